Source: an optimization exercise on an open RTL-to-GDS flow (aim: small area, a short achievable clock period and few clock cycles per item). Production flows keep margins and buffers that such runs may drop. At most, simulation tests tie the RTL to the original design; equivalence was not proved. The runs stand in the order in which they began. Some may have run side by side, so a run need not build on the results above it, and the first need not be the original design. Some runs may be left out. An edit can pass the tests and still lose a function that they never use. The RTL of runs 2 to 4 and 7 was laid out without a check of its function. Power and IR drop assume default switching activity.

`flow/config.mk`:
```
export PLATFORM = sky130hd
export DESIGN_NAME = ssvm
export DESIGN_NICKNAME = ssvm
export VERILOG_FILES = /design/flow/design.v
export SDC_FILE = /design/flow/constraint.sdc
export NUM_CORES = 4
export LEC_CHECK = 0
export CAP_MARGIN = 20
export CORE_MARGIN = 2
export CORE_UTILIZATION = 40
export PLACE_DENSITY = 0.6
export SLEW_MARGIN = 20
```
`flow/constraint.sdc`:
```
create_clock -name core_clock -period 10.0 [get_ports {clk}]
set_input_delay 2.0000 -clock core_clock [delete_from_list [all_inputs] [get_ports {clk}]]
set_output_delay 2.0000 -clock core_clock [all_outputs]
set_load 0.01 [all_outputs]
```
`flow/design.v`:
```
module ssvm (
    input  wire        clk,
    input  wire        rst_n,
    input  wire        start,
    input  wire        stop,
    input  wire [15:0] sample_rate,
    input  wire [63:0] prog_len,       
    input  wire [3:0]  active,
    input  wire        req,
    output wire        ready,
    output reg         sample_valid,
    output reg  [15:0] sample_out,
    output reg         run,
    output wire [3:0]  halted,
    output wire [11:0] fault_code,     
    output wire [63:0] fault_pc,       
    output reg         mem_req,
    output reg  [26:0] mem_addr,       
    input  wire        mem_ack,
    input  wire [15:0] mem_rdata
);
    localparam [16:0] BASE_CLOCK = 17'd111861;        
    localparam [40:0] DIVIDEND   = {BASE_CLOCK, 24'd0};
    localparam [2:0] SP_PROG    = 3'd0;
    localparam [2:0] SP_ENV_HDR = 3'd1;
    localparam [2:0] SP_ENV_DAT = 3'd2;
    localparam [2:0] SP_PEN_HDR = 3'd3;
    localparam [2:0] SP_PEN_DAT = 3'd4;
    localparam [7:0] OP_TONE  = 8'h01;
    localparam [7:0] OP_REST  = 8'h02;
    localparam [7:0] OP_VOL   = 8'h03;
    localparam [7:0] OP_ENV   = 8'h04;
    localparam [7:0] OP_PENV  = 8'h05;
    localparam [7:0] OP_NOISE = 8'h06;
    localparam [7:0] OP_SYNC  = 8'h07;
    localparam [7:0] OP_LOOP  = 8'h08;
    localparam [7:0] OP_END   = 8'hFF;
    localparam [2:0] F_ILLEGAL_OPCODE = 3'd1;
    localparam [2:0] F_TRUNCATED      = 3'd2;
    localparam [2:0] F_ILLEGAL_OPER   = 3'd3;
    localparam [2:0] F_UNDEF_ENV      = 3'd4;
    localparam [2:0] F_UNDEF_PENV     = 3'd5;
    function [15:0] vol_table;
        input [3:0] i;
        case (i)
            4'd0:  vol_table = 16'd8191;
            4'd1:  vol_table = 16'd6506;
            4'd2:  vol_table = 16'd5168;
            4'd3:  vol_table = 16'd4105;
            4'd4:  vol_table = 16'd3261;
            4'd5:  vol_table = 16'd2590;
            4'd6:  vol_table = 16'd2057;
            4'd7:  vol_table = 16'd1634;
            4'd8:  vol_table = 16'd1298;
            4'd9:  vol_table = 16'd1031;
            4'd10: vol_table = 16'd819;
            4'd11: vol_table = 16'd651;
            4'd12: vol_table = 16'd517;
            4'd13: vol_table = 16'd411;
            4'd14: vol_table = 16'd326;
            default: vol_table = 16'd0;
        endcase
    endfunction
    function [2:0] op_len;
        input [7:0] op;
        case (op)
            OP_TONE:  op_len = 3'd5;
            OP_REST:  op_len = 3'd3;
            OP_VOL:   op_len = 3'd2;
            OP_ENV:   op_len = 3'd2;
            OP_PENV:  op_len = 3'd2;
            OP_NOISE: op_len = 3'd5;
            OP_SYNC:  op_len = 3'd6;
            OP_LOOP:  op_len = 3'd1;
            OP_END:   op_len = 3'd1;
            default:  op_len = 3'd0;
        endcase
    endfunction
    function [3:0] level_to_hwvol;
        input [15:0] level;
        if (level[15])
            level_to_hwvol = 4'd15;
        else if (level >= 16'd15)
            level_to_hwvol = 4'd0;
        else
            level_to_hwvol = 4'd15 - level[3:0];
    endfunction
    reg [15:0] pc_r        [0:3];
    reg [15:0] wait_r      [0:3];
    reg        loop_valid  [0:3];
    reg [15:0] loop_target [0:3];
    reg        note_on     [0:3];
    reg [3:0]  hw_vol      [0:3];
    reg [15:0] div_r       [0:3];
    reg [31:0] inc_r       [0:3];
    reg [23:0] phase_r     [0:3];
    reg        osc_noise   [0:3];
    reg        fb_white    [0:3];
    reg [14:0] lfsr_r      [0:3];
    reg [7:0]  env_id      [0:3];
    reg [15:0] env_pos     [0:3];
    reg [7:0]  penv_id     [0:3];
    reg [15:0] penv_pos    [0:3];
    reg        halted_r    [0:3];
    reg [2:0]  fault_r     [0:3];
    reg [15:0] fault_pc_r  [0:3];
    reg [16:0] frame_acc;
    genvar gi;
    generate
        for (gi = 0; gi < 4; gi = gi + 1) begin : g_status
            assign halted[gi]              = halted_r[gi];
            assign fault_code[gi*3 +: 3]   = fault_r[gi];
            assign fault_pc[gi*16 +: 16]   = fault_pc_r[gi];
        end
    endgenerate
    localparam [4:0] S_IDLE       = 5'd0,
                     S_CH_START   = 5'd1,
                     S_ENV_LEN    = 5'd2,
                     S_ENV_LOOP   = 5'd3,
                     S_ENV_LEVEL  = 5'd4,
                     S_PEN_LEN    = 5'd5,
                     S_PEN_LOOP   = 5'd6,
                     S_PEN_VALUE  = 5'd7,
                     S_WAIT_STEP  = 5'd8,
                     S_FETCH      = 5'd9,
                     S_OPCODE     = 5'd10,
                     S_OPERAND    = 5'd11,
                     S_EXEC       = 5'd12,
                     S_TABLE_CHK  = 5'd13,
                     S_ONSET_ENV  = 5'd14,
                     S_ONSET_PEN  = 5'd15,
                     S_NOTE_DONE  = 5'd16,
                     S_RENDER     = 5'd17,
                     S_NOISE_SH   = 5'd18,
                     S_NEXT_CH    = 5'd19,
                     S_MEM        = 5'd20,
                     S_DIV_SETUP  = 5'd21,
                     S_DIV_RUN    = 5'd22;
    reg [4:0]  state;
    reg [4:0]  mem_ret;        
    reg [4:0]  div_ret;        
    reg [15:0] rd;             
    reg [1:0]  ch;
    reg        tick_now;
    reg        folded;
    reg [17:0] sum;
    reg [7:0]  opc;
    reg [2:0]  len;
    reg [2:0]  nbyte;          
    reg [7:0]  ob1, ob2, ob3, ob4, ob5;
    reg [15:0] newpos;
    reg [15:0] div_in;
    reg [40:0] div_rem;
    reg [40:0] div_quo;
    reg [32:0] div_den;
    reg [5:0]  div_cnt;
    reg [8:0]  shift_cnt;
    assign ready = run && (state == S_IDLE);
    wire [15:0] cur_len   = prog_len[ch*16 +: 16];
    wire [15:0] cur_pc    = pc_r[ch];
    wire [16:0] pc_end    = {1'b0, cur_pc} + {14'd0, op_len(opc)};
    wire [15:0] max_reg   = (ch == 2'd3) ? 16'hFFFF : 16'd1023;
    wire [15:0] frames_b3 = {ob4, ob3};    
    wire [15:0] frames_b4 = {ob5, ob4};    
    wire [15:0] frames_op = (opc == OP_SYNC) ? frames_b4 :
                            (opc == OP_REST) ? {ob2, ob1} : frames_b3;
    wire [15:0] div_clamped = (div_in > max_reg) ? max_reg : div_in;
    wire [16:0] div_eff     = (div_clamped == 16'd0) ?
                              ((ch == 2'd3) ? 17'h10000 : 17'h00400) :
                              {1'b0, div_clamped};
    wire [32:0] den_prod    = div_eff * sample_rate;
    wire [41:0] rem_shift   = {div_rem, div_quo[40]};
    wire        rem_ge      = rem_shift >= {9'd0, div_den};
    wire [41:0] rem_next    = rem_ge ? (rem_shift - {9'd0, div_den}) : rem_shift;
    wire [15:0] amp         = vol_table(hw_vol[ch]);
    wire [32:0] phase_sum   = {9'd0, phase_r[ch]} + {1'b0, inc_r[ch]};
    wire        out_pos     = osc_noise[ch] ? lfsr_r[ch][0] : ~phase_r[ch][23];
    wire [17:0] samp        = out_pos ? {2'b00, amp} : (18'd0 - {2'b00, amp});
    wire        silent      = halted_r[ch] || (fault_r[ch] != 3'd0) || !note_on[ch];
    wire [14:0] lfsr_cur    = lfsr_r[ch];
    wire        lfsr_fb     = fb_white[ch] ? (lfsr_cur[0] ^ lfsr_cur[1]) : lfsr_cur[0];
    integer i;
    always @(posedge clk) begin
        if (!rst_n) begin
            run          <= 1'b0;
            state        <= S_IDLE;
            sample_valid <= 1'b0;
            sample_out   <= 16'd0;
            mem_req      <= 1'b0;
            mem_addr     <= 27'd0;
            mem_ret      <= S_IDLE;
            div_ret      <= S_IDLE;
            rd           <= 16'd0;
            ch           <= 2'd0;
            tick_now     <= 1'b0;
            folded       <= 1'b0;
            sum          <= 18'd0;
            opc          <= 8'd0;
            len          <= 3'd0;
            nbyte        <= 3'd0;
            ob1 <= 8'd0; ob2 <= 8'd0; ob3 <= 8'd0; ob4 <= 8'd0; ob5 <= 8'd0;
            newpos       <= 16'd0;
            div_in       <= 16'd0;
            div_rem      <= 41'd0;
            div_quo      <= 41'd0;
            div_den      <= 33'd0;
            div_cnt      <= 6'd0;
            shift_cnt    <= 9'd0;
            frame_acc    <= 17'd0;
            for (i = 0; i < 4; i = i + 1) begin
                pc_r[i]        <= 16'd0;
                wait_r[i]      <= 16'd0;
                loop_valid[i]  <= 1'b0;
                loop_target[i] <= 16'd0;
                note_on[i]     <= 1'b0;
                hw_vol[i]      <= 4'd15;
                div_r[i]       <= 16'd0;
                inc_r[i]       <= 32'd0;
                phase_r[i]     <= 24'd0;
                osc_noise[i]   <= 1'b0;
                fb_white[i]    <= 1'b0;
                lfsr_r[i]      <= 15'h4000;
                env_id[i]      <= 8'hFF;
                env_pos[i]     <= 16'd0;
                penv_id[i]     <= 8'hFF;
                penv_pos[i]    <= 16'd0;
                halted_r[i]    <= 1'b0;
                fault_r[i]     <= 3'd0;
                fault_pc_r[i]  <= 16'd0;
            end
        end else begin
            sample_valid <= 1'b0;
            case (state)
            S_IDLE: begin
                if (start) begin
                    run       <= 1'b1;
                    frame_acc <= {1'b0, sample_rate};
                    for (i = 0; i < 4; i = i + 1) begin
                        pc_r[i]        <= 16'd0;
                        wait_r[i]      <= 16'd0;
                        loop_valid[i]  <= 1'b0;
                        loop_target[i] <= 16'd0;
                        note_on[i]     <= 1'b0;
                        hw_vol[i]      <= 4'd15;
                        div_r[i]       <= 16'd0;
                        inc_r[i]       <= 32'd0;
                        phase_r[i]     <= 24'd0;
                        osc_noise[i]   <= 1'b0;
                        fb_white[i]    <= 1'b0;
                        lfsr_r[i]      <= 15'h4000;
                        env_id[i]      <= 8'hFF;
                        env_pos[i]     <= 16'd0;
                        penv_id[i]     <= 8'hFF;
                        penv_pos[i]    <= 16'd0;
                        halted_r[i]    <= 1'b0;
                        fault_r[i]     <= 3'd0;
                        fault_pc_r[i]  <= 16'd0;
                    end
                end else if (stop) begin
                    run <= 1'b0;
                end else if (run && req) begin
                    ch    <= 2'd0;
                    sum   <= 18'd0;
                    state <= S_CH_START;
                    if (frame_acc >= {1'b0, sample_rate}) begin
                        frame_acc <= frame_acc - {1'b0, sample_rate};
                        tick_now  <= 1'b1;
                    end else begin
                        tick_now  <= 1'b0;
                    end
                end
            end
            S_CH_START: begin
                if (tick_now && !halted_r[ch] && fault_r[ch] == 3'd0)
                    state <= S_ENV_LEN;
                else
                    state <= S_RENDER;
            end
            S_ENV_LEN: begin
                if (env_id[ch] == 8'hFF) begin
                    state <= S_PEN_LEN;
                end else begin
                    mem_req  <= 1'b1;
                    mem_addr <= {SP_ENV_HDR, env_id[ch], 16'd0};
                    mem_ret  <= S_ENV_LOOP;
                    state    <= S_MEM;
                end
            end
            S_ENV_LOOP: begin
                if ({1'b0, env_pos[ch]} + 17'd1 >= {1'b0, rd}) begin
                    mem_req  <= 1'b1;
                    mem_addr <= {SP_ENV_HDR, env_id[ch], 16'd1};
                    mem_ret  <= S_ENV_LEVEL;
                    state    <= S_MEM;
                    newpos   <= 16'hFFFF;    
                end else begin
                    newpos   <= env_pos[ch] + 16'd1;
                    mem_req  <= 1'b1;
                    mem_addr <= {SP_ENV_DAT, env_id[ch], env_pos[ch] + 16'd1};
                    mem_ret  <= S_ENV_LEVEL;
                    state    <= S_MEM;
                end
            end
            S_ENV_LEVEL: begin
                if (newpos == 16'hFFFF) begin
                    newpos   <= rd;
                    mem_req  <= 1'b1;
                    mem_addr <= {SP_ENV_DAT, env_id[ch], rd};
                    mem_ret  <= S_ENV_LEVEL;
                    state    <= S_MEM;
                end else begin
                    env_pos[ch] <= newpos;
                    hw_vol[ch]  <= level_to_hwvol(rd);
                    state       <= S_PEN_LEN;
                end
            end
            S_PEN_LEN: begin
                if (penv_id[ch] == 8'hFF) begin
                    state <= S_WAIT_STEP;
                end else begin
                    mem_req  <= 1'b1;
                    mem_addr <= {SP_PEN_HDR, penv_id[ch], 16'd0};
                    mem_ret  <= S_PEN_LOOP;
                    state    <= S_MEM;
                end
            end
            S_PEN_LOOP: begin
                if ({1'b0, penv_pos[ch]} + 17'd1 >= {1'b0, rd}) begin
                    mem_req  <= 1'b1;
                    mem_addr <= {SP_PEN_HDR, penv_id[ch], 16'd1};
                    mem_ret  <= S_PEN_VALUE;
                    state    <= S_MEM;
                    newpos   <= 16'hFFFF;
                end else begin
                    newpos   <= penv_pos[ch] + 16'd1;
                    mem_req  <= 1'b1;
                    mem_addr <= {SP_PEN_DAT, penv_id[ch], penv_pos[ch] + 16'd1};
                    mem_ret  <= S_PEN_VALUE;
                    state    <= S_MEM;
                end
            end
            S_PEN_VALUE: begin
                if (newpos == 16'hFFFF) begin
                    newpos   <= rd;
                    mem_req  <= 1'b1;
                    mem_addr <= {SP_PEN_DAT, penv_id[ch], rd};
                    mem_ret  <= S_PEN_VALUE;
                    state    <= S_MEM;
                end else begin
                    penv_pos[ch] <= newpos;
                    div_in       <= rd;
                    div_ret      <= S_WAIT_STEP;
                    state        <= S_DIV_SETUP;
                end
            end
            S_WAIT_STEP: begin
                folded <= 1'b0;
                if (wait_r[ch] > 16'd1) begin
                    wait_r[ch] <= wait_r[ch] - 16'd1;
                    state      <= S_RENDER;
                end else begin
                    wait_r[ch] <= 16'd0;
                    state      <= S_FETCH;
                end
            end
            S_FETCH: begin
                if (cur_pc == cur_len) begin
                    opc   <= OP_END;
                    state <= S_EXEC;
                end else begin
                    mem_req  <= 1'b1;
                    mem_addr <= {SP_PROG, 6'd0, ch, cur_pc};
                    mem_ret  <= S_OPCODE;
                    state    <= S_MEM;
                end
            end
            S_OPCODE: begin
                opc   <= rd[7:0];
                len   <= op_len(rd[7:0]);
                nbyte <= 3'd1;
                state <= S_OPERAND;
            end
            S_OPERAND: begin
                if (len == 3'd0) begin
                    fault_r[ch]    <= F_ILLEGAL_OPCODE;
                    fault_pc_r[ch] <= cur_pc;
                    note_on[ch]    <= 1'b0;
                    state          <= S_RENDER;
                end else if (pc_end > {1'b0, cur_len}) begin
                    fault_r[ch]    <= F_TRUNCATED;
                    fault_pc_r[ch] <= cur_pc;
                    note_on[ch]    <= 1'b0;
                    state          <= S_RENDER;
                end else if (nbyte == len) begin
                    state <= S_EXEC;
                end else begin
                    mem_req  <= 1'b1;
                    mem_addr <= {SP_PROG, 6'd0, ch, cur_pc + {13'd0, nbyte}};
                    mem_ret  <= S_OPERAND;
                    state    <= S_MEM;
                end
            end
            S_EXEC: begin
                case (opc)
                OP_TONE: begin
                    osc_noise[ch] <= 1'b0;
                    div_in        <= {ob2, ob1};
                    div_ret       <= S_ONSET_ENV;
                    state         <= S_DIV_SETUP;
                end
                OP_REST: begin
                    note_on[ch] <= 1'b0;
                    wait_r[ch]  <= {ob2, ob1};
                    pc_r[ch]    <= cur_pc + 16'd3;
                    state       <= ({ob2, ob1} != 16'd0) ? S_RENDER : S_FETCH;
                end
                OP_VOL: begin
                    hw_vol[ch] <= (ob1 >= 8'd15) ? 4'd0 : (4'd15 - ob1[3:0]);
                    pc_r[ch]   <= cur_pc + 16'd2;
                    state      <= S_FETCH;
                end
                OP_ENV: begin
                    if (ob1 == 8'hFF) begin
                        env_id[ch] <= 8'hFF;
                        pc_r[ch]   <= cur_pc + 16'd2;
                        state      <= S_FETCH;
                    end else begin
                        mem_req  <= 1'b1;
                        mem_addr <= {SP_ENV_HDR, ob1, 16'd0};
                        mem_ret  <= S_TABLE_CHK;
                        state    <= S_MEM;
                    end
                end
                OP_PENV: begin
                    if (ob1 == 8'hFF) begin
                        penv_id[ch] <= 8'hFF;
                        pc_r[ch]    <= cur_pc + 16'd2;
                        state       <= S_FETCH;
                    end else begin
                        mem_req  <= 1'b1;
                        mem_addr <= {SP_PEN_HDR, ob1, 16'd0};
                        mem_ret  <= S_TABLE_CHK;
                        state    <= S_MEM;
                    end
                end
                OP_NOISE: begin
                    if (ob1 >= 8'd2 || ob2 >= 8'd3) begin
                        fault_r[ch]    <= F_ILLEGAL_OPER;
                        fault_pc_r[ch] <= cur_pc;
                        note_on[ch]    <= 1'b0;
                        state          <= S_RENDER;
                    end else begin
                        osc_noise[ch] <= 1'b1;
                        fb_white[ch]  <= ob1[0];
                        div_in        <= (ob2 == 8'd0) ? 16'd16 :
                                         (ob2 == 8'd1) ? 16'd32 : 16'd64;
                        div_ret       <= S_ONSET_ENV;
                        state         <= S_DIV_SETUP;
                    end
                end
                OP_SYNC: begin
                    if (ob1 >= 8'd2) begin
                        fault_r[ch]    <= F_ILLEGAL_OPER;
                        fault_pc_r[ch] <= cur_pc;
                        note_on[ch]    <= 1'b0;
                        state          <= S_RENDER;
                    end else begin
                        osc_noise[ch] <= 1'b1;
                        fb_white[ch]  <= ob1[0];
                        div_in        <= {ob3, ob2};
                        div_ret       <= S_ONSET_ENV;
                        state         <= S_DIV_SETUP;
                    end
                end
                OP_LOOP: begin
                    loop_target[ch] <= cur_pc + 16'd1;
                    loop_valid[ch]  <= 1'b1;
                    pc_r[ch]        <= cur_pc + 16'd1;
                    state           <= S_FETCH;
                end
                default: begin
                    if (loop_valid[ch] && !folded) begin
                        pc_r[ch] <= loop_target[ch];
                        folded   <= 1'b1;
                        state    <= S_FETCH;
                    end else begin
                        halted_r[ch] <= 1'b1;
                        note_on[ch]  <= 1'b0;
                        state        <= S_RENDER;
                    end
                end
                endcase
            end
            S_TABLE_CHK: begin
                if (rd == 16'd0) begin
                    fault_r[ch]    <= (opc == OP_ENV) ? F_UNDEF_ENV : F_UNDEF_PENV;
                    fault_pc_r[ch] <= cur_pc;
                    note_on[ch]    <= 1'b0;
                    state          <= S_RENDER;
                end else begin
                    if (opc == OP_ENV) begin
                        env_id[ch]  <= ob1;
                        env_pos[ch] <= 16'd0;
                    end else begin
                        penv_id[ch]  <= ob1;
                        penv_pos[ch] <= 16'd0;
                    end
                    pc_r[ch] <= cur_pc + 16'd2;
                    state    <= S_FETCH;
                end
            end
            S_ONSET_ENV: begin
                if (env_id[ch] == 8'hFF) begin
                    state <= S_ONSET_PEN;
                end else if (mem_ret != S_ONSET_ENV) begin
                    env_pos[ch] <= 16'd0;
                    mem_req     <= 1'b1;
                    mem_addr    <= {SP_ENV_DAT, env_id[ch], 16'd0};
                    mem_ret     <= S_ONSET_ENV;
                    state       <= S_MEM;
                end else begin
                    hw_vol[ch] <= level_to_hwvol(rd);
                    mem_ret    <= S_IDLE;
                    state      <= S_ONSET_PEN;
                end
            end
            S_ONSET_PEN: begin
                if (penv_id[ch] == 8'hFF) begin
                    state <= S_NOTE_DONE;
                end else if (mem_ret != S_ONSET_PEN) begin
                    penv_pos[ch] <= 16'd0;
                    mem_req      <= 1'b1;
                    mem_addr     <= {SP_PEN_DAT, penv_id[ch], 16'd0};
                    mem_ret      <= S_ONSET_PEN;
                    state        <= S_MEM;
                end else begin
                    mem_ret <= S_IDLE;
                    div_in  <= rd;
                    div_ret <= S_NOTE_DONE;
                    state   <= S_DIV_SETUP;
                end
            end
            S_NOTE_DONE: begin
                note_on[ch] <= 1'b1;
                wait_r[ch]  <= frames_op;
                pc_r[ch]    <= cur_pc + {13'd0, len};
                state       <= (frames_op != 16'd0) ? S_RENDER : S_FETCH;
            end
            S_RENDER: begin
                if (silent) begin
                    state <= S_NEXT_CH;
                end else begin
                    if (active[ch])
                        sum <= sum + samp;
                    phase_r[ch] <= phase_sum[23:0];
                    if (osc_noise[ch]) begin
                        shift_cnt <= phase_sum[32:24];
                        state     <= S_NOISE_SH;
                    end else begin
                        state     <= S_NEXT_CH;
                    end
                end
            end
            S_NOISE_SH: begin
                if (shift_cnt == 9'd0) begin
                    state <= S_NEXT_CH;
                end else begin
                    lfsr_r[ch] <= {lfsr_fb, lfsr_cur[14:1]};
                    shift_cnt  <= shift_cnt - 9'd1;
                end
            end
            S_NEXT_CH: begin
                if (ch == 2'd3) begin
                    frame_acc    <= frame_acc + 17'd60;
                    sample_out   <= sum[15:0];
                    sample_valid <= 1'b1;
                    state        <= S_IDLE;
                end else begin
                    ch    <= ch + 2'd1;
                    state <= S_CH_START;
                end
            end
            S_MEM: begin
                if (mem_ack) begin
                    mem_req <= 1'b0;
                    rd      <= mem_rdata;
                    state   <= mem_ret;
                    if (mem_ret == S_OPERAND) begin
                        case (nbyte)
                            3'd1: ob1 <= mem_rdata[7:0];
                            3'd2: ob2 <= mem_rdata[7:0];
                            3'd3: ob3 <= mem_rdata[7:0];
                            3'd4: ob4 <= mem_rdata[7:0];
                            default: ob5 <= mem_rdata[7:0];
                        endcase
                        nbyte <= nbyte + 3'd1;
                    end
                end
            end
            S_DIV_SETUP: begin
                div_r[ch] <= div_clamped;
                div_den   <= den_prod;
                div_rem   <= 41'd0;
                div_quo   <= DIVIDEND;
                div_cnt   <= 6'd41;
                state     <= S_DIV_RUN;
            end
            S_DIV_RUN: begin
                if (div_cnt == 6'd0) begin
                    inc_r[ch] <= div_quo[31:0];
                    state     <= div_ret;
                end else begin
                    div_rem <= rem_next[40:0];
                    div_quo <= {div_quo[39:0], rem_ge};
                    div_cnt <= div_cnt - 6'd1;
                end
            end
            default: state <= S_IDLE;
            endcase
        end
    end
endmodule
```
`flow/run.sh`:
```
#!/bin/bash
# synth_recipe.tcl (not shown) runs the flow's synth.tcl, then flattens the netlist and writes it again
# the make line also repeats each setting of config.mk as NAME=value (left out here)
make -C /OpenROAD-flow-scripts/flow DESIGN_CONFIG=/design/flow/config.mk WORK_HOME=/design/flow/orfs CLKGATE_MAP_FILE= SYNTH_SCRIPT=/design/flow/synth_recipe.tcl finish
```
==> run summary, run 1 <==
| Stage | Quantity | Value |
|---|---|---|
| sta | Final-report max-slew violation count | 0 |
| route | Number of DRC violations after detailed routing | 0 |
| pwr | P per Cell Area | 137 nW/µm² |
| global route | Global route total overflow | 0 |
| pwr | Worst voltage drop across the vdd grid | 144 µV |
| global route | Number of antenna violations at the first check in global routing | 10 |
| yosys | Post-Synthesis Cell Area | 68200 µm² |
| clocking | Sinks on the clock net | 1109 |
| clocking | Clk pin slew, worst setup/hold paths | 0.06 ns |
| place | Cell area after placement | 72400 µm² |
| finish | Layout overhead on the synthesized area | 12.3% |
| finish | Final net count | 7451 |
| clocking | TritonCTS clock tree | built |
| critical path | Crit Path Max Fanout | 17 |
| flow run | Total of max-cap violations | 0 |
| yosys | Mapped Cells | 6805 |
| sta | Setup violators final | 0 |
| status | Status | complete, no violations |
| finish | Number of fillers in the final layout | 15.9k |
| floorplan | Die X-Extent | 417 µm |
| critical path | Endpoint arrival time on the critical path | 9.64 ns |
| global route | Most utilized layer in the global route result | met2 |
| global route | Met2 usage in global routing | 38.3% |
| yosys | Post-synth ARST share | 0% |
| critical path | Peak per-stage delay on the critical path | 0.57 ns |
| critical path | Startpoint kind of the worst setup timing path | flop |
| finish | Reg area | 29800 µm² |
| yosys | Portion of the post-synthesis area used by sequential elements | 43.8% |
| yosys | Number of flip-flops and latches in the synthesized netlist | 1109 |
| floorplan | Effective utilization at floorplan | 40.3% |
| yosys | Per-instance average area after synthesis | 10.0 µm² |
| route | Number of DRC violations after detailed-routing iteration 0 | 5257 |
| route | Total Routed Length | 207000 µm |
| critical path | Flop2flop setup slack | 1.01 ns |
| route | Via count | 52.5k |
| sta | Final count of hold timing violations | 0 |
| pwr | Proportion of power drawn by flip-flops and latches | 48.7% |
| place | Gpl congestion | 0.955 |
| floorplan | Die ar. | 174000 µm² |
| sta | Setup Skew | 0.0480 ns |
| finish | Number of cells in the finished layout apart from fillers | 9180 |
| route | Number of iterations in the first detailed-routing pass | 6 |
| critical path | CP endpoint kind | flop |
| critical path | R2R depth | 31 |
| global route | Global-route wire length before repair | 318000 µm |
| clocking | Quantity of gates resized following cts | 0 |
| finish | Area taken by multi-input logic gates | 35100 µm² |
| critical path | Crit path top cell by count | fa_1 |
| place | Total of buffers placed on input and output ports | 232 |
| yosys | Net count after synthesis | 7408 |
| worst hold path | Min-Delay Startpoint | loop_valid[1]$_DFF_P_ |
| critical path | Top Family by Delay on Critical Path | adder cells |
| critical path | CP max stage cell | a2111oi_0 |
| finish | Layout cell share with drive strength beyond 1 | 9.27% |
| critical path | Critical Setup Path Class | reg2reg |
| place | Pre-CTS setup slack | 0.730 ns |
| clocking | Number of buffers inserted by post-CTS setup repair | 0 |
| sta | Summed negative setup slack over all endpoints | 0 ns |
| critical path | Required arrival time at the worst endpoint | 10.65 ns |
| critical path | Worst flop-to-flop path endpoint | div_den[25]$_SDFFE_PN0P_ |
| clocking | Max Root-Sink Buffers | 3 |
| global route | Global router's overall resource usage | 23.5% |
| sta | Share of the cycle needed by the critical path after routing | 89.9% |
| finish | Design area | 76600 µm² |
| route | Average vias per placed instance | 5.72 |
| worst hold path | Hold endpoint | loop_valid[1]$_DFF_P_ |
| worst hold path | Worst Hold Depth | 2 |
| pwr | NetSw | 2.49 mW |
| sta | Transition time at the pin with the least slew margin | 1.22 ns |
| global route | Vias in the first global route | 52.0k |
| pwr | Sw Ratio | 23.7% |
| route | ANT nets after route | 0 |
| floorplan | Row cnt | 151 |
| clocking | Max H-tree Level | 3 |
| global route | Pin count of the biggest net entering global routing | 129 |
| pwr | Relative contribution of combinational cells to total power | 7.4% |
| clocking | Cell at the root of the clock tree | clkbuf_16 |
| clocking | Clock latency of the later-clocked register in the worst-skew pair | 0.77 ns |
| sta | Worst max-slew margin expressed relative to the limit | 18.1% |
| clocking | CTS Hold Buffers Added | 0 |
| floorplan | Die boundary height | 417 µm |
| critical path | Buf/Inv on CP | 5 |
| finish | Share of the core filled with cells in the final layout | 45.2% |
| sta | Unrepaired setup endpoints after global routing | no |
| yosys | Library cells used by synthesis | 105 |
| place | Dpl cells | 8942 |
| floorplan | Core footprint | 169000 µm² |
| pwr | Tot Pwr | 10.5 mW |
| yosys | Number of enable-type register cells in the synthesized netlist | 763 |
| sta | Final worst path period need | 8.99 ns |
| clocking | Number of CTS-inserted buffers | 121 |
| sta | Worst Setup Slack, final | 1.01 ns |
| floorplan | IO Pins | 233 |
| sta | Worst-case hold slack | 0.445 ns |
| pwr | Clk pwr share | 43.9% |
| yosys | Count of warnings emitted by yosys | 1 |
| pwr | Leakage power of the design | 29.2 nW |
| global route | Met1 GRT Util | 31.7% |
| sta | Max Freq | 0.111 GHz |
| route | WL/cell | 22.6 µm |
| worst hold path | Type of the most critical hold path | reg2reg |
| yosys | Most instantiated flip-flop cell in the synthesis netlist | edfxtp_1 |
| global route | M3 GR Usage | 3.19% |
| critical path | Reg-to-reg startpoint | ch[1]$_SDFFE_PN0P_ |
| place | Detailed-placement wirelength estimate | 145000 µm |
| pwr | Internal power | 7.99 mW |
==> power by group through the flow <==
stage                     clock, mW  sequential [mW]  combinational, mW
final                          4.61             5.10              0.773
after global routing           4.86             5.12              0.836
after CTS                      4.68             5.10              0.770
after detailed placement          0             5.20              0.766
after global placement            0             5.19              0.760
after floorplan                   0             5.19              0.465
==> worst register-to-register path, delay by kind of cell (launching register included) <==
family	cells	cell delay [ns]
buffers and inverters	5	0.71
AO/OA/AOI/OAI	9	2.54
adder cells (fa/ha/maj)	9	4.03
XOR/XNOR	1	0.14
flip-flops	1	0.34
AND/OR/NAND/NOR	7	1.17
==> registers in the layout (all words and copies together), names as in the netlist, 60 cells and up, named ones only <==
register / flops
inc_r: 128
phase_r: 96
env_pos: 64
fault_pc_r: 64
loop_target: 64
pc_r: 64
penv_pos: 64
wait_r: 64
lfsr_r: 60
==> logic make-up after synthesis <==
kind of cell	count (synthesis)	synth area share, %
XOR/XNOR	223	2.88
flip-flops	1109	43.8
adder cells (fa/ha/maj)	497	11.5
multiplexers	277	7.59
buffers and inverters	854	5.03
AND/OR/NAND/NOR	2630	18.0
AO/OA/AOI/OAI	1215	11.3
==> cells in the mapped netlist (12+ instances only) <==
cell / instances / share of area [%]
a21o_1: 62 / 0.68
o22ai_1: 16 / 0.15
o221ai_1: 21 / 0.27
ha_1: 282 / 5.2
o21ai_1: 24 / 0.18
nor4_1: 44 / 0.40
a32oi_1: 12 / 0.15
nor2b_1: 101 / 0.93
xnor2_1: 165 / 2.1
nand2b_1: 42 / 0.39
nor2_1: 850 / 4.7
buf_4: 13 / 0.14
nor3_1: 143 / 1.0
o21ai_0: 275 / 2.0
a21oi_1: 393 / 2.9
or4_1: 12 / 0.13
clkbuf_1: 339 / 1.9
o31ai_1: 15 / 0.17
nand2_1: 739 / 4.1
a31oi_1: 42 / 0.39
mux2i_1: 79 / 1.2
fa_1: 215 / 6.3
or3_1: 23 / 0.21
a22oi_1: 12 / 0.13
a221oi_1: 36 / 0.46
mux4_2: 190 / 6.3
nand4_1: 60 / 0.55
a211oi_1: 64 / 0.70
nand3_1: 145 / 1.1
and3_1: 170 / 1.6
and2_1: 166 / 1.5
buf_1: 16 / 0.088
o21bai_1: 16 / 0.18
dfxtp_1: 346 / 10
a2111oi_0: 24 / 0.31
edfxtp_1: 763 / 34
or2_2: 86 / 0.79
o21a_1: 30 / 0.33
buf_2: 37 / 0.27
inv_1: 421 / 2.3
xor2_1: 57 / 0.73
o211ai_1: 39 / 0.43
==> how the worst max path moves through the flow <==
stage | from | endpoint | slack, ns | cells after the start
2_1_floorplan | ch[0]$_SDFFE_PN0P_ | div_den[25]$_SDFFE_PN0P_ | 1.42 | 32
3_3_place_gp | sample_rate[6] | div_den[25]$_SDFFE_PN0P_ | 0.84 | 24
3_5_place_dp | ch[1]$_SDFFE_PN0P_ | div_den[25]$_SDFFE_PN0P_ | 0.73 | 31
4_1_cts | ch[1]$_SDFFE_PN0P_ | div_den[25]$_SDFFE_PN0P_ | 0.65 | 31
5_1_grt | ch[1]$_SDFFE_PN0P_ | div_den[25]$_SDFFE_PN0P_ | 0.22 | 31
6_report | ch[1]$_SDFFE_PN0P_ | div_den[25]$_SDFFE_PN0P_ | 1.01 | 31
==> cells in the final DEF (no fill, tap or decap), types with 215 or more instances in the layout <==
| cell | instances |
|---|---|
| nor2_1 | 847 |
| edfxtp_1 | 763 |
| nand2_1 | 739 |
| inv_1 | 421 |
| a21oi_1 | 391 |
| dfxtp_1 | 343 |
| ha_1 | 278 |
| o21ai_0 | 265 |
| clkdlybuf4s50_1 | 231 |
| fa_1 | 215 |
==> layer usage <==
metal | vias to the layer above | part of all wire (%)
met3 | 350 | 6.6
met4 | 10 | 3.8
met1 | 25900 | 42
met5 | - | 0.028
met2 | 1919 | 47
li1 | 24300 | -
==> final cells by class <==
type	instances	area share, %
inverter	436	2.15
timing repair buffer	338	4.09
sequential	1109	39.0
multi-input combinational	4842	45.8
antenna	7	0.0229
clock buffer	170	4.50
clock inverter	60	0.845
tap	2218	3.62
Testbench counts, summed over its fixed seeds: cycles 1,099,788, samples 72,000.
==> inputs of run 2 (changes only) <==
==> flow/design.v (replaced) <==
module ssvm (
    input  wire        clk,
    input  wire        rst_n,
    input  wire        start,
    input  wire        stop,
    input  wire [15:0] sample_rate,
    input  wire [63:0] prog_len,       
    input  wire [3:0]  active,
    input  wire        req,
    output wire        ready,
    output reg         sample_valid,
    output reg  [15:0] sample_out,
    output reg         run,
    output wire [3:0]  halted,
    output wire [11:0] fault_code,     
    output wire [63:0] fault_pc,       
    output reg         mem_req,
    output reg  [26:0] mem_addr,       
    input  wire        mem_ack,
    input  wire [15:0] mem_rdata
);
    localparam [2:0] SP_PROG    = 3'd0;
    localparam [2:0] SP_ENV_HDR = 3'd1;
    localparam [2:0] SP_ENV_DAT = 3'd2;
    localparam [2:0] SP_PEN_HDR = 3'd3;
    localparam [2:0] SP_PEN_DAT = 3'd4;
    localparam [7:0] OP_TONE  = 8'h01;
    localparam [7:0] OP_REST  = 8'h02;
    localparam [7:0] OP_VOL   = 8'h03;
    localparam [7:0] OP_ENV   = 8'h04;
    localparam [7:0] OP_PENV  = 8'h05;
    localparam [7:0] OP_NOISE = 8'h06;
    localparam [7:0] OP_SYNC  = 8'h07;
    localparam [7:0] OP_LOOP  = 8'h08;
    localparam [7:0] OP_END   = 8'hFF;
    localparam [2:0] F_ILLEGAL_OPCODE = 3'd1;
    localparam [2:0] F_TRUNCATED      = 3'd2;
    localparam [2:0] F_ILLEGAL_OPER   = 3'd3;
    localparam [2:0] F_UNDEF_ENV      = 3'd4;
    localparam [2:0] F_UNDEF_PENV     = 3'd5;
    function [13:0] vol_table;
        input [3:0] i;
        case (i)
            4'd0:  vol_table = 14'd8191;
            4'd1:  vol_table = 14'd6506;
            4'd2:  vol_table = 14'd5168;
            4'd3:  vol_table = 14'd4105;
            4'd4:  vol_table = 14'd3261;
            4'd5:  vol_table = 14'd2590;
            4'd6:  vol_table = 14'd2057;
            4'd7:  vol_table = 14'd1634;
            4'd8:  vol_table = 14'd1298;
            4'd9:  vol_table = 14'd1031;
            4'd10: vol_table = 14'd819;
            4'd11: vol_table = 14'd651;
            4'd12: vol_table = 14'd517;
            4'd13: vol_table = 14'd411;
            4'd14: vol_table = 14'd326;
            default: vol_table = 14'd0;
        endcase
    endfunction
    function [2:0] op_len;
        input [7:0] op;
        case (op)
            OP_TONE:  op_len = 3'd5;
            OP_REST:  op_len = 3'd3;
            OP_VOL:   op_len = 3'd2;
            OP_ENV:   op_len = 3'd2;
            OP_PENV:  op_len = 3'd2;
            OP_NOISE: op_len = 3'd5;
            OP_SYNC:  op_len = 3'd6;
            OP_LOOP:  op_len = 3'd1;
            OP_END:   op_len = 3'd1;
            default:  op_len = 3'd0;
        endcase
    endfunction
    function [3:0] level_to_hwvol;
        input [15:0] level;
        if (level[15])
            level_to_hwvol = 4'd15;
        else if (level >= 16'd15)
            level_to_hwvol = 4'd0;
        else
            level_to_hwvol = 4'd15 - level[3:0];
    endfunction
    reg        l_on    [0:3];
    reg [3:0]  l_vol   [0:3];
    reg [31:0] l_inc   [0:3];
    reg        l_noise [0:3];
    reg        l_white [0:3];
    reg [23:0] phase   [0:3];
    reg [14:0] lfsr    [0:3];
    reg        l_st    [0:3];    
    reg        c24     [0:3];    
    reg [15:0] pc_r    [0:3];
    reg [15:0] wait_r  [0:3];
    reg        lvalid  [0:3];
    reg [15:0] ltarget [0:3];
    reg [7:0]  env_id  [0:3];
    reg [15:0] env_pos [0:3];
    reg [7:0]  pen_id  [0:3];
    reg [15:0] pen_pos [0:3];
    reg        e_halt  [0:3];
    reg [2:0]  e_fault [0:3];
    reg        e_on    [0:3];
    reg [3:0]  e_vol   [0:3];
    reg [31:0] e_inc   [0:3];
    reg        e_noise [0:3];
    reg        e_white [0:3];
    genvar gi;
    generate
        for (gi = 0; gi < 4; gi = gi + 1) begin : g_status
            assign halted[gi]            = l_st[gi] & e_halt[gi];
            assign fault_code[gi*3 +: 3] = l_st[gi] ? e_fault[gi] : 3'd0;
            assign fault_pc[gi*16 +: 16] = (l_st[gi] && e_fault[gi] != 3'd0) ? pc_r[gi] : 16'd0;
        end
    endgenerate
    localparam [1:0] R_IDLE = 2'd0, R_TWAIT = 2'd1, R_REND = 2'd2, R_SLOW = 2'd3;
    reg [1:0]  rstate;
    reg [17:0] facc;          
    reg [8:0]  kshift;        
    reg        tk_rdy;        
    assign ready = run && (rstate == R_IDLE);
    wire take     = ready && req && !start && !stop;
    wire due      = !facc[17];
    wire fire     = (take && !due) || (rstate == R_REND) || (rstate == R_SLOW);
    wire first    = (rstate != R_SLOW);
    wire commit   = ((take && due) || (rstate == R_TWAIT)) && tk_rdy;
    wire [8:0] kk = (rstate == R_SLOW) ? kshift : 9'd0;
    reg  [17:0] contrib  [0:3];
    reg  [23:0] ph_next  [0:3];
    reg         ph_cy    [0:3];
    reg  [14:0] lf_next  [0:3];
    reg         more     [0:3];
    reg  [13:0] amp;
    reg         pos;
    reg  [7:0]  hi;
    reg  [8:0]  cnt;
    reg         s1, s2, nz;
    reg  [14:0] l1, l2;
    integer c;
    always @* begin
        for (c = 0; c < 4; c = c + 1) begin
            amp  = vol_table(l_vol[c]);
            pos  = l_noise[c] ? lfsr[c][0] : ~phase[c][23];
            contrib[c] = (l_on[c] && active[c]) ? (pos ? {4'd0, amp} : (18'd0 - {4'd0, amp})) : 18'd0;
            {ph_cy[c], ph_next[c]} = {1'b0, phase[c]} + {1'b0, l_inc[c][23:0]};
            hi   = l_inc[c][31:24];
            cnt  = {1'b0, hi} + {8'd0, c24[c]};
            nz   = l_on[c] && l_noise[c];
            if (first) begin
                s1 = (hi != 8'd0) || ph_cy[c];
                s2 = (hi[7:1] != 7'd0) || (hi[0] && ph_cy[c]);
                more[c] = nz && (hi[7:1] != 7'd0);
            end else begin
                s1 = cnt > kk;
                s2 = cnt > kk + 9'd1;
                more[c] = nz && (cnt > kk + 9'd2);
            end
            l1 = {lfsr[c][0] ^ (l_white[c] & lfsr[c][1]), lfsr[c][14:1]};
            l2 = {l1[0] ^ (l_white[c] & l1[1]), l1[14:1]};
            if (!nz || !s1)
                lf_next[c] = lfsr[c];
            else if (!s2)
                lf_next[c] = l1;
            else
                lf_next[c] = l2;
        end
    end
    wire [17:0] mix = contrib[0] + contrib[1] + contrib[2] + contrib[3];
    wire        rdone = !(more[0] || more[1] || more[2] || more[3]);
    localparam [4:0] E_OFF   = 5'd0,
                     E_Q1    = 5'd1,
                     E_CH    = 5'd2,
                     E_ELEN  = 5'd3,
                     E_ELOOP = 5'd4,
                     E_ELEV  = 5'd5,
                     E_PEN   = 5'd6,
                     E_PLEN  = 5'd7,
                     E_PLOOP = 5'd8,
                     E_PVAL  = 5'd9,
                     E_WAIT  = 5'd10,
                     E_FETCH = 5'd11,
                     E_OP    = 5'd12,
                     E_OPD   = 5'd13,
                     E_TCHK  = 5'd14,
                     E_ON1   = 5'd15,
                     E_ON1R  = 5'd16,
                     E_ON2   = 5'd17,
                     E_ON2R  = 5'd18,
                     E_NDONE = 5'd19,
                     E_NEXT  = 5'd20,
                     E_FIN   = 5'd21,
                     E_WDIV  = 5'd22;
    reg [4:0]  es;
    reg [4:0]  wret;
    reg [1:0]  ec;
    reg [7:0]  opc;
    reg [2:0]  ob;
    reg [15:0] dv;
    reg [2:0]  avail;         
    reg        folded;
    reg [31:0] q1;
    wire [15:0] cur_len = prog_len[ec*16 +: 16];
    wire [15:0] cur_pc  = pc_r[ec];
    wire [15:0] cur_ep  = env_pos[ec];
    wire [15:0] cur_pp  = pen_pos[ec];
    wire [7:0]  cur_eid = env_id[ec];
    wire [7:0]  cur_pid = pen_id[ec];
    wire [15:0] cur_wt  = wait_r[ec];
    wire [7:0]  rb      = mem_rdata[7:0];
    wire [2:0]  rb_len  = op_len(rb);
    wire [15:0] rem     = cur_len - cur_pc;
    wire [2:0]  pc_x    = (es == E_OPD) ? ob + 3'd1 : ob;
    wire [15:0] pc_add  = cur_pc + {13'd0, pc_x};
    wire [16:0] pos_inc = {1'b0, (es == E_ELEN) ? cur_ep : cur_pp} + 17'd1;
    reg        d_busy;
    reg        d_q1;
    reg [1:0]  d_ch;
    reg [3:0]  d_cnt;
    reg [16:0] d_r;
    reg [31:0] d_q;
    reg [16:0] d_d;
    wire [17:0] d_s1  = {d_r, d_q[31]};
    wire        d_g1  = d_s1 >= {1'b0, d_d};
    wire [16:0] d_r1  = d_g1 ? (d_s1[16:0] - d_d) : d_s1[16:0];
    wire [17:0] d_s2  = {d_r1, d_q[30]};
    wire        d_g2  = d_s2 >= {1'b0, d_d};
    wire [16:0] d_r2  = d_g2 ? (d_s2[16:0] - d_d) : d_s2[16:0];
    wire [31:0] d_qn  = {d_q[29:0], d_g1, d_g2};
    wire [15:0] dv_max  = (ec == 2'd3) ? 16'hFFFF : 16'd1023;
    wire [15:0] dv_cl   = (dv > dv_max) ? dv_max : dv;
    wire [16:0] dv_eff  = (dv_cl == 16'd0) ? ((ec == 2'd3) ? 17'h10000 : 17'h00400)
                                           : {1'b0, dv_cl};
    integer i;
    always @(posedge clk) begin
        if (!rst_n) begin
            run          <= 1'b0;
            rstate       <= R_IDLE;
            sample_valid <= 1'b0;
            mem_req      <= 1'b0;
            es           <= E_OFF;
            tk_rdy       <= 1'b0;
            d_busy       <= 1'b0;
        end else begin
            sample_valid <= 1'b0;
            if (mem_ack)
                mem_req <= 1'b0;
            if (d_busy) begin
                d_r   <= d_r2;
                d_q   <= d_qn;
                d_cnt <= d_cnt - 4'd1;
                if (d_cnt == 4'd0) begin
                    d_busy <= 1'b0;
                    if (d_q1)
                        q1 <= d_qn;
                    else
                        e_inc[d_ch] <= d_qn;
                end
            end
            case (es)
            E_Q1: begin
                if (!d_busy && !mem_req) begin
                    ec <= 2'd0;
                    es <= E_CH;
                end
            end
            E_CH: begin
                if (e_halt[ec] || e_fault[ec] != 3'd0) begin
                    es <= E_NEXT;
                end else if (cur_eid != 8'hFF) begin
                    mem_req  <= 1'b1;
                    mem_addr <= {SP_ENV_HDR, cur_eid, 16'd0};
                    es       <= E_ELEN;
                end else begin
                    es <= E_PEN;
                end
            end
            E_ELEN: if (mem_ack) begin
                mem_req <= 1'b1;
                if (pos_inc >= {1'b0, mem_rdata}) begin
                    mem_addr <= {SP_ENV_HDR, cur_eid, 16'd1};
                    es       <= E_ELOOP;
                end else begin
                    env_pos[ec] <= pos_inc[15:0];
                    mem_addr    <= {SP_ENV_DAT, cur_eid, pos_inc[15:0]};
                    es          <= E_ELEV;
                end
            end
            E_ELOOP: if (mem_ack) begin
                env_pos[ec] <= mem_rdata;
                mem_req  <= 1'b1;
                mem_addr <= {SP_ENV_DAT, cur_eid, mem_rdata};
                es       <= E_ELEV;
            end
            E_ELEV: if (mem_ack) begin
                e_vol[ec]   <= level_to_hwvol(mem_rdata);
                es          <= E_PEN;
            end
            E_PEN: begin
                if (cur_pid != 8'hFF) begin
                    mem_req  <= 1'b1;
                    mem_addr <= {SP_PEN_HDR, cur_pid, 16'd0};
                    es       <= E_PLEN;
                end else begin
                    es <= E_WAIT;
                end
            end
            E_PLEN: if (mem_ack) begin
                mem_req <= 1'b1;
                if (pos_inc >= {1'b0, mem_rdata}) begin
                    mem_addr <= {SP_PEN_HDR, cur_pid, 16'd1};
                    es       <= E_PLOOP;
                end else begin
                    pen_pos[ec] <= pos_inc[15:0];
                    mem_addr    <= {SP_PEN_DAT, cur_pid, pos_inc[15:0]};
                    es          <= E_PVAL;
                end
            end
            E_PLOOP: if (mem_ack) begin
                pen_pos[ec] <= mem_rdata;
                mem_req  <= 1'b1;
                mem_addr <= {SP_PEN_DAT, cur_pid, mem_rdata};
                es       <= E_PVAL;
            end
            E_PVAL: if (mem_ack) begin
                dv          <= mem_rdata;
                wret        <= E_WAIT;
                es          <= E_WDIV;
            end
            E_WAIT: begin
                folded <= 1'b0;
                if (cur_wt > 16'd1) begin
                    wait_r[ec] <= cur_wt - 16'd1;
                    es         <= E_NEXT;
                end else begin
                    wait_r[ec] <= 16'd0;
                    es         <= E_FETCH;
                end
            end
            E_FETCH: begin
                ob    <= 3'd1;
                avail <= (rem[15:3] != 13'd0) ? 3'd7 : rem[2:0];
                if (rem == 16'd0) begin
                    if (lvalid[ec] && !folded) begin
                        pc_r[ec] <= ltarget[ec];
                        folded   <= 1'b1;
                    end else begin
                        e_halt[ec] <= 1'b1;
                        e_on[ec]   <= 1'b0;
                        es         <= E_NEXT;
                    end
                end else begin
                    mem_req  <= 1'b1;
                    mem_addr <= {SP_PROG, 6'd0, ec, cur_pc};
                    es       <= E_OP;
                end
            end
            E_OP: if (mem_ack) begin
                opc <= rb;
                if (rb_len == 3'd0) begin
                    e_fault[ec] <= F_ILLEGAL_OPCODE;
                    e_on[ec]    <= 1'b0;
                    es          <= E_NEXT;
                end else if (rb_len > avail) begin
                    e_fault[ec] <= F_TRUNCATED;
                    e_on[ec]    <= 1'b0;
                    es          <= E_NEXT;
                end else if (rb == OP_END) begin
                    if (lvalid[ec] && !folded) begin
                        pc_r[ec] <= ltarget[ec];
                        folded   <= 1'b1;
                        es       <= E_FETCH;
                    end else begin
                        e_halt[ec] <= 1'b1;
                        e_on[ec]   <= 1'b0;
                        es         <= E_NEXT;
                    end
                end else if (rb == OP_LOOP) begin
                    ltarget[ec] <= pc_add;
                    lvalid[ec]  <= 1'b1;
                    pc_r[ec]    <= pc_add;
                    es          <= E_FETCH;
                end else begin
                    mem_req  <= 1'b1;
                    mem_addr <= {SP_PROG, 6'd0, ec, pc_add};
                    es       <= E_OPD;
                end
            end
            E_OPD: if (mem_ack) begin
                ob <= ob + 3'd1;
                mem_req  <= 1'b1;
                mem_addr <= {SP_PROG, 6'd0, ec, pc_add};
                case (opc)
                OP_TONE: begin
                    case (ob)
                        3'd1: dv[7:0]  <= rb;
                        3'd2: dv[15:8] <= rb;
                        3'd3: wait_r[ec][7:0] <= rb;
                        default: begin
                            wait_r[ec][15:8] <= rb;
                            e_noise[ec] <= 1'b0;
                            mem_req     <= 1'b0;
                            es          <= E_ON1;
                        end
                    endcase
                end
                OP_REST: begin
                    if (ob == 3'd1) begin
                        wait_r[ec][7:0] <= rb;
                    end else begin
                        wait_r[ec][15:8] <= rb;
                        e_on[ec] <= 1'b0;
                        pc_r[ec] <= pc_add;
                        mem_req  <= 1'b0;
                        es       <= ({rb, cur_wt[7:0]} != 16'd0) ? E_NEXT : E_FETCH;
                    end
                end
                OP_VOL: begin
                    e_vol[ec] <= (rb >= 8'd15) ? 4'd0 : (4'd15 - rb[3:0]);
                    pc_r[ec]  <= pc_add;
                    mem_req   <= 1'b0;
                    es        <= E_FETCH;
                end
                OP_ENV, OP_PENV: begin
                    dv[7:0] <= rb;
                    if (rb == 8'hFF) begin
                        if (opc == OP_ENV)
                            env_id[ec] <= 8'hFF;
                        else
                            pen_id[ec] <= 8'hFF;
                        pc_r[ec] <= pc_add;
                        mem_req  <= 1'b0;
                        es       <= E_FETCH;
                    end else begin
                        mem_addr <= {(opc == OP_ENV) ? SP_ENV_HDR : SP_PEN_HDR, rb, 16'd0};
                        es       <= E_TCHK;
                    end
                end
                OP_NOISE: begin
                    case (ob)
                        3'd1: begin
                            if (rb >= 8'd2) begin
                                e_fault[ec] <= F_ILLEGAL_OPER;
                                e_on[ec]    <= 1'b0;
                                mem_req     <= 1'b0;
                                es          <= E_NEXT;
                            end
                            e_white[ec] <= rb[0];
                        end
                        3'd2: begin
                            if (rb >= 8'd3) begin
                                e_fault[ec] <= F_ILLEGAL_OPER;
                                e_on[ec]    <= 1'b0;
                                mem_req     <= 1'b0;
                                es          <= E_NEXT;
                            end
                            dv <= (rb == 8'd0) ? 16'd16 : (rb == 8'd1) ? 16'd32 : 16'd64;
                        end
                        3'd3: wait_r[ec][7:0] <= rb;
                        default: begin
                            wait_r[ec][15:8] <= rb;
                            e_noise[ec] <= 1'b1;
                            mem_req     <= 1'b0;
                            es          <= E_ON1;
                        end
                    endcase
                end
                default: begin  
                    case (ob)
                        3'd1: begin
                            if (rb >= 8'd2) begin
                                e_fault[ec] <= F_ILLEGAL_OPER;
                                e_on[ec]    <= 1'b0;
                                mem_req     <= 1'b0;
                                es          <= E_NEXT;
                            end
                            e_white[ec] <= rb[0];
                        end
                        3'd2: dv[7:0]  <= rb;
                        3'd3: dv[15:8] <= rb;
                        3'd4: wait_r[ec][7:0] <= rb;
                        default: begin
                            wait_r[ec][15:8] <= rb;
                            e_noise[ec] <= 1'b1;
                            mem_req     <= 1'b0;
                            es          <= E_ON1;
                        end
                    endcase
                end
                endcase
            end
            E_TCHK: if (mem_ack) begin
                if (mem_rdata == 16'd0) begin
                    e_fault[ec] <= (opc == OP_ENV) ? F_UNDEF_ENV : F_UNDEF_PENV;
                    e_on[ec]    <= 1'b0;
                    es          <= E_NEXT;
                end else begin
                    if (opc == OP_ENV) begin
                        env_id[ec]  <= dv[7:0];
                        env_pos[ec] <= 16'd0;
                    end else begin
                        pen_id[ec]  <= dv[7:0];
                        pen_pos[ec] <= 16'd0;
                    end
                    pc_r[ec] <= pc_add;
                    es       <= E_FETCH;
                end
            end
            E_ON1: begin
                if (cur_eid != 8'hFF) begin
                    env_pos[ec] <= 16'd0;
                    mem_req     <= 1'b1;
                    mem_addr    <= {SP_ENV_DAT, cur_eid, 16'd0};
                    es          <= E_ON1R;
                end else begin
                    es <= E_ON2;
                end
            end
            E_ON1R: if (mem_ack) begin
                e_vol[ec] <= level_to_hwvol(mem_rdata);
                es        <= E_ON2;
            end
            E_ON2: begin
                wret <= E_NDONE;
                if (cur_pid != 8'hFF) begin
                    pen_pos[ec] <= 16'd0;
                    mem_req     <= 1'b1;
                    mem_addr    <= {SP_PEN_DAT, cur_pid, 16'd0};
                    es          <= E_ON2R;
                end else begin
                    es <= E_WDIV;
                end
            end
            E_ON2R: if (mem_ack) begin
                dv <= mem_rdata;
                es <= E_WDIV;
            end
            E_NDONE: begin
                e_on[ec] <= 1'b1;
                pc_r[ec] <= pc_add;
                es       <= (cur_wt != 16'd0) ? E_NEXT : E_FETCH;
            end
            E_WDIV: begin
                if (!d_busy || d_ch == ec) begin
                    d_busy <= 1'b1;
                    d_q1   <= 1'b0;
                    d_ch   <= ec;
                    d_cnt  <= 4'd15;
                    d_r    <= 17'd0;
                    d_q    <= q1;
                    d_d    <= dv_eff;
                    es     <= wret;
                end
            end
            E_NEXT: begin
                ec <= ec + 2'd1;
                es <= (ec == 2'd3) ? E_FIN : E_CH;
            end
            E_FIN: begin
                if (!d_busy) begin
                    tk_rdy <= 1'b1;
                    es     <= E_OFF;
                end
            end
            default: ;
            endcase
            if (fire) begin
                if (first) begin
                    sample_out <= mix[15:0];
                    for (i = 0; i < 4; i = i + 1) begin
                        if (l_on[i])
                            phase[i] <= ph_next[i];
                        c24[i] <= ph_cy[i];
                    end
                end
                for (i = 0; i < 4; i = i + 1)
                    lfsr[i] <= lf_next[i];
                if (rdone) begin
                    sample_valid <= 1'b1;
                    rstate       <= R_IDLE;
                end else begin
                    kshift <= kk + 9'd2;
                    rstate <= R_SLOW;
                end
            end
            if (take) begin
                facc <= facc + 18'd60 - (due ? {2'b00, sample_rate} : 18'd0);
                if (due)
                    rstate <= R_TWAIT;
            end
            if (commit) begin
                for (i = 0; i < 4; i = i + 1) begin
                    l_on[i]    <= e_on[i];
                    l_vol[i]   <= e_vol[i];
                    l_inc[i]   <= e_inc[i];
                    l_noise[i] <= e_noise[i];
                    l_white[i] <= e_white[i];
                    l_st[i]    <= e_halt[i] || (e_fault[i] != 3'd0);
                end
                tk_rdy <= 1'b0;
                ec     <= 2'd0;
                es     <= E_CH;
                rstate <= R_REND;
            end
            if (start) begin
                run    <= 1'b1;
                rstate <= R_IDLE;
                facc   <= 18'd0;
                tk_rdy <= 1'b0;
                es     <= E_Q1;
                d_busy <= 1'b1;
                d_q1   <= 1'b1;
                d_cnt  <= 4'd15;
                d_r    <= 17'd436;           
                d_q    <= 32'hF500_0000;     
                d_d    <= {1'b0, sample_rate};
                for (i = 0; i < 4; i = i + 1) begin
                    l_on[i]    <= 1'b0;
                    phase[i]   <= 24'd0;
                    lfsr[i]    <= 15'h4000;
                    l_st[i]    <= 1'b0;
                    pc_r[i]    <= 16'd0;
                    wait_r[i]  <= 16'd0;
                    lvalid[i]  <= 1'b0;
                    env_id[i]  <= 8'hFF;
                    pen_id[i]  <= 8'hFF;
                    e_halt[i]  <= 1'b0;
                    e_fault[i] <= 3'd0;
                    e_on[i]    <= 1'b0;
                    e_vol[i]   <= 4'd15;
                end
            end else if (stop) begin
                run <= 1'b0;
                es  <= E_OFF;
            end
        end
    end
endmodule
==> run 2 against run 1 <==
Compared with the run above:
- routed wire length is 13% lower
- sequential share of layout area rose by 4.3 points
- synthesized cell count shrank 16%
- total power increased by 3.2%
- die area shrank 8.7%
- sequential cell count shrank 5
- non-clock buffer count decreased by 24
- final cell count is 12% lower
- first-iteration DRC count fell by 15%
- utilization grew 0.77 points
- hold slack got worse by 0.036 ns
- combinational power is 46% higher
- critical path type is now in2reg
- largest power group unchanged
==> run summary, run 2 <==
| Stage | Quantity | Value | Change |
|---|---|---|---|
| status | Status | complete, no violations | unchanged |
| critical path | Endpoint arrival time on the critical path | 7.35 ns | was 9.64 ns |
| clocking | Number of CTS-inserted buffers | 117 | was 121 |
| global route | Most utilized layer in the global route result | met2 | unchanged |
| pwr | Leakage power of the design | 26.3 nW | was 29.2 nW |
| critical path | CP endpoint kind | flop | unchanged |
| pwr | Worst voltage drop across the vdd grid | 143 µV | was 144 µV |
| sta | Transition time at the pin with the least slew margin | 1.17 ns | was 1.22 ns |
| place | Total of buffers placed on input and output ports | 232 | unchanged |
| global route | Met1 GRT Util | 30.9% | was 31.7% |
| pwr | Tot Pwr | 10.8 mW | was 10.5 mW |
| yosys | Post-synth ARST share | 0% | unchanged |
| sta | Setup violators final | 0 | unchanged |
| route | Number of iterations in the first detailed-routing pass | 8 | was 6 |
| sta | Final count of hold timing violations | 0 | unchanged |
| yosys | Portion of the post-synthesis area used by sequential elements | 49.3% | was 43.8% |
| clocking | Max Root-Sink Buffers | 3 | unchanged |
| floorplan | Core footprint | 154000 µm² | was 169000 µm² |
| clocking | Clk pin slew, worst setup/hold paths | 0.06 ns | about the same |
| clocking | Cell at the root of the clock tree | clkbuf_16 | unchanged |
| route | Total Routed Length | 180000 µm | was 207000 µm |
| critical path | Reg-to-reg startpoint | es[4]$_SDFFE_PP0P_ | was ch[1]$_SDFFE_PN0P_ |
| global route | Global-route wire length before repair | 274000 µm | was 318000 µm |
| finish | Layout cell share with drive strength beyond 1 | 8.44% | was 9.27% |
| finish | Number of fillers in the final layout | 14.3k | was 15.9k |
| pwr | P per Cell Area | 152 nW/µm² | was 137 nW/µm² |
| finish | Design area | 71000 µm² | was 76600 µm² |
| yosys | Count of warnings emitted by yosys | 15 | was 1 |
| finish | Number of cells in the finished layout apart from fillers | 8054 | was 9180 |
| yosys | Number of flip-flops and latches in the synthesized netlist | 1104 | was 1109 |
| floorplan | Die X-Extent | 398 µm | was 417 µm |
| yosys | Per-instance average area after synthesis | 10.9 µm² | was 10.0 µm² |
| place | Detailed-placement wirelength estimate | 128000 µm | was 145000 µm |
| sta | Max Freq | 0.149 GHz | was 0.111 GHz |
| finish | Layout overhead on the synthesized area | 14.0% | was 12.3% |
| route | ANT nets after route | 0 | unchanged |
| finish | Final net count | 6424 | was 7451 |
| yosys | Net count after synthesis | 6229 | was 7408 |
| place | Dpl cells | 7828 | was 8942 |
| route | Number of DRC violations after detailed routing | 0 | unchanged |
| place | Cell area after placement | 66800 µm² | was 72400 µm² |
| global route | Number of antenna violations at the first check in global routing | 5 | was 10 |
| floorplan | Die boundary height | 398 µm | was 417 µm |
| flow run | Total of max-cap violations | 0 | unchanged |
| finish | Largest registers ranked by flip-flop count | e_inc x128, l_inc x128, phase x96 | was inc_r x128, phase_r x96 |
| global route | Global router's overall resource usage | 22.3% | was 23.5% |
| global route | Vias in the first global route | 44.6k | was 52.0k |
| yosys | Cell with the most instances after synthesis | edfxtp_1 | was nor2_1 |
| critical path | Required arrival time at the worst endpoint | 10.64 ns | was 10.65 ns |
| finish | Area taken by multi-input logic gates | 29800 µm² | was 35100 µm² |
| yosys | Synth area leader | edfxtp_1 | unchanged |
| clocking | Max H-tree Level | 3 | unchanged |
| critical path | R2R depth | 20 | was 31 |
| sta | Setup Skew | 0.0397 ns | was 0.0480 ns |
| sta | Worst max-slew margin expressed relative to the limit | 22.2% | was 18.1% |
| global route | Global route total overflow | 0 | unchanged |
| floorplan | IO Pins | 233 | unchanged |
| sta | Final-report max-slew violation count | 0 | unchanged |
| sta | Unrepaired setup endpoints after global routing | no | unchanged |
| finish | Highest-count cells in the layout ignoring fill and taps | edfxtp_1 (858), nand2_1 (599), nor2_1 (541), ha_1 (373), a21oi_1 (279) | was nor2_1 (847), edfxtp_1 (763), nand2_1 (739), inv_1 (421), a21oi_1 (391) |
| sta | Share of the cycle needed by the critical path after routing | 67.2% | was 89.9% |
| route | Via count | 45.8k | was 52.5k |
| sta | Final worst path period need | 6.72 ns | was 8.99 ns |
| global route | M3 GR Usage | 3.11% | was 3.19% |
| finish | Reg area | 30700 µm² | was 29800 µm² |
| floorplan | Row cnt | 144 | was 151 |
| critical path | Startpoint kind of the worst setup timing path | input port | was flop |
| clocking | Quantity of gates resized following cts | 0 | unchanged |
| yosys | Commonest cells in the netlist | edfxtp_1 (858), nand2_1 (600), nor2_1 (550) | was nor2_1 (850), edfxtp_1 (763), nand2_1 (739) |
| clocking | CTS Hold Buffers Added | 0 | unchanged |
| sta | Summed negative setup slack over all endpoints | 0 ns | unchanged |
| floorplan | Die ar. | 159000 µm² | was 174000 µm² |
| route | WL/cell | 22.3 µm | was 22.6 µm |
| floorplan | Effective utilization at floorplan | 40.3% | about the same |
| yosys | Leading cell types by total area after synthesis | edfxtp_1 (41%), dfxtp_1 (7.9%), ha_1 (7.5%) | was edfxtp_1 (34%), dfxtp_1 (10%), fa_1 (6.3%) |
| critical path | Crit Path Max Fanout | 26 | was 17 |
| critical path | Worst setup path startpoint | mem_rdata[5] | was ch[1]$_SDFFE_PN0P_ |
| critical path | Critical Path Sink | pc_r[3][15]$_SDFFE_PP0P_ | was div_den[25]$_SDFFE_PN0P_ |
| yosys | Mapped Cells | 5710 | was 6805 |
| clocking | TritonCTS clock tree | built | unchanged |
| global route | Pin count of the biggest net entering global routing | 153 | was 129 |
| worst hold path | Min-Delay Startpoint | e_inc[3][31]$_DFFE_PP_ | was loop_valid[1]$_DFF_P_ |
| route | Number of DRC violations after detailed-routing iteration 0 | 4479 | was 5257 |
| place | Gpl congestion | 0.974 | was 0.955 |
| critical path | Worst flop-to-flop path endpoint | mem_addr[3]$_DFFE_PP_ | was div_den[25]$_SDFFE_PN0P_ |
| yosys | Most instantiated flip-flop cell in the synthesis netlist | edfxtp_1 | unchanged |
| yosys | Post-Synthesis Cell Area | 62200 µm² | was 68200 µm² |
| yosys | Synth top area share | 41.4% | was 33.6% |
| clocking | Clock latency of the later-clocked register in the worst-skew pair | 0.75 ns | was 0.77 ns |
| finish | Most frequent standard cell in the layout excluding fill and tap cells | edfxtp_1 | was nor2_1 |
| clocking | Number of buffers inserted by post-CTS setup repair | 0 | unchanged |
| yosys | Number of enable-type register cells in the synthesized netlist | 858 | was 763 |
| worst hold path | Type of the most critical hold path | reg2reg | unchanged |
| yosys | Library cells used by synthesis | 101 | was 105 |
| clocking | Sinks on the clock net | 1104 | was 1109 |
| critical path | Critical Setup Path Class | in2reg | was reg2reg |
| route | Average vias per placed instance | 5.69 | was 5.72 |
| critical path | Flop2flop setup slack | 3.77 ns | was 1.01 ns |
| global route | Met2 usage in global routing | 35.9% | was 38.3% |
-- run 2: cell count changes after synthesis, sizes merged, moves of 95 or more --
cell / change
and3: -128
dfxtp: -100
mux2i: +109
a21oi: -110
inv: -203
clkbuf: -161
nor2: -299
fa: -176
edfxtp: +95
nand2: -139
-- run 2: worst min-delay path by stage --
stage | endpoint | slack [ns] | depth (start not counted)
finish | l_inc[3][31]$_DFFE_PP_ | 0.41 | 0
global route | l_inc[0][20]$_DFFE_PP_ | 0.42 | 0
floorplan | l_inc[0][0]$_DFFE_PP_ | 0.40 | 0
detailed placement | l_inc[0][10]$_DFFE_PP_ | 0.40 | 0
CTS | l_inc[3][25]$_DFFE_PP_ | 0.42 | 0
global placement | l_inc[0][2]$_DFFE_PP_ | 0.40 | 0
-- run 2: area by class of cell --
| cell class | instances | share of cell area [%] |
|---|---|---|
| well taps | 2044 | 3.60 |
| flip-flops and latches | 1104 | 43.3 |
| multi-input cells | 4138 | 42.0 |
| repair buffers | 314 | 4.21 |
| inverters | 230 | 1.22 |
| clock buffers | 155 | 4.54 |
| diodes | 2 | 0.00705 |
| clock inverters | 67 | 1.17 |
-- run 2: critical path, stage by stage --
cell and delay [ns]:
clkdlybuf4s50_1 0.42, buf_4 0.25, nor4_2 0.72, nand2_1 0.24, nor3_1 0.53, nor2_1 0.09, nor2_1 0.11, a31oi_1 0.07
ha_1 0.33, a32oi_1 0.13, nor3_1 0.21, and4_1 0.31, nand4b_1 0.15, buf_4 0.37, and3b_1 0.37, nor2_4 0.61
mux2_2 0.41
-- run 2: logic make-up (layout without fill, tap and decap cells) --
kind of cell / after synthesis / after routing / share of synthesized area (%)
adder cells (fa/ha/maj): 414 / 414 / 8.79
AND/OR/NAND/NOR: 1940 / 1940 / 14.8
AO/OA/AOI/OAI: 1186 / 1186 / 12.3
flip-flops: 1104 / 1104 / 49.3
multiplexers: 346 / 346 / 8.15
XOR/XNOR: 252 / 252 / 3.55
other: 0 / 2 / 0
buffers and inverters: 468 / 766 / 3.07
-- run 2: power by group --
| part | total [mW] | switching, mW | internal, mW |
|---|---|---|---|
| sequential | 5.07 | 0.0637 | 5.01 |
| clock | 4.61 | 1.92 | 2.69 |
| combinational | 1.13 | 0.666 | 0.467 |
-- run 2: stage by stage --
| step | utilization (%) | hold slack, ns | worst slack (ns) |
|---|---|---|---|
| final | 46.0 | 0.410 | 3.28 |
| after global routing | 46.0 | 0.418 | 2.93 |
| after CTS | 46.0 | 0.416 | 3.45 |
| after detailed placement | 43.3 | 0.405 | 2.62 |
| after global placement | 43.3 | 0.401 | 2.69 |
| after floorplan | - | 0.400 | 0.250 |
-- run 2: per-layer routing --
| layer | vias to the layer above | wire [µm] |
|---|---|---|
| li1 | 21500 | - |
| met1 | 22400 | 80000 |
| met2 | 1538 | 82600 |
| met3 | 322 | 10900 |
| met4 | 4 | 6160 |
| met5 | - | 23 |
==> inputs of run 3 (changes only) <==
--- a/flow/design.v
+++ b/flow/design.v
@@ -39,23 +39,41 @@
     localparam [2:0] F_UNDEF_ENV      = 3'd4;
     localparam [2:0] F_UNDEF_PENV     = 3'd5;
-    function [13:0] vol_table;
-        input [3:0] i;
-        case (i)
-            4'd0:  vol_table = 14'd8191;
-            4'd1:  vol_table = 14'd6506;
-            4'd2:  vol_table = 14'd5168;
-            4'd3:  vol_table = 14'd4105;
-            4'd4:  vol_table = 14'd3261;
-            4'd5:  vol_table = 14'd2590;
-            4'd6:  vol_table = 14'd2057;
-            4'd7:  vol_table = 14'd1634;
-            4'd8:  vol_table = 14'd1298;
-            4'd9:  vol_table = 14'd1031;
-            4'd10: vol_table = 14'd819;
-            4'd11: vol_table = 14'd651;
-            4'd12: vol_table = 14'd517;
-            4'd13: vol_table = 14'd411;
-            4'd14: vol_table = 14'd326;
-            default: vol_table = 14'd0;
+    function [15:0] sval;
+        input [3:0] v;
+        input       p;
+        case ({p, v})
+            5'd16: sval = 16'h1FFF;
+            5'd17: sval = 16'h196A;
+            5'd18: sval = 16'h1430;
+            5'd19: sval = 16'h1009;
+            5'd20: sval = 16'h0CBD;
+            5'd21: sval = 16'h0A1E;
+            5'd22: sval = 16'h0809;
+            5'd23: sval = 16'h0662;
+            5'd24: sval = 16'h0512;
+            5'd25: sval = 16'h0407;
+            5'd26: sval = 16'h0333;
+            5'd27: sval = 16'h028B;
+            5'd28: sval = 16'h0205;
+            5'd29: sval = 16'h019B;
+            5'd30: sval = 16'h0146;
+            5'd31: sval = 16'h0000;
+            5'd0: sval = 16'hE001;
+            5'd1: sval = 16'hE696;
+            5'd2: sval = 16'hEBD0;
+            5'd3: sval = 16'hEFF7;
+            5'd4: sval = 16'hF343;
+            5'd5: sval = 16'hF5E2;
+            5'd6: sval = 16'hF7F7;
+            5'd7: sval = 16'hF99E;
+            5'd8: sval = 16'hFAEE;
+            5'd9: sval = 16'hFBF9;
+            5'd10: sval = 16'hFCCD;
+            5'd11: sval = 16'hFD75;
+            5'd12: sval = 16'hFDFB;
+            5'd13: sval = 16'hFE65;
+            5'd14: sval = 16'hFEBA;
+            5'd15: sval = 16'h0000;
+            default: sval = 16'h0000;
         endcase
     endfunction
@@ -128,10 +146,9 @@
     wire commit   = ((take && due) || (rstate == R_TWAIT)) && tk_rdy;
     wire [8:0] kk = (rstate == R_SLOW) ? kshift : 9'd0;
-    reg  [17:0] contrib  [0:3];
+    reg  [15:0] contrib  [0:3];
     reg  [23:0] ph_next  [0:3];
     reg         ph_cy    [0:3];
     reg  [14:0] lf_next  [0:3];
     reg         more     [0:3];
-    reg  [13:0] amp;
     reg         pos;
     reg  [7:0]  hi;
@@ -142,7 +159,6 @@
     always @* begin
         for (c = 0; c < 4; c = c + 1) begin
-            amp  = vol_table(l_vol[c]);
             pos  = l_noise[c] ? lfsr[c][0] : ~phase[c][23];
-            contrib[c] = (l_on[c] && active[c]) ? (pos ? {4'd0, amp} : (18'd0 - {4'd0, amp})) : 18'd0;
+            contrib[c] = l_on[c] ? sval(l_vol[c], pos) : 16'd0;
             {ph_cy[c], ph_next[c]} = {1'b0, phase[c]} + {1'b0, l_inc[c][23:0]};
             hi   = l_inc[c][31:24];
@@ -168,5 +184,22 @@
         end
     end
-    wire [17:0] mix = contrib[0] + contrib[1] + contrib[2] + contrib[3];
+    wire [15:0] s01 = contrib[0] + contrib[1];
+    wire [15:0] s23 = contrib[2] + contrib[3];
+    reg  [15:0] m01, m23;
+    always @* begin
+        case (active[1:0])
+            2'b00: m01 = 16'd0;
+            2'b01: m01 = contrib[0];
+            2'b10: m01 = contrib[1];
+            default: m01 = s01;
+        endcase
+        case (active[3:2])
+            2'b00: m23 = 16'd0;
+            2'b01: m23 = contrib[2];
+            2'b10: m23 = contrib[3];
+            default: m23 = s23;
+        endcase
+    end
+    wire [15:0] mix = m01 + m23;
     wire        rdone = !(more[0] || more[1] || more[2] || more[3]);
     localparam [4:0] E_OFF   = 5'd0,
@@ -202,4 +235,6 @@
     reg        folded;
     reg [31:0] q1;
+    reg        ack_q;         
+    reg [15:0] rd_q;
     wire [15:0] cur_len = prog_len[ec*16 +: 16];
     wire [15:0] cur_pc  = pc_r[ec];
@@ -209,5 +244,5 @@
     wire [7:0]  cur_pid = pen_id[ec];
     wire [15:0] cur_wt  = wait_r[ec];
-    wire [7:0]  rb      = mem_rdata[7:0];
+    wire [7:0]  rb      = rd_q[7:0];
     wire [2:0]  rb_len  = op_len(rb);
     wire [15:0] rem     = cur_len - cur_pc;
@@ -243,6 +278,9 @@
             tk_rdy       <= 1'b0;
             d_busy       <= 1'b0;
+            ack_q        <= 1'b0;
         end else begin
             sample_valid <= 1'b0;
+            ack_q        <= mem_ack && mem_req;
+            rd_q         <= mem_rdata;
             if (mem_ack)
                 mem_req <= 1'b0;
@@ -277,7 +315,7 @@
                 end
             end
-            E_ELEN: if (mem_ack) begin
+            E_ELEN: if (ack_q) begin
                 mem_req <= 1'b1;
-                if (pos_inc >= {1'b0, mem_rdata}) begin
+                if (pos_inc >= {1'b0, rd_q}) begin
                     mem_addr <= {SP_ENV_HDR, cur_eid, 16'd1};
                     es       <= E_ELOOP;
@@ -288,12 +326,12 @@
                 end
             end
-            E_ELOOP: if (mem_ack) begin
-                env_pos[ec] <= mem_rdata;
+            E_ELOOP: if (ack_q) begin
+                env_pos[ec] <= rd_q;
                 mem_req  <= 1'b1;
-                mem_addr <= {SP_ENV_DAT, cur_eid, mem_rdata};
+                mem_addr <= {SP_ENV_DAT, cur_eid, rd_q};
                 es       <= E_ELEV;
             end
-            E_ELEV: if (mem_ack) begin
-                e_vol[ec]   <= level_to_hwvol(mem_rdata);
+            E_ELEV: if (ack_q) begin
+                e_vol[ec]   <= level_to_hwvol(rd_q);
                 es          <= E_PEN;
             end
@@ -307,7 +345,7 @@
                 end
             end
-            E_PLEN: if (mem_ack) begin
+            E_PLEN: if (ack_q) begin
                 mem_req <= 1'b1;
-                if (pos_inc >= {1'b0, mem_rdata}) begin
+                if (pos_inc >= {1'b0, rd_q}) begin
                     mem_addr <= {SP_PEN_HDR, cur_pid, 16'd1};
                     es       <= E_PLOOP;
@@ -318,12 +356,12 @@
                 end
             end
-            E_PLOOP: if (mem_ack) begin
-                pen_pos[ec] <= mem_rdata;
+            E_PLOOP: if (ack_q) begin
+                pen_pos[ec] <= rd_q;
                 mem_req  <= 1'b1;
-                mem_addr <= {SP_PEN_DAT, cur_pid, mem_rdata};
+                mem_addr <= {SP_PEN_DAT, cur_pid, rd_q};
                 es       <= E_PVAL;
             end
-            E_PVAL: if (mem_ack) begin
-                dv          <= mem_rdata;
+            E_PVAL: if (ack_q) begin
+                dv          <= rd_q;
                 wret        <= E_WAIT;
                 es          <= E_WDIV;
@@ -357,5 +395,5 @@
                 end
             end
-            E_OP: if (mem_ack) begin
+            E_OP: if (ack_q) begin
                 opc <= rb;
                 if (rb_len == 3'd0) begin
@@ -388,5 +426,5 @@
                 end
             end
-            E_OPD: if (mem_ack) begin
+            E_OPD: if (ack_q) begin
                 ob <= ob + 3'd1;
                 mem_req  <= 1'b1;
@@ -491,6 +529,6 @@
                 endcase
             end
-            E_TCHK: if (mem_ack) begin
-                if (mem_rdata == 16'd0) begin
+            E_TCHK: if (ack_q) begin
+                if (rd_q == 16'd0) begin
                     e_fault[ec] <= (opc == OP_ENV) ? F_UNDEF_ENV : F_UNDEF_PENV;
                     e_on[ec]    <= 1'b0;
@@ -518,6 +556,6 @@
                 end
             end
-            E_ON1R: if (mem_ack) begin
-                e_vol[ec] <= level_to_hwvol(mem_rdata);
+            E_ON1R: if (ack_q) begin
+                e_vol[ec] <= level_to_hwvol(rd_q);
                 es        <= E_ON2;
             end
@@ -533,6 +571,6 @@
                 end
             end
-            E_ON2R: if (mem_ack) begin
-                dv <= mem_rdata;
+            E_ON2R: if (ack_q) begin
+                dv <= rd_q;
                 es <= E_WDIV;
             end
--- a/flow/config.mk
+++ b/flow/config.mk
@@ -10,3 +10,4 @@
 export CORE_UTILIZATION = 40
 export PLACE_DENSITY = 0.6
+export SETUP_SLACK_MARGIN = 5
 export SLEW_MARGIN = 20
==> run 3 against run 2 <==
Compared with the run above:
- sequential share of layout area fell by 2.9 points
- sequential power rose by 3%
- worst setup slack improved by 1.7 ns
- non-clock buffer count rose by 195
- via count rose by 10%
- global-route usage rose by 1.5 points
- largest cell class is now multi-input combinational cells
==> run summary, run 3 <==
| Stage | Quantity | Value | Change |
|---|---|---|---|
| finish | Layout overhead on the synthesized area | 19.4% | was 14.0% |
| route | Total Routed Length | 202000 µm | was 180000 µm |
| global route | Global route total overflow | 0 | unchanged |
| yosys | Cell with the most instances after synthesis | edfxtp_1 | unchanged |
| pwr | P per Cell Area | 151 nW/µm² | was 152 nW/µm² |
| route | Number of DRC violations after detailed-routing iteration 0 | 4946 | was 4479 |
| flow run | Total of max-cap violations | 0 | unchanged |
| sta | Summed negative setup slack over all endpoints | 0 ns | unchanged |
| floorplan | Die boundary height | 406 µm | was 398 µm |
| global route | Most utilized layer in the global route result | met2 | unchanged |
| route | Average vias per placed instance | 5.80 | was 5.69 |
| yosys | Count of warnings emitted by yosys | 15 | unchanged |
| sta | Setup violators final | 0 | unchanged |
| yosys | Post-synth ARST share | 0% | unchanged |
| yosys | Synth top area share | 40.5% | was 41.4% |
| yosys | Number of enable-type register cells in the synthesized netlist | 874 | was 858 |
| clocking | Sinks on the clock net | 1121 | was 1104 |
| global route | Met1 GRT Util | 32.4% | was 30.9% |
| critical path | Startpoint kind of the worst setup timing path | input port | unchanged |
| global route | Vias in the first global route | 48.3k | was 44.6k |
| route | Number of DRC violations after detailed routing | 0 | unchanged |
| finish | Largest registers ranked by flip-flop count | e_inc x128, l_inc x128, phase x96 | unchanged |
| yosys | Per-instance average area after synthesis | 10.7 µm² | was 10.9 µm² |
| critical path | Ordered cell list for the critical path | clkdlybuf4s50_1 -> mux4_2 -> ha_4 -> and2_4 -> o211ai_1 -> buf_4 -> a32oi_4 -> buf_4 -> xnor2_1 -> and4_4 -> nand3_4 -> buf_12 -> o21ai_4 -> clkbuf_16 -> mux2_4 | was clkdlybuf4s50_1 -> buf_4 -> nor4_2 -> nand2_1 -> nor3_1 -> nor2_1 -> nor2_1 -> a31oi_1 -> ha_1 -> a32oi_1 -> nor3_1 -> and4_1 -> nand4b_1 -> buf_4 -> and3b_1 -> nor2_4 -> mux2_2 |
| critical path | Buf/Inv on CP | 5 | was 3 |
| floorplan | IO Pins | 233 | unchanged |
| yosys | Library cells used by synthesis | 101 | unchanged |
| finish | Area taken by multi-input logic gates | 33500 µm² | was 29800 µm² |
| status | Status | complete, no violations | unchanged |
| place | Gpl congestion | 0.962 | was 0.974 |
| yosys | Mapped Cells | 6061 | was 5710 |
| clocking | Cell at the root of the clock tree | clkbuf_16 | unchanged |
| clocking | Number of CTS-inserted buffers | 120 | was 117 |
| sta | Setup Skew | 0.0686 ns | was 0.0397 ns |
| sta | Final-report max-slew violation count | 0 | unchanged |
| sta | Worst Setup Slack, final | 5.01 ns | was 3.28 ns |
| global route | Pin count of the biggest net entering global routing | 153 | unchanged |
| clocking | Max Root-Sink Buffers | 3 | unchanged |
| floorplan | Die ar. | 165000 µm² | was 159000 µm² |
| critical path | Peak per-stage delay on the critical path | 0.53 ns | was 0.72 ns |
| yosys | Leading cell types by total area after synthesis | edfxtp_1 (41%), ha_1 (7.8%), dfxtp_1 (7.6%) | was edfxtp_1 (41%), dfxtp_1 (7.9%), ha_1 (7.5%) |
| critical path | Required arrival time at the worst endpoint | 10.65 ns | was 10.64 ns |
| sta | Worst max-slew margin expressed relative to the limit | 24.9% | was 22.2% |
| global route | Global router's overall resource usage | 23.8% | was 22.3% |
| sta | Unrepaired setup endpoints after global routing | yes | was no |
| sta | Max Freq | 0.200 GHz | was 0.149 GHz |
| yosys | Most instantiated flip-flop cell in the synthesis netlist | edfxtp_1 | unchanged |
| finish | Number of fillers in the final layout | 14.6k | was 14.3k |
| pwr | Leakage power of the design | 29.2 nW | was 26.3 nW |
| floorplan | Effective utilization at floorplan | 40.3% | about the same |
| finish | Highest-count cells in the layout ignoring fill and taps | edfxtp_1 (874), nand2_1 (599), nor2_1 (577), ha_1 (361), a21oi_1 (295) | was edfxtp_1 (858), nand2_1 (599), nor2_1 (541), ha_1 (373), a21oi_1 (279) |
| critical path | Crit path top cell by count | buf_4 |  |
| yosys | Synth area leader | edfxtp_1 | unchanged |
| place | Pre-CTS setup slack | 3.42 ns | was 2.62 ns |
| place | Total of buffers placed on input and output ports | 232 | unchanged |
| critical path | Top Family by Delay on Critical Path | buffers and inverters | was simple AND/OR/NAND/NOR gates |
| route | Via count | 50.4k | was 45.8k |
| finish | Reg area | 31200 µm² | was 30700 µm² |
| floorplan | Core footprint | 161000 µm² | was 154000 µm² |
| sta | Transition time at the pin with the least slew margin | 1.10 ns | was 1.17 ns |
| clocking | Clk pin slew, worst setup/hold paths | 0.06 ns | about the same |
| global route | M3 GR Usage | 3.71% | was 3.11% |
| pwr | Worst voltage drop across the vdd grid | 163 µV | was 143 µV |
| critical path | Critical Setup Path Class | in2reg | unchanged |
| finish | Most frequent standard cell in the layout excluding fill and tap cells | edfxtp_1 | unchanged |
| clocking | TritonCTS clock tree | built | unchanged |
| global route | Number of antenna violations at the first check in global routing | 9 | was 5 |
| yosys | Number of flip-flops and latches in the synthesized netlist | 1121 | was 1104 |
| sta | Final count of hold timing violations | 0 | unchanged |
| finish | Share of the core filled with cells in the final layout | 48.1% | was 46.0% |
| yosys | Net count after synthesis | 6582 | was 6229 |
| route | Number of iterations in the first detailed-routing pass | 7 | was 8 |
| floorplan | Die X-Extent | 406 µm | was 398 µm |
| global route | Global-route wire length before repair | 300000 µm | was 274000 µm |
| sta | Final worst path period need | 4.99 ns | was 6.72 ns |
| route | WL/cell | 23.2 µm | was 22.3 µm |
| global route | Met2 usage in global routing | 37.8% | was 35.9% |
| critical path | Crit Path Max Fanout | 8 | was 26 |
| worst hold path | Type of the most critical hold path | reg2reg | unchanged |
| yosys | Portion of the post-synthesis area used by sequential elements | 48.2% | was 49.3% |
| sta | Share of the cycle needed by the critical path after routing | 49.9% | was 67.2% |
| floorplan | Row cnt | 147 | was 144 |
| clocking | Max H-tree Level | 3 | unchanged |
| critical path | CP endpoint kind | flop | unchanged |
| place | Detailed-placement wirelength estimate | 139000 µm | was 128000 µm |
| route | ANT nets after route | 0 | unchanged |
| yosys | Post-Synthesis Cell Area | 64800 µm² | was 62200 µm² |
| critical path | Endpoint arrival time on the critical path | 5.64 ns | was 7.35 ns |
| finish | Layout cell share with drive strength beyond 1 | 15.4% | was 8.44% |
| clocking | Clock latency of the later-clocked register in the worst-skew pair | 0.78 ns | was 0.75 ns |
| finish | Final net count | 6943 | was 6424 |
| yosys | Commonest cells in the netlist | edfxtp_1 (874), nand2_1 (609), nor2_1 (597) | was edfxtp_1 (858), nand2_1 (600), nor2_1 (550) |
| critical path | CP max stage cell | mux4_2 | was nor4_2 |
## run 3: changes by cell type after synthesis, sizes merged, moves of 27 or more
cell and change:
clkbuf +31, fa -27, nor2 +43, mux2 +67
nor3 +31, and2 +46, ha +29
## run 3: kinds of logic (layout without fill, tap and decap cells)
| group | Yosys count | after routing | share of synthesized area, % |
|---|---|---|---|
| and+or+nand+nor | 2079 | 2087 | 15.3 |
| adders and majority gates | 415 | 415 | 8.16 |
| xor gates and xnor gates | 219 | 219 | 2.96 |
| AOI/OAI and AO/OA | 1348 | 1350 | 14.1 |
| buffers and inverters | 498 | 953 | 3.12 |
| DFF | 1121 | 1121 | 48.2 |
| muxes | 381 | 381 | 8.28 |
| other | 0 | 2 | 0 |
## run 3: worst reg2reg max path: cells and delay by family (launching register included)
| family | cells | cell delay (ns) |
|---|---|---|
| flops | 1 | 0.61 |
| compound gates | 6 | 1.24 |
| fa+ha+maj | 1 | 0.27 |
| mux | 2 | 0.99 |
| simple gates | 2 | 0.43 |
| buf+inv | 5 | 1.29 |
## run 3: routing by layer
metal | routed length, µm | vias to the layer above
met3 | 13900 | 420
li1 | - | 23400
met2 | 92000 | 1918
met4 | 8500 | 8
met1 | 87300 | 24700
met5 | 55 | -
## run 3: through the flow
| step | std cells | hold slack [ns] | instance area, µm² | total power, mW |
|---|---|---|---|---|
| 2_1_floorplan | 6061 | 0.400 | 65200 | 6.41 |
| 3_3_place_gp | 8264 | 0.400 | 69800 | 6.87 |
| 3_5_place_dp | 8265 | 0.405 | 69800 | 6.89 |
| 4_1_cts | 8620 | 0.375 | 76000 | 11.7 |
| 5_1_grt | 8686 | 0.396 | 77300 | 12.1 |
| 6_report | 8688 | 0.372 | 77300 | 11.7 |
## run 3: worst paths after layout
kind,startpoint,to,slack [ns],depth (start not counted)
max,prog_len[24],pc_r[1][7]$_SDFFE_PP0P_,5.01,15
min,e_noise[2]$_DFFE_PP_,l_noise[2]$_DFFE_PP_,0.37,0
max reg2reg,flop,pc_r[1][7]$_SDFFE_PP0P_,5.06,16
min reg2reg,e_noise[2]$_DFFE_PP_,l_noise[2]$_DFFE_PP_,0.37,0
## run 3: area by class of cell
type | count | area share (%)
flip-flops and latches | 1121 | 40.4
inverters | 218 | 1.11
multi-input cells | 4452 | 43.3
diodes | 2 | 0.00648
well taps | 2160 | 3.50
clock inverters | 78 | 1.17
repair buffers | 509 | 6.42
clock buffers | 148 | 4.11
## run 3: timing repair
| item | CTS | global route |
|---|---|---|
| gates cloned | 13 | 3 |
| endpoints found under the setup margin | 342 | 353 |
| hold buffers | 0 | 0 |
| gates resized for setup | 226 | 159 |
| hold endpoints to repair | 0 | 0 |
| setup buffers | 116 | 61 |
| pin swaps | 74 | 110 |
## run 3: where the power goes
part           internal, mW  switching, mW
logic                 0.824           1.07
clock network          2.60           2.00
registers              5.12         0.0716
total                  8.55           3.14
==> inputs of run 4 (changes only) <==
--- a/flow/config.mk
+++ b/flow/config.mk
@@ -10,4 +10,3 @@
 export CORE_UTILIZATION = 40
 export PLACE_DENSITY = 0.6
-export SETUP_SLACK_MARGIN = 5
 export SLEW_MARGIN = 20
==> run 4 against run 3 <==
Compared with the run above:
- synthesized cell count stayed put
- critical path depth rose by 3
- still clean on timing, DRC and antenna
- largest cell class unchanged
- global-route usage decreased by 0.79 points
- design area down 4.8%
==> run summary, run 4 <==
| Stage | Quantity | Value | Change |
|---|---|---|---|
| finish | Layout overhead on the synthesized area | 13.6% | was 19.4% |
| clocking | CTS Hold Buffers Added | 0 | unchanged |
| critical path | CP max stage cell | and2_1 | was mux4_2 |
| place | Total of buffers placed on input and output ports | 232 | unchanged |
| critical path | Ordered cell list for the critical path | buf_4 -> and2_1 -> nand2_1 -> mux2_2 -> ha_1 -> inv_1 -> a221oi_2 -> nand4_1 -> xnor2_1 -> ha_1 -> nand4_1 -> nor2_1 -> a2111oi_0 -> a31oi_1 -> nor3_1 -> a32oi_1 -> o21bai_1 -> and2_1 | was clkdlybuf4s50_1 -> mux4_2 -> ha_4 -> and2_4 -> o211ai_1 -> buf_4 -> a32oi_4 -> buf_4 -> xnor2_1 -> and4_4 -> nand3_4 -> buf_12 -> o21ai_4 -> clkbuf_16 -> mux2_4 |
| yosys | Leading cell types by total area after synthesis | edfxtp_1 (41%), ha_1 (7.8%), dfxtp_1 (7.6%) | unchanged |
| pwr | Worst voltage drop across the vdd grid | 145 µV | was 163 µV |
| critical path | R2R depth | 18 | was 16 |
| place | Gpl congestion | 0.960 | was 0.962 |
| yosys | Count of warnings emitted by yosys | 15 | unchanged |
| clocking | Sinks on the clock net | 1121 | unchanged |
| clocking | Max H-tree Level | 3 | unchanged |
| floorplan | Row cnt | 147 | unchanged |
| critical path | Critical Setup Path Class | reg2reg | was in2reg |
| critical path | Reg-to-reg startpoint | es[0]$_SDFFE_PN0P_ |  |
| critical path | Worst setup path startpoint | es[0]$_SDFFE_PN0P_ | was prog_len[24] |
| route | WL/cell | 22.7 µm | was 23.2 µm |
| global route | Global router's overall resource usage | 23.0% | was 23.8% |
| yosys | Post-synthesis simple-gate area fraction | 15.3% | unchanged |
| yosys | Per-instance average area after synthesis | 10.7 µm² | unchanged |
| clocking | Quantity of gates resized following cts | 0 | was 226 |
| yosys | Synth area leader | edfxtp_1 | unchanged |
| finish | Design area | 73600 µm² | was 77300 µm² |
| clocking | TritonCTS clock tree | built | unchanged |
| route | Average vias per placed instance | 5.76 | was 5.80 |
| status | Status | complete, no violations | unchanged |
| critical path | Critical Path Sink | pen_pos[1][7]$_DFFE_PP_ | was pc_r[1][7]$_SDFFE_PP0P_ |
| route | Number of DRC violations after detailed-routing iteration 0 | 4809 | was 4946 |
| yosys | Cell with the most instances after synthesis | edfxtp_1 | unchanged |
| yosys | Synthesized-area fraction occupied by ao, oa, aoi and oai cells | 14.1% | unchanged |
| critical path | Buf/Inv on CP | 2 | was 5 |
| critical path | Startpoint kind of the worst setup timing path | flop | was input port |
| global route | Number of antenna violations at the first check in global routing | 7 | was 9 |
| pwr | Leakage power of the design | 27.6 nW | was 29.2 nW |
| critical path | CP endpoint kind | flop | unchanged |
| clocking | Clock latency of the later-clocked register in the worst-skew pair | 0.78 ns | about the same |
| yosys | Library cells used by synthesis | 101 | unchanged |
| sta | Worst max-slew margin expressed relative to the limit | 22.8% | was 24.9% |
| yosys | Synth top area share | 40.5% | unchanged |
| yosys | Post-Synthesis Cell Area | 64800 µm² | unchanged |
| sta | Summed negative setup slack over all endpoints | 0 ns | unchanged |
| sta | Share of the cycle needed by the critical path after routing | 68.6% | was 49.9% |
| floorplan | Die X-Extent | 406 µm | unchanged |
| place | Pre-CTS setup slack | 3.19 ns | was 3.42 ns |
| clocking | Max Root-Sink Buffers | 3 | unchanged |
| route | Total Routed Length | 193000 µm | was 202000 µm |
| pwr | Proportion of power drawn by flip-flops and latches | 45.7% | was 44.4% |
| place | Detailed-placement wirelength estimate | 136000 µm | was 139000 µm |
| clocking | Clk pin slew, worst setup/hold paths | 0.07 ns | was 0.06 ns |
| pwr | NetSw | 3.00 mW | was 3.14 mW |
| route | ANT nets after route | 0 | unchanged |
| sta | Transition time at the pin with the least slew margin | 1.16 ns | was 1.10 ns |
| critical path | Top Family by Delay on Critical Path | simple AND/OR/NAND/NOR gates | was buffers and inverters |
| yosys | Number of enable-type register cells in the synthesized netlist | 874 | unchanged |
| yosys | Combinational family with the most area after synthesis | simple AND/OR/NAND/NOR gates | unchanged |
| sta | Setup violators final | 0 | unchanged |
| yosys | Commonest cells in the netlist | edfxtp_1 (874), nand2_1 (609), nor2_1 (597) | unchanged |
| pwr | Internal power | 8.41 mW | was 8.55 mW |
| route | Number of DRC violations after detailed routing | 0 | unchanged |
| sta | Unrepaired setup endpoints after global routing | no | was yes |
| clocking | Cell at the root of the clock tree | clkbuf_16 | unchanged |
| finish | Final net count | 6745 | was 6943 |
| sta | Final-report max-slew violation count | 0 | unchanged |
| yosys | Multiplexer share of the synthesized area | 8.28% | unchanged |
| worst hold path | Type of the most critical hold path | reg2reg | unchanged |
| sta | Final worst path period need | 6.86 ns | was 4.99 ns |
| yosys | Number of flip-flops and latches in the synthesized netlist | 1121 | unchanged |
| clocking | Number of CTS-inserted buffers | 120 | unchanged |
| yosys | Adder and majority cell fraction of the synthesized area | 8.16% | unchanged |
| floorplan | Die boundary height | 406 µm | unchanged |
| pwr | Relative contribution of combinational cells to total power | 13.7% | was 16.2% |
| route | Via count | 48.9k | was 50.4k |
| global route | Pin count of the biggest net entering global routing | 153 | unchanged |
| yosys | Mapped Cells | 6061 | unchanged |
| finish | Most frequent standard cell in the layout excluding fill and tap cells | edfxtp_1 | unchanged |
| floorplan | Effective utilization at floorplan | 40.3% | unchanged |
| global route | Global route total overflow | 0 | unchanged |
| pwr | Clk pwr share | 40.6% | was 39.3% |
| pwr | Sw Ratio | 26.3% | was 26.9% |
| sta | Final count of hold timing violations | 0 | unchanged |
| finish | Layout cell share with drive strength beyond 1 | 9.39% | was 15.4% |
| sta | Max Freq | 0.146 GHz | was 0.200 GHz |
| sta | Worst Setup Slack, final | 3.14 ns | was 5.01 ns |
| finish | Number of fillers in the final layout | 14.9k | was 14.6k |
| critical path | Required arrival time at the worst endpoint | 10.39 ns | was 10.65 ns |
| yosys | Net count after synthesis | 6582 | unchanged |
| floorplan | Die ar. | 165000 µm² | unchanged |
| floorplan | Core footprint | 161000 µm² | unchanged |
| yosys | Post-synthesis xor/xnor area fraction | 2.96% | unchanged |
| sta | Setup Skew | 0.0828 ns | was 0.0686 ns |
| flow run | Total of max-cap violations | 0 | unchanged |
| critical path | Crit. path cell count | 18 | was 15 |
| pwr | P per Cell Area | 155 nW/µm² | was 151 nW/µm² |
| critical path | Flop2flop setup slack | 3.14 ns | was 5.06 ns |
| floorplan | IO Pins | 233 | unchanged |
| yosys | Most instantiated flip-flop cell in the synthesis netlist | edfxtp_1 | unchanged |
| finish | Largest registers ranked by flip-flop count | e_inc x128, l_inc x128, phase x96 | unchanged |
| route | Number of iterations in the first detailed-routing pass | 8 | was 7 |
| global route | Global-route wire length before repair | 292000 µm | was 300000 µm |
| finish | Highest-count cells in the layout ignoring fill and taps | edfxtp_1 (874), nand2_1 (608), nor2_1 (588), ha_1 (403), a21oi_1 (305) | was edfxtp_1 (874), nand2_1 (599), nor2_1 (577), ha_1 (361), a21oi_1 (295) |
| global route | Vias in the first global route | 47.2k | was 48.3k |
| critical path | Worst flop-to-flop path endpoint | pen_pos[1][7]$_DFFE_PP_ | was pc_r[1][7]$_SDFFE_PP0P_ |
| yosys | Post-synth ARST share | 0% | unchanged |
| clocking | Number of buffers inserted by post-CTS setup repair | 0 | was 116 |
| yosys | Portion of the post-synthesis area used by sequential elements | 48.2% | unchanged |
| critical path | Endpoint arrival time on the critical path | 7.25 ns | was 5.64 ns |
| critical path | Peak per-stage delay on the critical path | 0.76 ns | was 0.53 ns |
| critical path | Crit Path Max Fanout | 25 | was 8 |
| place | Cell area after placement | 69400 µm² | was 69800 µm² |
## run 4: cell counts after synthesis
No cell type changed its count.
## run 4: routing by layer
| layer | GRT usage (%) | part of all wire [%] | up-vias |
|---|---|---|---|
| met4 | 8.68 | 3.9 | 4 |
| met5 | 0 | 0.012 | - |
| li1 | - | - | 22900 |
| met2 | 37.0 | 46 | 1760 |
| met3 | 3.23 | 6.2 | 360 |
| met1 | 31.4 | 44 | 23800 |
## run 4: area by class of cell
type                       count  area, µm²  share of cell area (%)
clock inverter                82        942                    1.28
tap                         2160       2700                    3.67
inverter                     218        820                    1.11
clock buffer                 145       3190                    4.33
antenna                        3       7.51                  0.0102
timing repair buffer         321       3000                    4.08
multi-input combinational   4442      31700                    43.1
sequential                  1121      31200                    42.4
## run 4: power groups by stage
stage / sequential [mW] / combinational [mW] / clock (mW)
CTS: 5.21 / 1.56 / 4.73
global route: 5.22 / 1.73 / 4.90
floorplan: 5.26 / 1.12 / 0
global placement: 5.31 / 1.53 / 0
finish: 5.21 / 1.57 / 4.63
detailed placement: 5.31 / 1.55 / 0
## run 4: how the worst min path moves through the flow
stage | startpoint | end | slack (ns) | depth (start not counted)
finish | e_inc[1][29]$_DFFE_PP_ | l_inc[1][29]$_DFFE_PP_ | 0.37 | 0
floorplan | e_inc[0][0]$_DFFE_PP_ | l_inc[0][0]$_DFFE_PP_ | 0.40 | 0
CTS | e_inc[1][29]$_DFFE_PP_ | l_inc[1][29]$_DFFE_PP_ | 0.36 | 0
global route | e_inc[2][22]$_DFFE_PP_ | l_inc[2][22]$_DFFE_PP_ | 0.38 | 0
detailed placement | e_inc[0][21]$_DFFE_PP_ | l_inc[0][21]$_DFFE_PP_ | 0.40 | 0
global placement | e_inc[0][15]$_DFFE_PP_ | l_inc[0][15]$_DFFE_PP_ | 0.40 | 0
## run 4: logic make-up after synthesis
group           count (synthesis)
simple gates                 2079
buf+inv                       498
flops                        1121
mux                           381
compound gates               1348
fa+ha+maj                     415
xor+xnor                      219
## run 4: through the flow
stage	hold WS, ns	cells	utilization, %	power [mW]
after detailed placement	0.405	8262	43.2	6.86
after CTS	0.363	8489	45.8	11.5
after global placement	0.400	8262	43.2	6.84
after global routing	0.384	8489	45.8	11.8
after floorplan	0.400	6061	-	6.38
final	0.373	8492	45.8	11.4
==> inputs of run 5 (changes only) <==
--- a/flow/design.v
+++ b/flow/design.v
@@ -268,4 +268,68 @@
     wire [16:0] dv_eff  = (dv_cl == 16'd0) ? ((ec == 2'd3) ? 17'h10000 : 17'h00400)
                                            : {1'b0, dv_cl};
+    task next_ch;
+        begin
+            ec <= ec + 2'd1;
+            es <= (ec == 2'd3) ? E_FIN : E_CH;
+        end
+    endtask
+    task do_wait;
+        begin
+            folded <= 1'b0;
+            if (cur_wt > 16'd1) begin
+                wait_r[ec] <= cur_wt - 16'd1;
+                next_ch;
+            end else begin
+                wait_r[ec] <= 16'd0;
+                es         <= E_FETCH;
+            end
+        end
+    endtask
+    task do_pen;
+        begin
+            if (cur_pid != 8'hFF) begin
+                mem_req  <= 1'b1;
+                mem_addr <= {SP_PEN_HDR, cur_pid, 16'd0};
+                es       <= E_PLEN;
+            end else begin
+                do_wait;
+            end
+        end
+    endtask
+    task do_on2;
+        begin
+            wret <= E_NDONE;
+            if (cur_pid != 8'hFF) begin
+                pen_pos[ec] <= 16'd0;
+                mem_req     <= 1'b1;
+                mem_addr    <= {SP_PEN_DAT, cur_pid, 16'd0};
+                es          <= E_ON2R;
+            end else begin
+                es <= E_WDIV;
+            end
+        end
+    endtask
+    task do_on1;
+        begin
+            if (cur_eid != 8'hFF) begin
+                env_pos[ec] <= 16'd0;
+                mem_req     <= 1'b1;
+                mem_addr    <= {SP_ENV_DAT, cur_eid, 16'd0};
+                es          <= E_ON1R;
+            end else begin
+                do_on2;
+            end
+        end
+    endtask
+    task do_ndone;
+        begin
+            e_on[ec] <= 1'b1;
+            pc_r[ec] <= pc_add;
+            if (cur_wt != 16'd0)
+                next_ch;
+            else
+                es <= E_FETCH;
+        end
+    endtask
     integer i;
     always @(posedge clk) begin
@@ -306,5 +370,5 @@
             E_CH: begin
                 if (e_halt[ec] || e_fault[ec] != 3'd0) begin
-                    es <= E_NEXT;
+                    next_ch;
                 end else if (cur_eid != 8'hFF) begin
                     mem_req  <= 1'b1;
@@ -312,5 +376,5 @@
                     es       <= E_ELEN;
                 end else begin
-                    es <= E_PEN;
+                    do_pen;
                 end
             end
@@ -334,14 +398,5 @@
             E_ELEV: if (ack_q) begin
                 e_vol[ec]   <= level_to_hwvol(rd_q);
-                es          <= E_PEN;
-            end
-            E_PEN: begin
-                if (cur_pid != 8'hFF) begin
-                    mem_req  <= 1'b1;
-                    mem_addr <= {SP_PEN_HDR, cur_pid, 16'd0};
-                    es       <= E_PLEN;
-                end else begin
-                    es <= E_WAIT;
-                end
+                do_pen;
             end
             E_PLEN: if (ack_q) begin
@@ -367,14 +422,4 @@
                 es          <= E_WDIV;
             end
-            E_WAIT: begin
-                folded <= 1'b0;
-                if (cur_wt > 16'd1) begin
-                    wait_r[ec] <= cur_wt - 16'd1;
-                    es         <= E_NEXT;
-                end else begin
-                    wait_r[ec] <= 16'd0;
-                    es         <= E_FETCH;
-                end
-            end
             E_FETCH: begin
                 ob    <= 3'd1;
@@ -387,5 +432,5 @@
                         e_halt[ec] <= 1'b1;
                         e_on[ec]   <= 1'b0;
-                        es         <= E_NEXT;
+                        next_ch;
                     end
                 end else begin
@@ -400,9 +445,9 @@
                     e_fault[ec] <= F_ILLEGAL_OPCODE;
                     e_on[ec]    <= 1'b0;
-                    es          <= E_NEXT;
+                    next_ch;
                 end else if (rb_len > avail) begin
                     e_fault[ec] <= F_TRUNCATED;
                     e_on[ec]    <= 1'b0;
-                    es          <= E_NEXT;
+                    next_ch;
                 end else if (rb == OP_END) begin
                     if (lvalid[ec] && !folded) begin
@@ -413,5 +458,5 @@
                         e_halt[ec] <= 1'b1;
                         e_on[ec]   <= 1'b0;
-                        es         <= E_NEXT;
+                        next_ch;
                     end
                 end else if (rb == OP_LOOP) begin
@@ -440,5 +485,5 @@
                             e_noise[ec] <= 1'b0;
                             mem_req     <= 1'b0;
-                            es          <= E_ON1;
+                            do_on1;
                         end
                     endcase
@@ -452,5 +497,8 @@
                         pc_r[ec] <= pc_add;
                         mem_req  <= 1'b0;
-                        es       <= ({rb, cur_wt[7:0]} != 16'd0) ? E_NEXT : E_FETCH;
+                        if ({rb, cur_wt[7:0]} != 16'd0)
+                            next_ch;
+                        else
+                            es <= E_FETCH;
                     end
                 end
@@ -483,5 +531,5 @@
                                 e_on[ec]    <= 1'b0;
                                 mem_req     <= 1'b0;
-                                es          <= E_NEXT;
+                                next_ch;
                             end
                             e_white[ec] <= rb[0];
@@ -492,5 +540,5 @@
                                 e_on[ec]    <= 1'b0;
                                 mem_req     <= 1'b0;
-                                es          <= E_NEXT;
+                                next_ch;
                             end
                             dv <= (rb == 8'd0) ? 16'd16 : (rb == 8'd1) ? 16'd32 : 16'd64;
@@ -501,5 +549,5 @@
                             e_noise[ec] <= 1'b1;
                             mem_req     <= 1'b0;
-                            es          <= E_ON1;
+                            do_on1;
                         end
                     endcase
@@ -512,5 +560,5 @@
                                 e_on[ec]    <= 1'b0;
                                 mem_req     <= 1'b0;
-                                es          <= E_NEXT;
+                                next_ch;
                             end
                             e_white[ec] <= rb[0];
@@ -523,5 +571,5 @@
                             e_noise[ec] <= 1'b1;
                             mem_req     <= 1'b0;
-                            es          <= E_ON1;
+                            do_on1;
                         end
                     endcase
@@ -533,5 +581,5 @@
                     e_fault[ec] <= (opc == OP_ENV) ? F_UNDEF_ENV : F_UNDEF_PENV;
                     e_on[ec]    <= 1'b0;
-                    es          <= E_NEXT;
+                    next_ch;
                 end else begin
                     if (opc == OP_ENV) begin
@@ -546,28 +594,7 @@
                 end
             end
-            E_ON1: begin
-                if (cur_eid != 8'hFF) begin
-                    env_pos[ec] <= 16'd0;
-                    mem_req     <= 1'b1;
-                    mem_addr    <= {SP_ENV_DAT, cur_eid, 16'd0};
-                    es          <= E_ON1R;
-                end else begin
-                    es <= E_ON2;
-                end
-            end
             E_ON1R: if (ack_q) begin
                 e_vol[ec] <= level_to_hwvol(rd_q);
-                es        <= E_ON2;
-            end
-            E_ON2: begin
-                wret <= E_NDONE;
-                if (cur_pid != 8'hFF) begin
-                    pen_pos[ec] <= 16'd0;
-                    mem_req     <= 1'b1;
-                    mem_addr    <= {SP_PEN_DAT, cur_pid, 16'd0};
-                    es          <= E_ON2R;
-                end else begin
-                    es <= E_WDIV;
-                end
+                do_on2;
             end
             E_ON2R: if (ack_q) begin
@@ -575,9 +602,4 @@
                 es <= E_WDIV;
             end
-            E_NDONE: begin
-                e_on[ec] <= 1'b1;
-                pc_r[ec] <= pc_add;
-                es       <= (cur_wt != 16'd0) ? E_NEXT : E_FETCH;
-            end
             E_WDIV: begin
                 if (!d_busy || d_ch == ec) begin
@@ -589,11 +611,10 @@
                     d_q    <= q1;
                     d_d    <= dv_eff;
-                    es     <= wret;
+                    if (wret == E_WAIT)
+                        do_wait;
+                    else
+                        do_ndone;
                 end
             end
-            E_NEXT: begin
-                ec <= ec + 2'd1;
-                es <= (ec == 2'd3) ? E_FIN : E_CH;
-            end
             E_FIN: begin
                 if (!d_busy) begin
--- a/flow/config.mk
+++ b/flow/config.mk
@@ -10,3 +10,4 @@
 export CORE_UTILIZATION = 40
 export PLACE_DENSITY = 0.6
+export SETUP_SLACK_MARGIN = 5
 export SLEW_MARGIN = 20
==> run 5 against run 4 <==
Compared with the run above:
- largest power group unchanged
- design area is 4.7% higher
- sequential share of layout area is 1.9 points lower
- register-to-register slack better by 1.5 ns
- first-iteration DRC count is 9.8% higher
- count of clock-buffer cells in the layout is 21 higher
- still clean on timing, DRC and antenna
- worst setup slack better by 1.5 ns
- highest routed layer unchanged
- sequential power is 1% higher
==> run summary, run 5 <==
| Stage | Quantity | Value | Change |
|---|---|---|---|
| status | Status | complete, no violations | unchanged |
| clocking | Max H-tree Level | 3 | unchanged |
| route | WL/cell | 23.6 µm | was 22.7 µm |
| critical path | Crit Path Max Fanout | 8 | was 25 |
| clocking | Max Root-Sink Buffers | 3 | unchanged |
| place | Dpl cells | 8165 | was 8262 |
| sta | Max Freq | 0.186 GHz | was 0.146 GHz |
| floorplan | Die X-Extent | 404 µm | was 406 µm |
| route | Via count | 51.0k | was 48.9k |
| yosys | Synth area leader | edfxtp_1 | unchanged |
| sta | Worst-case hold slack | 0.389 ns | was 0.373 ns |
| critical path | Peak per-stage delay on the critical path | 0.41 ns | was 0.76 ns |
| critical path | CP max stage cell | edfxtp_1 | was and2_1 |
| critical path | Crit. path cell count | 27 | was 18 |
| route | Number of DRC violations after detailed-routing iteration 0 | 5282 | was 4809 |
| floorplan | Effective utilization at floorplan | 40.3% | about the same |
| finish | Layout cell share with drive strength beyond 1 | 17.0% | was 9.39% |
| worst hold path | Type of the most critical hold path | reg2reg | unchanged |
| finish | Share of the core filled with cells in the final layout | 48.6% | was 45.8% |
| sta | Final worst path period need | 5.38 ns | was 6.86 ns |
| finish | Highest-count cells in the layout ignoring fill and taps | edfxtp_1 (874), nor2_1 (587), nand2_1 (507), ha_1 (363), a21oi_1 (330) | was edfxtp_1 (874), nand2_1 (608), nor2_1 (588), ha_1 (403), a21oi_1 (305) |
| clocking | Clock latency of the later-clocked register in the worst-skew pair | 0.78 ns | about the same |
| critical path | Critical Setup Path Class | reg2reg | unchanged |
| finish | Area taken by multi-input logic gates | 33100 µm² | was 31700 µm² |
| sta | Summed negative setup slack over all endpoints | 0 ns | unchanged |
| critical path | Worst flop-to-flop path endpoint | d_r[16]$_SDFFCE_PP0P_ | was pen_pos[1][7]$_DFFE_PP_ |
| yosys | Commonest cells in the netlist | edfxtp_1 (874), nor2_1 (623), nand2_1 (516) | was edfxtp_1 (874), nand2_1 (609), nor2_1 (597) |
| global route | Number of antenna violations at the first check in global routing | 6 | was 7 |
| flow run | Total of max-cap violations | 0 | unchanged |
| yosys | Net count after synthesis | 6577 | was 6582 |
| sta | Transition time at the pin with the least slew margin | 1.17 ns | was 1.16 ns |
| clocking | TritonCTS clock tree | built | unchanged |
| clocking | Sinks on the clock net | 1121 | unchanged |
| yosys | Mapped Cells | 6056 | was 6061 |
| place | Gpl congestion | 0.999 | was 0.960 |
| yosys | Number of flip-flops and latches in the synthesized netlist | 1121 | unchanged |
| sta | Final-report max-slew violation count | 0 | unchanged |
| finish | Final net count | 6990 | was 6745 |
| route | ANT nets after route | 0 | unchanged |
| yosys | Synth top area share | 41.1% | was 40.5% |
| clocking | Number of CTS-inserted buffers | 117 | was 120 |
| finish | Design area | 77000 µm² | was 73600 µm² |
| sta | Share of the cycle needed by the critical path after routing | 53.8% | was 68.6% |
| critical path | Required arrival time at the worst endpoint | 10.50 ns | was 10.39 ns |
| yosys | Number of enable-type register cells in the synthesized netlist | 874 | unchanged |
| yosys | Post-Synthesis Cell Area | 63900 µm² | was 64800 µm² |
| clocking | Clk pin slew, worst setup/hold paths | 0.06 ns | was 0.07 ns |
| floorplan | IO Pins | 233 | unchanged |
| yosys | Post-synth ARST share | 0% | unchanged |
| sta | Unrepaired setup endpoints after global routing | yes | was no |
| pwr | Leakage power of the design | 29.0 nW | was 27.6 nW |
| global route | Global router's overall resource usage | 23.9% | was 23.0% |
| finish | Number of fillers in the final layout | 14.1k | was 14.9k |
| finish | Reg area | 31200 µm² | about the same |
| finish | Largest registers ranked by flip-flop count | e_inc x128, l_inc x128, phase x96 | unchanged |
| sta | Setup violators final | 0 | unchanged |
| critical path | CP endpoint kind | flop | unchanged |
| place | Detailed-placement wirelength estimate | 138000 µm | was 136000 µm |
| clocking | Cell at the root of the clock tree | clkbuf_16 | unchanged |
| place | Cell area after placement | 69100 µm² | was 69400 µm² |
| place | Total of buffers placed on input and output ports | 232 | unchanged |
| yosys | Portion of the post-synthesis area used by sequential elements | 48.8% | was 48.2% |
| route | Total Routed Length | 204000 µm | was 193000 µm |
| yosys | Most instantiated flip-flop cell in the synthesis netlist | edfxtp_1 | unchanged |
| yosys | Per-instance average area after synthesis | 10.5 µm² | was 10.7 µm² |
| critical path | Reg-to-reg startpoint | d_q[31]$_SDFFCE_PP1P_ | was es[0]$_SDFFE_PN0P_ |
| sta | Worst max-slew margin expressed relative to the limit | 21.1% | was 22.8% |
| critical path | Worst setup path startpoint | d_q[31]$_SDFFCE_PP1P_ | was es[0]$_SDFFE_PN0P_ |
| finish | Layout overhead on the synthesized area | 20.6% | was 13.6% |
| route | Average vias per placed instance | 5.89 | was 5.76 |
| yosys | Count of warnings emitted by yosys | 15 | unchanged |
| critical path | Buf/Inv on CP | 7 | was 2 |
| floorplan | Die boundary height | 404 µm | was 406 µm |
| floorplan | Core footprint | 158000 µm² | was 161000 µm² |
| finish | Number of cells in the finished layout apart from fillers | 8648 | was 8492 |
| critical path | Top Family by Delay on Critical Path | compound AO/OA/AOI/OAI gates | was simple AND/OR/NAND/NOR gates |
| pwr | Worst voltage drop across the vdd grid | 157 µV | was 145 µV |
| global route | Global route total overflow | 0 | unchanged |
| place | Pre-CTS setup slack | 3.43 ns | was 3.19 ns |
| critical path | Critical Path Sink | d_r[16]$_SDFFCE_PP0P_ | was pen_pos[1][7]$_DFFE_PP_ |
| finish | Most frequent standard cell in the layout excluding fill and tap cells | edfxtp_1 | unchanged |
| route | Number of iterations in the first detailed-routing pass | 9 | was 8 |
| critical path | Endpoint arrival time on the critical path | 5.88 ns | was 7.25 ns |
| pwr | P per Cell Area | 152 nW/µm² | was 155 nW/µm² |
| global route | Vias in the first global route | 49.1k | was 47.2k |
| sta | Final count of hold timing violations | 0 | unchanged |
| pwr | Tot Pwr | 11.7 mW | was 11.4 mW |
| yosys | Cell with the most instances after synthesis | edfxtp_1 | unchanged |
| critical path | Flop2flop setup slack | 4.62 ns | was 3.14 ns |
| global route | Pin count of the biggest net entering global routing | 148 | was 153 |
| yosys | Library cells used by synthesis | 94 | was 101 |
| global route | Global-route wire length before repair | 301000 µm | was 292000 µm |
| sta | Worst Setup Slack, final | 4.62 ns | was 3.14 ns |
| clocking | CTS Hold Buffers Added | 0 | unchanged |
| floorplan | Die ar. | 163000 µm² | was 165000 µm² |
| floorplan | Row cnt | 146 | was 147 |
| sta | Setup Skew | 0.0651 ns | was 0.0828 ns |
| yosys | Leading cell types by total area after synthesis | edfxtp_1 (41%), ha_1 (7.9%), dfxtp_1 (7.7%) | was edfxtp_1 (41%), ha_1 (7.8%), dfxtp_1 (7.6%) |
| critical path | Crit path top cell by count | buf_6 |  |
| critical path | Startpoint kind of the worst setup timing path | flop | unchanged |
| route | Number of DRC violations after detailed routing | 0 | unchanged |
| critical path | R2R depth | 27 | was 18 |
-- run 5: changes by cell type after synthesis, sizes merged, moves of 29 or more --
cell	change
a211oi	-31
a21o	-40
a21oi	+64
and2	-79
mux2	-61
mux2i	-29
nand2	-90
nand3	+66
o211ai	+39
o21ai	+96
-- run 5: cells by family (layout without fill, tap and decap cells) --
group,count (synthesis),count (layout),share of synthesized area (%)
AND/OR/NAND/NOR,2047,2056,15.2
AO/OA/AOI/OAI,1430,1445,14.4
flip-flops,1121,1121,48.8
buffers and inverters,506,999,3.06
adder cells (fa/ha/maj),415,415,8.27
multiplexers,292,292,6.90
XOR/XNOR,245,245,3.36
other,0,3,0
-- run 5: routing by layer --
layer | track usage [%] | routed length, µm | vias up
met2 | 38.9 | 94400 | 2166
met4 | 9.56 | 8760 | 4
met5 | 0 | 24 | -
met1 | 31.7 | 86000 | 24800
li1 | - | - | 23500
met3 | 4.07 | 15400 | 489
-- run 5: power breakdown --
| part | switching [mW] | total, mW | internal [mW] |
|---|---|---|---|
| Sequential | 0.103 | 5.26 | 5.15 |
| Clock | 1.94 | 4.43 | 2.49 |
| Combinational | 1.12 | 1.99 | 0.879 |
| Total | 3.16 | 11.7 | 8.52 |
-- run 5: repair_timing --
action                     4_1_cts  5_1_grt
setup endpoints to repair      416      462
setup buffers                  130       90
cloned                          23       14
resized for setup              265      231
pin swaps                      100      141
-- run 5: how the worst min path moves through the flow --
stage,startpoint,to,slack (ns),cells after the start
after floorplan,e_inc[0][0]$_DFFE_PP_,l_inc[0][0]$_DFFE_PP_,0.40,0
after global placement,e_inc[1][3]$_DFFE_PP_,l_inc[1][3]$_DFFE_PP_,0.40,0
after detailed placement,e_inc[0][1]$_DFFE_PP_,l_inc[0][1]$_DFFE_PP_,0.40,0
after CTS,e_inc[0][17]$_DFFE_PP_,l_inc[0][17]$_DFFE_PP_,0.38,0
after global routing,e_inc[0][17]$_DFFE_PP_,l_inc[0][17]$_DFFE_PP_,0.38,0
final,e_inc[0][17]$_DFFE_PP_,l_inc[0][17]$_DFFE_PP_,0.39,0
-- run 5: layout make-up --
cell class | instances | area share (%)
diodes | 3 | 0.00975
clock buffers | 166 | 4.31
clock inverters | 57 | 0.807
inverters | 224 | 1.13
multi-input cells | 4453 | 43.0
flip-flops and latches | 1121 | 40.5
well taps | 2072 | 3.37
repair buffers | 551 | 6.81
repair inverters | 1 | 0.00650
-- run 5: worst register-to-register path: stages, from the launching register on --
cell	delay, ns
edfxtp_1	0.41
inv_2	0.11
ha_4	0.14
inv_2	0.03
fa_2	0.36
a21oi_4	0.15
o21ai_2	0.08
a211oi_2	0.30
o31ai_2	0.12
o41ai_2	0.25
o211ai_1	0.25
buf_6	0.21
mux2_4	0.33
ha_4	0.27
nor2b_4	0.15
o21ai_2	0.06
nand2b_1	0.13
a31oi_4	0.12
a2111oi_4	0.40
o31a_1	0.19
o31a_1	0.22
buf_6	0.14
buf_12	0.10
a211oi_4	0.04
buf_6	0.15
buf_4	0.14
a221oi_2	0.25
nor2_1	0.07
Testbench counts for the RTL of run 5, summed over its fixed seeds: cycles 75,976, samples 72,000.
==> inputs of run 6 (changes only) <==
--- a/flow/config.mk
+++ b/flow/config.mk
@@ -8,6 +8,6 @@
 export CAP_MARGIN = 20
 export CORE_MARGIN = 2
-export CORE_UTILIZATION = 40
-export PLACE_DENSITY = 0.6
+export CORE_UTILIZATION = 60
+export PLACE_DENSITY = 0.75
 export SETUP_SLACK_MARGIN = 5
 export SLEW_MARGIN = 20
==> run 6 against run 5 <==
Compared with the run above:
- register-to-register slack worse by 0.099 ns
- design area shrank 1.1%
- clock power increased by 2%
- synthesized cell count is the same
- critical path type unchanged
- largest power group unchanged
- sequential power about the same
- combinational power hardly changed
- die area is 33% lower
- still clean on timing, DRC and antenna
==> run summary, run 6 <==
| Stage | Quantity | Value | Change |
|---|---|---|---|
| finish | Layout cell share with drive strength beyond 1 | 17.5% | was 17.0% |
| critical path | Reg-to-reg startpoint | d_q[31]$_SDFFCE_PP1P_ | unchanged |
| yosys | Number of enable-type register cells in the synthesized netlist | 874 | unchanged |
| route | Number of DRC violations after detailed-routing iteration 0 | 6151 | was 5282 |
| sta | Final-report max-slew violation count | 0 | unchanged |
| route | Via count | 52.0k | was 51.0k |
| global route | Vias in the first global route | 49.6k | was 49.1k |
| yosys | Post-synth ARST share | 0% | unchanged |
| worst hold path | Min-Delay Startpoint | e_noise[3]$_DFFE_PP_ | was e_inc[0][17]$_DFFE_PP_ |
| finish | Number of antenna repair diodes | 0 | was 3 |
| yosys | Per-instance average area after synthesis | 10.5 µm² | unchanged |
| floorplan | Effective utilization at floorplan | 60.6% | was 40.3% |
| route | Detailed-routed wire length on met3 | 18400 µm | was 15400 µm |
| status | Status | complete, no violations | unchanged |
| floorplan | Die boundary height | 330 µm | was 404 µm |
| yosys | Synth top area share | 41.1% | unchanged |
| yosys | Portion of the post-synthesis area used by sequential elements | 48.8% | unchanged |
| yosys | Net count after synthesis | 6577 | unchanged |
| sta | Worst Setup Slack, final | 4.52 ns | was 4.62 ns |
| critical path | R2R depth | 25 | was 27 |
| yosys | Cell with the most instances after synthesis | edfxtp_1 | unchanged |
| critical path | Critical Setup Path Class | reg2reg | unchanged |
| finish | Most frequent standard cell in the layout excluding fill and tap cells | edfxtp_1 | unchanged |
| finish | Number of cells in the finished layout apart from fillers | 7955 | was 8648 |
| pwr | Clk pwr share | 38.3% | was 37.9% |
| clocking | CTS Hold Buffers Added | 0 | unchanged |
| clocking | TritonCTS clock tree | built | unchanged |
| yosys | Synth area leader | edfxtp_1 | unchanged |
| sta | Setup violators final | 0 | unchanged |
| floorplan | Row cnt | 119 | was 146 |
| route | WL/cell | 24.9 µm | was 23.6 µm |
| flow run | Total of max-cap violations | 0 | unchanged |
| worst hold path | Hold endpoint | l_noise[3]$_DFFE_PP_ | was l_inc[0][17]$_DFFE_PP_ |
| place | Pre-CTS setup slack | 3.47 ns | was 3.43 ns |
| place | Dpl cells | 7483 | was 8165 |
| yosys | Number of flip-flops and latches in the synthesized netlist | 1121 | unchanged |
| worst hold path | Worst Hold Depth | 0 | unchanged |
| yosys | Mapped Cells | 6056 | unchanged |
| route | Average vias per placed instance | 6.54 | was 5.89 |
| pwr | Sw Ratio | 26.8% | was 27.1% |
| finish | Number of fillers in the final layout | 7283 | was 14.1k |
| place | Detailed-placement wirelength estimate | 130000 µm | was 138000 µm |
| finish | Largest registers ranked by flip-flop count | e_inc x128, l_inc x128, phase x96 | unchanged |
| yosys | Library cells used by synthesis | 94 | unchanged |
| sta | Summed negative setup slack over all endpoints | 0 ns | unchanged |
| route | Top routing layer in use | met5 | unchanged |
| route | Sum of met2 wire segment lengths after detailed routing | 91100 µm | was 94400 µm |
| clocking | Max Root-Sink Buffers | 3 | unchanged |
| route | Total Routed Length | 198000 µm | was 204000 µm |
| pwr | Leakage power of the design | 29.0 nW | about the same |
| floorplan | Die X-Extent | 330 µm | was 404 µm |
| sta | Worst max-slew margin expressed relative to the limit | 26.4% | was 21.1% |
| critical path | Flop2flop setup slack | 4.52 ns | was 4.62 ns |
| yosys | Post-Synthesis Cell Area | 63900 µm² | unchanged |
| sta | Unrepaired setup endpoints after global routing | yes | unchanged |
| sta | Max Freq | 0.183 GHz | was 0.186 GHz |
| pwr | Relative contribution of combinational cells to total power | 17.1% | about the same |
| pwr | Internal power | 8.61 mW | was 8.52 mW |
| global route | Pin count of the biggest net entering global routing | 154 | was 148 |
| yosys | Commonest cells in the netlist | edfxtp_1 (874), nor2_1 (623), nand2_1 (516) | unchanged |
| route | Number of DRC violations after detailed routing | 0 | unchanged |
| clocking | Max H-tree Level | 3 | unchanged |
| finish | Final net count | 6985 | was 6990 |
| pwr | P per Cell Area | 154 nW/µm² | was 152 nW/µm² |
| sta | Share of the cycle needed by the critical path after routing | 54.8% | was 53.8% |
| route | Detailed-route wire length on metal 1 | 77400 µm | was 86000 µm |
| worst hold path | Type of the most critical hold path | reg2reg | unchanged |
| sta | Final worst path period need | 5.48 ns | was 5.38 ns |
| global route | Number of antenna violations at the first check in global routing | 6 | unchanged |
| critical path | Endpoint arrival time on the critical path | 5.95 ns | was 5.88 ns |
| yosys | Count of warnings emitted by yosys | 15 | unchanged |
| pwr | Proportion of power drawn by flip-flops and latches | 44.6% | was 45.0% |
| global route | Global route total overflow | 0 | unchanged |
| clocking | Cell at the root of the clock tree | clkbuf_16 | unchanged |
| place | Total of buffers placed on input and output ports | 232 | unchanged |
| sta | Final count of hold timing violations | 0 | unchanged |
| yosys | Most instantiated flip-flop cell in the synthesis netlist | edfxtp_1 | unchanged |
| finish | Layout overhead on the synthesized area | 19.2% | was 20.6% |
| floorplan | IO Pins | 233 | unchanged |
| clocking | Number of CTS-inserted buffers | 116 | was 117 |
| pwr | NetSw | 3.15 mW | was 3.16 mW |
| critical path | Worst flop-to-flop path endpoint | d_r[0]$_SDFFCE_PP0P_ | was d_r[16]$_SDFFCE_PP0P_ |
| clocking | Clock latency of the later-clocked register in the worst-skew pair | 0.76 ns | was 0.78 ns |
| place | Gpl congestion | 1.04 | was 0.999 |
| critical path | Required arrival time at the worst endpoint | 10.47 ns | was 10.50 ns |
| route | ANT nets after route | 0 | unchanged |
| floorplan | Die ar. | 109000 µm² | was 163000 µm² |
| yosys | Leading cell types by total area after synthesis | edfxtp_1 (41%), ha_1 (7.9%), dfxtp_1 (7.7%) | unchanged |
| route | Number of iterations in the first detailed-routing pass | 19 | was 9 |
| floorplan | Core footprint | 105000 µm² | was 158000 µm² |
| clocking | Sinks on the clock net | 1121 | unchanged |
| critical path | Crit Path Max Fanout | 6 | was 8 |
| sta | Transition time at the pin with the least slew margin | 1.10 ns | was 1.17 ns |
| sta | Setup Skew | 0.0627 ns | was 0.0651 ns |
| global route | Global-route wire length before repair | 293000 µm | was 301000 µm |
| global route | Global router's overall resource usage | 35.0% | was 23.9% |
| clocking | Clk pin slew, worst setup/hold paths | 0.06 ns | about the same |
| pwr | Worst voltage drop across the vdd grid | 179 µV | was 157 µV |
| critical path | CP endpoint kind | flop | unchanged |
| critical path | Startpoint kind of the worst setup timing path | flop | unchanged |
| finish | Highest-count cells in the layout ignoring fill and taps | edfxtp_1 (874), nor2_1 (589), nand2_1 (502), ha_1 (358), a21oi_1 (333) | was edfxtp_1 (874), nor2_1 (587), nand2_1 (507), ha_1 (363), a21oi_1 (330) |
[run 6: cell count changes in the layout (fill, tap and decap cells not counted), moves of 6 or more]
cell / delta
clkdlybuf4s50_1: -14
clkinv_1: -6
o21ai_1: -7
a21oi_2: -6
dlymetal6s2s_1: -14
clkbuf_1: -8
dlygate4sd2_1: +23
buf_4: +22
buf_6: -11
[run 6: area by class of cell]
class	count	area, µm²	area share (%)
multi-input cells	4450	33300	43.7
flip-flops and latches	1121	31200	41.0
repair buffers	551	5060	6.64
clock buffers	161	3360	4.41
well taps	1391	1740	2.29
inverters	224	872	1.15
clock inverters	57	646	0.848
[run 6: routing by layer]
layer  track usage (%)  vias up
met3              6.52      658
met5                 0        -
met1              46.4    25100
li1                  -    23400
met2              55.4     2887
met4              17.8       10
[run 6: logic make-up after synthesis]
family | share of synthesized area, %
flops | 48.8
buf+inv | 3.06
xor+xnor | 3.36
mux | 6.90
compound gates | 14.4
simple gates | 15.2
fa+ha+maj | 8.27
[run 6: power by group through the flow]
stage	logic [mW]	clock network, mW	registers [mW]
final	2.01	4.51	5.25
after global routing	2.16	4.71	5.26
after CTS	1.81	4.54	5.25
after detailed placement	1.61	0	5.35
after global placement	1.58	0	5.35
after floorplan	1.21	0	5.30
[run 6: how the worst max path moves through the flow]
stage | to | start | slack [ns]
after floorplan | es[2]$_SDFFE_PP0P_ | prog_len[58] | 4.39
after global placement | pc_r[0][15]$_SDFFE_PP0P_ | prog_len[36] | 3.53
after detailed placement | pen_pos[0][12]$_DFFE_PP_ | es[4]$_SDFFE_PP0P_ | 3.47
after CTS | d_r[0]$_SDFFCE_PP0P_ | d_q[31]$_SDFFCE_PP1P_ | 4.83
after global routing | d_r[5]$_SDFFCE_PP1P_ | d_q[31]$_SDFFCE_PP1P_ | 4.28
final | d_r[0]$_SDFFCE_PP0P_ | d_q[31]$_SDFFCE_PP1P_ | 4.52
[run 6: repair_timing]
item / 4_1_cts / 5_1_grt
pin swaps: 75 / 119
gates cloned: 19 / 7
setup buffers: 126 / 101
gates resized for setup: 296 / 224
setup endpoints to repair: 376 / 382
[run 6: stage by stage]
stage	hold WS, ns	util, %	power (mW)	instance area (µm²)
after floorplan	0.400	-	6.51	64700
after global placement	0.400	64.7	6.93	68200
after detailed placement	0.405	64.7	6.97	68200
after CTS	0.364	70.4	11.6	74300
after global routing	0.386	72.2	12.1	76200
final	0.371	72.2	11.8	76200
[run 6: worst max-delay path: stages (launching register included)]
cell       delay (ns)
edfxtp_1         0.40
inv_2            0.10
ha_4             0.14
inv_2            0.04
fa_2             0.37
a21oi_4          0.15
o21ai_2          0.09
a211oi_2         0.30
o31ai_2          0.13
o41ai_2          0.29
o211ai_1         0.22
buf_6            0.20
buf_4            0.14
a21oi_1          0.25
ha_1             0.38
and2_1           0.22
a31oi_4          0.19
a2111oi_4        0.10
o31a_1           0.31
o31a_1           0.27
a211oi_4         0.26
buf_6            0.14
buf_6            0.10
buf_16           0.12
mux2i_1          0.09
o221a_2          0.23
==> inputs of run 7 (changes only) <==
--- a/flow/design.v
+++ b/flow/design.v
@@ -233,9 +233,12 @@
     reg [15:0] dv;
     reg [2:0]  avail;         
+    reg [16:0] npos;          
+    reg        ill_q;         
+    reg        trunc_q;       
     reg        folded;
     reg [31:0] q1;
     reg        ack_q;         
     reg [15:0] rd_q;
-    wire [15:0] cur_len = prog_len[ec*16 +: 16];
+    reg  [15:0] cur_len;      
     wire [15:0] cur_pc  = pc_r[ec];
     wire [15:0] cur_ep  = env_pos[ec];
@@ -245,23 +248,31 @@
     wire [15:0] cur_wt  = wait_r[ec];
     wire [7:0]  rb      = rd_q[7:0];
-    wire [2:0]  rb_len  = op_len(rb);
+    wire [2:0]  in_len  = op_len(mem_rdata[7:0]);
     wire [15:0] rem     = cur_len - cur_pc;
     wire [2:0]  pc_x    = (es == E_OPD) ? ob + 3'd1 : ob;
     wire [15:0] pc_add  = cur_pc + {13'd0, pc_x};
-    wire [16:0] pos_inc = {1'b0, (es == E_ELEN) ? cur_ep : cur_pp} + 17'd1;
+    wire [16:0] pos_inc = {1'b0, (es == E_CH && cur_eid != 8'hFF) ? cur_ep : cur_pp} + 17'd1;
     reg        d_busy;
     reg        d_q1;
     reg [1:0]  d_ch;
-    reg [3:0]  d_cnt;
+    reg [4:0]  d_cnt;
     reg [16:0] d_r;
     reg [31:0] d_q;
     reg [16:0] d_d;
-    wire [17:0] d_s1  = {d_r, d_q[31]};
-    wire        d_g1  = d_s1 >= {1'b0, d_d};
-    wire [16:0] d_r1  = d_g1 ? (d_s1[16:0] - d_d) : d_s1[16:0];
-    wire [17:0] d_s2  = {d_r1, d_q[30]};
-    wire        d_g2  = d_s2 >= {1'b0, d_d};
-    wire [16:0] d_r2  = d_g2 ? (d_s2[16:0] - d_d) : d_s2[16:0];
-    wire [31:0] d_qn  = {d_q[29:0], d_g1, d_g2};
+    reg        d_wide;        
+    wire [17:0] w_s   = {d_r, d_q[31]};
+    wire [18:0] w_t   = {1'b0, w_s} - {2'b00, d_d};
+    wire        w_g   = !w_t[18];
+    wire [16:0] w_r   = w_g ? w_t[16:0] : w_s[16:0];
+    wire [11:0] n_s1  = {d_r[10:0], d_q[31]};
+    wire [12:0] n_t1  = {1'b0, n_s1} - {2'b00, d_d[10:0]};
+    wire        n_g1  = !n_t1[12];
+    wire [10:0] n_r1  = n_g1 ? n_t1[10:0] : n_s1[10:0];
+    wire [11:0] n_s2  = {n_r1, d_q[30]};
+    wire [12:0] n_t2  = {1'b0, n_s2} - {2'b00, d_d[10:0]};
+    wire        n_g2  = !n_t2[12];
+    wire [10:0] n_r2  = n_g2 ? n_t2[10:0] : n_s2[10:0];
+    wire [16:0] d_r2  = d_wide ? w_r : {6'd0, n_r2};
+    wire [31:0] d_qn  = d_wide ? {d_q[30:0], w_g} : {d_q[29:0], n_g1, n_g2};
     wire [15:0] dv_max  = (ec == 2'd3) ? 16'hFFFF : 16'd1023;
     wire [15:0] dv_cl   = (dv > dv_max) ? dv_max : dv;
@@ -291,4 +302,5 @@
                 mem_req  <= 1'b1;
                 mem_addr <= {SP_PEN_HDR, cur_pid, 16'd0};
+                npos     <= pos_inc;
                 es       <= E_PLEN;
             end else begin
@@ -346,5 +358,8 @@
             sample_valid <= 1'b0;
             ack_q        <= mem_ack && mem_req;
+            cur_len      <= prog_len[ec*16 +: 16];
             rd_q         <= mem_rdata;
+            ill_q        <= (in_len == 3'd0);
+            trunc_q      <= (in_len > avail);
             if (mem_ack)
                 mem_req <= 1'b0;
@@ -352,6 +367,6 @@
                 d_r   <= d_r2;
                 d_q   <= d_qn;
-                d_cnt <= d_cnt - 4'd1;
-                if (d_cnt == 4'd0) begin
+                d_cnt <= d_cnt - 5'd1;
+                if (d_cnt == 5'd0) begin
                     d_busy <= 1'b0;
                     if (d_q1)
@@ -363,5 +378,5 @@
             case (es)
             E_Q1: begin
-                if (!d_busy && !mem_req) begin
+                if (!mem_req) begin
                     ec <= 2'd0;
                     es <= E_CH;
@@ -374,4 +389,5 @@
                     mem_req  <= 1'b1;
                     mem_addr <= {SP_ENV_HDR, cur_eid, 16'd0};
+                    npos     <= pos_inc;
                     es       <= E_ELEN;
                 end else begin
@@ -381,10 +397,10 @@
             E_ELEN: if (ack_q) begin
                 mem_req <= 1'b1;
-                if (pos_inc >= {1'b0, rd_q}) begin
+                if (npos >= {1'b0, rd_q}) begin
                     mem_addr <= {SP_ENV_HDR, cur_eid, 16'd1};
                     es       <= E_ELOOP;
                 end else begin
-                    env_pos[ec] <= pos_inc[15:0];
-                    mem_addr    <= {SP_ENV_DAT, cur_eid, pos_inc[15:0]};
+                    env_pos[ec] <= npos[15:0];
+                    mem_addr    <= {SP_ENV_DAT, cur_eid, npos[15:0]};
                     es          <= E_ELEV;
                 end
@@ -402,10 +418,10 @@
             E_PLEN: if (ack_q) begin
                 mem_req <= 1'b1;
-                if (pos_inc >= {1'b0, rd_q}) begin
+                if (npos >= {1'b0, rd_q}) begin
                     mem_addr <= {SP_PEN_HDR, cur_pid, 16'd1};
                     es       <= E_PLOOP;
                 end else begin
-                    pen_pos[ec] <= pos_inc[15:0];
-                    mem_addr    <= {SP_PEN_DAT, cur_pid, pos_inc[15:0]};
+                    pen_pos[ec] <= npos[15:0];
+                    mem_addr    <= {SP_PEN_DAT, cur_pid, npos[15:0]};
                     es          <= E_PVAL;
                 end
@@ -442,9 +458,9 @@
             E_OP: if (ack_q) begin
                 opc <= rb;
-                if (rb_len == 3'd0) begin
+                if (ill_q) begin
                     e_fault[ec] <= F_ILLEGAL_OPCODE;
                     e_on[ec]    <= 1'b0;
                     next_ch;
-                end else if (rb_len > avail) begin
+                end else if (trunc_q) begin
                     e_fault[ec] <= F_TRUNCATED;
                     e_on[ec]    <= 1'b0;
@@ -603,9 +619,10 @@
             end
             E_WDIV: begin
-                if (!d_busy || d_ch == ec) begin
+                if (!d_busy || (d_ch == ec && !d_q1)) begin
                     d_busy <= 1'b1;
                     d_q1   <= 1'b0;
                     d_ch   <= ec;
-                    d_cnt  <= 4'd15;
+                    d_wide <= (dv_eff[16:11] != 6'd0);
+                    d_cnt  <= (dv_eff[16:11] != 6'd0) ? 5'd31 : 5'd15;
                     d_r    <= 17'd0;
                     d_q    <= q1;
@@ -671,5 +688,6 @@
                 d_busy <= 1'b1;
                 d_q1   <= 1'b1;
-                d_cnt  <= 4'd15;
+                d_wide <= 1'b1;              
+                d_cnt  <= 5'd31;
                 d_r    <= 17'd436;           
                 d_q    <= 32'hF500_0000;     
--- a/flow/config.mk
+++ b/flow/config.mk
@@ -8,6 +8,6 @@
 export CAP_MARGIN = 20
 export CORE_MARGIN = 2
-export CORE_UTILIZATION = 60
-export PLACE_DENSITY = 0.75
+export CORE_UTILIZATION = 40
+export PLACE_DENSITY = 0.6
 export SETUP_SLACK_MARGIN = 5
 export SLEW_MARGIN = 20
==> run 7 against run 6 <==
Compared with the run above:
- highest routed layer unchanged
- combinational power fell by 37%
- critical path type unchanged
- non-clock buffer count decreased by 56
- sequential power grew 1%
- sequential share of layout area up 0.89 points
- largest power group unchanged
==> run summary, run 7 <==
| Stage | Quantity | Value | Change |
|---|---|---|---|
| sta | Share of the cycle needed by the critical path after routing | 51.3% | was 54.8% |
| clocking | Max H-tree Level | 3 | unchanged |
| global route | Global router's overall resource usage | 23.0% | was 35.0% |
| yosys | Leading cell types by total area after synthesis | edfxtp_1 (41%), ha_1 (7.7%), dfxtp_1 (7.5%) | was edfxtp_1 (41%), ha_1 (7.9%), dfxtp_1 (7.7%) |
| finish | Final net count | 7150 | was 6985 |
| sta | Worst-case hold slack | 0.416 ns | was 0.371 ns |
| yosys | Portion of the post-synthesis area used by sequential elements | 49.0% | was 48.8% |
| clocking | Clk pin slew, worst setup/hold paths | 0.06 ns | about the same |
| global route | Global route total overflow | 0 | unchanged |
| global route | Vias in the first global route | 49.6k | about the same |
| floorplan | IO Pins | 233 | unchanged |
| global route | Global-route wire length before repair | 301000 µm | was 293000 µm |
| critical path | CP endpoint kind | flop | unchanged |
| floorplan | Core footprint | 164000 µm² | was 105000 µm² |
| sta | Transition time at the pin with the least slew margin | 1.14 ns | was 1.10 ns |
| route | Number of DRC violations after detailed-routing iteration 0 | 5077 | was 6151 |
| finish | Share of the core filled with cells in the final layout | 47.0% | was 72.2% |
| floorplan | Row cnt | 149 | was 119 |
| yosys | Library cells used by synthesis | 91 | was 94 |
| route | Total Routed Length | 199000 µm | was 198000 µm |
| worst hold path | Type of the most critical hold path | reg2reg | unchanged |
| sta | Final count of hold timing violations | 0 | unchanged |
| finish | Most frequent standard cell in the layout excluding fill and tap cells | edfxtp_1 | unchanged |
| critical path | Critical Setup Path Class | reg2reg | unchanged |
| sta | Final-report max-slew violation count | 0 | unchanged |
| yosys | Number of enable-type register cells in the synthesized netlist | 911 | was 874 |
| critical path | Startpoint kind of the worst setup timing path | flop | unchanged |
| sta | Max Freq | 0.195 GHz | was 0.183 GHz |
| finish | Highest-count cells in the layout ignoring fill and taps | edfxtp_1 (911), nand2_1 (764), nor2_1 (637), a21oi_1 (378), ha_1 (375) | was edfxtp_1 (874), nor2_1 (589), nand2_1 (502), ha_1 (358), a21oi_1 (333) |
| flow run | Total of max-cap violations | 0 | unchanged |
| critical path | Required arrival time at the worst endpoint | 10.47 ns | about the same |
| clocking | TritonCTS clock tree | built | unchanged |
| clocking | Sinks on the clock net | 1158 | was 1121 |
| critical path | Endpoint arrival time on the critical path | 5.60 ns | was 5.95 ns |
| route | Via count | 51.0k | was 52.0k |
| worst hold path | Worst Hold Depth | 0 | unchanged |
| place | Detailed-placement wirelength estimate | 139000 µm | was 130000 µm |
| sta | Unrepaired setup endpoints after global routing | yes | unchanged |
| pwr | Worst voltage drop across the vdd grid | 146 µV | was 179 µV |
| yosys | Count of warnings emitted by yosys | 15 | unchanged |
| clocking | Cell at the root of the clock tree | clkbuf_16 | unchanged |
| pwr | Leakage power of the design | 28.7 nW | was 29.0 nW |
| floorplan | Die ar. | 168000 µm² | was 109000 µm² |
| finish | Largest registers ranked by flip-flop count | e_inc x128, l_inc x128, phase x96 | unchanged |
| yosys | Most instantiated flip-flop cell in the synthesis netlist | edfxtp_1 | unchanged |
| status | Status | complete, no violations | unchanged |
| route | ANT nets after route | 0 | unchanged |
| floorplan | Die X-Extent | 410 µm | was 330 µm |
| route | Number of DRC violations after detailed routing | 0 | unchanged |
| yosys | Cell with the most instances after synthesis | edfxtp_1 | unchanged |
| place | Dpl cells | 8538 | was 7483 |
| yosys | Number of flip-flops and latches in the synthesized netlist | 1158 | was 1121 |
| place | Gpl congestion | 0.974 | was 1.04 |
| global route | Pin count of the biggest net entering global routing | 154 | unchanged |
| floorplan | Die boundary height | 410 µm | was 330 µm |
| clocking | Clock latency of the later-clocked register in the worst-skew pair | 0.79 ns | was 0.76 ns |
| yosys | Net count after synthesis | 6819 | was 6577 |
| clocking | Number of CTS-inserted buffers | 118 | was 116 |
| finish | Number of cells in the finished layout apart from fillers | 8923 | was 7955 |
| finish | Layout overhead on the synthesized area | 17.0% | was 19.2% |
| yosys | Per-instance average area after synthesis | 10.5 µm² | about the same |
| sta | Setup Skew | 0.0809 ns | was 0.0627 ns |
| clocking | Max Root-Sink Buffers | 3 | unchanged |
| sta | Final worst path period need | 5.13 ns | was 5.48 ns |
| route | Average vias per placed instance | 5.72 | was 6.54 |
| critical path | R2R depth | 23 | was 25 |
| route | WL/cell | 22.3 µm | was 24.9 µm |
| sta | Summed negative setup slack over all endpoints | 0 ns | unchanged |
| yosys | Commonest cells in the netlist | edfxtp_1 (911), nand2_1 (773), nor2_1 (652) | was edfxtp_1 (874), nor2_1 (623), nand2_1 (516) |
| yosys | Post-synth ARST share | 0% | unchanged |
| yosys | Synth area leader | edfxtp_1 | unchanged |
| route | Number of iterations in the first detailed-routing pass | 10 | was 19 |
| pwr | P per Cell Area | 145 nW/µm² | was 154 nW/µm² |
| sta | Setup violators final | 0 | unchanged |
| critical path | Crit Path Max Fanout | 6 | unchanged |
| yosys | Post-Synthesis Cell Area | 66000 µm² | was 63900 µm² |
| yosys | Synth top area share | 41.5% | was 41.1% |
| finish | Layout cell share with drive strength beyond 1 | 13.0% | was 17.5% |
| yosys | Mapped Cells | 6297 | was 6056 |
| place | Total of buffers placed on input and output ports | 232 | unchanged |
| global route | Number of antenna violations at the first check in global routing | 5 | was 6 |
| floorplan | Effective utilization at floorplan | 40.1% | was 60.6% |
| sta | Worst max-slew margin expressed relative to the limit | 24.1% | was 26.4% |
run 7: changes by cell type in the layout (fill, tap and decap cells not counted), moves of 45 or more:
cell | before | now
nand2_1 | 502 | 764
o21ai_1 | 91 | 19
nand3_2 | 63 | 0
mux2i_1 | 132 | 194
clkdlybuf4s50_1 | 177 | 228
nor2_1 | 589 | 637
a21oi_1 | 333 | 378
run 7: final timing paths:
| kind | endpoint | slack [ns] | startpoint |
|---|---|---|---|
| setup / recovery | d_r[2]$_SDFFCE_PP1P_ | 4.87 | d_q[31]$_SDFFCE_PP1P_ |
| hold / removal | l_inc[3][18]$_DFFE_PP_ | 0.42 | e_inc[3][18]$_DFFE_PP_ |
| setup reg to reg | d_r[2]$_SDFFCE_PP1P_ | 4.87 | d_q[31]$_SDFFCE_PP1P_ |
| hold reg to reg | l_inc[3][18]$_DFFE_PP_ | 0.42 | e_inc[3][18]$_DFFE_PP_ |
run 7: worst max-delay path: stages (launching register included):
cell and delay, ns:
edfxtp_1 0.41, inv_1 0.09, ha_2 0.19, inv_2 0.04, fa_2 0.34, a21o_1 0.17, a21oi_2 0.18, o21ai_2 0.10
a2111oi_4 0.38, o31ai_4 0.12, or3_4 0.40, mux2_4 0.34, ha_4 0.22, nor2b_4 0.12, o21ai_2 0.17, a21boi_2 0.09
o21ai_2 0.18, a21oi_2 0.10, o211a_1 0.25, o21ai_4 0.24, nand2_4 0.16, mux2i_1 0.23, a21oi_1 0.09, a21o_1 0.19
run 7: power by group:
group | switching, mW | internal [mW] | leakage (nW) | total (mW)
combinational | 0.741 | 0.528 | 16.3 | 1.27
sequential | 0.0557 | 5.27 | 10.5 | 5.32
clock | 2.00 | 2.57 | 1.95 | 4.58
run 7: final cells by class:
class                   instances  area, µm²
fillers                     15200      87200
multi-input cells            4610      32700
flip-flops and latches       1158      32300
repair buffers                495       4510
clock buffers                 158       3300
well taps                    2189       2740
inverters                     245        943
clock inverters                66        743
diodes                          2       5.00
run 7: repair_timing:
item	4_1_cts	5_1_grt
cloned	1	0
endpoints found under the setup margin	213	181
pin swaps	43	76
resized for setup	94	130
setup buffers	71	86
hold endpoints to repair	0	0
hold buffers	0	0
run 7: through the flow:
stage,area [µm²],total power [mW],setup slack [ns]
floorplan,66300,6.23,4.33
global placement,71000,6.56,3.20
global route,77200,11.6,4.65
CTS,76000,11.2,4.85
detailed placement,71000,6.58,3.21
finish,77200,11.2,4.87
run 7: per-layer routing:
layer	up-vias	wire [µm]	global-route usage, %
met5	-	26	0
met1	24900	86500	31.5
met4	4	6930	8.27
li1	23800	-	-
met2	1961	92300	37.3
met3	368	13000	2.90
run 7: kinds of logic (layout without fill, tap and decap cells):
logic type | count (synthesis) | after routing | share of synthesized area, %
flip-flops | 1158 | 1158 | 49.0
AO/OA/AOI/OAI | 1388 | 1388 | 13.7
buffers and inverters | 530 | 964 | 3.21
multiplexers | 368 | 368 | 7.79
other | 0 | 2 | 0
XOR/XNOR | 243 | 243 | 3.24
adder cells (fa/ha/maj) | 416 | 416 | 8.02
AND/OR/NAND/NOR | 2194 | 2195 | 15.1
==> inputs of run 8 (changes only) <==
--- a/flow/design.v
+++ b/flow/design.v
@@ -256,23 +256,15 @@
     reg        d_q1;
     reg [1:0]  d_ch;
-    reg [4:0]  d_cnt;
+    reg [3:0]  d_cnt;
     reg [16:0] d_r;
     reg [31:0] d_q;
     reg [16:0] d_d;
-    reg        d_wide;        
-    wire [17:0] w_s   = {d_r, d_q[31]};
-    wire [18:0] w_t   = {1'b0, w_s} - {2'b00, d_d};
-    wire        w_g   = !w_t[18];
-    wire [16:0] w_r   = w_g ? w_t[16:0] : w_s[16:0];
-    wire [11:0] n_s1  = {d_r[10:0], d_q[31]};
-    wire [12:0] n_t1  = {1'b0, n_s1} - {2'b00, d_d[10:0]};
-    wire        n_g1  = !n_t1[12];
-    wire [10:0] n_r1  = n_g1 ? n_t1[10:0] : n_s1[10:0];
-    wire [11:0] n_s2  = {n_r1, d_q[30]};
-    wire [12:0] n_t2  = {1'b0, n_s2} - {2'b00, d_d[10:0]};
-    wire        n_g2  = !n_t2[12];
-    wire [10:0] n_r2  = n_g2 ? n_t2[10:0] : n_s2[10:0];
-    wire [16:0] d_r2  = d_wide ? w_r : {6'd0, n_r2};
-    wire [31:0] d_qn  = d_wide ? {d_q[30:0], w_g} : {d_q[29:0], n_g1, n_g2};
+    wire [17:0] d_s1  = {d_r, d_q[31]};
+    wire        d_g1  = d_s1 >= {1'b0, d_d};
+    wire [16:0] d_r1  = d_g1 ? (d_s1[16:0] - d_d) : d_s1[16:0];
+    wire [17:0] d_s2  = {d_r1, d_q[30]};
+    wire        d_g2  = d_s2 >= {1'b0, d_d};
+    wire [16:0] d_r2  = d_g2 ? (d_s2[16:0] - d_d) : d_s2[16:0];
+    wire [31:0] d_qn  = {d_q[29:0], d_g1, d_g2};
     wire [15:0] dv_max  = (ec == 2'd3) ? 16'hFFFF : 16'd1023;
     wire [15:0] dv_cl   = (dv > dv_max) ? dv_max : dv;
@@ -367,6 +359,6 @@
                 d_r   <= d_r2;
                 d_q   <= d_qn;
-                d_cnt <= d_cnt - 5'd1;
-                if (d_cnt == 5'd0) begin
+                d_cnt <= d_cnt - 4'd1;
+                if (d_cnt == 4'd0) begin
                     d_busy <= 1'b0;
                     if (d_q1)
@@ -623,6 +615,5 @@
                     d_q1   <= 1'b0;
                     d_ch   <= ec;
-                    d_wide <= (dv_eff[16:11] != 6'd0);
-                    d_cnt  <= (dv_eff[16:11] != 6'd0) ? 5'd31 : 5'd15;
+                    d_cnt  <= 4'd15;
                     d_r    <= 17'd0;
                     d_q    <= q1;
@@ -688,6 +679,5 @@
                 d_busy <= 1'b1;
                 d_q1   <= 1'b1;
-                d_wide <= 1'b1;              
-                d_cnt  <= 5'd31;
+                d_cnt  <= 4'd15;
                 d_r    <= 17'd436;           
                 d_q    <= 32'hF500_0000;     
==> run 8 against run 7 <==
Compared with the run above:
- die area is 0.76% lower
- design area is 0.40% lower
- worst setup slack better by 0.14 ns
- sequential power hardly changed
- sequential cell count is 2 lower
- clock skew is 0.018 ns lower
- synthesized cell count is 2.3% lower
- combinational power is 23% higher
- sequential share of layout area is 0.087 points higher
- total power is 7.6% higher
- largest cell class unchanged
- largest power group unchanged
- highest routed layer is now met4
==> run summary, run 8 <==
| Stage | Quantity | Value | Change |
|---|---|---|---|
| floorplan | Core footprint | 163000 µm² | was 164000 µm² |
| clocking | Max Root-Sink Buffers | 3 | unchanged |
| floorplan | Row cnt | 148 | was 149 |
| yosys | Cell with the most instances after synthesis | edfxtp_1 | unchanged |
| floorplan | Die X-Extent | 409 µm | was 410 µm |
| pwr | Proportion of power drawn by flip-flops and latches | 44.6% | was 47.7% |
| critical path | Reg-to-reg startpoint | l_vol[1][0]$_DFFE_PP_ | was d_q[31]$_SDFFCE_PP1P_ |
| yosys | Mapped Cells | 6150 | was 6297 |
| yosys | Synth area leader | edfxtp_1 | unchanged |
| critical path | Buf/Inv on CP | 2 | unchanged |
| worst hold path | Hold endpoint | l_white[2]$_DFFE_PP_ | was l_inc[3][18]$_DFFE_PP_ |
| sta | Setup Skew | 0.0629 ns | was 0.0809 ns |
| sta | Worst max-slew margin expressed relative to the limit | 25.9% | was 24.1% |
| critical path | Flop2flop setup slack | 5.01 ns | was 4.87 ns |
| yosys | Net count after synthesis | 6677 | was 6819 |
| floorplan | Die ar. | 167000 µm² | was 168000 µm² |
| critical path | Worst flop-to-flop path endpoint | sample_out[15]$_DFFE_PP_ | was d_r[2]$_SDFFCE_PP1P_ |
| yosys | Number of flip-flops and latches in the synthesized netlist | 1156 | was 1158 |
| yosys | Post-Synthesis Cell Area | 65500 µm² | was 66000 µm² |
| clocking | CTS Hold Buffers Added | 0 | unchanged |
| yosys | Post-synth ARST share | 0% | unchanged |
| pwr | P per Cell Area | 156 nW/µm² | was 145 nW/µm² |
| yosys | Number of enable-type register cells in the synthesized netlist | 909 | was 911 |
| pwr | Sw Ratio | 25.4% | was 25.1% |
| worst hold path | Type of the most critical hold path | reg2reg | unchanged |
| sta | Final count of hold timing violations | 0 | unchanged |
| route | Number of DRC violations after detailed routing | 0 | unchanged |
| critical path | CP max stage cell | clkdlybuf4s50_1 | was edfxtp_1 |
| finish | Layout cell share with drive strength beyond 1 | 11.7% | was 13.0% |
| yosys | Per-instance average area after synthesis | 10.6 µm² | was 10.5 µm² |
| yosys | Count of warnings emitted by yosys | 15 | unchanged |
| global route | Global-route wire length before repair | 298000 µm | was 301000 µm |
| yosys | Portion of the post-synthesis area used by sequential elements | 49.2% | was 49.0% |
| finish | Highest-count cells in the layout ignoring fill and taps | edfxtp_1 (909), nand2_1 (611), nor2_1 (546), ha_1 (380), a21oi_1 (375) | was edfxtp_1 (911), nand2_1 (764), nor2_1 (637), a21oi_1 (378), ha_1 (375) |
| critical path | Critical Setup Path Class | in2reg | was reg2reg |
| worst hold path | Min-Delay Startpoint | e_white[2]$_DFFE_PP_ | was e_inc[3][18]$_DFFE_PP_ |
| global route | Global route total overflow | 0 | unchanged |
| clocking | Number of CTS-inserted buffers | 130 | was 118 |
| route | Via count | 50.3k | was 51.0k |
| sta | Share of the cycle needed by the critical path after routing | 49.9% | was 51.3% |
| route | Average vias per placed instance | 5.76 | was 5.72 |
| sta | Final worst path period need | 4.99 ns | was 5.13 ns |
| pwr | Worst voltage drop across the vdd grid | 136 µV | was 146 µV |
| clocking | Max H-tree Level | 4 | was 3 |
| flow run | Total of max-cap violations | 0 | unchanged |
| critical path | R2R depth | 23 | unchanged |
| global route | Vias in the first global route | 48.9k | was 49.6k |
| yosys | Synth top area share | 41.7% | was 41.5% |
| finish | Most frequent standard cell in the layout excluding fill and tap cells | edfxtp_1 | unchanged |
| route | Number of DRC violations after detailed-routing iteration 0 | 4828 | was 5077 |
| critical path | Required arrival time at the worst endpoint | 10.53 ns | was 10.47 ns |
| finish | Final net count | 6965 | was 7150 |
| floorplan | Effective utilization at floorplan | 40.3% | was 40.1% |
| yosys | Library cells used by synthesis | 95 | was 91 |
| route | Total Routed Length | 198000 µm | was 199000 µm |
| finish | Largest registers ranked by flip-flop count | e_inc x128, l_inc x128, phase x96 | unchanged |
| global route | Global router's overall resource usage | 23.1% | was 23.0% |
| clocking | Clock latency of the later-clocked register in the worst-skew pair | 0.79 ns | about the same |
| sta | Unrepaired setup endpoints after global routing | yes | unchanged |
| critical path | Ordered cell list for the critical path | clkdlybuf4s50_1 -> nor2_4 -> a22o_1 -> ha_1 -> inv_1 -> fa_1 -> nor2b_1 -> o21ai_1 -> a21boi_1 -> o21ai_1 -> a21boi_1 -> o21ai_0 -> nand2b_1 -> a311oi_2 -> o41ai_1 -> a21oi_1 -> xnor2_1 | was inv_1 -> ha_2 -> inv_2 -> fa_2 -> a21o_1 -> a21oi_2 -> o21ai_2 -> a2111oi_4 -> o31ai_4 -> or3_4 -> mux2_4 -> ha_4 -> nor2b_4 -> o21ai_2 -> a21boi_2 -> o21ai_2 -> a21oi_2 -> o211a_1 -> o21ai_4 -> nand2_4 -> mux2i_1 -> a21oi_1 -> a21o_1 |
| clocking | TritonCTS clock tree | built | unchanged |
| sta | Worst-case hold slack | 0.363 ns | was 0.416 ns |
| critical path | Startpoint kind of the worst setup timing path | input port | was flop |
| sta | Max Freq | 0.200 GHz | was 0.195 GHz |
| route | ANT nets after route | 0 | unchanged |
| floorplan | IO Pins | 233 | unchanged |
| clocking | Sinks on the clock net | 1156 | was 1158 |
| finish | Layout overhead on the synthesized area | 17.4% | was 17.0% |
| place | Cell area after placement | 70400 µm² | was 71000 µm² |
| clocking | Cell at the root of the clock tree | clkbuf_16 | unchanged |
| route | WL/cell | 22.6 µm | was 22.3 µm |
| sta | Summed negative setup slack over all endpoints | 0 ns | unchanged |
| sta | Final-report max-slew violation count | 0 | unchanged |
| floorplan | Die boundary height | 409 µm | was 410 µm |
| finish | Design area | 76900 µm² | was 77200 µm² |
| yosys | Commonest cells in the netlist | edfxtp_1 (909), nand2_1 (619), nor2_1 (563) | was edfxtp_1 (911), nand2_1 (773), nor2_1 (652) |
| worst hold path | Worst Hold Depth | 0 | unchanged |
| pwr | Clk pwr share | 42.4% | was 41.0% |
| sta | Transition time at the pin with the least slew margin | 1.10 ns | was 1.14 ns |
| pwr | Leakage power of the design | 29.0 nW | was 28.7 nW |
| critical path | Top Family by Delay on Critical Path | compound AO/OA/AOI/OAI gates | unchanged |
| pwr | NetSw | 3.05 mW | was 2.80 mW |
| global route | Number of antenna violations at the first check in global routing | 9 | was 5 |
| critical path | CP endpoint kind | flop | unchanged |
| critical path | Crit Path Max Fanout | 14 | was 6 |
| status | Status | complete, no violations | unchanged |
| clocking | Clk pin slew, worst setup/hold paths | 0.06 ns | about the same |
| yosys | Most instantiated flip-flop cell in the synthesis netlist | edfxtp_1 | unchanged |
| route | Number of iterations in the first detailed-routing pass | 6 | was 10 |
| yosys | Leading cell types by total area after synthesis | edfxtp_1 (42%), ha_1 (7.8%), dfxtp_1 (7.6%) | was edfxtp_1 (41%), ha_1 (7.7%), dfxtp_1 (7.5%) |
| place | Total of buffers placed on input and output ports | 232 | unchanged |
| pwr | Relative contribution of combinational cells to total power | 13.0% | was 11.4% |
| critical path | Endpoint arrival time on the critical path | 5.53 ns | was 5.60 ns |
| place | Gpl congestion | 0.960 | was 0.974 |
| pwr | Internal power | 8.96 mW | was 8.37 mW |
| critical path | Peak per-stage delay on the critical path | 0.71 ns | was 0.41 ns |
| sta | Setup violators final | 0 | unchanged |
| global route | Pin count of the biggest net entering global routing | 92 | was 154 |
| place | Detailed-placement wirelength estimate | 137000 µm | was 139000 µm |
-- run 8: cell count changes in the layout (fill, tap and decap cells not counted), sizes merged, moves of 21 or more --
cell / delta
nand2: -155
nor2: -89
a22o: +69
buf: -64
nand2b: +62
mux2: -31
or3: -25
mux2i: -24
o21a: +22
a21o: -21
o21ai: +21
-- run 8: how the worst max path moves through the flow --
stage                                      from                       end  slack [ns]  depth (start not counted)
after detailed placement                  rst_n   env_pos[1][3]$_DFFE_PP_        3.51                         10
after global placement                active[2]  sample_out[14]$_DFFE_PP_        3.59                         18
after floorplan                           start     l_inc[0][0]$_DFFE_PP_        4.81                          6
after global routing      l_vol[1][0]$_DFFE_PP_  sample_out[15]$_DFFE_PP_        4.77                         23
final                                 active[1]  sample_out[14]$_DFFE_PP_        5.01                         17
after CTS                 d_q[31]$_SDFFCE_PP1P_     d_r[14]$_SDFFCE_PP0P_        4.91                         24
-- run 8: metrics by stage --
step	std cells	setup slack (ns)	power (mW)	utilization, %
finish	8727	5.01	12.0	47.3
global route	8723	4.77	12.5	47.3
CTS	8685	4.91	12.0	46.8
detailed placement	8371	3.51	6.83	43.3
global placement	8371	3.59	6.82	43.3
floorplan	6150	4.81	6.44	-
-- run 8: cell type report --
class	count	area [µm²]
Fill cell	15000	85700
Multi-Input combinational cell	4486	32300
Sequential cell	1156	32300
Timing Repair Buffer	432	4100
Clock buffer	171	3540
Tap cell	2175	2720
Clock inverter	70	1070
Inverter	232	891
Antenna cell	5	12.5
-- run 8: power by group through the flow --
stage	sequential, mW	clock, mW	combinational (mW)
2_1_floorplan	5.42	0	1.02
3_3_place_gp	5.46	0	1.35
3_5_place_dp	5.46	0	1.37
4_1_cts	5.35	5.21	1.48
5_1_grt	5.36	5.40	1.72
6_report	5.35	5.10	1.56
-- run 8: kinds of logic after synthesis --
family | after synthesis | synth area share (%)
multiplexers | 316 | 7.07
AO/OA/AOI/OAI | 1467 | 14.5
AND/OR/NAND/NOR | 2032 | 14.7
flip-flops | 1156 | 49.2
buffers and inverters | 509 | 3.04
adder cells (fa/ha/maj) | 421 | 8.18
XOR/XNOR | 249 | 3.34
-- run 8: per-layer routing --
layer | vias to the layer above | global-route usage, % | wire (µm)
met2 | 2060 | 36.3 | 89100
met5 | - | 0 | 0
met4 | 0 | 9.12 | 8130
li1 | 23400 | - | -
met1 | 24500 | 31.6 | 85500
met3 | 389 | 3.85 | 14900
-- run 8: repair_timing --
item / CTS / global route
setup endpoints to repair: 446 / 279
gates cloned: 1 / 1
resized for setup: 106 / 112
endpoints found under the hold margin: 0 / 0
pin swaps: 32 / 49
setup buffers: 72 / 32
Testbench counts for the RTL of run 8, summed over its fixed seeds: cycles 75,770, samples 72,000.
==> inputs of run 9 (changes only) <==
--- a/flow/config.mk
+++ b/flow/config.mk
@@ -6,8 +6,8 @@
 export NUM_CORES = 4
 export LEC_CHECK = 0
-export CAP_MARGIN = 20
+export CAP_MARGIN = 0
 export CORE_MARGIN = 2
 export CORE_UTILIZATION = 40
 export PLACE_DENSITY = 0.6
 export SETUP_SLACK_MARGIN = 5
-export SLEW_MARGIN = 20
+export SLEW_MARGIN = 0
==> run 9 against run 8 <==
Compared with the run above:
- critical path type is now reg2reg
- hold slack improved by 0.023 ns
- critical path depth rose by 7
- combinational power barely moved
- synthesized cell count unchanged
- clock skew shrank 0.020 ns
- highest routed layer is now met5
- utilization fell by 0.12 points
==> run summary, run 9 <==
| Stage | Quantity | Value | Change |
|---|---|---|---|
| pwr | Relative contribution of combinational cells to total power | 13.5% | was 13.0% |
| place | Cell area after placement | 70400 µm² | about the same |
| pwr | Clk pwr share | 41.0% | was 42.4% |
| clocking | Number of CTS-inserted buffers | 131 | was 130 |
| finish | Most frequent standard cell in the layout excluding fill and tap cells | edfxtp_1 | unchanged |
| pwr | Proportion of power drawn by flip-flops and latches | 45.4% | was 44.6% |
| critical path | Endpoint arrival time on the critical path | 5.70 ns | was 5.53 ns |
| yosys | Post-synth ARST share | 0% | unchanged |
| yosys | Number of flip-flops and latches in the synthesized netlist | 1156 | unchanged |
| global route | Global-route wire length before repair | 298000 µm | about the same |
| critical path | Worst flop-to-flop path endpoint | sample_out[14]$_DFFE_PP_ | was sample_out[15]$_DFFE_PP_ |
| route | WL/cell | 22.7 µm | was 22.6 µm |
| floorplan | Core footprint | 163000 µm² | unchanged |
| global route | Number of antenna violations at the first check in global routing | 5 | was 9 |
| sta | Final-report max-slew violation count | 0 | unchanged |
| sta | Worst Setup Slack, final | 4.82 ns | was 5.01 ns |
| sta | Summed negative setup slack over all endpoints | 0 ns | unchanged |
| yosys | Synth area leader | edfxtp_1 | unchanged |
| route | ANT nets after route | 0 | unchanged |
| finish | Share of the core filled with cells in the final layout | 47.2% | was 47.3% |
| sta | Transition time at the pin with the least slew margin | 1.21 ns | was 1.10 ns |
| place | Detailed-placement wirelength estimate | 137000 µm | about the same |
| yosys | Commonest cells in the netlist | edfxtp_1 (909), nand2_1 (619), nor2_1 (563) | unchanged |
| sta | Worst max-slew margin expressed relative to the limit | 19.1% | was 25.9% |
| pwr | Internal power | 8.75 mW | was 8.96 mW |
| critical path | Startpoint kind of the worst setup timing path | flop | was input port |
| floorplan | Die boundary height | 409 µm | unchanged |
| pwr | Tot Pwr | 11.8 mW | was 12.0 mW |
| yosys | Most instantiated flip-flop cell in the synthesis netlist | edfxtp_1 | unchanged |
| pwr | Leakage power of the design | 28.9 nW | was 29.0 nW |
| worst hold path | Worst Hold Depth | 0 | unchanged |
| route | Total Routed Length | 198000 µm | about the same |
| finish | Layout overhead on the synthesized area | 17.1% | was 17.4% |
| yosys | Cell with the most instances after synthesis | edfxtp_1 | unchanged |
| critical path | Flop2flop setup slack | 4.82 ns | was 5.01 ns |
| clocking | Max H-tree Level | 4 | unchanged |
| yosys | Leading cell types by total area after synthesis | edfxtp_1 (42%), ha_1 (7.8%), dfxtp_1 (7.6%) | unchanged |
| sta | Share of the cycle needed by the critical path after routing | 51.8% | was 49.9% |
| critical path | CP endpoint kind | flop | unchanged |
| clocking | Max Root-Sink Buffers | 3 | unchanged |
| flow run | Total of max-cap violations | 0 | unchanged |
| worst hold path | Hold endpoint | l_white[2]$_DFFE_PP_ | unchanged |
| floorplan | Row cnt | 148 | unchanged |
| place | Dpl cells | 8371 | unchanged |
| route | Number of DRC violations after detailed-routing iteration 0 | 5060 | was 4828 |
| pwr | NetSw | 3.03 mW | was 3.05 mW |
| pwr | P per Cell Area | 154 nW/µm² | was 156 nW/µm² |
| finish | Number of cells in the finished layout apart from fillers | 8732 | was 8727 |
| critical path | Reg-to-reg startpoint | l_vol[1][0]$_DFFE_PP_ | unchanged |
| finish | Largest registers ranked by flip-flop count | e_inc x128, l_inc x128, phase x96 | unchanged |
| global route | Pin count of the biggest net entering global routing | 92 | unchanged |
| worst hold path | Min-Delay Startpoint | e_white[2]$_DFFE_PP_ | unchanged |
| clocking | Cell at the root of the clock tree | clkbuf_16 | unchanged |
| sta | Final count of hold timing violations | 0 | unchanged |
| place | Total of buffers placed on input and output ports | 232 | unchanged |
| clocking | CTS Hold Buffers Added | 0 | unchanged |
| critical path | Crit Path Max Fanout | 4 | was 14 |
| pwr | Sw Ratio | 25.7% | was 25.4% |
| clocking | TritonCTS clock tree | built | unchanged |
| yosys | Library cells used by synthesis | 95 | unchanged |
| floorplan | Effective utilization at floorplan | 40.3% | unchanged |
| critical path | Critical Setup Path Class | reg2reg | was in2reg |
| finish | Layout cell share with drive strength beyond 1 | 12.0% | was 11.7% |
| sta | Setup violators final | 0 | unchanged |
| critical path | Worst setup path startpoint | l_vol[1][0]$_DFFE_PP_ | was active[1] |
| sta | Unrepaired setup endpoints after global routing | yes | unchanged |
| route | Average vias per placed instance | 5.76 | about the same |
| place | Gpl congestion | 0.960 | unchanged |
| yosys | Net count after synthesis | 6677 | unchanged |
| finish | Highest-count cells in the layout ignoring fill and taps | edfxtp_1 (909), nand2_1 (612), nor2_1 (545), a21oi_1 (374), ha_1 (373) | was edfxtp_1 (909), nand2_1 (611), nor2_1 (546), ha_1 (380), a21oi_1 (375) |
| critical path | Required arrival time at the worst endpoint | 10.52 ns | was 10.53 ns |
| floorplan | Die ar. | 167000 µm² | unchanged |
| global route | Global route total overflow | 0 | unchanged |
| finish | Final net count | 6977 | was 6965 |
| yosys | Synth top area share | 41.7% | unchanged |
| yosys | Portion of the post-synthesis area used by sequential elements | 49.2% | unchanged |
| floorplan | IO Pins | 233 | unchanged |
| yosys | Post-Synthesis Cell Area | 65500 µm² | unchanged |
| global route | Global router's overall resource usage | 23.0% | was 23.1% |
| critical path | R2R depth | 24 | was 23 |
| place | Pre-CTS setup slack | 3.49 ns | was 3.51 ns |
| sta | Worst-case hold slack | 0.387 ns | was 0.363 ns |
| status | Status | complete, no violations | unchanged |
| sta | Final worst path period need | 5.18 ns | was 4.99 ns |
| route | Via count | 50.3k | about the same |
| sta | Max Freq | 0.193 GHz | was 0.200 GHz |
| worst hold path | Type of the most critical hold path | reg2reg | unchanged |
| yosys | Mapped Cells | 6150 | unchanged |
| yosys | Number of enable-type register cells in the synthesized netlist | 909 | unchanged |
| clocking | Sinks on the clock net | 1156 | unchanged |
| sta | Setup Skew | 0.0427 ns | was 0.0629 ns |
| route | Number of iterations in the first detailed-routing pass | 6 | unchanged |
| pwr | Worst voltage drop across the vdd grid | 191 µV | was 136 µV |
| yosys | Per-instance average area after synthesis | 10.6 µm² | unchanged |
| clocking | Clk pin slew, worst setup/hold paths | 0.06 ns | about the same |
| finish | Design area | 76700 µm² | was 76900 µm² |
| yosys | Count of warnings emitted by yosys | 15 | unchanged |
| global route | Vias in the first global route | 48.6k | was 48.9k |
| floorplan | Die X-Extent | 409 µm | unchanged |
| clocking | Clock latency of the later-clocked register in the worst-skew pair | 0.77 ns | was 0.79 ns |
| route | Number of DRC violations after detailed routing | 0 | unchanged |
-- run 9: changes by cell type in the layout (fill, tap and decap cells not counted), moves of 5 or more --
cell	delta
buf_4	+11
clkinv_1	+9
bufinv_16	-7
ha_1	-7
buf_6	+6
inv_2	+6
buf_12	-5
-- run 9: how the worst max path moves through the flow --
| stage | slack (ns) | end | depth (start not counted) |
|---|---|---|---|
| global route | 4.64 | sample_out[14]$_DFFE_PP_ | 25 |
| floorplan | 4.81 | l_inc[0][0]$_DFFE_PP_ | 6 |
| detailed placement | 3.49 | env_pos[1][3]$_DFFE_PP_ | 10 |
| finish | 4.82 | sample_out[14]$_DFFE_PP_ | 24 |
| CTS | 4.91 | d_r[14]$_SDFFCE_PP0P_ | 24 |
| global placement | 3.59 | sample_out[14]$_DFFE_PP_ | 18 |
-- run 9: critical path: stages, from the launching register on --
cell and delay, ns:
edfxtp_1 0.37, inv_2 0.09, ha_4 0.29, nor2_1 0.06
mux4_2 0.51, nor2b_4 0.17, ha_1 0.25, a21o_1 0.19
a21oi_2 0.15, nor2b_1 0.06, o21a_1 0.23, buf_4 0.14
nor2_1 0.15, xnor2_1 0.08, mux2_2 0.27, a22o_1 0.23
ha_4 0.29, o21ai_1 0.08, a21boi_1 0.22, o21ai_0 0.14
nand2b_1 0.17, a311oi_2 0.14, o41ai_1 0.39, a21oi_1 0.13
xnor2_1 0.14
-- run 9: final cells by class --
type / count / area [µm²]
repair buffers: 443 / 4130
well taps: 2175 / 2720
inverters: 232 / 886
fillers: 15000 / 85900
clock inverters: 72 / 818
diodes: 1 / 2.50
flip-flops and latches: 1156 / 32300
multi-input cells: 4486 / 32400
clock buffers: 167 / 3490
-- run 9: cell families after synthesis --
family / after synthesis / share of synthesized area, %
xor+xnor: 249 / 3.34
buf+inv: 509 / 3.04
simple gates: 2032 / 14.7
compound gates: 1467 / 14.5
fa+ha+maj: 421 / 8.18
flops: 1156 / 49.2
mux: 316 / 7.07
-- run 9: what timing repair did --
action | CTS | global route
pin swaps | 36 | 71
setup endpoints to repair | 444 | 356
setup buffers | 75 | 43
gates resized for setup | 117 | 138
gates cloned | 2 | 1
-- run 9: per-layer routing --
| layer | GRT usage (%) | up-vias | wire [µm] |
|---|---|---|---|
| li1 | - | 23400 | - |
| met1 | 31.6 | 24500 | 86600 |
| met2 | 36.1 | 2010 | 88900 |
| met3 | 4.26 | 388 | 14500 |
| met4 | 8.87 | 4 | 8020 |
| met5 | 0 | - | 29 |
-- run 9: power groups by stage --
stage / logic [mW] / registers [mW] / clock network, mW
floorplan: 1.02 / 5.42 / 0
global placement: 1.35 / 5.46 / 0
detailed placement: 1.37 / 5.46 / 0
CTS: 1.48 / 5.35 / 4.94
global route: 1.74 / 5.36 / 5.14
finish: 1.59 / 5.35 / 4.83
==> inputs of run 10 (changes only) <==
--- a/flow/config.mk
+++ b/flow/config.mk
@@ -6,8 +6,11 @@
 export NUM_CORES = 4
 export LEC_CHECK = 0
-export CAP_MARGIN = 0
+export CAP_MARGIN = 20
 export CORE_MARGIN = 2
 export CORE_UTILIZATION = 40
+export CTS_BUF_LIST = sky130_fd_sc_hd__clkbuf_8
+export CTS_CLUSTER_DIAMETER = 40
+export CTS_CLUSTER_SIZE = 12
 export PLACE_DENSITY = 0.6
 export SETUP_SLACK_MARGIN = 5
-export SLEW_MARGIN = 0
+export SLEW_MARGIN = 20
==> run 10 against run 9 <==
Compared with the run above:
- critical endpoint unchanged
- largest power group unchanged
- die area stayed put
- register-to-register slack gained 0.15 ns
- highest routed layer unchanged
- non-clock buffer count decreased by 7
- design area decreased by 0.43%
- global-route usage about the same
- critical path type is now in2reg
- worst setup slack improved by 0.10 ns
- sequential share of layout area is 0.18 points higher
- final cell count grew 1.0%
==> run summary, run 10 <==
| Stage | Quantity | Value | Change |
|---|---|---|---|
| critical path | Flop2flop setup slack | 4.97 ns | was 4.82 ns |
| clocking | TritonCTS clock tree | built | unchanged |
| route | Total Routed Length | 198000 µm | about the same |
| floorplan | IO Pins | 233 | unchanged |
| critical path | Startpoint kind of the worst setup timing path | input port | was flop |
| clocking | Max Root-Sink Buffers | 3 | unchanged |
| global route | Pin count of the biggest net entering global routing | 92 | unchanged |
| place | Gpl congestion | 0.960 | unchanged |
| yosys | Synth area leader | edfxtp_1 | unchanged |
| sta | Setup Skew | 0.0714 ns | was 0.0427 ns |
| worst hold path | Type of the most critical hold path | reg2reg | unchanged |
| yosys | Library cells used by synthesis | 95 | unchanged |
| floorplan | Effective utilization at floorplan | 40.3% | unchanged |
| yosys | Adder and majority cell fraction of the synthesized area | 8.18% | unchanged |
| sta | Final count of hold timing violations | 0 | unchanged |
| route | WL/cell | 22.4 µm | was 22.7 µm |
| clocking | Max H-tree Level | 4 | unchanged |
| finish | Most frequent standard cell in the layout excluding fill and tap cells | edfxtp_1 | unchanged |
| critical path | CP endpoint kind | flop | unchanged |
| sta | Setup violators final | 0 | unchanged |
| critical path | Required arrival time at the worst endpoint | 10.70 ns | was 10.52 ns |
| yosys | Post-Synthesis Cell Area | 65500 µm² | unchanged |
| pwr | Worst voltage drop across the vdd grid | 163 µV | was 191 µV |
| route | Number of DRC violations after detailed routing | 0 | unchanged |
| yosys | Post-synthesis simple-gate area fraction | 14.7% | unchanged |
| status | Status | complete, no violations | unchanged |
| finish | Layout cell share with drive strength beyond 1 | 13.4% | was 12.0% |
| global route | Number of antenna violations at the first check in global routing | 8 | was 5 |
| sta | Max Freq | 0.197 GHz | was 0.193 GHz |
| flow run | Total of max-cap violations | 0 | unchanged |
| yosys | Leading cell types by total area after synthesis | edfxtp_1 (42%), ha_1 (7.8%), dfxtp_1 (7.6%) | unchanged |
| yosys | Synthesized-area fraction occupied by ao, oa, aoi and oai cells | 14.5% | unchanged |
| floorplan | Die X-Extent | 409 µm | unchanged |
| yosys | Mapped Cells | 6150 | unchanged |
| route | Number of iterations in the first detailed-routing pass | 6 | unchanged |
| floorplan | Die boundary height | 409 µm | unchanged |
| critical path | Ordered cell list for the critical path | clkdlybuf4s15_1 -> inv_1 -> nor2_4 -> a22o_1 -> ha_1 -> inv_1 -> fa_1 -> nor2b_1 -> o21ai_1 -> a21boi_2 -> o21ai_2 -> a21boi_1 -> o21ai_1 -> nand2b_1 -> a311oi_4 -> o41ai_1 -> a21oi_1 -> xnor2_1 | was inv_2 -> ha_4 -> nor2_1 -> mux4_2 -> nor2b_4 -> ha_1 -> a21o_1 -> a21oi_2 -> nor2b_1 -> o21a_1 -> buf_4 -> nor2_1 -> xnor2_1 -> mux2_2 -> a22o_1 -> ha_4 -> o21ai_1 -> a21boi_1 -> o21ai_0 -> nand2b_1 -> a311oi_2 -> o41ai_1 -> a21oi_1 -> xnor2_1 |
| sta | Final worst path period need | 5.08 ns | was 5.18 ns |
| place | Total of buffers placed on input and output ports | 232 | unchanged |
| yosys | Count of warnings emitted by yosys | 15 | unchanged |
| floorplan | Row cnt | 148 | unchanged |
| place | Pre-CTS setup slack | 3.51 ns | was 3.49 ns |
| yosys | Per-instance average area after synthesis | 10.6 µm² | unchanged |
| clocking | Number of CTS-inserted buffers | 180 | was 131 |
| clocking | CTS Hold Buffers Added | 0 | unchanged |
| pwr | P per Cell Area | 149 nW/µm² | was 154 nW/µm² |
| critical path | CP max stage cell | clkdlybuf4s15_1 | was mux4_2 |
| pwr | Leakage power of the design | 28.8 nW | was 28.9 nW |
| critical path | Endpoint arrival time on the critical path | 5.77 ns | was 5.70 ns |
| sta | Transition time at the pin with the least slew margin | 1.11 ns | was 1.21 ns |
| yosys | Most instantiated flip-flop cell in the synthesis netlist | edfxtp_1 | unchanged |
| route | ANT nets after route | 0 | unchanged |
| clocking | Sinks on the clock net | 1156 | unchanged |
| yosys | Cell with the most instances after synthesis | edfxtp_1 | unchanged |
| sta | Share of the cycle needed by the critical path after routing | 50.8% | was 51.8% |
| yosys | Portion of the post-synthesis area used by sequential elements | 49.2% | unchanged |
| finish | Largest registers ranked by flip-flop count | e_inc x128, l_inc x128, phase x96 | unchanged |
| yosys | Multiplexer share of the synthesized area | 7.07% | unchanged |
| floorplan | Die ar. | 167000 µm² | unchanged |
| critical path | Critical Setup Path Class | in2reg | was reg2reg |
| clocking | Clock latency of the later-clocked register in the worst-skew pair | 0.97 ns | was 0.77 ns |
| finish | Layout overhead on the synthesized area | 16.6% | was 17.1% |
| critical path | Crit Path Max Fanout | 14 | was 4 |
| yosys | Number of flip-flops and latches in the synthesized netlist | 1156 | unchanged |
| yosys | Commonest cells in the netlist | edfxtp_1 (909), nand2_1 (619), nor2_1 (563) | unchanged |
| sta | Unrepaired setup endpoints after global routing | yes | unchanged |
| finish | Highest-count cells in the layout ignoring fill and taps | edfxtp_1 (909), nand2_1 (610), nor2_1 (548), ha_1 (379), a21oi_1 (374) | was edfxtp_1 (909), nand2_1 (612), nor2_1 (545), a21oi_1 (374), ha_1 (373) |
| route | Number of DRC violations after detailed-routing iteration 0 | 4942 | was 5060 |
| global route | Global-route wire length before repair | 298000 µm | about the same |
| finish | Share of the core filled with cells in the final layout | 47.0% | was 47.2% |
| place | Detailed-placement wirelength estimate | 137000 µm | about the same |
| global route | Vias in the first global route | 49.3k | was 48.6k |
| global route | Global router's overall resource usage | 23.1% | was 23.0% |
| yosys | Net count after synthesis | 6677 | unchanged |
| yosys | Post-synth ARST share | 0% | unchanged |
| sta | Summed negative setup slack over all endpoints | 0 ns | unchanged |
| clocking | Clk pin slew, worst setup/hold paths | 0.08 ns | was 0.06 ns |
| sta | Worst Setup Slack, final | 4.92 ns | was 4.82 ns |
| route | Average vias per placed instance | 5.71 | was 5.76 |
| pwr | Tot Pwr | 11.4 mW | was 11.8 mW |
| clocking | Cell at the root of the clock tree | clkbuf_8 | was clkbuf_16 |
| sta | Worst max-slew margin expressed relative to the limit | 26.1% | was 19.1% |
| yosys | Post-synthesis xor/xnor area fraction | 3.34% | unchanged |
| sta | Final-report max-slew violation count | 0 | unchanged |
| yosys | Combinational family with the most area after synthesis | simple AND/OR/NAND/NOR gates | unchanged |
| floorplan | Core footprint | 163000 µm² | unchanged |
| yosys | Number of enable-type register cells in the synthesized netlist | 909 | unchanged |
| critical path | Peak per-stage delay on the critical path | 0.57 ns | was 0.51 ns |
| yosys | Synth top area share | 41.7% | unchanged |
| finish | Final net count | 7018 | was 6977 |
| global route | Global route total overflow | 0 | unchanged |
| route | Via count | 50.4k | was 50.3k |
## run 10: final cells by class
type / count / area (µm²)
flip-flops and latches: 1156 / 32300
multi-input cells: 4485 / 32300
repair buffers: 436 / 4090
clock inverters: 146 / 1520
clock buffers: 186 / 2560
inverters: 232 / 888
fillers: 15000 / 86200
well taps: 2175 / 2720
diodes: 7 / 17.5
## run 10: cell families (layout without fill, tap and decap cells)
family	Yosys count	count (layout)
simple gates	2032	2032
compound gates	1467	1467
flops	1156	1156
buf+inv	509	1000
fa+ha+maj	421	421
mux	316	316
xor+xnor	249	249
other cells	0	7
## run 10: metal layers
| metal | vias to the layer above | global-route usage [%] | share of wire (%) |
|---|---|---|---|
| met2 | 2038 | 36.1 | 45 |
| met3 | 374 | 4.48 | 7.6 |
| met5 | - | 0 | 0.013 |
| met4 | 4 | 9.33 | 3.8 |
| met1 | 24400 | 31.4 | 44 |
| li1 | 23500 | - | - |
## run 10: path summary, 6_finish.rpt
check,from,to,depth (start not counted)
setup / recovery,active[2],sample_out[14]$_DFFE_PP_,18
setup reg to reg,l_vol[3][0]$_DFFE_PP_,sample_out[15]$_DFFE_PP_,26
hold / removal,e_inc[1][30]$_DFFE_PP_,l_inc[1][30]$_DFFE_PP_,0
hold reg to reg,e_inc[1][30]$_DFFE_PP_,l_inc[1][30]$_DFFE_PP_,0
## run 10: power by group
part           leakage, nW  switching, mW  internal [mW]
sequential            10.5         0.0750           5.27
combinational         16.3          0.877          0.666
clock                 2.09           2.23           2.29
## run 10: timing repair
| item | 4_1_cts | 5_1_grt |
|---|---|---|
| endpoints found under the setup margin | 452 | 233 |
| setup buffers | 72 | 35 |
| pin swaps | 38 | 55 |
| cloned | 1 | 1 |
| resized for setup | 115 | 109 |
## run 10: through the flow
| stage | area, µm² | hold WS [ns] | std cells |
|---|---|---|---|
| global route | 76400 | 0.395 | 8820 |
| finish | 76400 | 0.394 | 8823 |
| detailed placement | 70400 | 0.405 | 8371 |
| floorplan | 65700 | 0.400 | 6150 |
| CTS | 75500 | 0.378 | 8776 |
| global placement | 70400 | 0.401 | 8371 |
## run 10: worst max-delay path: cells and delay by family
kind | cells | cell delay (ns)
compound gates | 9 | 1.41
simple gates | 3 | 0.66
fa+ha+maj | 2 | 0.64
buf+inv | 3 | 0.92
xor+xnor | 1 | 0.14
==> inputs of run 11 (changes only) <==
--- a/flow/config.mk
+++ b/flow/config.mk
@@ -9,7 +9,7 @@
 export CORE_MARGIN = 2
 export CORE_UTILIZATION = 40
-export CTS_BUF_LIST = sky130_fd_sc_hd__clkbuf_8
-export CTS_CLUSTER_DIAMETER = 40
-export CTS_CLUSTER_SIZE = 12
+export CTS_BUF_LIST = sky130_fd_sc_hd__clkbuf_8 sky130_fd_sc_hd__clkbuf_16
+export CTS_CLUSTER_DIAMETER = 60
+export CTS_CLUSTER_SIZE = 18
 export PLACE_DENSITY = 0.6
 export SETUP_SLACK_MARGIN = 5
==> run 11 against run 10 <==
Compared with the run above:
- still clean on timing, DRC and antenna
- clock skew grew 0.013 ns
- final cell count shrank 1.6%
- critical path depth shrank 2
- synthesized cell count is the same
- largest power group unchanged
==> run summary, run 11 <==
| Stage | Quantity | Value | Change |
|---|---|---|---|
| clocking | CTS Hold Buffers Added | 0 | unchanged |
| clocking | TritonCTS clock tree | built | unchanged |
| yosys | Number of enable-type register cells in the synthesized netlist | 909 | unchanged |
| global route | Global-route wire length before repair | 296000 µm | was 298000 µm |
| sta | Final-report max-slew violation count | 0 | unchanged |
| pwr | Leakage power of the design | 28.5 nW | was 28.8 nW |
| clocking | Clock latency of the later-clocked register in the worst-skew pair | 0.76 ns | was 0.97 ns |
| yosys | Synth area leader | edfxtp_1 | unchanged |
| yosys | Synthesized-area fraction occupied by ao, oa, aoi and oai cells | 14.5% | unchanged |
| floorplan | Effective utilization at floorplan | 40.3% | unchanged |
| route | Number of DRC violations after detailed routing | 0 | unchanged |
| yosys | Per-instance average area after synthesis | 10.6 µm² | unchanged |
| place | Total of buffers placed on input and output ports | 232 | unchanged |
| route | Total Routed Length | 196000 µm | was 198000 µm |
| yosys | Multiplexer share of the synthesized area | 7.07% | unchanged |
| place | Pre-CTS setup slack | 3.51 ns | unchanged |
| finish | Layout overhead on the synthesized area | 15.9% | was 16.6% |
| critical path | CP endpoint kind | flop | unchanged |
| finish | Number of fillers in the final layout | 15.0k | about the same |
| finish | Highest-count cells in the layout ignoring fill and taps | edfxtp_1 (909), nand2_1 (610), nor2_1 (549), ha_1 (381), a21oi_1 (375) | was edfxtp_1 (909), nand2_1 (610), nor2_1 (548), ha_1 (379), a21oi_1 (374) |
| yosys | Post-synthesis simple-gate area fraction | 14.7% | unchanged |
| route | Number of DRC violations after detailed-routing iteration 0 | 4644 | was 4942 |
| sta | Summed negative setup slack over all endpoints | 0 ns | unchanged |
| global route | Pin count of the biggest net entering global routing | 92 | unchanged |
| yosys | Post-Synthesis Cell Area | 65500 µm² | unchanged |
| yosys | Post-synthesis xor/xnor area fraction | 3.34% | unchanged |
| finish | Number of cells in the finished layout apart from fillers | 8680 | was 8823 |
| critical path | Peak per-stage delay on the critical path | 0.82 ns | was 0.57 ns |
| route | Average vias per placed instance | 5.75 | was 5.71 |
| finish | Largest registers ranked by flip-flop count | e_inc x128, l_inc x128, phase x96 | unchanged |
| sta | Max Freq | 0.199 GHz | was 0.197 GHz |
| floorplan | Die boundary height | 409 µm | unchanged |
| floorplan | Core footprint | 163000 µm² | unchanged |
| clocking | Max Root-Sink Buffers | 3 | unchanged |
| critical path | Critical Setup Path Class | in2reg | unchanged |
| yosys | Adder and majority cell fraction of the synthesized area | 8.18% | unchanged |
| route | WL/cell | 22.6 µm | was 22.4 µm |
| status | Status | complete, no violations | unchanged |
| route | Via count | 49.9k | was 50.4k |
| yosys | Portion of the post-synthesis area used by sequential elements | 49.2% | unchanged |
| yosys | Mapped Cells | 6150 | unchanged |
| sta | Final count of hold timing violations | 0 | unchanged |
| clocking | Cell at the root of the clock tree | clkbuf_16 | was clkbuf_8 |
| critical path | Ordered cell list for the critical path | clkdlybuf4s50_1 -> a22o_1 -> ha_1 -> inv_1 -> fa_1 -> nor2b_1 -> o21ai_0 -> a21boi_2 -> o21ai_1 -> a21boi_1 -> o21ai_0 -> nand2b_1 -> a311oi_2 -> o41ai_1 -> a21oi_1 -> xnor2_1 | was clkdlybuf4s15_1 -> inv_1 -> nor2_4 -> a22o_1 -> ha_1 -> inv_1 -> fa_1 -> nor2b_1 -> o21ai_1 -> a21boi_2 -> o21ai_2 -> a21boi_1 -> o21ai_1 -> nand2b_1 -> a311oi_4 -> o41ai_1 -> a21oi_1 -> xnor2_1 |
| sta | Share of the cycle needed by the critical path after routing | 50.3% | was 50.8% |
| worst hold path | Type of the most critical hold path | reg2reg | unchanged |
| critical path | R2R depth | 23 | was 26 |
| floorplan | Die X-Extent | 409 µm | unchanged |
| finish | Layout cell share with drive strength beyond 1 | 11.4% | was 13.4% |
| floorplan | Row cnt | 148 | unchanged |
| worst hold path | Worst Hold Depth | 0 | unchanged |
| sta | Setup violators final | 0 | unchanged |
| finish | Design area | 75900 µm² | was 76400 µm² |
| yosys | Post-synth ARST share | 0% | unchanged |
| global route | Global router's overall resource usage | 22.8% | was 23.1% |
| global route | Global route total overflow | 0 | unchanged |
| critical path | Startpoint kind of the worst setup timing path | input port | unchanged |
| sta | Worst max-slew margin expressed relative to the limit | 24.7% | was 26.1% |
| yosys | Synth top area share | 41.7% | unchanged |
| sta | Transition time at the pin with the least slew margin | 1.12 ns | was 1.11 ns |
| yosys | Count of warnings emitted by yosys | 15 | unchanged |
| yosys | Number of flip-flops and latches in the synthesized netlist | 1156 | unchanged |
| clocking | Max H-tree Level | 3 | was 4 |
| route | ANT nets after route | 0 | unchanged |
| critical path | Required arrival time at the worst endpoint | 10.47 ns | was 10.70 ns |
| yosys | Leading cell types by total area after synthesis | edfxtp_1 (42%), ha_1 (7.8%), dfxtp_1 (7.6%) | unchanged |
| yosys | Commonest cells in the netlist | edfxtp_1 (909), nand2_1 (619), nor2_1 (563) | unchanged |
| yosys | Library cells used by synthesis | 95 | unchanged |
| pwr | Tot Pwr | 11.1 mW | was 11.4 mW |
| place | Detailed-placement wirelength estimate | 137000 µm | unchanged |
| pwr | Worst voltage drop across the vdd grid | 151 µV | was 163 µV |
| floorplan | Die ar. | 167000 µm² | unchanged |
| critical path | Endpoint arrival time on the critical path | 5.50 ns | was 5.77 ns |
| place | Cell area after placement | 70400 µm² | unchanged |
| critical path | Crit path top cell by count | o21ai_0 |  |
| yosys | Most instantiated flip-flop cell in the synthesis netlist | edfxtp_1 | unchanged |
| finish | Final net count | 6942 | was 7018 |
| clocking | Sinks on the clock net | 1156 | unchanged |
| pwr | P per Cell Area | 146 nW/µm² | was 149 nW/µm² |
| critical path | Crit Path Max Fanout | 14 | unchanged |
| place | Gpl congestion | 0.960 | unchanged |
| yosys | Net count after synthesis | 6677 | unchanged |
| yosys | Combinational family with the most area after synthesis | simple AND/OR/NAND/NOR gates | unchanged |
| place | Dpl cells | 8371 | unchanged |
| sta | Worst Setup Slack, final | 4.97 ns | was 4.92 ns |
| clocking | Number of CTS-inserted buffers | 105 | was 180 |
| finish | Most frequent standard cell in the layout excluding fill and tap cells | edfxtp_1 | unchanged |
| global route | Number of antenna violations at the first check in global routing | 5 | was 8 |
| yosys | Cell with the most instances after synthesis | edfxtp_1 | unchanged |
| sta | Final worst path period need | 5.03 ns | was 5.08 ns |
| sta | Setup Skew | 0.0840 ns | was 0.0714 ns |
| sta | Unrepaired setup endpoints after global routing | yes | unchanged |
| route | Number of iterations in the first detailed-routing pass | 7 | was 6 |
| critical path | CP max stage cell | clkdlybuf4s50_1 | was clkdlybuf4s15_1 |
| global route | Vias in the first global route | 48.6k | was 49.3k |
| clocking | Clk pin slew, worst setup/hold paths | 0.08 ns | about the same |
| floorplan | IO Pins | 233 | unchanged |
| flow run | Total of max-cap violations | 0 | unchanged |
## run 11: area by class of cell
class                           instances  area, µm²  share of cell area (%)
Antenna cell                            4       10.0                  0.0132
Clock buffer                          110       2720                    3.58
Clock inverter                         83        948                    1.25
Inverter                              232        888                    1.17
Multi-Input combinational cell       4486      32300                    42.6
Sequential cell                      1156      32300                    42.5
Tap cell                             2175       2720                    3.58
Timing Repair Buffer                  434       4080                    5.37
## run 11: cells by family after synthesis
kind of cell	after synthesis
xor gates and xnor gates	249
DFF	1156
and+or+nand+nor	2032
buffers and inverters	509
AOI/OAI and AO/OA	1467
adders and majority gates	421
muxes	316
## run 11: path summary, 6_finish.rpt
path / slack (ns) / end / startpoint
worst min-delay path: 0.42 / l_inc[0][2]$_DFFE_PP_ / e_inc[0][2]$_DFFE_PP_
worst max register to register: 4.99 / sample_out[14]$_DFFE_PP_ / l_vol[2][1]$_DFFE_PP_
worst min register to register: 0.42 / l_inc[0][2]$_DFFE_PP_ / e_inc[0][2]$_DFFE_PP_
worst max-delay path: 4.97 / sample_out[14]$_DFFE_PP_ / active[1]
## run 11: routing by layer
layer / wire [µm] / vias up / global-route usage (%) / part of all wire, %
li1: - / 23300 / - / -
met1: 85600 / 24400 / 31.4 / 44
met2: 89000 / 1842 / 36.2 / 45
met3: 14300 / 300 / 3.61 / 7.3
met4: 7180 / 0 / 8.58 / 3.7
met5: 0 / - / 0 / 0
## run 11: power breakdown
part	switching, mW	total, mW	leakage (nW)	internal [mW]
logic	0.873	1.54	16.2	0.663
registers	0.0750	5.35	10.5	5.27
clock network	2.05	4.23	1.81	2.18
## run 11: critical path, delay by kind of cell
kind	cells	cell delay, ns
adders and majority gates	2	0.63
buffers and inverters	2	0.88
xor gates and xnor gates	1	0.14
and+or+nand+nor	2	0.29
AOI/OAI and AO/OA	9	1.56
## run 11: what timing repair did
action	4_1_cts	5_1_grt
setup endpoints to repair	455	281
resized for setup	110	108
setup buffers	69	37
cloned	1	2
pin swaps	40	46
## run 11: stage by stage
| step | util (%) | hold WS, ns |
|---|---|---|
| finish | 46.7 | 0.415 |
| global route | 46.7 | 0.422 |
| CTS | 46.2 | 0.413 |
| detailed placement | 43.3 | 0.405 |
| global placement | 43.3 | 0.401 |
| floorplan | - | 0.400 |

==> afterwards: timing with drivers on the ports <==
The flow's constraints put no driver on any port. The routed layouts listed below were extracted and timed again, unchanged, in two steps.
Step 1, drivers: a clkbuf_16 drives clk and a buf_2 each remaining input, both assumed.
Step 2 also shifts input and output timing later by t, the mid clock arrival at the registers, as if the neighbouring blocks saw the same clock.
Slacks: no drivers / after step 1 / after step 2; pairs: no drivers / after step 1.
| run | shift t [ns] | setup slack, ns | worst slew at a driven data input, ns | pins driven straight from the clock port |
|---|---|---|---|---|
| run 1 | 0.831 | 1.009 / 1.009 / 0.688 | 0.28 | 1 |
| run 2 | 0.808 | 3.283 / 3.334 / 2.526 | 0.10 | 1 |
| run 3 | 0.837 | 5.008 / 5.057 / 4.235 | 0.12 | 1 |
| run 4 | 0.825 | 3.137 / 3.137 / 3.137 | 0.11 | 1 |
| run 5 | 0.835 | 4.622 / 4.622 / 4.023 | 0.07 | 1 |
| run 6 | 0.808 | 4.523 / 4.523 / 4.045 | 0.05 | 1 |
| run 7 | 0.826 | 4.871 / 4.871 / 4.272 | 0.14 | 1 |
| run 8 | 0.839 | 5.007 / 5.011 / 4.226 | 0.16 | 1 |
| run 9 | 0.840 | 4.820 / 4.820 / 4.082 | 0.15 | 1 |
| run 10 | 1.013 | 4.923 / 4.962 / 3.949 | 0.15 | 1 |
| run 11 | 0.801 | 4.967 / 4.989 / 4.219 | 0.16 | 1 |
After both steps setup and hold are still met in every run listed. The setup slack of run 10, which loses most, moves by +0.039 ns with the drivers and by -0.974 ns with both steps.
